Source: an optimization exercise on an open RTL-to-GDS flow (aim: small area). Production flows keep margins and buffers that such runs may drop. Where RTL was checked, it was by simulation tests only, not by an equivalence proof against the original. Order is by start time. A run may have started before the one above it ended, and the first run may already hold edits. Some runs may be left out. An edit can pass the tests and still lose a function that they never use. Function not checked in runs 3 to 8, 18 and 26: the RTL went through the layout flow alone. The flow treats the clock pin as an ideal source, which a real chip does not have. Power and IR drop assume default switching activity.

==> flow/design.v <==
module ajq_bq #(
    parameter N  = 16,
    parameter IW = (N > 1) ? $clog2(N) : 1,
    parameter CW = $clog2(N + 1)
) (
    input  wire       clk,
    input  wire       rst,
    input  wire       a_push,
    input  wire       a_pop,
    input  wire [7:0] a_data,
    output wire       a_ok,
    output wire [7:0] a_rdata,
    input  wire       b_init,
    input  wire       b_push,
    input  wire       b_pop,
    input  wire [7:0] b_data,
    output wire       b_ok,
    output wire [7:0] b_rdata,
    output wire       empty,
    output wire       full
);
    reg [7:0]    buf_q [0:N-1];
    reg [IW-1:0] start_q, end_q;
    reg [CW-1:0] count_q;
    function [IW-1:0] inc;
        input [IW-1:0] i;
        begin
            if (i == N - 1) inc = {IW{1'b0}};
            else            inc = i + 1'b1;
        end
    endfunction
    assign empty = (count_q == 0);
    assign full  = (count_q == N);
    wire a_push_ok = a_push && (count_q != N);
    wire a_pop_ok  = a_pop  && (count_q != 0);
    assign a_ok    = a_push_ok | a_pop_ok;
    assign a_rdata = a_pop_ok ? buf_q[start_q] : 8'h00;
    wire [IW-1:0] start_a = a_pop_ok  ? inc(start_q) : start_q;
    wire [IW-1:0] end_a   = a_push_ok ? inc(end_q)   : end_q;
    wire [CW-1:0] count_a = a_push_ok ? count_q + 1'b1 :
                            a_pop_ok  ? count_q - 1'b1 : count_q;
    wire b_push_ok = b_push && (count_a != N);
    wire b_pop_ok  = b_pop  && (count_a != 0);
    assign b_ok    = b_init | b_push_ok | b_pop_ok;
    wire [7:0] b_head = (a_push_ok && (start_a == end_q)) ? a_data : buf_q[start_a];
    assign b_rdata = b_pop_ok ? b_head : 8'h00;
    always @(posedge clk) begin
        if (rst) begin
            start_q <= {IW{1'b0}};
            end_q   <= {IW{1'b0}};
            count_q <= {CW{1'b0}};
        end else if (b_init) begin
            start_q <= {IW{1'b0}};
            end_q   <= {IW{1'b0}};
            count_q <= {CW{1'b0}};
        end else begin
            start_q <= b_pop_ok  ? inc(start_a) : start_a;
            end_q   <= b_push_ok ? inc(end_a)   : end_a;
            count_q <= b_push_ok ? count_a + 1'b1 :
                       b_pop_ok  ? count_a - 1'b1 : count_a;
        end
    end
    always @(posedge clk) begin
        if (!rst && a_push_ok)
            buf_q[end_q] <= a_data;
        if (!rst && b_push_ok)
            buf_q[end_a] <= b_data;
    end
endmodule
module ajq_top #(
    parameter N_RX = 16,
    parameter N_TX = 16
) (
    input  wire        clk,
    input  wire        rst,
    input  wire        drx_req_valid,
    input  wire [39:0] drx_req,
    output wire        drx_req_ready,
    output reg         drx_rsp_valid,
    output reg  [33:0] drx_rsp,
    input  wire        dtx_req_valid,
    input  wire [39:0] dtx_req,
    output wire        dtx_req_ready,
    output reg         dtx_rsp_valid,
    output reg  [33:0] dtx_rsp,
    input  wire        m_req_valid,
    input  wire [39:0] m_req,
    output wire        m_req_ready,
    output reg         m_rsp_valid,
    output reg  [33:0] m_rsp,
    output wire        rxq_empty,
    output wire        rxq_full,
    output wire        txq_empty,
    output wire        txq_full,
    output wire        tx_irq_en,
    output wire [31:0] pkt
);
    localparam [3:0] OP_NOP      = 4'h0,
                     OP_Q_INIT   = 4'h1,
                     OP_Q_PUSH   = 4'h2,
                     OP_Q_POP    = 4'h3,
                     OP_TP_INIT  = 4'h4,
                     OP_RX_EVENT = 4'h5,
                     OP_TX_EVENT = 4'h6,
                     OP_TRY_RECV = 4'h7,
                     OP_TRY_SEND = 4'h8,
                     OP_FR_INIT  = 4'h9,
                     OP_FEED     = 4'hA,
                     OP_POLL     = 4'hB,
                     OP_ENCODE   = 4'hC;
    reg        tx_irq_en_q;
    reg  [7:0] fw_q [0:4];       
    reg  [2:0] position_q;       
    reg  [7:0] pkt_q [0:3];      
    reg        enc_busy_q;
    reg  [2:0] enc_idx_q;
    reg  [7:0] enc_b_q [0:4];
    assign drx_req_ready = 1'b1;
    assign dtx_req_ready = 1'b1;
    assign m_req_ready   = ~enc_busy_q;
    assign tx_irq_en     = tx_irq_en_q;
    assign pkt           = {pkt_q[0], pkt_q[1], pkt_q[2], pkt_q[3]};
    wire       drx_acc = drx_req_valid && !rst;
    wire [3:0] drx_op  = drx_req[39:36];
    wire       dtx_acc = dtx_req_valid && !rst;
    wire [3:0] dtx_op  = dtx_req[39:36];
    wire       m_acc   = m_req_valid && !enc_busy_q && !rst;
    wire [3:0] m_op    = m_req[39:36];
    wire       m_q     = m_req[35];
    wire [7:0] m_b     = m_req[7:0];
    wire       enc_step = enc_busy_q && !rst;    
    wire rx_event = drx_acc && (drx_op == OP_RX_EVENT);
    wire tx_event = dtx_acc && (dtx_op == OP_TX_EVENT) && tx_irq_en_q;
    wire m_is = m_acc;
    wire m_tp_init  = m_is && (m_op == OP_TP_INIT);
    wire m_q_init   = m_is && (m_op == OP_Q_INIT);
    wire m_q_push   = m_is && (m_op == OP_Q_PUSH);
    wire m_q_pop    = m_is && (m_op == OP_Q_POP);
    wire m_try_recv = m_is && (m_op == OP_TRY_RECV);
    wire m_try_send = m_is && (m_op == OP_TRY_SEND);
    wire m_fr_init  = m_is && (m_op == OP_FR_INIT);
    wire m_feed     = m_is && (m_op == OP_FEED);
    wire m_poll     = m_is && (m_op == OP_POLL);
    wire m_encode   = m_is && (m_op == OP_ENCODE);
    wire [7:0] enc_c  = m_req[31:24];
    wire [7:0] enc_p1 = m_req[23:16];
    wire [7:0] enc_p2 = m_req[15:8];
    wire [7:0] enc_p3 = m_req[7:0];
    wire [7:0] enc_ck = enc_c ^ enc_p1 ^ enc_p2 ^ enc_p3;
    wire       rxq_a_ok, rxq_b_ok, txq_a_ok, txq_b_ok;
    wire [7:0] rxq_a_rdata, rxq_b_rdata, txq_a_rdata, txq_b_rdata;
    wire rxq_b_init = m_tp_init || (m_q_init && !m_q);
    wire rxq_b_push = m_q_push && !m_q;
    wire rxq_b_pop  = (m_q_pop && !m_q) || m_try_recv || m_poll;
    wire       txq_b_init = m_tp_init || (m_q_init && m_q);
    wire       txq_b_pop  = m_q_pop && m_q;
    wire       txq_b_push = (m_q_push && m_q) || m_try_send || m_encode || enc_step;
    wire [7:0] txq_b_data = enc_step ? enc_b_q[enc_idx_q] :
                            m_encode ? enc_c : m_b;
    ajq_bq #(.N(N_RX)) u_rxq (
        .clk(clk), .rst(rst),
        .a_push(rx_event), .a_pop(1'b0), .a_data(drx_req[7:0]),
        .a_ok(rxq_a_ok), .a_rdata(rxq_a_rdata),
        .b_init(rxq_b_init), .b_push(rxq_b_push), .b_pop(rxq_b_pop), .b_data(m_b),
        .b_ok(rxq_b_ok), .b_rdata(rxq_b_rdata),
        .empty(rxq_empty), .full(rxq_full)
    );
    ajq_bq #(.N(N_TX)) u_txq (
        .clk(clk), .rst(rst),
        .a_push(1'b0), .a_pop(tx_event), .a_data(8'h00),
        .a_ok(txq_a_ok), .a_rdata(txq_a_rdata),
        .b_init(txq_b_init), .b_push(txq_b_push), .b_pop(txq_b_pop), .b_data(txq_b_data),
        .b_ok(txq_b_ok), .b_rdata(txq_b_rdata),
        .empty(txq_empty), .full(txq_full)
    );
    wire       feed_go = m_feed || (m_poll && rxq_b_ok);
    wire [7:0] feed_b  = m_feed ? m_b : rxq_b_rdata;
    wire [7:0] feed_x  = fw_q[0] ^ fw_q[1] ^ fw_q[2] ^ fw_q[3];
    wire       feed_at_ck = (position_q == 3'd4);
    wire       feed_match = feed_go && feed_at_ck && (feed_x == feed_b);
    wire [31:0] fw_word  = {fw_q[0], fw_q[1], fw_q[2], fw_q[3]};
    integer i;
    always @(posedge clk) begin
        if (rst) begin
            position_q <= 3'd0;
        end else if (m_fr_init) begin
            position_q <= 3'd0;
        end else if (feed_go) begin
            if (!feed_at_ck) begin
                fw_q[position_q] <= feed_b;
                position_q <= position_q + 3'd1;
            end else if (feed_match) begin
                fw_q[4] <= feed_b;
                for (i = 0; i < 4; i = i + 1)
                    pkt_q[i] <= fw_q[i];
                position_q <= 3'd0;
            end else begin
                fw_q[0] <= fw_q[1];
                fw_q[1] <= fw_q[2];
                fw_q[2] <= fw_q[3];
                fw_q[3] <= feed_b;
                fw_q[4] <= feed_b;
            end
        end
    end
    always @(posedge clk) begin
        if (rst) begin
            enc_busy_q <= 1'b0;
        end else if (m_encode) begin
            enc_busy_q  <= txq_b_ok;
            enc_idx_q   <= 3'd1;
            enc_b_q[0]  <= enc_c;
            enc_b_q[1]  <= enc_p1;
            enc_b_q[2]  <= enc_p2;
            enc_b_q[3]  <= enc_p3;
            enc_b_q[4]  <= enc_ck;
        end else if (enc_step) begin
            if (!txq_b_ok || enc_idx_q == 3'd4)
                enc_busy_q <= 1'b0;
            enc_idx_q <= enc_idx_q + 3'd1;
        end
    end
    always @(posedge clk) begin
        if (rst)
            tx_irq_en_q <= 1'b0;
        else if (m_tp_init)
            tx_irq_en_q <= 1'b0;
        else if ((m_try_send || m_encode || enc_step) && txq_b_ok)
            tx_irq_en_q <= 1'b1;
        else if (tx_event && !txq_a_ok)
            tx_irq_en_q <= 1'b0;
    end
    localparam [33:0] RSP_ERR = {2'b10, 32'h0};
    always @(posedge clk) begin
        if (rst) begin
            drx_rsp_valid <= 1'b0;
        end else begin
            drx_rsp_valid <= drx_acc;
            case (drx_op)
                OP_NOP:      drx_rsp <= {2'b01, 32'h0};
                OP_RX_EVENT: drx_rsp <= {1'b0, rxq_a_ok, 32'h0};
                default:     drx_rsp <= RSP_ERR;
            endcase
        end
    end
    always @(posedge clk) begin
        if (rst) begin
            dtx_rsp_valid <= 1'b0;
        end else begin
            dtx_rsp_valid <= dtx_acc;
            if (dtx_op == OP_NOP)
                dtx_rsp <= {2'b01, 32'h0};
            else if (tx_event)
                dtx_rsp <= {1'b0, txq_a_ok, 24'h0, txq_a_rdata};
            else
                dtx_rsp <= RSP_ERR;
        end
    end
    always @(posedge clk) begin
        if (rst) begin
            m_rsp_valid <= 1'b0;
        end else if (enc_step) begin
            m_rsp_valid <= !txq_b_ok || (enc_idx_q == 3'd4);
            m_rsp       <= {1'b0, txq_b_ok, 32'h0};
        end else begin
            m_rsp_valid <= m_acc && !(m_encode && txq_b_ok);
            case (m_op)
                OP_NOP, OP_TP_INIT, OP_FR_INIT, OP_Q_INIT:
                    m_rsp <= {2'b01, 32'h0};
                OP_Q_PUSH:
                    m_rsp <= {1'b0, m_q ? txq_b_ok : rxq_b_ok, 32'h0};
                OP_TRY_SEND, OP_ENCODE:
                    m_rsp <= {1'b0, txq_b_ok, 32'h0};
                OP_Q_POP:
                    m_rsp <= m_q ? {1'b0, txq_b_ok, 24'h0, txq_b_rdata}
                                 : {1'b0, rxq_b_ok, 24'h0, rxq_b_rdata};
                OP_TRY_RECV:
                    m_rsp <= {1'b0, rxq_b_ok, 24'h0, rxq_b_rdata};
                OP_FEED, OP_POLL:
                    m_rsp <= feed_match ? {2'b01, fw_word} : {2'b00, 32'h0};
                default:
                    m_rsp <= RSP_ERR;
            endcase
        end
    end
endmodule
==> flow/run.sh <==
#!/bin/bash
# synth_recipe.tcl (not shown) runs the flow's synth.tcl, then flattens the netlist and writes it again
# the make line also repeats each setting of config.mk as NAME=value (left out here)
make -C /OpenROAD-flow-scripts/flow DESIGN_CONFIG=/design/flow/config.mk WORK_HOME=/design/flow/orfs CLKGATE_MAP_FILE= SYNTH_SCRIPT=/design/flow/synth_recipe.tcl finish
==> flow/config.mk <==
export PLATFORM = sky130hd
export DESIGN_NAME = ajq_top
export DESIGN_NICKNAME = ajq_top
export VERILOG_FILES = /design/flow/design.v
export SDC_FILE = /design/flow/constraint.sdc
export NUM_CORES = 4
export LEC_CHECK = 0
export CAP_MARGIN = 20
export CORE_MARGIN = 2
export CORE_UTILIZATION = 40
export SLEW_MARGIN = 20
==> flow/constraint.sdc <==
create_clock -name core_clock -period 10.0 [get_ports {clk}]
set_input_delay 2.0000 -clock core_clock [delete_from_list [all_inputs] [get_ports {clk}]]
set_output_delay 2.0000 -clock core_clock [all_outputs]
set_load 0.01 [all_outputs]
==> flow_summary.ini, run 1 <==
[sta]
finalSetupTns_ns = 0
timing_hold_violations_final = 0
maxSlewViolCount = 0
maxClockFrequency_ghz = 0.147
min_period_ns = 6.81
grt_setup_unrepaired = false
hold_slack_ns = 0.492
finalSetupViolCount = 0
slew_headroom_pct = 25.3
post-route-period-util_pct = 68.1
skew_ns = 0.0285
worst_pin_slew_ns = 1.11

[floorplanning]
die_y_um = 242
core_um2 = 56200
die-area_um2 = 58500
row_count = 87
die-width_um = 242
io_pins = 270
start_util_pct = 40.3

[min_path]
hold_class = flip-flop to flip-flop
holdPathEnd = pkt_q[0][1]$_DFFE_PP_
whs_path_depth = 0
hp-start = fw_q[0][1]$_DFFE_PP_

[global_route]
antenna_found_initial = 4
grt-ovfl-total = 0
grt_max_degree = 67
grt_pass1_wl_um = 90000
grt_usage_pct = 20.3
grt_pass1_vias = 14600

[run_status]
status = timing/DRC/antenna clean

[route]
drtIter0Drc = 1486
num_vias = 14700
wl_per_cell_um = 22.8
firstDrtPassIters = 5
vias_per_cell = 5.56
drt-total-wl_um = 60200
ant_nets = 0
drc = 0

[clock_tree]
clock_latency_ns = 0.59
path_clk_slew_ns = 0.06
cts_inserted_buffers = 49
clock-sinks = 447
post_cts_resized = 0
tritoncts = built
htreeDepth = 2
clockRootBuffer = clkbuf_16
cts_setup_buffers = 0
clockBufferDepth = 3
cts_hold_buf = 0

[power]
seqPwrFrac_pct = 51.3
vdd_ir_drop_max_mv = 0.104
p_int_mw = 3.14
power_frac_comb_pct = 5.7
p_leak_nw = 9.09
swShare_pct = 21.7
power_density_nw_per_um2 = 152
p_sw_uw = 869
p_clk_share_pct = 43.0

[critical_path]
worst-setup-path-type = primary input to flip-flop
crit_path_end_kind = flip-flop
r2r_slack_ns = 4.66
crit_fanout = 15
cp.arrival_ns = 7.01
regToRegStartpoint = u_txq.count_q[0]$_SDFF_PP0_
setup.worst_path.start_class = primary input
r2r_end = m_rsp[7]$_SDFFCE_PP0N_
r2r_cells = 14
cp_data_required_time_ns = 10.20

[synth]
yosysUniqueCellTypes = 78
syn_avg_cell_area_um2 = 13.2
yosys_warnings = 4
netlist_area_um2 = 22600
async_flop_share_pct = 0
ys.flop_type = edfxtp_1
ys_seq_area_share_pct = 57.6
synth_seq_cells = 447
syn_inst = 1717
synth_edf_count = 409

[cells_and_area]
syn2layout_area_growth_pct = 16.3
layout_commonest_cell = edfxtp_1
final_cell_mix = edfxtp_1, nand2_1, clkdlybuf4s50_1, mux2_2
n_fill_cell = 5003
post-route-util_pct = 46.8
final_nets = 1999
drive_gt1_share_pct = 18.8

[place]
numPortBuffers = 144
dp_hpwl_um = 40300
gp_congestion = 0.879

[job]
cap_violations = 0
[cell families after synthesis]
group,share of synthesized area [%]
DFF,57.6
AOI/OAI and AO/OA,7.25
adders and majority gates,1.66
xor gates and xnor gates,3.02
muxes,15.8
and+or+nand+nor,10.0
other,0.0332
buffers and inverters,4.58
[worst max path at each step]
stage / start / end / cells past startpoint
2_1_floorplan: drx_req[37] / m_rsp[0]$_SDFFCE_PP0N_ / 12
3_3_place_gp: rst / pkt_q[0][2]$_DFFE_PP_ / 12
3_5_place_dp: rst / m_rsp[0]$_SDFFCE_PP0N_ / 13
4_1_cts: rst / m_rsp[0]$_SDFFCE_PP0N_ / 13
5_1_grt: rst / fw_q[1][3]$_DFFE_PP_ / 12
6_report: drx_req[38] / fw_q[1][5]$_DFFE_PP_ / 11
[critical path: stages]
cell	delay, ns
clkdlybuf4s50_1	0.65
nand4b_1	0.30
nor3_2	0.65
mux2i_1	0.46
ha_1	0.41
a41o_1	0.53
o21ai_0	0.33
o221ai_1	0.42
or4_4	0.26
nand3_1	0.19
a21oi_1	0.82
[flip-flops by register name, summed over array words and instances (netlist names), 2 cells and up, named ones only]
name           flops
enc_idx_q          3
u_txq.count_q      5
u_rxq.end_q        4
m_rsp             34
pkt_q             32
position_q         3
u_txq.end_q        4
u_txq.start_q      4
u_rxq.start_q      4
dtx_rsp           10
u_rxq.buf_q      128
fw_q              32
u_rxq.count_q      5
u_txq.buf_q      128
enc_b_q           40
drx_rsp            2
[Yosys cell counts (10+ instances only)]
master | number | area [µm²]
a311oi_1 | 18 | 158
and3_1 | 72 | 450
xnor2_1 | 64 | 561
edfxtp_1 | 409 | 12300
mux2_2 | 131 | 1480
mux2_1 | 24 | 270
nand2_1 | 200 | 751
and2_1 | 23 | 144
a211oi_1 | 15 | 113
buf_1 | 11 | 41.3
nor2b_1 | 10 | 62.6
clkbuf_1 | 91 | 342
a22oi_1 | 38 | 285
mux2i_1 | 19 | 190
dfxtp_1 | 38 | 761
o21ai_0 | 39 | 195
nor2_1 | 57 | 214
a31oi_1 | 22 | 138
nand3_1 | 34 | 170
a21oi_1 | 50 | 250
inv_1 | 36 | 135
xor2_1 | 14 | 123
mux4_2 | 72 | 1620
buf_4 | 59 | 443
nor3_1 | 21 | 105
ha_1 | 30 | 375
[per-layer routing]
layer | global-route usage, % | routed length [µm] | up-vias
met5 | 0 | 41 | -
met4 | 7.59 | 2160 | 6
met3 | 3.94 | 4160 | 109
met2 | 33.0 | 28500 | 571
met1 | 26.9 | 25300 | 7323
li1 | - | - | 6664
[final cells by class]
class                   instances  area [µm²]  area share, %
flip-flops and latches        447       13000           49.6
multi-input cells            1116        8860           33.7
repair buffers                193        1810           6.89
clock buffers                  68        1310           4.97
well taps                     756         946           3.60
clock inverters                23         195          0.742
inverters                      37         139          0.528
diodes                          1        2.50        0.00951
[metrics by stage]
step,power (mW),setup WS (ns),cells,cell area (µm²)
6_report,4.01,3.19,2641,26300
5_1_grt,4.14,2.89,2641,26300
4_1_cts,4.04,2.80,2639,26200
3_5_place_dp,2.32,2.20,2548,24700
3_3_place_gp,2.31,2.37,2548,24700
2_1_floorplan,2.24,3.58,1773,22800
[power by group through the flow]
stage / combinational [mW] / clock, mW / sequential, mW
after floorplan: 0.139 / 0 / 2.10
after global placement: 0.219 / 0 / 2.10
after detailed placement: 0.224 / 0 / 2.10
after CTS: 0.225 / 1.76 / 2.06
after global routing: 0.246 / 1.83 / 2.06
final: 0.227 / 1.72 / 2.06
==> run 2: changes to the inputs <==
==> flow/design.v (replaced) <==
module ajq_rxq (
    input  wire       clk,
    input  wire       rst,
    input  wire       a_push,
    input  wire [7:0] a_data,
    output wire       a_ok,
    input  wire       b_init,
    input  wire       b_push,
    input  wire       b_pop,
    input  wire [7:0] b_data,
    output wire       b_push_ok,
    output wire       b_pop_ok,
    output wire [7:0] b_head,       
    output wire       empty,
    output wire       full
);
    reg [7:0] mem [0:15];
    reg [3:0] start_q, end_q;
    reg [4:0] count_q;
    assign empty = (count_q == 5'd0);
    assign full  = count_q[4];
    assign a_ok = a_push && !full;
    wire [3:0] end_a   = end_q + {3'd0, a_ok};
    wire [4:0] count_a = count_q + {4'd0, a_ok};
    assign b_push_ok = b_push && !count_a[4];
    assign b_pop_ok  = b_pop  && (count_a != 5'd0);
    assign b_head = (a_ok && empty) ? a_data : mem[start_q];
    always @(posedge clk) begin
        if (rst || b_init) begin
            start_q <= 4'd0;
            end_q   <= 4'd0;
            count_q <= 5'd0;
        end else begin
            start_q <= start_q + {3'd0, b_pop_ok};
            end_q   <= end_a + {3'd0, b_push_ok};
            count_q <= count_a + {5{b_pop_ok}} + {4'd0, b_push_ok};
        end
    end
    wire [7:0] wd_even = (a_ok && !end_q[0]) ? a_data : b_data;
    wire [7:0] wd_odd  = (a_ok &&  end_q[0]) ? a_data : b_data;
    integer i;
    always @(posedge clk) begin
        for (i = 0; i < 16; i = i + 1)
            if ((a_ok && end_q == i) || (b_push_ok && end_a == i))
                mem[i] <= i[0] ? wd_odd : wd_even;
    end
endmodule
module ajq_txq (
    input  wire       clk,
    input  wire       rst,
    input  wire       a_pop,
    output wire       a_ok,
    output wire [7:0] a_head,       
    input  wire       b_init,
    input  wire       b_push,
    input  wire       b_pop,
    input  wire [7:0] b_data,
    output wire       b_ok,
    output wire [7:0] b_head,       
    output wire       empty,
    output wire       full
);
    reg [7:0] mem [0:15];
    reg [3:0] start_q, end_q;
    reg [4:0] count_q;
    assign empty = (count_q == 5'd0);
    assign full  = count_q[4];
    assign a_ok = a_pop && !empty;
    wire [3:0] start_a = start_q + {3'd0, a_ok};
    wire [4:0] count_a = count_q - {4'd0, a_ok};
    wire b_push_ok = b_push && !count_a[4];
    wire b_pop_ok  = b_pop  && (count_a != 5'd0);
    assign b_ok = b_init || b_push_ok || b_pop_ok;
    wire [2:0] row_even = start_q[3:1] + {2'd0, start_q[0]};
    wire [2:0] row_odd  = start_q[3:1];
    wire [7:0] rd_even  = mem[{row_even, 1'b0}];
    wire [7:0] rd_odd   = mem[{row_odd, 1'b1}];
    assign a_head = start_q[0] ? rd_odd  : rd_even;
    assign b_head = start_a[0] ? rd_odd  : rd_even;
    always @(posedge clk) begin
        if (rst || b_init) begin
            start_q <= 4'd0;
            end_q   <= 4'd0;
            count_q <= 5'd0;
        end else begin
            start_q <= start_a + {3'd0, b_pop_ok};
            end_q   <= end_q + {3'd0, b_push_ok};
            count_q <= count_a + {5{b_pop_ok}} + {4'd0, b_push_ok};
        end
    end
    integer i;
    always @(posedge clk) begin
        for (i = 0; i < 16; i = i + 1)
            if (b_push_ok && end_q == i)
                mem[i] <= b_data;
    end
endmodule
module ajq_top #(
    parameter N_RX = 16,
    parameter N_TX = 16
) (
    input  wire        clk,
    input  wire        rst,
    input  wire        drx_req_valid,
    input  wire [39:0] drx_req,
    output wire        drx_req_ready,
    output reg         drx_rsp_valid,
    output wire [33:0] drx_rsp,
    input  wire        dtx_req_valid,
    input  wire [39:0] dtx_req,
    output wire        dtx_req_ready,
    output reg         dtx_rsp_valid,
    output wire [33:0] dtx_rsp,
    input  wire        m_req_valid,
    input  wire [39:0] m_req,
    output wire        m_req_ready,
    output reg         m_rsp_valid,
    output wire [33:0] m_rsp,
    output wire        rxq_empty,
    output wire        rxq_full,
    output wire        txq_empty,
    output wire        txq_full,
    output wire        tx_irq_en,
    output wire [31:0] pkt
);
    localparam [3:0] OP_NOP      = 4'h0,
                     OP_Q_INIT   = 4'h1,
                     OP_Q_PUSH   = 4'h2,
                     OP_Q_POP    = 4'h3,
                     OP_TP_INIT  = 4'h4,
                     OP_RX_EVENT = 4'h5,
                     OP_TX_EVENT = 4'h6,
                     OP_TRY_RECV = 4'h7,
                     OP_TRY_SEND = 4'h8,
                     OP_FR_INIT  = 4'h9,
                     OP_FEED     = 4'hA,
                     OP_POLL     = 4'hB,
                     OP_ENCODE   = 4'hC;
    reg        tx_irq_en_q;
    reg  [7:0] fw_q [0:3];       
    reg  [2:0] position_q;       
    reg [31:0] pkt_q;            
    reg        enc_busy_q;
    reg  [1:0] enc_cnt_q;        
    reg  [7:0] enc_s_q [0:3];    
    assign drx_req_ready = 1'b1;
    assign dtx_req_ready = 1'b1;
    assign m_req_ready   = ~enc_busy_q;
    assign tx_irq_en     = tx_irq_en_q;
    assign pkt           = pkt_q;
    wire       drx_acc = drx_req_valid && !rst;
    wire [3:0] drx_op  = drx_req[39:36];
    wire       dtx_acc = dtx_req_valid && !rst;
    wire [3:0] dtx_op  = dtx_req[39:36];
    wire       m_acc   = m_req_valid && !enc_busy_q && !rst;
    wire [3:0] m_op    = m_req[39:36];
    wire       m_q     = m_req[35];
    wire [7:0] m_b     = m_req[7:0];
    wire       enc_step = enc_busy_q && !rst;
    wire rx_event = drx_acc && (drx_op == OP_RX_EVENT);
    wire tx_event = dtx_acc && (dtx_op == OP_TX_EVENT) && tx_irq_en_q;
    wire m_tp_init  = m_acc && (m_op == OP_TP_INIT);
    wire m_q_init   = m_acc && (m_op == OP_Q_INIT);
    wire m_q_push   = m_acc && (m_op == OP_Q_PUSH);
    wire m_q_pop    = m_acc && (m_op == OP_Q_POP);
    wire m_try_recv = m_acc && (m_op == OP_TRY_RECV);
    wire m_try_send = m_acc && (m_op == OP_TRY_SEND);
    wire m_fr_init  = m_acc && (m_op == OP_FR_INIT);
    wire m_feed     = m_acc && (m_op == OP_FEED);
    wire m_poll     = m_acc && (m_op == OP_POLL);
    wire m_encode   = m_acc && (m_op == OP_ENCODE);
    wire       rxq_a_ok, rxq_push_ok, rxq_pop_ok;
    wire       txq_a_ok, txq_b_ok;
    wire [7:0] rxq_head, txq_a_head, txq_b_head;
    wire rxq_b_init = m_tp_init || (m_q_init && !m_q);
    wire rxq_b_push = m_q_push && !m_q;
    wire rxq_b_pop  = (m_q_pop && !m_q) || m_try_recv || m_poll;
    wire       txq_b_init = m_tp_init || (m_q_init && m_q);
    wire       txq_b_pop  = m_q_pop && m_q;
    wire       txq_b_push = (m_q_push && m_q) || m_try_send || m_encode || enc_step;
    wire [7:0] txq_b_data = enc_busy_q ? enc_s_q[0] :
                            (m_op == OP_ENCODE) ? m_req[31:24] : m_b;
    ajq_rxq u_rxq (
        .clk(clk), .rst(rst),
        .a_push(rx_event), .a_data(drx_req[7:0]), .a_ok(rxq_a_ok),
        .b_init(rxq_b_init), .b_push(rxq_b_push), .b_pop(rxq_b_pop), .b_data(m_b),
        .b_push_ok(rxq_push_ok), .b_pop_ok(rxq_pop_ok), .b_head(rxq_head),
        .empty(rxq_empty), .full(rxq_full)
    );
    ajq_txq u_txq (
        .clk(clk), .rst(rst),
        .a_pop(tx_event), .a_ok(txq_a_ok), .a_head(txq_a_head),
        .b_init(txq_b_init), .b_push(txq_b_push), .b_pop(txq_b_pop), .b_data(txq_b_data),
        .b_ok(txq_b_ok), .b_head(txq_b_head),
        .empty(txq_empty), .full(txq_full)
    );
    wire       feed_go    = m_feed || (m_poll && rxq_pop_ok);
    wire [7:0] feed_b     = (m_op == OP_FEED) ? m_b : rxq_head;
    wire [7:0] feed_x     = fw_q[0] ^ fw_q[1] ^ fw_q[2] ^ fw_q[3];
    wire       feed_at_ck = position_q[2];
    wire       feed_load  = feed_go && !feed_at_ck;
    wire       feed_match = feed_go && feed_at_ck && (feed_x == feed_b);
    wire       feed_slide = feed_go && feed_at_ck && (feed_x != feed_b);
    always @(posedge clk) begin
        if (rst || m_fr_init)
            position_q <= 3'd0;
        else if (feed_load)
            position_q <= position_q + 3'd1;
        else if (feed_match)
            position_q <= 3'd0;
    end
    always @(posedge clk) begin
        if (feed_slide || (feed_load && position_q[1:0] == 2'd0))
            fw_q[0] <= feed_slide ? fw_q[1] : feed_b;
        if (feed_slide || (feed_load && position_q[1:0] == 2'd1))
            fw_q[1] <= feed_slide ? fw_q[2] : feed_b;
        if (feed_slide || (feed_load && position_q[1:0] == 2'd2))
            fw_q[2] <= feed_slide ? fw_q[3] : feed_b;
        if (feed_slide || (feed_load && position_q[1:0] == 2'd3))
            fw_q[3] <= feed_b;
        if (feed_match)
            pkt_q <= {fw_q[0], fw_q[1], fw_q[2], fw_q[3]};
    end
    always @(posedge clk) begin
        if (rst) begin
            enc_busy_q <= 1'b0;
        end else if (m_encode) begin
            enc_busy_q <= txq_b_ok;
        end else if (enc_step) begin
            if (!txq_b_ok || enc_cnt_q == 2'd3)
                enc_busy_q <= 1'b0;
        end
    end
    always @(posedge clk) begin
        if (enc_busy_q) begin
            enc_cnt_q  <= enc_cnt_q + 2'd1;
            enc_s_q[0] <= enc_s_q[1];
            enc_s_q[1] <= enc_s_q[2];
            enc_s_q[2] <= enc_s_q[3];
        end else begin
            enc_cnt_q  <= 2'd0;
            enc_s_q[0] <= m_req[23:16];
            enc_s_q[1] <= m_req[15:8];
            enc_s_q[2] <= m_req[7:0];
        end
        enc_s_q[3] <= m_req[31:24] ^ m_req[23:16] ^ m_req[15:8] ^ m_req[7:0];
    end
    always @(posedge clk) begin
        if (rst || m_tp_init)
            tx_irq_en_q <= 1'b0;
        else if ((m_try_send || m_encode || enc_step) && txq_b_ok)
            tx_irq_en_q <= 1'b1;
        else if (tx_event && !txq_a_ok)
            tx_irq_en_q <= 1'b0;
    end
    reg drx_err_q, drx_ok_q;
    always @(posedge clk) begin
        drx_rsp_valid <= drx_acc;
        drx_err_q     <= (drx_op != OP_NOP) && (drx_op != OP_RX_EVENT);
        drx_ok_q      <= (drx_op == OP_NOP) || ((drx_op == OP_RX_EVENT) && rxq_a_ok);
    end
    assign drx_rsp = {drx_err_q, drx_ok_q, 32'h0};
    reg       dtx_err_q, dtx_ok_q;
    reg [7:0] dtx_b_q;
    always @(posedge clk) begin
        dtx_rsp_valid <= dtx_acc;
        dtx_err_q     <= (dtx_op != OP_NOP) && !tx_event;
        dtx_ok_q      <= (dtx_op == OP_NOP) || (tx_event && txq_a_ok);
        dtx_b_q       <= (dtx_op == OP_NOP) ? 8'h00 : txq_a_head;
    end
    assign dtx_rsp = {dtx_err_q, dtx_ok_q, 24'h0, dtx_b_q & {8{~dtx_err_q}}};
    reg       m_err_q, m_ok_q, m_pkt_q, m_pop_q;
    reg [7:0] m_b_q;
    wire      m_reserved = (m_op > OP_ENCODE) || (m_op == OP_RX_EVENT) ||
                           (m_op == OP_TX_EVENT);
    always @(posedge clk) begin
        if (rst)
            m_rsp_valid <= 1'b0;
        else if (enc_busy_q)
            m_rsp_valid <= !txq_b_ok || (enc_cnt_q == 2'd3);
        else
            m_rsp_valid <= m_acc && !(m_encode && txq_b_ok);
        m_err_q <= !enc_busy_q && m_reserved;
        m_pkt_q <= feed_match;
        m_pop_q <= !enc_busy_q && ((m_op == OP_Q_POP) || (m_op == OP_TRY_RECV));
        m_b_q   <= (m_op == OP_Q_POP && m_q) ? txq_b_head : rxq_head;
        if (enc_busy_q)
            m_ok_q <= txq_b_ok;
        else case (m_op)
            OP_NOP, OP_TP_INIT, OP_FR_INIT, OP_Q_INIT:
                m_ok_q <= 1'b1;
            OP_Q_PUSH:
                m_ok_q <= m_q ? txq_b_ok : rxq_push_ok;
            OP_TRY_SEND, OP_ENCODE:
                m_ok_q <= txq_b_ok;
            OP_Q_POP:
                m_ok_q <= m_q ? txq_b_ok : rxq_pop_ok;
            OP_TRY_RECV:
                m_ok_q <= rxq_pop_ok;
            OP_FEED, OP_POLL:
                m_ok_q <= feed_match;
            default:
                m_ok_q <= 1'b0;
        endcase
    end
    assign m_rsp = {m_err_q, m_ok_q,
                    pkt_q[31:8] & {24{m_pkt_q}},
                    (pkt_q[7:0] & {8{m_pkt_q}}) | (m_b_q & {8{m_pop_q}})};
endmodule
==> run 2 against run 1 <==
Effect of this change:
- synthesized cell count down 15%
- global-route usage down 0.72 points
- core utilization up 0.81 points
- critical endpoint is now fw_q[0][1]$_DFFE_PP_
- largest power group unchanged
==> flow_summary.ini, run 2 <==
[sta]
timing_hold_violations_final = 0
post-route-period-util_pct = 62.9
setup_ws_ns = 3.71
slew_headroom_pct = 23.7
maxSlewViolCount = 0
maxClockFrequency_ghz = 0.159
min_period_ns = 6.29
finalSetupTns_ns = 0
skew_ns = 0.0158
grt_setup_unrepaired = false
finalSetupViolCount = 0
hold_slack_ns = 0.419
worst_pin_slew_ns = 1.14

[clock_tree]
clock_latency_ns = 0.56
path_clk_slew_ns = 0.06
clockBufferDepth = 3
cts_hold_buf = 0
clock-sinks = 412
clockRootBuffer = clkbuf_16
cts_setup_buffers = 0
post_cts_resized = 0
htreeDepth = 2
tritoncts = built
cts_inserted_buffers = 46

[cells_and_area]
seq_area_um2 = 11500
n_fill_cell = 4055
layout_commonest_cell = edfxtp_1
stdcell_count = 2246
drive_gt1_share_pct = 12.6
design_area_um2 = 22100
final_cell_mix = edfxtp_1, clkdlybuf4s50_1, nor2_1, dfxtp_1, nand2_1
multi_input_area_um2 = 6730
top_regs = u_rxq.mem: 128 flops, u_txq.mem: 128 flops
final_nets = 1760
syn2layout_area_growth_pct = 17.8
num_antenna_cells = 0

[floorplanning]
start_util_pct = 40.4
core_um2 = 46500
row_count = 79
die-area_um2 = 48700
io_pins = 270
die_y_um = 221
die-width_um = 221

[critical_path]
crit_path_end_kind = flip-flop
cp_data_required_time_ns = 10.16
r2r_slack_ns = 5.29
r2r_end = fw_q[0][1]$_DFFE_PP_
worst-setup-path-type = primary input to flip-flop
r2r_cells = 10
setup.worst_path.start_class = primary input
cp.arrival_ns = 6.44
regToRegStartpoint = u_rxq.start_q[1]$_SDFF_PP0_
crit_fanout = 28

[min_path]
whs_path_depth = 1
holdPathEnd = enc_cnt_q[0]$_SDFF_PN0_
hold_class = flip-flop to flip-flop
hp-start = enc_cnt_q[0]$_SDFF_PN0_

[place]
gp_congestion = 0.852
dp_hpwl_um = 33600
numPortBuffers = 144
dpl-instance-area_um2 = 20600
dp.cells = 2161
place_ws_ns = 3.09

[global_route]
antenna_found_initial = 1
grt_pass1_wl_um = 72000
grt_max_degree = 49
grt-ovfl-total = 0
grt_usage_pct = 19.5
grt_pass1_vias = 11900

[run_status]
status = timing/DRC/antenna clean

[synth]
yosysMostFrequentCell = edfxtp_1
synthTopCellsByCount = edfxtp_1, nor2_1, dfxtp_1, nand2_1, buf_4
yosysTopAreaCellShare_pct = 51.2
ys.flop_type = edfxtp_1
syn_inst = 1462
ys_seq_area_share_pct = 61.0
ys_top_cells_by_area = edfxtp_1, dfxtp_1, mux2_2
async_flop_share_pct = 0
yosysUniqueCellTypes = 82
netlist_area_um2 = 18800
synth_top_area_cell = edfxtp_1
synth_seq_cells = 412
synth_edf_count = 320
yosys_warnings = 7
syn_avg_cell_area_um2 = 12.8

[route]
firstDrtPassIters = 7
drt-total-wl_um = 47300
ant_nets = 0
wl_per_cell_um = 21.1
vias_per_cell = 5.42
drtIter0Drc = 998
num_vias = 12200
drc = 0

[power]
vdd_ir_drop_max_mv = 0.107
power_density_nw_per_um2 = 166
p_leak_nw = 7.73

[job]
cap_violations = 0
==> run 2: cell count changes after synthesis, moves of 24 or more <==
cell / delta
and2_1: +25
dfxtp_1: +54
nor2_1: +38
mux4_2: -68
edfxtp_1: -89
clkbuf_1: -49
nand2_1: -114
mux2_2: -72
and3_1: -64
mux2_1: -24
==> run 2: worst max-delay path: stages <==
cell and delay, ns:
clkdlybuf4s50_1 0.59, nor4bb_2 0.59, and4_1 0.72, nor2_2 0.26, o21a_1 0.18, a21o_1 0.29
xnor2_1 0.26, nand2_1 0.16, o21ai_4 0.82, nand2_1 0.54
==> run 2: stage by stage <==
step                utilization, %  power, mW
CTS                           47.5       3.69
global placement              44.4       2.04
detailed placement            44.4       2.05
floorplan                        -       2.00
global route                  47.7       3.78
finish                        47.7       3.67
==> run 2: report_power, final <==
part	internal [mW]	switching [mW]	total, mW
combinational	0.0609	0.0844	0.145
sequential	1.86	0.00595	1.87
clock	0.980	0.673	1.65
==> run 2: worst max path at each step <==
stage                     from                     endpoint  depth (start not counted)
after floorplan            rst           pkt_q[0]$_DFFE_PP_                         13
after global placement     rst  u_txq.count_q[4]$_SDFF_PP0_                         20
after detailed placement   rst    u_rxq.mem[4][1]$_DFFE_PP_                         12
after CTS                  rst  u_txq.count_q[4]$_SDFF_PP0_                         20
after global routing       rst  u_txq.count_q[4]$_SDFF_PP0_                         20
final                      rst         fw_q[0][1]$_DFFE_PP_                         10
==> run 2: cells by family after synthesis <==
| logic type | count (synthesis) | share of synthesized area (%) |
|---|---|---|
| multiplexers | 111 | 7.03 |
| XOR/XNOR | 88 | 4.10 |
| buffers and inverters | 156 | 4.84 |
| AO/OA/AOI/OAI | 262 | 9.99 |
| other | 2 | 0.0400 |
| adder cells (fa/ha/maj) | 31 | 2.14 |
| AND/OR/NAND/NOR | 400 | 10.9 |
| flip-flops | 412 | 61.0 |
==> run 2: routing by layer <==
| layer | wire length (µm) | global-route usage [%] |
|---|---|---|
| met1 | 21000 | 27.6 |
| met2 | 21600 | 31.1 |
| met3 | 3650 | 3.24 |
| met4 | 995 | 5.42 |
| met5 | 0 | 0 |
==> run 2: final cells by class <==
class / instances / share of cell area, %
inverter: 24 / 0.407
tap: 607 / 3.43
timing repair buffer: 170 / 7.41
clock buffer: 66 / 5.87
multi-input combinational: 950 / 30.4
sequential: 412 / 51.7
clock inverter: 17 / 0.757
==> run 3: changes to the inputs <==
--- a/flow/design.v
+++ b/flow/design.v
@@ -18,10 +18,12 @@
     reg [3:0] start_q, end_q;
-    reg [4:0] count_q;
-    assign empty = (count_q == 5'd0);
-    assign full  = count_q[4];
-    assign a_ok = a_push && !full;
-    wire [3:0] end_a   = end_q + {3'd0, a_ok};
-    wire [4:0] count_a = count_q + {4'd0, a_ok};
-    assign b_push_ok = b_push && !count_a[4];
-    assign b_pop_ok  = b_pop  && (count_a != 5'd0);
+    reg       full_q;
+    assign full  = full_q;
+    assign empty = (start_q == end_q) && !full_q;
+    assign a_ok = a_push && !full_q;
+    wire [3:0] end_1  = end_q + 4'd1;
+    wire [3:0] end_2  = end_q + 4'd2;
+    wire [3:0] end_a  = a_ok ? end_1 : end_q;
+    wire       full_a = full_q || (a_ok && end_1 == start_q);
+    assign b_push_ok = b_push && !full_a;
+    assign b_pop_ok  = b_pop  && !empty && !a_ok || b_pop && a_ok;
     assign b_head = (a_ok && empty) ? a_data : mem[start_q];
@@ -31,3 +33,3 @@
             end_q   <= 4'd0;
-            count_q <= 5'd0;
+            full_q  <= 1'b0;
         end else begin
@@ -35,3 +37,4 @@
             end_q   <= end_a + {3'd0, b_push_ok};
-            count_q <= count_a + {5{b_pop_ok}} + {4'd0, b_push_ok};
+            full_q  <= !b_pop_ok && (full_a ||
+                       (b_push_ok && (a_ok ? end_2 : end_1) == start_q));
         end
@@ -64,10 +67,12 @@
     reg [3:0] start_q, end_q;
-    reg [4:0] count_q;
-    assign empty = (count_q == 5'd0);
-    assign full  = count_q[4];
+    reg       full_q;
+    assign full  = full_q;
+    assign empty = (start_q == end_q) && !full_q;
     assign a_ok = a_pop && !empty;
-    wire [3:0] start_a = start_q + {3'd0, a_ok};
-    wire [4:0] count_a = count_q - {4'd0, a_ok};
-    wire b_push_ok = b_push && !count_a[4];
-    wire b_pop_ok  = b_pop  && (count_a != 5'd0);
+    wire [3:0] start_1 = start_q + 4'd1;
+    wire [3:0] start_a = a_ok ? start_1 : start_q;
+    wire       empty_a = empty || (a_ok && start_1 == end_q);
+    wire       full_a  = full_q && !a_ok;
+    wire b_push_ok = b_push && !full_a;
+    wire b_pop_ok  = b_pop  && !empty_a;
     assign b_ok = b_init || b_push_ok || b_pop_ok;
@@ -83,3 +88,3 @@
             end_q   <= 4'd0;
-            count_q <= 5'd0;
+            full_q  <= 1'b0;
         end else begin
@@ -87,3 +92,3 @@
             end_q   <= end_q + {3'd0, b_push_ok};
-            count_q <= count_a + {5{b_pop_ok}} + {4'd0, b_push_ok};
+            full_q  <= b_push_ok ? (end_q + 4'd1 == start_a) : (full_a && !b_pop_ok);
         end
@@ -144,3 +149,4 @@
     reg  [1:0] enc_cnt_q;        
-    reg  [7:0] enc_s_q [0:3];    
+    reg  [7:0] m_b_q;            
+    reg  [7:0] enc_s_q [1:3];    
     assign drx_req_ready = 1'b1;
@@ -180,3 +186,3 @@
     wire       txq_b_push = (m_q_push && m_q) || m_try_send || m_encode || enc_step;
-    wire [7:0] txq_b_data = enc_busy_q ? enc_s_q[0] :
+    wire [7:0] txq_b_data = enc_busy_q ? m_b_q :
                             (m_op == OP_ENCODE) ? m_req[31:24] : m_b;
@@ -202,3 +208,2 @@
     wire       feed_match = feed_go && feed_at_ck && (feed_x == feed_b);
-    wire       feed_slide = feed_go && feed_at_ck && (feed_x != feed_b);
     always @(posedge clk) begin
@@ -212,10 +217,8 @@
     always @(posedge clk) begin
-        if (feed_slide || (feed_load && position_q[1:0] == 2'd0))
-            fw_q[0] <= feed_slide ? fw_q[1] : feed_b;
-        if (feed_slide || (feed_load && position_q[1:0] == 2'd1))
-            fw_q[1] <= feed_slide ? fw_q[2] : feed_b;
-        if (feed_slide || (feed_load && position_q[1:0] == 2'd2))
-            fw_q[2] <= feed_slide ? fw_q[3] : feed_b;
-        if (feed_slide || (feed_load && position_q[1:0] == 2'd3))
+        if (feed_go) begin
+            fw_q[0] <= fw_q[1];
+            fw_q[1] <= fw_q[2];
+            fw_q[2] <= fw_q[3];
             fw_q[3] <= feed_b;
+        end
         if (feed_match)
@@ -236,3 +239,2 @@
             enc_cnt_q  <= enc_cnt_q + 2'd1;
-            enc_s_q[0] <= enc_s_q[1];
             enc_s_q[1] <= enc_s_q[2];
@@ -241,3 +243,2 @@
             enc_cnt_q  <= 2'd0;
-            enc_s_q[0] <= m_req[23:16];
             enc_s_q[1] <= m_req[15:8];
@@ -272,3 +273,2 @@
     reg       m_err_q, m_ok_q, m_pkt_q, m_pop_q;
-    reg [7:0] m_b_q;
     wire      m_reserved = (m_op > OP_ENCODE) || (m_op == OP_RX_EVENT) ||
@@ -285,3 +285,5 @@
         m_pop_q <= !enc_busy_q && ((m_op == OP_Q_POP) || (m_op == OP_TRY_RECV));
-        m_b_q   <= (m_op == OP_Q_POP && m_q) ? txq_b_head : rxq_head;
+        m_b_q   <= enc_busy_q ? enc_s_q[1] :
+                   (m_op == OP_ENCODE) ? m_req[23:16] :
+                   (m_op == OP_Q_POP && m_q) ? txq_b_head : rxq_head;
         if (enc_busy_q)
--- a/flow/config.mk
+++ b/flow/config.mk
@@ -10,2 +10,3 @@
 export CORE_UTILIZATION = 40
+export CTS_BUF_LIST = sky130_fd_sc_hd__clkbuf_4
 export SLEW_MARGIN = 20
==> run 3 against run 2 <==
Effect of this change:
- largest cell class unchanged
- global-route usage grew 0.79 points
- critical path type is now flip-flop to output port
- fmax grew 11%
- register-to-register slack gained 0.40 ns
- largest power group unchanged
==> flow_summary.ini, run 3 <==
[run_status]
status = timing/DRC/antenna clean

[floorplanning]
row_count = 78
die-area_um2 = 47300
die-width_um = 217
io_pins = 270
core_um2 = 45200
die_y_um = 217
start_util_pct = 40.3

[synth]
yosysUniqueCellTypes = 85
syn_avg_cell_area_um2 = 12.7
yosysMostFrequentCell = edfxtp_1
syn_inst = 1430
synth_top_area_cell = edfxtp_1
yosys_warnings = 7
netlist_area_um2 = 18200
synth_seq_cells = 396
ys.flop_type = edfxtp_1
yosysTopAreaCellShare_pct = 52.8
async_flop_share_pct = 0
ys_seq_area_share_pct = 61.1
synthTopCellsByCount = edfxtp_1, nand2_1, nor2_1, dfxtp_1, buf_4
synth_edf_count = 320
ys_top_cells_by_area = edfxtp_1, dfxtp_1, xnor2_1

[global_route]
grt-ovfl-total = 0
grt_pass1_vias = 11900
grt_max_degree = 56
use_met1_pct = 27.9
busiest_layer = met2
met2_usage_pct = 31.6
grt_usage_pct = 20.3
grt_pass1_wl_um = 72000
grtUsageMet3_pct = 4.11
antenna_found_initial = 4

[place]
gp_congestion = 0.854
dp_hpwl_um = 33100
numPortBuffers = 144

[power]
vdd_ir_drop_max_mv = 0.0714
p_total_mw = 3.30
p_leak_nw = 7.42
power_density_nw_per_um2 = 154

[route]
ant_nets = 0
drc = 0
drt-total-wl_um = 48200
firstDrtPassIters = 6
wl_per_cell_um = 20.7
drtIter0Drc = 1298
vias_per_cell = 5.31
num_vias = 12400

[sta]
maxClockFrequency_ghz = 0.176
min_period_ns = 5.67
maxSlewViolCount = 0
grt_setup_unrepaired = false
skew_ns = 0.0794
finalSetupTns_ns = 0
timing_hold_violations_final = 0
post-route-period-util_pct = 56.7
worst_pin_slew_ns = 1.12
slew_headroom_pct = 25.0
finalSetupViolCount = 0

[clock_tree]
path_clk_slew_ns = 0.06
htreeDepth = 3
cts_inserted_buffers = 103
post_cts_resized = 0
clock-sinks = 396
clock_latency_ns = 0.85
clockRootBuffer = clkbuf_4
cts_hold_buf = 0
cts_setup_buffers = 0
tritoncts = built
clockBufferDepth = 3

[cells_and_area]
n_fill_cell = 4044
final_nets = 1784
drive_gt1_share_pct = 16.6
post-route-util_pct = 47.5
final_cell_mix = edfxtp_1, clkbuf_4, clkdlybuf4s50_1, nand2_1, nor2_1
syn2layout_area_growth_pct = 17.8
layout_commonest_cell = edfxtp_1
top_regs = u_rxq.mem: 128 flops, u_txq.mem: 128 flops

[critical_path]
crit_family = simple AND/OR/NAND/NOR gates
crit_cells = 5
crit_fanout = 50
critPathMaxStageDelay_ns = 0.85
crit_buf_inv = 2
crit_chain = buf_4 > xor2_1 > nor3_1 > and2_1 > clkdlybuf4s50_1
cp.arrival_ns = 3.67
setup.worst_path.start_class = flip-flop
worst-setup-path-type = flip-flop to output port
cpMaxStageDelayCell = nor3_1
r2r_cells = 10
crit_path_end_kind = output port
cp_data_required_time_ns = 8.00

[min_path]
whs_path_depth = 1
hold_class = flip-flop to flip-flop

[job]
cap_violations = 0
-- run 3: cell types whose count changed in the layout (fill, tap and decap cells not counted), sizes merged, moves of 9 or more --
cell | before | now
mux4 | 4 | 13
clkinv | 12 | 45
nor3 | 28 | 19
mux2 | 76 | 42
dfxtp | 92 | 76
o21ai | 36 | 56
a221oi | 16 | 2
a22oi | 26 | 13
nand2 | 86 | 108
a22o | 21 | 11
buf | 25 | 36
nor2 | 96 | 80
clkbuf | 67 | 144
-- run 3: metal layers --
metal  vias up  wire length [µm]
li1       5701                 -
met1      6031             21200
met2       554             22400
met3        74              3460
met4         2              1140
met5         -                14
-- run 3: metrics by stage --
stage          cell area (µm²)  worst slack [ns]  std cells  hold WS, ns
2_1_floorplan            18400             0.894       1486        0.390
3_3_place_gp             20100              3.90       2130        0.400
3_5_place_dp             20100              3.82       2130        0.409
4_1_cts                  21400              4.30       2323        0.418
5_1_grt                  21500              4.19       2326        0.433
6_report                 21500              4.33       2326        0.415
-- run 3: kinds of logic after synthesis --
logic type | share of synthesized area, %
fa+ha+maj | 1.58
buf+inv | 5.12
simple gates | 11.2
mux | 6.35
xor+xnor | 4.61
compound gates | 9.98
flops | 61.1
other cells | 0.0412
-- run 3: cell type report --
type / count / area, µm² / area share [%]
Sequential cell: 396 / 11100 / 51.9
Multi-Input combinational cell: 924 / 6430 / 30.0
Timing Repair Buffer: 181 / 1720 / 8.01
Clock buffer: 143 / 1070 / 5.00
Tap cell: 600 / 751 / 3.50
Clock inverter: 50 / 229 / 1.07
Inverter: 30 / 113 / 0.525
Antenna cell: 2 / 5.00 / 0.0233
-- run 3: worst paths after layout --
path                                from                       to  slack (ns)
max          u_rxq.start_q[2]$_SDFF_PP0_                rxq_empty        4.33
min reg2reg      enc_cnt_q[0]$_SDFF_PN0_  enc_cnt_q[0]$_SDFF_PN0_        0.41
min              enc_cnt_q[0]$_SDFF_PN0_  enc_cnt_q[0]$_SDFF_PN0_        0.41
max reg2reg  u_rxq.start_q[2]$_SDFF_PP0_      pkt_q[18]$_DFFE_PP_        5.69
-- run 3: power by group --
| group | internal (mW) | switching [mW] | leakage [nW] |
|---|---|---|---|
| Combinational | 0.0568 | 0.0839 | 3.15 |
| Sequential | 1.79 | 0.00701 | 3.51 |
| Clock | 0.673 | 0.682 | 0.769 |
| Total | 2.52 | 0.773 | 7.42 |
==> run 4: changes to the inputs <==
--- a/flow/config.mk
+++ b/flow/config.mk
@@ -7,2 +7,3 @@
 export LEC_CHECK = 0
+export ABC_AREA = 1
 export CAP_MARGIN = 20
@@ -10,3 +11,5 @@
 export CORE_UTILIZATION = 40
-export CTS_BUF_LIST = sky130_fd_sc_hd__clkbuf_4
+export CTS_BUF_LIST = sky130_fd_sc_hd__clkbuf_16
+export CTS_CLUSTER_DIAMETER = 100
+export CTS_CLUSTER_SIZE = 30
 export SLEW_MARGIN = 20
==> run 4 against run 3 <==
Effect of this change:
- non-clock buffer count is 21 lower
- total power is 14% lower
- register-to-register slack better by 0.71 ns
- clock power is 34% lower
- critical path depth is 9 higher
==> flow_summary.ini, run 4 <==
[critical_path]
crit_chain = clkdlybuf4s50_1 > nand2_1 > nor2_1 > inv_1 > nor2_1 > inv_1 > nor3_1 > o21ai_2 > inv_1 > ha_1 > ha_1 > inv_1 > o21ai_0 > a21oi_1
crit_path_end_kind = flip-flop
regToRegStartpoint = u_rxq.start_q[1]$_SDFF_PP0_
crit_fanout = 11
setup.worst_path.start_class = primary input
cp.arrival_ns = 5.48
critPathMaxStageDelay_ns = 0.79
cpMostUsedCell = inv_1
cpMaxStageDelayCell = nor2_1
cp_data_required_time_ns = 10.43
worst-setup-path-type = primary input to flip-flop
r2r_end = pkt_q[1]$_DFFE_PP_
r2r_cells = 14
crit_buf_inv = 5
crit_family = simple AND/OR/NAND/NOR gates
r2r_slack_ns = 6.40

[clock_tree]
path_clk_slew_ns = 0.10
cts_setup_buffers = 0
cts_hold_buf = 0
clock_latency_ns = 0.55
clockBufferDepth = 3
cts_inserted_buffers = 18
tritoncts = built
htreeDepth = 1
post_cts_resized = 0
clockRootBuffer = clkbuf_16
clock-sinks = 396

[place]
place_ws_ns = 4.19
dpl-instance-area_um2 = 19900
dp_hpwl_um = 35000
gp_congestion = 0.883
dp.cells = 2445
numPortBuffers = 144

[sta]
post-route-period-util_pct = 50.5
skew_ns = 0.0322
setup_ws_ns = 4.95
min_period_ns = 5.05
timing_hold_violations_final = 0
slew_headroom_pct = 25.0
maxSlewViolCount = 0
grt_setup_unrepaired = false
finalSetupTns_ns = 0
worst_pin_slew_ns = 1.12
finalSetupViolCount = 0
maxClockFrequency_ghz = 0.198
hold_slack_ns = 0.431

[cells_and_area]
num_antenna_cells = 0
n_fill_cell = 4160
top_regs = u_rxq.mem: 128 flops, u_txq.mem: 128 flops
drive_gt1_share_pct = 6.57
design_area_um2 = 20500
multi_input_area_um2 = 5760
final_cell_mix = nand2_1, edfxtp_1, inv_1, clkdlybuf4s50_1, nor2_1
stdcell_count = 2480
seq_area_um2 = 11100
layout_commonest_cell = nand2_1
final_nets = 2024
syn2layout_area_growth_pct = 13.6

[synth]
yosysMostFrequentCell = nand2_1
synthTopCellsByCount = nand2_1, edfxtp_1, inv_1, nor2_1, nand3_1
synth_comb_area_leader = simple AND/OR/NAND/NOR gates
syn_avg_cell_area_um2 = 10.4
synth_edf_count = 320
netlist_area_um2 = 18100
muxShareOfSynthArea_pct = 0
synth_seq_cells = 396
synth_fa_ha_area_share_pct = 1.59
async_flop_share_pct = 0
ys_top_cells_by_area = edfxtp_1, nand2_1, dfxtp_1
synth_xor_area_share_pct = 3.33
synth-simple-area-share_pct = 18.4
synth_top_area_cell = edfxtp_1
yosysUniqueCellTypes = 60
ys.flop_type = edfxtp_1
yosys_warnings = 7
synth_compound_area_share_pct = 7.08
syn_inst = 1743
ys_seq_area_share_pct = 61.6
yosysTopAreaCellShare_pct = 53.2

[global_route]
grt_pass1_wl_um = 71100
grt_usage_pct = 20.0
antenna_found_initial = 1
grt-ovfl-total = 0
grt_pass1_vias = 11600
grt_max_degree = 39

[floorplanning]
die-width_um = 216
io_pins = 270
row_count = 77
start_util_pct = 40.7
die-area_um2 = 46900
core_um2 = 44400
die_y_um = 216

[route]
drt-total-wl_um = 47500
ant_nets = 0
drc = 0
num_vias = 12400
drtIter0Drc = 1097
vias_per_cell = 5.01
firstDrtPassIters = 5
wl_per_cell_um = 19.1

[min_path]
hp-start = enc_cnt_q[0]$_SDFF_PN0_
hold_class = flip-flop to flip-flop
holdPathEnd = enc_cnt_q[0]$_SDFF_PN0_
whs_path_depth = 1

[job]
cap_violations = 0

[power]
power_density_nw_per_um2 = 138
p_leak_nw = 7.93
vdd_ir_drop_max_mv = 0.0918

[run_status]
status = timing/DRC/antenna clean
-- run 4: cell count changes in the layout (fill, tap and decap cells not counted), sizes merged, moves of 21 or more --
cell / delta
nand3: +68
clkbuf: -123
nor2: +61
mux2: -42
clkinv: -42
mux2i: -39
and2: -39
buf: -22
nor2b: -21
nand2: +352
o21ai: +49
inv: +165
xnor2: -24
-- run 4: report_power, final --
part	internal, mW	total [mW]	leakage (nW)	switching (mW)
Sequential	1.79	1.80	3.51	0.00601
Clock	0.365	0.897	0.312	0.532
Combinational	0.0500	0.143	4.11	0.0925
-- run 4: kinds of logic (layout without fill, tap and decap cells) --
| family | count (synthesis) | after routing |
|---|---|---|
| compound gates | 212 | 212 |
| xor+xnor | 67 | 67 |
| fa+ha+maj | 23 | 23 |
| buf+inv | 290 | 379 |
| flops | 396 | 396 |
| other cells | 2 | 58 |
| simple gates | 753 | 753 |
-- run 4: metrics by stage --
step | power (mW) | utilization (%)
after floorplan | 1.92 | -
after global placement | 1.98 | 44.7
after detailed placement | 1.98 | 44.8
after CTS | 2.86 | 46.0
after global routing | 2.92 | 46.2
final | 2.84 | 46.2
-- run 4: layout make-up --
cell class / instances / share of cell area [%]
Inverter: 187 / 3.53
Clock buffer: 19 / 2.32
Sequential cell: 396 / 54.3
Tap cell: 592 / 3.61
Multi-Input combinational cell: 1113 / 28.1
Clock inverter: 13 / 0.476
Timing Repair Buffer: 160 / 7.71
-- run 4: worst max path at each step --
stage,to,cells past startpoint,slack [ns],start
4_1_cts,m_ok_q$_DFF_P_,17,4.75,rst
2_1_floorplan,pkt_q[0]$_DFFE_PP_,9,4.32,rst
3_5_place_dp,pkt_q[29]$_DFFE_PP_,15,4.19,rst
3_3_place_gp,pkt_q[29]$_DFFE_PP_,15,4.27,rst
6_report,u_txq.start_q[2]$_SDFF_PP0_,14,4.95,m_req[37]
5_1_grt,u_txq.start_q[2]$_SDFF_PP0_,14,4.70,m_req[37]
-- run 4: per-layer routing --
metal  vias to the layer above  GRT usage (%)  wire length [µm]
met5                         -              0                 0
met4                         0           5.48              1130
met3                        52           2.57              3140
met2                       442           31.9             21300
met1                      5956           28.9             21900
li1                       5987              -                 -
==> run 5: changes to the inputs <==
--- a/flow/config.mk
+++ b/flow/config.mk
@@ -11,5 +11,5 @@
 export CORE_UTILIZATION = 40
-export CTS_BUF_LIST = sky130_fd_sc_hd__clkbuf_16
-export CTS_CLUSTER_DIAMETER = 100
-export CTS_CLUSTER_SIZE = 30
+export CTS_BUF_LIST = sky130_fd_sc_hd__clkbuf_8
+export CTS_CLUSTER_DIAMETER = 60
+export CTS_CLUSTER_SIZE = 18
 export SLEW_MARGIN = 20
==> run 5 against run 4 <==
Effect of this change:
- total power up 3.4%
- sequential cell count did not move
- clock-buffer cell count is 16 higher
- sequential power about the same
- global-route usage rose by 0.36 points
- register-to-register slack hardly changed
- worst setup slack gained 0.10 ns
- non-clock buffer count shrank 1
- die area did not move
- critical path type unchanged
- largest cell class unchanged
- clock skew is 0.0083 ns higher
- routed wire length up 0.68%
- sequential share of layout area fell by 0.37 points
==> flow_summary.ini, run 5 <==
[run_status]
status = timing/DRC/antenna clean

[min_path]
hp-start = enc_cnt_q[0]$_SDFF_PN0_
hold_class = flip-flop to flip-flop

[sta]
worst_pin_slew_ns = 1.11
maxSlewViolCount = 0
hold_slack_ns = 0.429
min_period_ns = 4.94
skew_ns = 0.0405
post-route-period-util_pct = 49.4
timing_hold_violations_final = 0
maxClockFrequency_ghz = 0.202
grt_setup_unrepaired = false
finalSetupViolCount = 0
finalSetupTns_ns = 0
slew_headroom_pct = 26.0

[synth]
synth_fa_ha_area_share_pct = 1.59
yosysUniqueCellTypes = 60
synth_top_area_cell = edfxtp_1
synth-simple-area-share_pct = 18.4
syn_inst = 1743
yosysTopAreaCellShare_pct = 53.2
ys.flop_type = edfxtp_1
netlist_area_um2 = 18100
synth_comb_area_leader = simple AND/OR/NAND/NOR gates
ys_top_cells_by_area = edfxtp_1, nand2_1, dfxtp_1
synth_compound_area_share_pct = 7.08
ys_seq_area_share_pct = 61.6
async_flop_share_pct = 0
muxShareOfSynthArea_pct = 0
yosysMostFrequentCell = nand2_1
synth_xor_area_share_pct = 3.33
syn_avg_cell_area_um2 = 10.4
synth_seq_cells = 396
synthTopCellsByCount = nand2_1, edfxtp_1, inv_1, nor2_1, nand3_1
synth_edf_count = 320
yosys_warnings = 7

[cells_and_area]
post-route-util_pct = 46.5
final_cell_mix = nand2_1, edfxtp_1, inv_1, clkdlybuf4s50_1, nor2_1
n_fill_cell = 4134
drive_gt1_share_pct = 7.99
multi_input_area_um2 = 5760
top_regs = u_rxq.mem: 128 flops, u_txq.mem: 128 flops
layout_commonest_cell = nand2_1
design_area_um2 = 20600
final_nets = 2039
syn2layout_area_growth_pct = 14.3
seq_area_um2 = 11100

[clock_tree]
clock_latency_ns = 0.61
cts_hold_buf = 0
cts_inserted_buffers = 34
htreeDepth = 2
clockBufferDepth = 3
cts_setup_buffers = 0
post_cts_resized = 0
path_clk_slew_ns = 0.09
clockRootBuffer = clkbuf_8
clock-sinks = 396
tritoncts = built

[route]
vias_per_cell = 5.01
drt-total-wl_um = 47800
ant_nets = 0
firstDrtPassIters = 7
drtIter0Drc = 1200
drc = 0
wl_per_cell_um = 19.0
num_vias = 12600

[power]
seqPwrFrac_pct = 61.3
vdd_ir_drop_max_mv = 0.0844
p_int_mw = 2.25
swShare_pct = 23.4
p_sw_uw = 686
power_density_nw_per_um2 = 142
p_leak_nw = 8.01
power_frac_comb_pct = 4.9
p_clk_share_pct = 33.8

[floorplanning]
start_util_pct = 40.7
io_pins = 270
row_count = 77
core_um2 = 44400
die_y_um = 216
die-width_um = 216
die-area_um2 = 46900

[place]
dp_hpwl_um = 35000
gp_congestion = 0.883
numPortBuffers = 144
dpl-instance-area_um2 = 19900

[critical_path]
cp.arrival_ns = 5.23
regToRegStartpoint = u_rxq.start_q[2]$_SDFF_PP0_
cpMaxStageDelayCell = clkdlybuf4s50_1
cp_data_required_time_ns = 10.29
crit_path_end_kind = flip-flop
setup.worst_path.start_class = primary input
startpoint = m_req[39]
critPathMaxStageDelay_ns = 0.55
crit_chain = clkdlybuf4s50_1 > inv_1 > nor2_1 > nand2_1 > o21ai_4 > buf_4 > nand3_1 > inv_1 > nand3_1 > nor2_4 > buf_16
worst-setup-path-type = primary input to flip-flop
crit_fanout = 34

[global_route]
busiest_layer = met2
grt_pass1_wl_um = 71500
use_met1_pct = 28.4
antenna_found_initial = 1
grt-ovfl-total = 0
grt_max_degree = 39
met2_usage_pct = 31.3
grtUsageMet3_pct = 4.35
grt_usage_pct = 20.4
grt_pass1_vias = 11800

[job]
cap_violations = 0
-- run 5: worst paths after layout --
path | end | slack [ns] | depth (start not counted)
worst max-delay path | pkt_q[9]$_DFFE_PP_ | 5.06 | 11
worst min-delay path | enc_cnt_q[0]$_SDFF_PN0_ | 0.43 | 1
worst max register to register | pkt_q[9]$_DFFE_PP_ | 6.39 | 17
worst min register to register | enc_cnt_q[0]$_SDFF_PN0_ | 0.43 | 1
-- run 5: metal layers --
metal  up-vias  part of all wire, %
met2       544                   44
met1      5924                   44
li1       6031                    -
met3        81                  8.5
met5         -                    0
met4         0                  3.1
-- run 5: power by group through the flow --
| stage | combinational, mW | clock [mW] | sequential (mW) |
|---|---|---|---|
| 2_1_floorplan | 0.0849 | 0 | 1.84 |
| 3_3_place_gp | 0.139 | 0 | 1.84 |
| 3_5_place_dp | 0.142 | 0 | 1.84 |
| 4_1_cts | 0.142 | 1.01 | 1.80 |
| 5_1_grt | 0.155 | 1.08 | 1.80 |
| 6_report | 0.143 | 0.992 | 1.80 |
-- run 5: cell type report --
cell class,instances,share of cell area (%)
tap,592,3.59
clock buffer,35,2.33
inverter,187,3.50
multi-input combinational,1113,27.9
sequential,396,53.9
clock inverter,26,1.11
antenna,2,0.0242
timing repair buffer,159,7.62
-- run 5: per-stage QoR --
stage,worst slack (ns),total power [mW],cells
finish,5.06,2.93,2510
floorplan,4.32,1.92,1799
CTS,4.82,2.95,2506
detailed placement,4.19,1.98,2445
global route,4.76,3.03,2508
global placement,4.27,1.98,2444
-- run 5: worst max-delay path, delay by kind of cell --
kind                   cells  cell delay [ns]
AO/OA/AOI/OAI              1             0.26
AND/OR/NAND/NOR            5             1.48
buffers and inverters      5             1.43
-- run 5: cells by family after synthesis --
kind of cell	count (synthesis)
compound gates	212
buf+inv	290
other cells	2
fa+ha+maj	23
flops	396
simple gates	753
xor+xnor	67
==> run 6: changes to the inputs <==
==> flow/flow/run.sh (new file) <==
#!/bin/bash
# Layout: the standard flow (standard.sh), with smaller port buffers,
# the synthesis buffers removed and non-critical cells downsized.
set -euo pipefail
export BUFFER_PORTS_ARGS="-buffer_cell sky130_fd_sc_hd__buf_1"
export REMOVE_ABC_BUFFERS=1
export RECOVER_POWER=100
bash standard.sh \
  "BUFFER_PORTS_ARGS=$BUFFER_PORTS_ARGS" \
  "REMOVE_ABC_BUFFERS=$REMOVE_ABC_BUFFERS" \
  "RECOVER_POWER=$RECOVER_POWER" \
  finish > make_finish.log 2>&1
==> flow/standard.sh (new file) <==
#!/bin/bash
# synth_recipe.tcl (not shown) runs the flow's synth.tcl, then flattens the netlist and writes it again
# the make line also repeats each setting of config.mk as NAME=value (left out here)
make -C /OpenROAD-flow-scripts/flow DESIGN_CONFIG=/design/flow/config.mk WORK_HOME=/design/flow/orfs CLKGATE_MAP_FILE= SYNTH_SCRIPT=/design/flow/synth_recipe.tcl "${@:-finish}"
--- a/flow/config.mk
+++ b/flow/config.mk
@@ -11,5 +11,5 @@
 export CORE_UTILIZATION = 40
-export CTS_BUF_LIST = sky130_fd_sc_hd__clkbuf_8
-export CTS_CLUSTER_DIAMETER = 60
-export CTS_CLUSTER_SIZE = 18
+export CTS_BUF_LIST = sky130_fd_sc_hd__clkbuf_16
+export CTS_CLUSTER_DIAMETER = 100
+export CTS_CLUSTER_SIZE = 30
 export SLEW_MARGIN = 20
removed: flow/run.sh
==> run 6 against run 5 <==
Effect of this change:
- cell area is 5.7% lower
- now fails the layout checks on capacitance limit, slew limit
- sequential share of layout area rose by 3.3 points
- routed wire length decreased by 1.4%
- die area unchanged
- hold slack better by 0.0050 ns
- sequential cell count is the same
- final cell count fell by 1.2%
- critical path depth rose by 5
==> flow_summary.ini, run 6 <==
[power]
p_int_mw = 2.20
p_sw_uw = 626
swShare_pct = 22.2
seqPwrFrac_pct = 63.7
p_clk_share_pct = 32.2
power_density_nw_per_um2 = 145
vdd_ir_drop_max_mv = 0.0898
power_frac_comb_pct = 4.2
p_leak_nw = 7.48

[clock_tree]
clockBufferDepth = 3
htreeDepth = 1
cts_hold_buf = 0
clock-sinks = 396
cts_setup_buffers = 0
tritoncts = built
post_cts_resized = 0
clock_latency_ns = 0.55
clockRootBuffer = clkbuf_16
path_clk_slew_ns = 0.11
cts_inserted_buffers = 18

[sta]
finalSetupTns_ns = 0
timing_hold_violations_final = 0
finalSetupViolCount = 0
grt_setup_unrepaired = false
hold_slack_ns = 0.435
maxClockFrequency_ghz = 0.156
post-route-period-util_pct = 64.1
skew_ns = 0.0284
min_period_ns = 6.41
slew_headroom_pct = -80.3
worst_pin_slew_ns = 2.68
maxSlewViolCount = 177

[synth]
syn_inst = 1743
yosysTopAreaCellShare_pct = 53.2
ys.flop_type = edfxtp_1
syn_avg_cell_area_um2 = 10.4
ys_seq_area_share_pct = 61.6
synth_edf_count = 320
yosysUniqueCellTypes = 60
synth_top_area_cell = edfxtp_1
netlist_area_um2 = 18100
yosys_warnings = 7
ys_top_cells_by_area = edfxtp_1, nand2_1, dfxtp_1
synthTopCellsByCount = nand2_1, edfxtp_1, inv_1, nor2_1, nand3_1
async_flop_share_pct = 0
yosysMostFrequentCell = nand2_1
synth_seq_cells = 396

[global_route]
grt_pass1_wl_um = 70200
antenna_found_initial = 4
grt_max_degree = 39
grt-ovfl-total = 0
grt_pass1_vias = 11700
grt_usage_pct = 19.8

[route]
drt-total-wl_um = 47100
wl_per_cell_um = 19.0
drc = 0
num_vias = 12500
ant_nets = 0
vias_per_cell = 5.06
firstDrtPassIters = 5
drtIter0Drc = 1220

[cells_and_area]
layout_commonest_cell = nand2_1
final_nets = 2023
top_regs = u_rxq.mem: 128 flops, u_txq.mem: 128 flops
final_cell_mix = nand2_1, edfxtp_1, inv_1, buf_1, nor2_1
drive_gt1_share_pct = 4.82
n_fill_cell = 4208
syn2layout_area_growth_pct = 7.83

[critical_path]
r2r_end = u_txq.mem[3][0]$_DFFE_PP_
startpoint = rst
cp.arrival_ns = 6.68
crit_fanout = 34
crit_path_end_kind = flip-flop
r2r_slack_ns = 4.50
endpoint = pkt_q[14]$_DFFE_PP_
worst-setup-path-type = primary input to flip-flop
regToRegStartpoint = enc_busy_q$_SDFFE_PP0P_
cp_data_required_time_ns = 10.26
r2r_cells = 4
setup.worst_path.start_class = primary input

[min_path]
hold_class = flip-flop to flip-flop

[place]
numPortBuffers = 144
dp_hpwl_um = 34600
gp_congestion = 0.856

[floorplanning]
start_util_pct = 40.7
die-area_um2 = 46900
io_pins = 270
die-width_um = 216
core_um2 = 44400
row_count = 77
die_y_um = 216

[run_status]
status = finished with violations
so.violations = capacitance limit, slew limit

[job]
cap_violations = 7
==> run 6: worst min-delay path by stage <==
| stage | from | end | slack (ns) | cells past startpoint |
|---|---|---|---|---|
| global route | enc_cnt_q[0]$_SDFF_PN0_ | enc_cnt_q[0]$_SDFF_PN0_ | 0.44 | 1 |
| global placement | enc_cnt_q[0]$_SDFF_PN0_ | enc_cnt_q[0]$_SDFF_PN0_ | 0.41 | 1 |
| detailed placement | enc_s_q[2][6]$_DFF_P_ | enc_s_q[1][6]$_DFF_P_ | 0.41 | 2 |
| finish | enc_cnt_q[0]$_SDFF_PN0_ | enc_cnt_q[0]$_SDFF_PN0_ | 0.43 | 1 |
| floorplan | enc_cnt_q[0]$_SDFF_PN0_ | enc_cnt_q[0]$_SDFF_PN0_ | 0.40 | 1 |
| CTS | enc_cnt_q[0]$_SDFF_PN0_ | enc_cnt_q[0]$_SDFF_PN0_ | 0.44 | 1 |
==> run 6: per-layer routing <==
| metal | vias to the layer above | global-route usage (%) | part of all wire, % | wire, µm |
|---|---|---|---|---|
| met1 | 6002 | 28.1 | 45 | 21300 |
| met4 | 4 | 5.91 | 2.8 | 1310 |
| met5 | - | 0 | 0.038 | 18 |
| met3 | 71 | 3.03 | 7.1 | 3360 |
| li1 | 5985 | - | - | - |
| met2 | 478 | 31.5 | 45 | 21100 |
==> run 6: per-stage QoR <==
stage	util [%]	power (mW)	area, µm²	setup WS, ns	std cells
floorplan	-	1.90	17600	4.25	1696
global placement	42.7	1.95	19000	4.65	2445
detailed placement	42.7	1.96	19000	4.57	2445
CTS	44.0	2.84	19600	5.16	2477
global route	43.8	2.91	19500	3.08	2479
finish	43.8	2.83	19500	3.59	2480
==> run 6: power groups by stage <==
stage | Combinational, mW | Sequential, mW | Clock (mW)
after floorplan | 0.0650 | 1.84 | 0
after global placement | 0.117 | 1.84 | 0
after detailed placement | 0.119 | 1.84 | 0
after CTS | 0.120 | 1.80 | 0.924
after global routing | 0.130 | 1.80 | 0.975
final | 0.117 | 1.80 | 0.910
==> run 6: cell type report <==
class	count	area, µm²	area share, %
diodes	1	2.50	0.0129
clock inverters	12	91.3	0.469
inverters	187	719	3.69
clock buffers	20	500	2.57
well taps	592	741	3.80
repair buffers	159	628	3.23
multi-input cells	1113	5660	29.1
flip-flops and latches	396	11100	57.2
==> run 6: worst max-delay path: stages <==
cell	delay, ns
buf_1	0.13
inv_1	0.21
nand2_1	0.07
inv_1	0.07
nand2_1	0.05
nor2_1	0.76
o21ai_0	0.28
inv_1	0.12
nand3_1	0.12
o21ai_4	0.08
clkbuf_1	1.51
nand3_1	0.17
inv_1	0.14
nand3_1	0.12
nor2_4	0.52
buf_16	0.25
==> run 6: cells by family (layout without fill, tap and decap cells) <==
| kind of cell | count (synthesis) | in the layout | synth area share, % |
|---|---|---|---|
| simple gates | 753 | 753 | 18.4 |
| flops | 396 | 396 | 61.6 |
| buf+inv | 290 | 378 | 7.93 |
| compound gates | 212 | 212 | 7.08 |
| xor+xnor | 67 | 67 | 3.33 |
| fa+ha+maj | 23 | 23 | 1.59 |
| other cells | 2 | 59 | 0.0416 |
==> run 7: changes to the inputs <==
--- a/flow/flow/run.sh
+++ b/flow/flow/run.sh
@@ -6,3 +6,2 @@
 export REMOVE_ABC_BUFFERS=1
-export RECOVER_POWER=100
 bash standard.sh \
@@ -10,3 +9,2 @@
   "REMOVE_ABC_BUFFERS=$REMOVE_ABC_BUFFERS" \
-  "RECOVER_POWER=$RECOVER_POWER" \
   finish > make_finish.log 2>&1
==> run 7 against run 6 <==
Effect of this change:
- routed wire length shrank 0.24%
- critical endpoint is now pkt_q[18]$_DFFE_PP_
- now clean on timing, DRC and antenna
- global-route usage unchanged
- register-to-register slack improved by 1.8 ns
- fmax rose by 39%
- cell area grew 0.90%
- synthesized cell count is the same
- critical path depth unchanged
- non-clock buffer count did not move
- first-iteration DRC count grew 2.1%
==> flow_summary.ini, run 7 <==
[run_status]
status = timing/DRC/antenna clean

[synth]
synth_edf_count = 320
synth_top_area_cell = edfxtp_1
yosysTopAreaCellShare_pct = 53.2
ys.flop_type = edfxtp_1
ys_seq_area_share_pct = 61.6
ys_top_cells_by_area = edfxtp_1, nand2_1, dfxtp_1
synthTopCellsByCount = nand2_1, edfxtp_1, inv_1, nor2_1, nand3_1
yosysUniqueCellTypes = 60
async_flop_share_pct = 0
yosysMostFrequentCell = nand2_1
syn_inst = 1743
synth_seq_cells = 396
netlist_area_um2 = 18100
yosys_warnings = 7
syn_avg_cell_area_um2 = 10.4

[route]
firstDrtPassIters = 9
num_vias = 12500
vias_per_cell = 5.04
drc = 0
ant_nets = 0
drt-total-wl_um = 47000
drtIter0Drc = 1246
wl_per_cell_um = 19.0

[floorplanning]
io_pins = 270
die-width_um = 216
row_count = 77
die_y_um = 216
die-area_um2 = 46900
start_util_pct = 40.7
core_um2 = 44400

[clock_tree]
clockBufferDepth = 3
tritoncts = built
cts_inserted_buffers = 18
path_clk_slew_ns = 0.11
cts_setup_buffers = 0
clockRootBuffer = clkbuf_16
cts_hold_buf = 0
clock-sinks = 396
htreeDepth = 1
post_cts_resized = 0
clock_latency_ns = 0.55

[cells_and_area]
post-route-util_pct = 44.2
top_regs = u_rxq.mem: 128 flops, u_txq.mem: 128 flops
drive_gt1_share_pct = 6.89
final_nets = 2023
seq_area_um2 = 11100
syn2layout_area_growth_pct = 8.80
layout_commonest_cell = nand2_1
design_area_um2 = 19600
stdcell_count = 2480
multi_input_area_um2 = 5790
n_fill_cell = 4169
final_cell_mix = nand2_1, edfxtp_1, inv_1, buf_1, nor2_1

[critical_path]
cp.arrival_ns = 4.88
cp_data_required_time_ns = 10.27
r2r_slack_ns = 6.30
worst-setup-path-type = primary input to flip-flop
crit_fanout = 34
r2r_cells = 14
crit_path_end_kind = flip-flop
regToRegStartpoint = u_rxq.start_q[1]$_SDFF_PP0_
r2r_end = pkt_q[18]$_DFFE_PP_
setup.worst_path.start_class = primary input

[sta]
post-route-period-util_pct = 46.2
slew_headroom_pct = 22.6
finalSetupViolCount = 0
maxClockFrequency_ghz = 0.217
worst_pin_slew_ns = 1.15
finalSetupTns_ns = 0
setup_ws_ns = 5.38
skew_ns = 0.0254
maxSlewViolCount = 0
grt_setup_unrepaired = false
min_period_ns = 4.62
timing_hold_violations_final = 0

[global_route]
use_met1_pct = 28.1
busiest_layer = met2
grt_pass1_wl_um = 70200
grt_pass1_vias = 11700
antenna_found_initial = 3
grt_max_degree = 39
met2_usage_pct = 31.5
grt_usage_pct = 19.8
grt-ovfl-total = 0
grtUsageMet3_pct = 3.03

[job]
cap_violations = 0

[place]
numPortBuffers = 144
place_ws_ns = 4.57
dp_hpwl_um = 34600
gp_congestion = 0.856
dpl-instance-area_um2 = 19000
dp.cells = 2445

[power]
power_density_nw_per_um2 = 144
vdd_ir_drop_max_mv = 0.0891
p_leak_nw = 7.56

[min_path]
hp-start = enc_cnt_q[0]$_SDFF_PN0_
whs_path_depth = 1
hold_class = flip-flop to flip-flop
holdPathEnd = enc_cnt_q[0]$_SDFF_PN0_
-- run 7: how the worst max path moves through the flow --
stage / startpoint / to / slack (ns) / depth (start not counted)
final: rst / pkt_q[18]$_DFFE_PP_ / 5.38 / 16
after global routing: rst / pkt_q[6]$_DFFE_PP_ / 5.13 / 16
after CTS: rst / pkt_q[17]$_DFFE_PP_ / 5.16 / 15
after detailed placement: rst / pkt_q[27]$_DFFE_PP_ / 4.57 / 15
after global placement: rst / pkt_q[9]$_DFFE_PP_ / 4.65 / 15
after floorplan: m_req[39] / pkt_q[0]$_DFFE_PP_ / 4.25 / 8
-- run 7: where the power goes --
group / switching, mW / internal [mW]
clock network: 0.531 / 0.378
registers: 0.00545 / 1.79
logic: 0.0901 / 0.0306
total: 0.627 / 2.20
-- run 7: cell families after synthesis --
kind of cell             share of synthesized area [%]
adder cells (fa/ha/maj)                           1.59
other                                           0.0416
buffers and inverters                             7.93
AO/OA/AOI/OAI                                     7.08
flip-flops                                        61.6
XOR/XNOR                                          3.33
AND/OR/NAND/NOR                                   18.4
-- run 7: cell type report --
class	instances	share of cell area, %
clock inverters	12	0.465
inverters	187	3.68
multi-input cells	1113	29.5
clock buffers	20	2.55
repair buffers	159	3.41
diodes	1	0.0127
well taps	592	3.77
flip-flops and latches	396	56.7
-- run 7: routing by layer --
metal / vias to the layer above / part of all wire [%]
li1: 5984 / -
met1: 5962 / 45
met2: 491 / 45
met3: 68 / 7.2
met4: 4 / 2.7
met5: - / 0.038
-- run 7: metrics by stage --
step	hold WS, ns	total power [mW]
after floorplan	0.399	1.90
after global placement	0.406	1.95
after detailed placement	0.415	1.96
after CTS	0.436	2.84
after global routing	0.445	2.91
final	0.435	2.83
-- run 7: worst max-delay path, cell delays in order --
cell and delay [ns]:
buf_1 0.14, inv_2 0.15, nand2_1 0.08, inv_2 0.06
nand2_1 0.07, nor2_4 0.33, o21ai_1 0.16, inv_1 0.09
nand3_1 0.12, o21ai_4 0.08, buf_4 0.44, nand3_1 0.13
inv_1 0.09, nand3_1 0.11, nor2_4 0.53, buf_16 0.24
==> run 8: changes to the inputs <==
--- a/flow/flow/run.sh
+++ b/flow/flow/run.sh
@@ -5,6 +5,4 @@
 export BUFFER_PORTS_ARGS="-buffer_cell sky130_fd_sc_hd__buf_1"
-export REMOVE_ABC_BUFFERS=1
 bash standard.sh \
   "BUFFER_PORTS_ARGS=$BUFFER_PORTS_ARGS" \
-  "REMOVE_ABC_BUFFERS=$REMOVE_ABC_BUFFERS" \
   finish > make_finish.log 2>&1
==> run 8 against run 7 <==
Effect of this change:
- critical path type unchanged
- combinational power hardly changed
- sequential share of layout area is 0.078 points higher
- largest power group unchanged
- synthesized cell count stayed put
- clock-buffer cell count is 1 lower
- fmax is 3.6% lower
- critical path depth is 1 lower
- final cell count is 0.24% higher
- largest cell class unchanged
- register-to-register slack worse by 0.15 ns
- worst setup slack worse by 0.17 ns
- sequential power hardly changed
- core utilization is 0.056 points lower
- total power is 0.62% lower
==> flow_summary.ini, run 8 <==
[power]
power_density_nw_per_um2 = 143
power_frac_comb_pct = 4.4
p_total_mw = 2.81
vdd_ir_drop_max_mv = 0.110
swShare_pct = 22.2
p_sw_uw = 623
p_leak_nw = 7.56
p_clk_share_pct = 31.6
seqPwrFrac_pct = 64.0
p_int_mw = 2.19

[synth]
syn_avg_cell_area_um2 = 10.4
yosysTopAreaCellShare_pct = 53.2
yosysUniqueCellTypes = 60
netlist_area_um2 = 18100
ys_seq_area_share_pct = 61.6
async_flop_share_pct = 0
yosys_warnings = 7
synth_seq_cells = 396
synth_top_area_cell = edfxtp_1
syn_inst = 1743
ys_top_cells_by_area = edfxtp_1, nand2_1, dfxtp_1
yosysMostFrequentCell = nand2_1
ys.flop_type = edfxtp_1
synth_edf_count = 320
synthTopCellsByCount = nand2_1, edfxtp_1, inv_1, nor2_1, nand3_1

[sta]
timing_hold_violations_final = 0
setup_ws_ns = 5.21
post-route-period-util_pct = 47.9
maxSlewViolCount = 0
worst_pin_slew_ns = 1.17
grt_setup_unrepaired = false
min_period_ns = 4.79
finalSetupTns_ns = 0
maxClockFrequency_ghz = 0.209
skew_ns = 0.0211
finalSetupViolCount = 0
slew_headroom_pct = 21.1

[route]
drc = 0
wl_met3_um = 3800
met1_length_um = 21000
ant_nets = 0
firstDrtPassIters = 5
vias_per_cell = 5.07
wl_met2_um = 21000
num_vias = 12600
drt-total-wl_um = 47100
routed.top_layer = met5
wl_per_cell_um = 19.0
drtIter0Drc = 1306

[cells_and_area]
post-route-util_pct = 44.2
layout_commonest_cell = nand2_1
final_nets = 2028
drive_gt1_share_pct = 6.87
seq_area_um2 = 11100
top_regs = u_rxq.mem: 128 flops, u_txq.mem: 128 flops
n_fill_cell = 4153
design_area_um2 = 19600
multi_input_area_um2 = 5760
final_cell_mix = nand2_1, edfxtp_1, inv_1, buf_1, nor2_1
syn2layout_area_growth_pct = 8.66

[clock_tree]
cts_hold_buf = 0
clock_latency_ns = 0.55
post_cts_resized = 0
path_clk_slew_ns = 0.10
clockRootBuffer = clkbuf_16
cts_inserted_buffers = 18
cts_setup_buffers = 0
tritoncts = built
clock-sinks = 396
clockBufferDepth = 3
htreeDepth = 1

[critical_path]
crit_fanout = 34
worst-setup-path-type = primary input to flip-flop
cp_data_required_time_ns = 10.16
crit_chain = buf_1 > inv_2 > nand2_1 > inv_2 > nand2_1 > nor2_4 > o21ai_1 > inv_1 > nand3_1 > o21ai_4 > buf_4 > nand3_1 > inv_1 > nand3_1 > nor2_4
cpMaxStageDelayCell = nor2_4
cpMostUsedCell = nand3_1
critPathMaxStageDelay_ns = 0.86
setup.worst_path.start_class = primary input
crit_path_end_kind = flip-flop
cp.arrival_ns = 4.95

[floorplanning]
row_count = 77
die-width_um = 216
core_um2 = 44400
die_y_um = 216
io_pins = 270
start_util_pct = 40.7
die-area_um2 = 46900

[global_route]
grt_usage_pct = 19.7
grt_pass1_vias = 11600
grt-ovfl-total = 0
antenna_found_initial = 5
grt_max_degree = 39
grt_pass1_wl_um = 70000

[place]
dpl-instance-area_um2 = 19000
gp_congestion = 0.866
dp_hpwl_um = 34700
numPortBuffers = 144
place_ws_ns = 4.64

[run_status]
status = timing/DRC/antenna clean

[min_path]
hold_class = flip-flop to flip-flop

[job]
cap_violations = 0
## run 8: cell types whose count changed in the layout (fill, tap and decap cells not counted), moves of 2 or more
cell,change
inv_8,+2
diode_2,+2
o21ai_2,-2
o21ai_1,+2
o22ai_2,-2
buf_4,+5
clkbuf_4,+2
o22ai_1,+2
## run 8: final timing paths
path	depth (start not counted)	start	endpoint	slack, ns
setup / recovery	15	rst	pkt_q[9]$_DFFE_PP_	5.21
hold / removal	1	enc_cnt_q[0]$_SDFF_PN0_	enc_cnt_q[0]$_SDFF_PN0_	0.44
setup reg to reg	16	u_rxq.start_q[0]$_SDFF_PP0_	pkt_q[9]$_DFFE_PP_	6.15
hold reg to reg	1	enc_cnt_q[0]$_SDFF_PN0_	enc_cnt_q[0]$_SDFF_PN0_	0.44
## run 8: through the flow
stage / cells / hold slack [ns]
after CTS: 2480 / 0.439
final: 2486 / 0.436
after global routing: 2484 / 0.448
after global placement: 2448 / 0.407
after floorplan: 1799 / 0.399
after detailed placement: 2449 / 0.414
## run 8: layer usage
layer	vias to the layer above	global-route usage, %
li1	6003	-
met1	5976	28.5
met2	558	31.0
met3	70	2.93
met4	4	5.68
met5	-	0
## run 8: logic make-up after synthesis
logic type / after synthesis / share of synthesized area [%]
flops: 396 / 61.6
other cells: 2 / 0.0416
xor+xnor: 67 / 3.33
buf+inv: 290 / 7.93
fa+ha+maj: 23 / 1.59
compound gates: 212 / 7.08
simple gates: 753 / 18.4
## run 8: area by class of cell
type	count	share of cell area (%)
sequential	396	56.7
multi-input combinational	1113	29.4
tap	592	3.77
inverter	187	3.69
timing repair buffer	164	3.52
clock buffer	19	2.42
clock inverter	12	0.459
antenna	3	0.0383
## run 8: power groups by stage
stage	Clock, mW	Combinational, mW	Sequential (mW)
2_1_floorplan	0	0.0849	1.84
3_3_place_gp	0	0.120	1.84
3_5_place_dp	0	0.122	1.84
4_1_cts	0.903	0.123	1.80
5_1_grt	0.960	0.135	1.80
6_report	0.889	0.123	1.80
## run 8: critical path, delay by kind of cell
kind	cells	cell delay [ns]
and+or+nand+nor	7	1.70
buffers and inverters	6	0.96
AOI/OAI and AO/OA	2	0.23
==> run 9: changes to the inputs <==
--- a/flow/design.v
+++ b/flow/design.v
@@ -1,102 +1,42 @@
-module ajq_rxq (
-    input  wire       clk,
-    input  wire       rst,
-    input  wire       a_push,
-    input  wire [7:0] a_data,
-    output wire       a_ok,
-    input  wire       b_init,
-    input  wire       b_push,
-    input  wire       b_pop,
-    input  wire [7:0] b_data,
-    output wire       b_push_ok,
-    output wire       b_pop_ok,
-    output wire [7:0] b_head,       
-    output wire       empty,
-    output wire       full
+module ajq_mux4 #(
+    parameter W = 8
+) (
+    input  wire [1:0]   s,
+    input  wire [W-1:0] d0,
+    input  wire [W-1:0] d1,
+    input  wire [W-1:0] d2,
+    input  wire [W-1:0] d3,
+    output wire [W-1:0] y
 );
-    reg [7:0] mem [0:15];
-    reg [3:0] start_q, end_q;
-    reg       full_q;
-    assign full  = full_q;
-    assign empty = (start_q == end_q) && !full_q;
-    assign a_ok = a_push && !full_q;
-    wire [3:0] end_1  = end_q + 4'd1;
-    wire [3:0] end_2  = end_q + 4'd2;
-    wire [3:0] end_a  = a_ok ? end_1 : end_q;
-    wire       full_a = full_q || (a_ok && end_1 == start_q);
-    assign b_push_ok = b_push && !full_a;
-    assign b_pop_ok  = b_pop  && !empty && !a_ok || b_pop && a_ok;
-    assign b_head = (a_ok && empty) ? a_data : mem[start_q];
-    always @(posedge clk) begin
-        if (rst || b_init) begin
-            start_q <= 4'd0;
-            end_q   <= 4'd0;
-            full_q  <= 1'b0;
-        end else begin
-            start_q <= start_q + {3'd0, b_pop_ok};
-            end_q   <= end_a + {3'd0, b_push_ok};
-            full_q  <= !b_pop_ok && (full_a ||
-                       (b_push_ok && (a_ok ? end_2 : end_1) == start_q));
-        end
-    end
-    wire [7:0] wd_even = (a_ok && !end_q[0]) ? a_data : b_data;
-    wire [7:0] wd_odd  = (a_ok &&  end_q[0]) ? a_data : b_data;
-    integer i;
-    always @(posedge clk) begin
-        for (i = 0; i < 16; i = i + 1)
-            if ((a_ok && end_q == i) || (b_push_ok && end_a == i))
-                mem[i] <= i[0] ? wd_odd : wd_even;
-    end
+    assign y = s[1] ? (s[0] ? d3 : d2) : (s[0] ? d1 : d0);
 endmodule
-module ajq_txq (
-    input  wire       clk,
-    input  wire       rst,
-    input  wire       a_pop,
-    output wire       a_ok,
-    output wire [7:0] a_head,       
-    input  wire       b_init,
-    input  wire       b_push,
-    input  wire       b_pop,
-    input  wire [7:0] b_data,
-    output wire       b_ok,
-    output wire [7:0] b_head,       
-    output wire       empty,
-    output wire       full
+module ajq_mux16 (
+    input  wire [3:0]   s,
+    input  wire [127:0] d,       
+    output wire [7:0]   y
 );
-    reg [7:0] mem [0:15];
-    reg [3:0] start_q, end_q;
-    reg       full_q;
-    assign full  = full_q;
-    assign empty = (start_q == end_q) && !full_q;
-    assign a_ok = a_pop && !empty;
-    wire [3:0] start_1 = start_q + 4'd1;
-    wire [3:0] start_a = a_ok ? start_1 : start_q;
-    wire       empty_a = empty || (a_ok && start_1 == end_q);
-    wire       full_a  = full_q && !a_ok;
-    wire b_push_ok = b_push && !full_a;
-    wire b_pop_ok  = b_pop  && !empty_a;
-    assign b_ok = b_init || b_push_ok || b_pop_ok;
-    wire [2:0] row_even = start_q[3:1] + {2'd0, start_q[0]};
-    wire [2:0] row_odd  = start_q[3:1];
-    wire [7:0] rd_even  = mem[{row_even, 1'b0}];
-    wire [7:0] rd_odd   = mem[{row_odd, 1'b1}];
-    assign a_head = start_q[0] ? rd_odd  : rd_even;
-    assign b_head = start_a[0] ? rd_odd  : rd_even;
-    always @(posedge clk) begin
-        if (rst || b_init) begin
-            start_q <= 4'd0;
-            end_q   <= 4'd0;
-            full_q  <= 1'b0;
-        end else begin
-            start_q <= start_a + {3'd0, b_pop_ok};
-            end_q   <= end_q + {3'd0, b_push_ok};
-            full_q  <= b_push_ok ? (end_q + 4'd1 == start_a) : (full_a && !b_pop_ok);
+    wire [31:0] l1;
+    genvar g;
+    generate
+        for (g = 0; g < 4; g = g + 1) begin : grp
+            ajq_mux4 u (.s(s[1:0]),
+                        .d0(d[(4*g+0)*8 +: 8]), .d1(d[(4*g+1)*8 +: 8]),
+                        .d2(d[(4*g+2)*8 +: 8]), .d3(d[(4*g+3)*8 +: 8]),
+                        .y(l1[g*8 +: 8]));
         end
-    end
-    integer i;
-    always @(posedge clk) begin
-        for (i = 0; i < 16; i = i + 1)
-            if (b_push_ok && end_q == i)
-                mem[i] <= b_data;
-    end
+    endgenerate
+    ajq_mux4 u_top (.s(s[3:2]), .d0(l1[7:0]), .d1(l1[15:8]), .d2(l1[23:16]),
+                    .d3(l1[31:24]), .y(y));
+endmodule
+module ajq_mux8 (
+    input  wire [2:0]  s,
+    input  wire [63:0] d,        
+    output wire [7:0]  y
+);
+    wire [7:0] lo, hi;
+    ajq_mux4 u_lo (.s(s[1:0]), .d0(d[7:0]), .d1(d[15:8]), .d2(d[23:16]),
+                   .d3(d[31:24]), .y(lo));
+    ajq_mux4 u_hi (.s(s[1:0]), .d0(d[39:32]), .d1(d[47:40]), .d2(d[55:48]),
+                   .d3(d[63:56]), .y(hi));
+    assign y = s[2] ? hi : lo;
 endmodule
@@ -177,5 +117,8 @@
     wire m_encode   = m_acc && (m_op == OP_ENCODE);
-    wire       rxq_a_ok, rxq_push_ok, rxq_pop_ok;
-    wire       txq_a_ok, txq_b_ok;
-    wire [7:0] rxq_head, txq_a_head, txq_b_head;
+    reg  [7:0] rx_mem [0:15];
+    reg  [3:0] rx_start_q, rx_end_q;
+    reg        rx_full_q;
+    reg  [7:0] tx_mem [0:15];
+    reg  [3:0] tx_start_q, tx_end_q;
+    reg        tx_full_q;
     wire rxq_b_init = m_tp_init || (m_q_init && !m_q);
@@ -188,16 +131,86 @@
                             (m_op == OP_ENCODE) ? m_req[31:24] : m_b;
-    ajq_rxq u_rxq (
-        .clk(clk), .rst(rst),
-        .a_push(rx_event), .a_data(drx_req[7:0]), .a_ok(rxq_a_ok),
-        .b_init(rxq_b_init), .b_push(rxq_b_push), .b_pop(rxq_b_pop), .b_data(m_b),
-        .b_push_ok(rxq_push_ok), .b_pop_ok(rxq_pop_ok), .b_head(rxq_head),
-        .empty(rxq_empty), .full(rxq_full)
-    );
-    ajq_txq u_txq (
-        .clk(clk), .rst(rst),
-        .a_pop(tx_event), .a_ok(txq_a_ok), .a_head(txq_a_head),
-        .b_init(txq_b_init), .b_push(txq_b_push), .b_pop(txq_b_pop), .b_data(txq_b_data),
-        .b_ok(txq_b_ok), .b_head(txq_b_head),
-        .empty(txq_empty), .full(txq_full)
-    );
+    wire [7:0] rx_a_data = drx_req[7:0];
+    assign rxq_full  = rx_full_q;
+    assign rxq_empty = (rx_start_q == rx_end_q) && !rx_full_q;
+    wire       rxq_a_ok   = rx_event && !rx_full_q;
+    wire [3:0] rx_end_1   = rx_end_q + 4'd1;
+    wire [3:0] rx_end_2   = rx_end_q + 4'd2;
+    wire [3:0] rx_end_a   = rxq_a_ok ? rx_end_1 : rx_end_q;
+    wire       rx_full_a  = rx_full_q || (rxq_a_ok && rx_end_1 == rx_start_q);
+    wire       rxq_push_ok = rxq_b_push && !rx_full_a;
+    wire       rxq_pop_ok  = rxq_b_pop && (!rxq_empty || rxq_a_ok);
+    wire [127:0] rx_flat;
+    wire [7:0]   rx_rd;
+    genvar gi;
+    generate
+        for (gi = 0; gi < 16; gi = gi + 1) begin : rx_f
+            assign rx_flat[gi*8 +: 8] = rx_mem[gi];
+        end
+    endgenerate
+    ajq_mux16 u_rx_rd (.s(rx_start_q), .d(rx_flat), .y(rx_rd));
+    wire [7:0] rxq_head = (rxq_a_ok && rxq_empty) ? rx_a_data : rx_rd;
+    always @(posedge clk) begin
+        if (rst || rxq_b_init) begin
+            rx_start_q <= 4'd0;
+            rx_end_q   <= 4'd0;
+            rx_full_q  <= 1'b0;
+        end else begin
+            rx_start_q <= rx_start_q + {3'd0, rxq_pop_ok};
+            rx_end_q   <= rx_end_a + {3'd0, rxq_push_ok};
+            rx_full_q  <= !rxq_pop_ok && (rx_full_a ||
+                          (rxq_push_ok && (rxq_a_ok ? rx_end_2 : rx_end_1) == rx_start_q));
+        end
+    end
+    wire [7:0]  rx_wd_even = (rxq_a_ok && !rx_end_q[0]) ? rx_a_data : m_b;
+    wire [7:0]  rx_wd_odd  = (rxq_a_ok &&  rx_end_q[0]) ? rx_a_data : m_b;
+    wire        rx_any     = rxq_a_ok || rxq_push_ok;
+    wire        rx_both    = rxq_a_ok && rxq_push_ok;
+    wire [15:0] rx_dec     = 16'd1 << rx_end_q;
+    wire [15:0] rx_we      = (rx_dec & {16{rx_any}}) |
+                             ({rx_dec[14:0], rx_dec[15]} & {16{rx_both}});
+    integer i;
+    always @(posedge clk) begin
+        for (i = 0; i < 16; i = i + 1)
+            if (rx_we[i])
+                rx_mem[i] <= i[0] ? rx_wd_odd : rx_wd_even;
+    end
+    assign txq_full  = tx_full_q;
+    assign txq_empty = (tx_start_q == tx_end_q) && !tx_full_q;
+    wire       txq_a_ok   = tx_event && !txq_empty;
+    wire [3:0] tx_start_1 = tx_start_q + 4'd1;
+    wire [3:0] tx_start_a = txq_a_ok ? tx_start_1 : tx_start_q;
+    wire       tx_empty_a = txq_empty || (txq_a_ok && tx_start_1 == tx_end_q);
+    wire       tx_full_a  = tx_full_q && !txq_a_ok;
+    wire       txq_push_ok = txq_b_push && !tx_full_a;
+    wire       txq_pop_ok  = txq_b_pop && !tx_empty_a;
+    wire       txq_b_ok    = txq_b_init || txq_push_ok || txq_pop_ok;
+    wire [63:0] tx_even, tx_odd;
+    wire [7:0]  tx_rd_even, tx_rd_odd;
+    generate
+        for (gi = 0; gi < 8; gi = gi + 1) begin : tx_f
+            assign tx_even[gi*8 +: 8] = tx_mem[2*gi];
+            assign tx_odd[gi*8 +: 8]  = tx_mem[2*gi+1];
+        end
+    endgenerate
+    ajq_mux8 u_tx_even (.s(tx_start_q[3:1] + {2'd0, tx_start_q[0]}), .d(tx_even), .y(tx_rd_even));
+    ajq_mux8 u_tx_odd  (.s(tx_start_q[3:1]), .d(tx_odd), .y(tx_rd_odd));
+    wire [7:0] txq_a_head = tx_start_q[0] ? tx_rd_odd : tx_rd_even;
+    wire [7:0] txq_b_head = tx_start_a[0] ? tx_rd_odd : tx_rd_even;
+    always @(posedge clk) begin
+        if (rst || txq_b_init) begin
+            tx_start_q <= 4'd0;
+            tx_end_q   <= 4'd0;
+            tx_full_q  <= 1'b0;
+        end else begin
+            tx_start_q <= tx_start_a + {3'd0, txq_pop_ok};
+            tx_end_q   <= tx_end_q + {3'd0, txq_push_ok};
+            tx_full_q  <= txq_push_ok ? (tx_end_q + 4'd1 == tx_start_a)
+                                      : (tx_full_a && !txq_pop_ok);
+        end
+    end
+    always @(posedge clk) begin
+        for (i = 0; i < 16; i = i + 1)
+            if (txq_push_ok && tx_end_q == i)
+                tx_mem[i] <= txq_b_data;
+    end
     wire       feed_go    = m_feed || (m_poll && rxq_pop_ok);
==> flow/flow/run.sh (replaced) <==
#!/bin/bash
# Layout: the standard flow (standard.sh), with the smallest buffer on each port,
# as the standard flow otherwise.
set -euo pipefail
export BUFFER_PORTS_ARGS="-buffer_cell sky130_fd_sc_hd__buf_1"
bash standard.sh \
  "BUFFER_PORTS_ARGS=$BUFFER_PORTS_ARGS" \
  finish > make_finish.log 2>&1
--- a/flow/config.mk
+++ b/flow/config.mk
@@ -7,3 +7,2 @@
 export LEC_CHECK = 0
-export ABC_AREA = 1
 export CAP_MARGIN = 20
@@ -11,5 +10,5 @@
 export CORE_UTILIZATION = 40
-export CTS_BUF_LIST = sky130_fd_sc_hd__clkbuf_16
-export CTS_CLUSTER_DIAMETER = 100
-export CTS_CLUSTER_SIZE = 30
+export CTS_BUF_LIST = sky130_fd_sc_hd__clkbuf_8
+export CTS_CLUSTER_DIAMETER = 50
+export CTS_CLUSTER_SIZE = 20
 export SLEW_MARGIN = 20
==> run 9 against run 8 <==
Effect of this change:
- sequential power is essentially flat
- synthesized area shrank 2.1%
- cell area shrank 0.26%
- critical path type unchanged
- largest cell class unchanged
- global-route usage shrank 2.2 points
- first-iteration DRC count shrank 46%
- combinational power is essentially flat
- die area shrank 2.1%
- via count shrank 21%
==> flow_summary.ini, run 9 <==
[run_status]
status = timing/DRC/antenna clean

[floorplanning]
start_util_pct = 40.2
row_count = 77
io_pins = 270
die_y_um = 214
die-area_um2 = 45900
die-width_um = 214
core_um2 = 43900

[power]
vdd_ir_drop_max_mv = 0.0819
p_leak_nw = 6.47
power_density_nw_per_um2 = 158
p_total_mw = 3.09

[synth]
ys_seq_area_share_pct = 63.0
synthTopCellsByCount = edfxtp_1, dfxtp_1, buf_4, nor2_1, xnor2_1
synth_comb_area_leader = multiplexers
synth-simple-area-share_pct = 7.14
synth_compound_area_share_pct = 3.92
synth_fa_ha_area_share_pct = 1.77
yosysUniqueCellTypes = 70
yosysTopAreaCellShare_pct = 54.4
synth_xor_area_share_pct = 5.26
ys_top_cells_by_area = edfxtp_1, dfxtp_1, mux4_2
synth_seq_cells = 396
yosys_warnings = 5
async_flop_share_pct = 0
netlist_area_um2 = 17700
yosysMostFrequentCell = edfxtp_1
synth_edf_count = 320
syn_inst = 1167
synth_top_area_cell = edfxtp_1
syn_avg_cell_area_um2 = 15.1
ys.flop_type = edfxtp_1
muxShareOfSynthArea_pct = 14.3

[critical_path]
critPathMaxStageDelay_ns = 0.47
crit_buf_inv = 2
cp_data_required_time_ns = 10.27
worst-setup-path-type = primary input to flip-flop
regToRegStartpoint = rx_start_q[1]$_SDFF_PP0_
crit_fanout = 33
r2r_end = pkt_q[23]$_DFFE_PP_
cpMaxStageDelayCell = buf_1
startpoint = rst
cp.arrival_ns = 5.06
crit_chain = buf_1 > nor2b_1 > and3b_1 > nand3_2 > mux2i_1 > a21oi_1 > xnor2_1 > nand4bb_1 > a211oi_4 > buf_4
setup.worst_path.start_class = primary input
r2r_cells = 10
crit_family = simple AND/OR/NAND/NOR gates
endpoint = pkt_q[23]$_DFFE_PP_
crit_cells = 10
r2r_slack_ns = 5.87
crit_path_end_kind = flip-flop

[clock_tree]
clockRootBuffer = clkbuf_8
cts_hold_buf = 0
post_cts_resized = 0
clock-sinks = 396
clock_latency_ns = 0.62
clockBufferDepth = 3
tritoncts = built
htreeDepth = 2
cts_inserted_buffers = 37
path_clk_slew_ns = 0.10
cts_setup_buffers = 0

[cells_and_area]
n_fill_cell = 3923
drive_gt1_share_pct = 16.6
layout_commonest_cell = edfxtp_1
design_area_um2 = 19600
final_nets = 1462
stdcell_count = 1933
final_cell_mix = edfxtp_1, buf_1, dfxtp_1, xnor2_1, nor2_1
post-route-util_pct = 44.5
syn2layout_area_growth_pct = 10.7
top_regs = rx_mem: 128 flops, tx_mem: 128 flops
num_antenna_cells = 0

[place]
dp.cells = 1865
numPortBuffers = 144
place_ws_ns = 4.59
dpl-instance-area_um2 = 18600
dp_hpwl_um = 28400
gp_congestion = 0.832

[route]
drtIter0Drc = 702
firstDrtPassIters = 5
ant_nets = 0
num_vias = 9934
drc = 0
wl_per_cell_um = 21.0
vias_per_cell = 5.14
drt-total-wl_um = 40700

[sta]
grt_setup_unrepaired = false
min_period_ns = 4.80
timing_hold_violations_final = 0
worst_pin_slew_ns = 1.12
finalSetupViolCount = 0
maxSlewViolCount = 0
setup_ws_ns = 5.20
maxClockFrequency_ghz = 0.208
slew_headroom_pct = 25.5
hold_slack_ns = 0.426
skew_ns = 0.0405
post-route-period-util_pct = 48.0
finalSetupTns_ns = 0

[global_route]
grt-ovfl-total = 0
grt_usage_pct = 17.5
grt_max_degree = 56
grt_pass1_wl_um = 60800
grt_pass1_vias = 9728
antenna_found_initial = 1

[min_path]
hp-start = enc_s_q[1][7]$_DFF_P_
whs_path_depth = 2
hold_class = flip-flop to flip-flop

[job]
cap_violations = 0
==> run 9: metal layers <==
metal | vias to the layer above | share of wire, % | track usage, %
li1 | 4538 | - | -
met1 | 4984 | 47 | 25.5
met2 | 356 | 45 | 27.1
met3 | 56 | 6.1 | 3.35
met4 | 0 | 2.1 | 4.61
met5 | - | 0 | 0
==> run 9: report_power, final <==
group | switching [mW] | total, mW | internal, mW
sequential | 0.00789 | 1.80 | 1.79
clock | 0.654 | 1.17 | 0.515
combinational | 0.0809 | 0.122 | 0.0413
==> run 9: final cells by class <==
cell class	count	area, µm²	share of cell area (%)
multi-input combinational	695	6000	30.7
sequential	396	11100	56.9
tap	592	741	3.78
clock inverter	30	403	2.06
timing repair buffer	167	713	3.64
clock buffer	38	523	2.67
inverter	15	56.3	0.288
==> run 9: cell families (layout without fill, tap and decap cells) <==
group | after synthesis | count (layout)
flops | 396 | 396
simple gates | 245 | 245
mux | 165 | 165
buf+inv | 132 | 250
compound gates | 103 | 103
xor+xnor | 99 | 99
fa+ha+maj | 25 | 25
other cells | 2 | 58
==> run 9: worst min path at each step <==
stage / slack, ns / to
floorplan: 0.39 / enc_cnt_q[0]$_SDFF_PN0_
global placement: 0.40 / enc_cnt_q[0]$_SDFF_PN0_
detailed placement: 0.41 / enc_cnt_q[0]$_SDFF_PN0_
CTS: 0.42 / m_b_q[7]$_DFF_P_
global route: 0.44 / enc_cnt_q[0]$_SDFF_PN0_
finish: 0.43 / m_b_q[7]$_DFF_P_
==> run 9: worst register-to-register path: stages (launching register included) <==
cell and delay (ns):
dfxtp_1 0.80, buf_4 0.43, xor2_1 0.12, nor2_1 0.25, nand3_2 0.32, mux2i_1 0.46, a21oi_1 0.24, xnor2_1 0.37
nand4bb_1 0.20, a211oi_4 0.19, buf_4 0.40
==> run 10: changes to the inputs <==
--- a/flow/config.mk
+++ b/flow/config.mk
@@ -10,5 +10,5 @@
 export CORE_UTILIZATION = 40
-export CTS_BUF_LIST = sky130_fd_sc_hd__clkbuf_8
-export CTS_CLUSTER_DIAMETER = 50
-export CTS_CLUSTER_SIZE = 20
+export CTS_BUF_LIST = sky130_fd_sc_hd__clkbuf_16
+export CTS_CLUSTER_DIAMETER = 100
+export CTS_CLUSTER_SIZE = 30
 export SLEW_MARGIN = 20
==> run 10 against run 9 <==
Effect of this change:
- global-route usage fell by 0.43 points
- largest power group unchanged
- die area unchanged
- largest cell class unchanged
- worst setup slack got worse by 0.017 ns
- clock power fell by 22%
- sequential cell count unchanged
- routed wire length fell by 1.5%
==> flow_summary.ini, run 10 <==
[run_status]
status = timing/DRC/antenna clean

[place]
dpl-instance-area_um2 = 18600
gp_congestion = 0.832
dp.cells = 1865
dp_hpwl_um = 28400
numPortBuffers = 144

[cells_and_area]
drive_gt1_share_pct = 13.9
design_area_um2 = 19200
top_regs = rx_mem: 128 flops, tx_mem: 128 flops
seq_area_um2 = 11100
syn2layout_area_growth_pct = 8.87
post-route-util_pct = 43.8
stdcell_count = 1897
final_cell_mix = edfxtp_1, buf_1, dfxtp_1, xnor2_1, nor2_1
n_fill_cell = 3961
layout_commonest_cell = edfxtp_1
final_nets = 1443
num_antenna_cells = 0
multi_input_area_um2 = 6000

[synth]
ys.flop_type = edfxtp_1
ys_top_cells_by_area = edfxtp_1, dfxtp_1, mux4_2
netlist_area_um2 = 17700
yosysUniqueCellTypes = 70
syn_avg_cell_area_um2 = 15.1
synth_top_area_cell = edfxtp_1
synth_edf_count = 320
ys_seq_area_share_pct = 63.0
yosysMostFrequentCell = edfxtp_1
synth_seq_cells = 396
async_flop_share_pct = 0
yosys_warnings = 5
yosysTopAreaCellShare_pct = 54.4
syn_inst = 1167
synthTopCellsByCount = edfxtp_1, dfxtp_1, buf_4, nor2_1, xnor2_1

[global_route]
grt_usage_pct = 17.1
grt_pass1_wl_um = 59900
antenna_found_initial = 1
grt_pass1_vias = 9536
grt_max_degree = 56
grt-ovfl-total = 0

[sta]
finalSetupTns_ns = 0
worst_pin_slew_ns = 1.14
skew_ns = 0.0221
timing_hold_violations_final = 0
hold_slack_ns = 0.424
finalSetupViolCount = 0
grt_setup_unrepaired = false
maxSlewViolCount = 0
slew_headroom_pct = 24.0
maxClockFrequency_ghz = 0.208
min_period_ns = 4.82
post-route-period-util_pct = 48.2

[critical_path]
cp.arrival_ns = 5.02
crit_chain = buf_1 > nor2b_1 > and3b_1 > nand3_2 > mux2i_1 > a21oi_1 > xnor2_1 > nand4bb_1 > a211oi_4 > buf_4
crit_family = simple AND/OR/NAND/NOR gates
critPathMaxStageDelay_ns = 0.47
setup.worst_path.start_class = primary input
cp_data_required_time_ns = 10.20
crit_fanout = 33
cpMaxStageDelayCell = buf_1
crit_path_end_kind = flip-flop
crit_buf_inv = 2
worst-setup-path-type = primary input to flip-flop

[route]
num_vias = 9789
vias_per_cell = 5.16
drtIter0Drc = 737
firstDrtPassIters = 5
ant_nets = 0
drt-total-wl_um = 40100
wl_per_cell_um = 21.1
drc = 0

[floorplanning]
io_pins = 270
start_util_pct = 40.2
die-area_um2 = 45900
die-width_um = 214
row_count = 77
die_y_um = 214
core_um2 = 43900

[clock_tree]
cts_inserted_buffers = 18
path_clk_slew_ns = 0.10
clockRootBuffer = clkbuf_16
cts_setup_buffers = 0
tritoncts = built
clockBufferDepth = 3
clock-sinks = 396
cts_hold_buf = 0
clock_latency_ns = 0.54
htreeDepth = 1
post_cts_resized = 0

[min_path]
hold_class = flip-flop to flip-flop

[power]
vdd_ir_drop_max_mv = 0.0875
power_density_nw_per_um2 = 147
p_leak_nw = 6.32

[job]
cap_violations = 0
-- run 10: changes by cell type in the layout (fill, tap and decap cells not counted), moves of 4 or more --
cell	previous run	this run
clkinv_8	4	0
clkbuf_8	38	0
clkbuf_16	0	20
inv_1	16	22
inv_6	5	0
bufinv_16	4	0
-- run 10: layer usage --
metal  global-route usage [%]  wire (µm)  part of all wire [%]  vias to the layer above
met4                     4.19       1020                   2.6                        0
li1                         -          -                     -                     4486
met5                        0          0                     0                        -
met2                     26.7      18000                    45                      329
met1                     25.5      18900                    47                     4925
met3                     2.31       2200                   5.5                       49
-- run 10: cells by family after synthesis --
kind of cell / count (synthesis) / synth area share [%]
AND/OR/NAND/NOR: 245 / 7.14
other: 2 / 0.0425
multiplexers: 165 / 14.3
buffers and inverters: 132 / 4.57
AO/OA/AOI/OAI: 103 / 3.92
adder cells (fa/ha/maj): 25 / 1.77
XOR/XNOR: 99 / 5.26
flip-flops: 396 / 63.0
-- run 10: per-stage QoR --
step           total power, mW  setup WS (ns)
2_1_floorplan             1.93           3.29
3_3_place_gp              1.96           4.65
3_5_place_dp              1.96           4.59
4_1_cts                   2.86           5.15
5_1_grt                   2.92           4.98
6_report                  2.83           5.18
-- run 10: worst paths after layout --
| kind | start | endpoint | slack [ns] | depth (start not counted) |
|---|---|---|---|---|
| max | rst | pkt_q[1]$_DFFE_PP_ | 5.18 | 10 |
| min | enc_cnt_q[0]$_SDFF_PN0_ | enc_cnt_q[0]$_SDFF_PN0_ | 0.42 | 1 |
| max reg2reg | rx_start_q[1]$_SDFF_PP0_ | pkt_q[1]$_DFFE_PP_ | 5.88 | 10 |
| min reg2reg | enc_cnt_q[0]$_SDFF_PN0_ | enc_cnt_q[0]$_SDFF_PN0_ | 0.42 | 1 |
-- run 10: power by group --
part	leakage [nW]	internal, mW	switching (mW)
logic	2.50	0.0413	0.0808
clock network	0.316	0.379	0.530
registers	3.51	1.79	0.00779
total	6.32	2.21	0.618
-- run 10: area by class of cell --
type	count	area share (%)
Sequential cell	396	57.9
Tap cell	592	3.85
Inverter	15	0.293
Multi-Input combinational cell	695	31.2
Timing Repair Buffer	167	3.71
Clock inverter	12	0.488
Clock buffer	20	2.60
==> run 11: changes to the inputs <==
--- a/flow/config.mk
+++ b/flow/config.mk
@@ -9,3 +9,3 @@
 export CORE_MARGIN = 2
-export CORE_UTILIZATION = 40
+export CORE_UTILIZATION = 60
 export CTS_BUF_LIST = sky130_fd_sc_hd__clkbuf_16
@@ -13,2 +13,3 @@
 export CTS_CLUSTER_SIZE = 30
+export PLACE_DENSITY = 0.75
 export SLEW_MARGIN = 20
==> run 11 against run 10 <==
Effect of this change:
- sequential power is essentially flat
- sequential share of layout area grew 1.1 points
- clock-buffer cell count shrank 3
- worst setup slack gained 0.17 ns
- largest cell class unchanged
==> flow_summary.ini, run 11 <==
[run_status]
status = timing/DRC/antenna clean

[global_route]
use_met1_pct = 36.6
grt_pass1_wl_um = 56000
antenna_found_initial = 0
grt_usage_pct = 24.4
grtUsageMet3_pct = 3.51
grt_max_degree = 57
met2_usage_pct = 38.3
grt_pass1_vias = 9359
grt-ovfl-total = 0
busiest_layer = met2

[route]
vias_per_cell = 5.95
ant_nets = 0
drtIter0Drc = 968
drt-total-wl_um = 37800
wl_per_cell_um = 22.4
num_vias = 10000
drc = 0
firstDrtPassIters = 6

[cells_and_area]
drive_gt1_share_pct = 13.4
num_antenna_cells = 0
layout_commonest_cell = edfxtp_1
design_area_um2 = 18900
post-route-util_pct = 65.4
n_fill_cell = 2061
final_cell_mix = edfxtp_1, buf_1, dfxtp_1, xnor2_1, nor2_1
final_nets = 1445
syn2layout_area_growth_pct = 6.81
stdcell_count = 1689
top_regs = rx_mem: 128 flops, tx_mem: 128 flops

[critical_path]
cp_data_required_time_ns = 10.14
worst-setup-path-type = primary input to flip-flop
r2r_slack_ns = 6.11
setup.worst_path.start_class = primary input
r2r_end = rx_mem[13][4]$_DFFE_PP_
crit_fanout = 14
r2r_cells = 9
regToRegStartpoint = rx_end_q[2]$_SDFF_PP0_
crit_path_end_kind = flip-flop
cp.arrival_ns = 4.79

[min_path]
whs_path_depth = 1
holdPathEnd = enc_cnt_q[0]$_SDFF_PN0_
hold_class = flip-flop to flip-flop
hp-start = enc_cnt_q[0]$_SDFF_PN0_

[clock_tree]
clockRootBuffer = clkbuf_16
tritoncts = built
htreeDepth = 1
cts_inserted_buffers = 17
clock-sinks = 396
clock_latency_ns = 0.54
cts_setup_buffers = 0
post_cts_resized = 0
cts_hold_buf = 0
path_clk_slew_ns = 0.11
clockBufferDepth = 3

[synth]
syn_avg_cell_area_um2 = 15.1
yosysUniqueCellTypes = 70
ys.flop_type = edfxtp_1
ys_seq_area_share_pct = 63.0
netlist_area_um2 = 17700
synthTopCellsByCount = edfxtp_1, dfxtp_1, buf_4, nor2_1, xnor2_1
yosysTopAreaCellShare_pct = 54.4
syn_inst = 1167
synth_seq_cells = 396
synth_edf_count = 320
async_flop_share_pct = 0
synth_top_area_cell = edfxtp_1
yosys_warnings = 5
ys_top_cells_by_area = edfxtp_1, dfxtp_1, mux4_2
yosysMostFrequentCell = edfxtp_1

[floorplanning]
core_um2 = 28900
die-area_um2 = 30800
die_y_um = 176
die-width_um = 176
start_util_pct = 61.2
row_count = 62
io_pins = 270

[sta]
skew_ns = 0.0316
slew_headroom_pct = 20.9
timing_hold_violations_final = 0
finalSetupViolCount = 0
hold_slack_ns = 0.436
maxClockFrequency_ghz = 0.215
maxSlewViolCount = 0
min_period_ns = 4.65
post-route-period-util_pct = 46.5
grt_setup_unrepaired = false
setup_ws_ns = 5.35
worst_pin_slew_ns = 1.18
finalSetupTns_ns = 0

[place]
dp_hpwl_um = 26600
numPortBuffers = 144
dpl-instance-area_um2 = 18400
gp_congestion = 0.836
dp.cells = 1659
place_ws_ns = 4.85

[job]
cap_violations = 0

[power]
vdd_ir_drop_max_mv = 0.0956
power_density_nw_per_um2 = 145
p_leak_nw = 6.29
p_total_mw = 2.73
## run 11: critical path, cell delays in order
cell,delay [ns]
buf_1,0.07
buf_4,0.19
or3b_1,0.50
nor2_1,0.19
nand4_1,0.18
o21ai_0,0.45
a22oi_1,0.26
nor2_1,0.95
## run 11: cell type report
cell class                 count  area (µm²)  area share, %
clock buffer                  17         425           2.25
sequential                   396       11100           59.0
clock inverter                12        67.6          0.358
inverter                      15        56.3          0.298
multi-input combinational    695        5980           31.7
timing repair buffer         170         736           3.90
tap                          384         480           2.55
## run 11: how the worst max path moves through the flow
stage               from                        to  slack (ns)
2_1_floorplan  m_req[39]        pkt_q[0]$_DFFE_PP_        3.29
6_report             rst   rx_mem[13][4]$_DFFE_PP_        5.35
3_5_place_dp         rst    rx_mem[5][4]$_DFFE_PP_        4.85
4_1_cts              rst    rx_mem[5][7]$_DFFE_PP_        5.40
5_1_grt        m_req[36]  tx_irq_en_q$_SDFFE_PP0P_        5.18
3_3_place_gp         rst       pkt_q[30]$_DFFE_PP_        4.92
## run 11: layer usage
metal | vias to the layer above | share of wire, % | routed length [µm]
li1 | 4491 | - | -
met1 | 5004 | 43 | 16400
met2 | 502 | 46 | 17500
met3 | 49 | 8.2 | 3110
met4 | 0 | 2.3 | 877
met5 | - | 0 | 0
## run 11: power breakdown
group / switching, mW / leakage (nW) / internal [mW] / total, mW
Clock: 0.487 / 0.274 / 0.323 / 0.810
Combinational: 0.0792 / 2.51 / 0.0418 / 0.121
Sequential: 0.00714 / 3.51 / 1.79 / 1.80
## run 11: cell families after synthesis
logic type	synth area share, %
adders and majority gates	1.77
buffers and inverters	4.57
xor gates and xnor gates	5.26
DFF	63.0
other	0.0425
muxes	14.3
AOI/OAI and AO/OA	3.92
and+or+nand+nor	7.14
==> run 12: changes to the inputs <==
--- a/flow/config.mk
+++ b/flow/config.mk
@@ -9,3 +9,3 @@
 export CORE_MARGIN = 2
-export CORE_UTILIZATION = 60
+export CORE_UTILIZATION = 75
 export CTS_BUF_LIST = sky130_fd_sc_hd__clkbuf_16
@@ -13,3 +13,3 @@
 export CTS_CLUSTER_SIZE = 30
-export PLACE_DENSITY = 0.75
+export PLACE_DENSITY = 0.88
 export SLEW_MARGIN = 20
==> run 12 against run 11 <==
Effect of this change:
- global-route usage increased by 8.6 points
- still clean on timing, DRC and antenna
- sequential cell count is the same
- final cell count decreased by 4.0%
==> flow_summary.ini, run 12 <==
[run_status]
status = timing/DRC/antenna clean

[synth]
yosys_warnings = 5
muxShareOfSynthArea_pct = 14.3
synth_comb_area_leader = multiplexers
netlist_area_um2 = 17700
synth_fa_ha_area_share_pct = 1.77
ys_seq_area_share_pct = 63.0
syn_avg_cell_area_um2 = 15.1
yosysMostFrequentCell = edfxtp_1
synth-simple-area-share_pct = 7.14
ys.flop_type = edfxtp_1
ys_top_cells_by_area = edfxtp_1, dfxtp_1, mux4_2
yosysUniqueCellTypes = 70
syn_inst = 1167
synthTopCellsByCount = edfxtp_1, dfxtp_1, buf_4, nor2_1, xnor2_1
synth_compound_area_share_pct = 3.92
synth_edf_count = 320
yosysTopAreaCellShare_pct = 54.4
synth_top_area_cell = edfxtp_1
synth_seq_cells = 396
async_flop_share_pct = 0
synth_xor_area_share_pct = 5.26

[floorplanning]
die-area_um2 = 24800
io_pins = 270
die-width_um = 158
start_util_pct = 75.7
die_y_um = 158
core_um2 = 23300
row_count = 56

[route]
wl_per_cell_um = 25.0
vias_per_cell = 6.44
num_vias = 10400
drc = 0
drt-total-wl_um = 40500
drtIter0Drc = 1225
ant_nets = 0
firstDrtPassIters = 6

[sta]
slew_headroom_pct = 26.9
post-route-period-util_pct = 47.5
timing_hold_violations_final = 0
skew_ns = 0.0211
grt_setup_unrepaired = false
maxClockFrequency_ghz = 0.211
maxSlewViolCount = 0
setup_ws_ns = 5.25
finalSetupTns_ns = 0
worst_pin_slew_ns = 1.09
finalSetupViolCount = 0
min_period_ns = 4.75

[critical_path]
r2r_end = pkt_q[18]$_DFFE_PP_
crit_cells = 9
crit_chain = buf_1 > nand4bb_1 > inv_1 > a41oi_1 > a21bo_1 > and3_1 > nand4bb_1 > a211oi_4 > buf_4
endpoint = pkt_q[18]$_DFFE_PP_
cpMostUsedCell = nand4bb_1
cp_data_required_time_ns = 10.18
crit_family = simple AND/OR/NAND/NOR gates
r2r_slack_ns = 6.24
worst-setup-path-type = primary input to flip-flop
cp.arrival_ns = 4.93
startpoint = m_req[36]
critPathMaxStageDelay_ns = 0.66
regToRegStartpoint = rx_start_q[3]$_SDFF_PP0_
r2r_cells = 9
crit_fanout = 33
cpMaxStageDelayCell = nand4bb_1
crit_buf_inv = 3
crit_path_end_kind = flip-flop
setup.worst_path.start_class = primary input

[min_path]
hp-start = enc_cnt_q[0]$_SDFF_PN0_
hold_class = flip-flop to flip-flop

[cells_and_area]
top_regs = rx_mem: 128 flops, tx_mem: 128 flops
n_fill_cell = 1206
layout_commonest_cell = edfxtp_1
drive_gt1_share_pct = 13.4
final_cell_mix = edfxtp_1, buf_1, dfxtp_1, xnor2_1, nor2_1
final_nets = 1442
syn2layout_area_growth_pct = 6.29

[global_route]
use_met1_pct = 45.9
busiest_layer = met2
grtUsageMet3_pct = 7.30
grt_pass1_wl_um = 59500
antenna_found_initial = 1
grt_max_degree = 57
met2_usage_pct = 52.3
grt_usage_pct = 33.0
grt-ovfl-total = 0
grt_pass1_vias = 9993

[clock_tree]
cts_inserted_buffers = 17
tritoncts = built
clockBufferDepth = 3
clock_latency_ns = 0.52
path_clk_slew_ns = 0.11
cts_hold_buf = 0
cts_setup_buffers = 0
clockRootBuffer = clkbuf_16
clock-sinks = 396
htreeDepth = 1
post_cts_resized = 0

[place]
gp_congestion = 0.906
dp_hpwl_um = 28200
numPortBuffers = 144
place_ws_ns = 4.89

[power]
power_density_nw_per_um2 = 146
p_leak_nw = 6.28
vdd_ir_drop_max_mv = 0.102

[job]
cap_violations = 0
[run 12: cell types whose count changed in the layout (fill, tap and decap cells not counted), moves of 2 or more]
cell | before | now
buf_4 | 25 | 23
nor2_1 | 64 | 66
nor2_2 | 2 | 0
nor3_1 | 13 | 11
nor3_2 | 2 | 4
[run 12: kinds of logic (layout without fill, tap and decap cells)]
| logic type | after synthesis | count (layout) |
|---|---|---|
| compound gates | 103 | 103 |
| xor+xnor | 99 | 99 |
| fa+ha+maj | 25 | 25 |
| buf+inv | 132 | 211 |
| flops | 396 | 396 |
| mux | 165 | 165 |
| other cells | 2 | 59 |
| simple gates | 245 | 245 |
[run 12: worst reg2reg max path, delay by kind of cell (launching register included)]
kind	cells	cell delay (ns)
DFF	1	0.75
xor gates and xnor gates	2	0.53
AOI/OAI and AO/OA	2	0.36
and+or+nand+nor	3	0.81
buffers and inverters	1	0.41
muxes	1	0.54
[run 12: worst min path at each step]
stage / slack (ns) / endpoint / cells past startpoint
floorplan: 0.39 / enc_cnt_q[0]$_SDFF_PN0_ / 1
global placement: 0.40 / enc_cnt_q[0]$_SDFF_PN0_ / 1
detailed placement: 0.41 / enc_cnt_q[0]$_SDFF_PN0_ / 1
CTS: 0.43 / enc_cnt_q[0]$_SDFF_PN0_ / 1
global route: 0.45 / enc_cnt_q[0]$_SDFF_PN0_ / 1
finish: 0.43 / enc_cnt_q[0]$_SDFF_PN0_ / 1
[run 12: layer usage]
layer,vias to the layer above,wire (µm)
li1,4496,-
met1,5133,14800
met2,719,19400
met3,100,4860
met4,0,1500
met5,-,0
[run 12: metrics by stage]
step	total power [mW]	instances	instance area, µm²	hold slack, ns	util [%]
3_5_place_dp	1.96	1592	18300	0.413	78.4
5_1_grt	2.80	1621	18800	0.448	80.5
6_report	2.74	1622	18800	0.425	80.5
2_1_floorplan	1.93	1223	17900	0.390	-
4_1_cts	2.73	1621	18800	0.428	80.5
3_3_place_gp	1.95	1592	18300	0.401	78.3
[run 12: cell type report]
class / instances / area, µm² / area share [%]
Antenna cell: 1 / 2.50 / 0.0133
Clock inverter: 12 / 62.6 / 0.333
Inverter: 15 / 56.3 / 0.300
Multi-Input combinational cell: 695 / 5990 / 31.9
Tap cell: 319 / 399 / 2.12
Clock buffer: 17 / 425 / 2.26
Timing Repair Buffer: 167 / 713 / 3.80
Sequential cell: 396 / 11100 / 59.3
[run 12: report_power, final]
part | switching (mW) | total, mW | internal, mW
sequential | 0.00775 | 1.80 | 1.79
combinational | 0.0841 | 0.127 | 0.0424
clock | 0.487 | 0.808 | 0.321
total | 0.579 | 2.74 | 2.16
==> run 13: changes to the inputs <==
==> flow/flow/run.sh (replaced) <==
#!/bin/bash
# Layout: the standard flow (standard.sh) with two changes: the smallest
# buffer on each port, and one tie cell per constant value (no tie fanout
# repair).
set -euo pipefail
export BUFFER_PORTS_ARGS="-buffer_cell sky130_fd_sc_hd__buf_1"
export SKIP_REPAIR_TIE_FANOUT=1
bash standard.sh \
  "BUFFER_PORTS_ARGS=$BUFFER_PORTS_ARGS" \
  "SKIP_REPAIR_TIE_FANOUT=$SKIP_REPAIR_TIE_FANOUT" \
  finish > make_finish.log 2>&1
--- a/flow/config.mk
+++ b/flow/config.mk
@@ -9,3 +9,3 @@
 export CORE_MARGIN = 2
-export CORE_UTILIZATION = 75
+export CORE_UTILIZATION = 60
 export CTS_BUF_LIST = sky130_fd_sc_hd__clkbuf_16
@@ -13,3 +13,3 @@
 export CTS_CLUSTER_SIZE = 30
-export PLACE_DENSITY = 0.88
+export PLACE_DENSITY = 0.75
 export SLEW_MARGIN = 20
==> run 13 against run 12 <==
Effect of this change:
- core utilization shrank 16 points
- worst setup slack better by 0.040 ns
- critical path type unchanged
- clock-buffer cell count unchanged
- hold slack got worse by 0.0016 ns
- register-to-register slack worse by 0.17 ns
- critical path depth increased by 2
- clock skew shrank 0.0031 ns
- still clean on timing, DRC and antenna
- first-iteration DRC count is 4.2% lower
- die area increased by 24%
==> flow_summary.ini, run 13 <==
[sta]
setup_ws_ns = 5.29
post-route-period-util_pct = 47.1
skew_ns = 0.0181
hold_slack_ns = 0.424
min_period_ns = 4.71
maxSlewViolCount = 0
maxClockFrequency_ghz = 0.212
worst_pin_slew_ns = 1.09
timing_hold_violations_final = 0
finalSetupViolCount = 0
grt_setup_unrepaired = false
finalSetupTns_ns = 0
slew_headroom_pct = 26.7

[cells_and_area]
final_nets = 1387
final_cell_mix = edfxtp_1, buf_1, dfxtp_1, xnor2_1, nor2_1
design_area_um2 = 18700
drive_gt1_share_pct = 13.9
syn2layout_area_growth_pct = 5.60
layout_commonest_cell = edfxtp_1
top_regs = rx_mem: 128 flops, tx_mem: 128 flops

[synth]
ys.flop_type = edfxtp_1
yosys_warnings = 5
ys_top_cells_by_area = edfxtp_1, dfxtp_1, mux4_2
syn_inst = 1167
synthTopCellsByCount = edfxtp_1, dfxtp_1, buf_4, nor2_1, xnor2_1
yosysTopAreaCellShare_pct = 54.4
syn_avg_cell_area_um2 = 15.1
netlist_area_um2 = 17700
ys_seq_area_share_pct = 63.0
yosysMostFrequentCell = edfxtp_1
synth_seq_cells = 396
async_flop_share_pct = 0
yosysUniqueCellTypes = 70
synth_top_area_cell = edfxtp_1
synth_edf_count = 320

[route]
wl_per_cell_um = 23.0
num_vias = 9679
drc = 0
ant_nets = 0
firstDrtPassIters = 5
drt-total-wl_um = 37600
drtIter0Drc = 1174
vias_per_cell = 5.92

[clock_tree]
cts_inserted_buffers = 17
post_cts_resized = 0
clock-sinks = 396
htreeDepth = 1
cts_setup_buffers = 0
path_clk_slew_ns = 0.11
clockBufferDepth = 3
clock_latency_ns = 0.52
cts_hold_buf = 0
clockRootBuffer = clkbuf_16
tritoncts = built

[critical_path]
cp.arrival_ns = 4.88
setup.worst_path.start_class = primary input
cpMaxStageDelayCell = mux2i_1
crit_buf_inv = 3
crit_cells = 11
crit_path_end_kind = flip-flop
r2r_slack_ns = 6.07
crit_fanout = 33
worst-setup-path-type = primary input to flip-flop
r2r_cells = 8
endpoint = pkt_q[31]$_DFFE_PP_
cpMostUsedCell = buf_4
regToRegStartpoint = rx_start_q[2]$_SDFF_PP0_
crit_chain = buf_1 > buf_4 > nor2b_1 > and3b_1 > nand3_2 > mux2i_1 > a21oi_1 > xnor2_1 > nand4bb_1 > a211oi_4 > buf_4
startpoint = rst
critPathMaxStageDelay_ns = 0.55
r2r_end = pkt_q[31]$_DFFE_PP_
crit_family = simple AND/OR/NAND/NOR gates
cp_data_required_time_ns = 10.17

[power]
p_clk_share_pct = 29.5
swShare_pct = 20.9
power_density_nw_per_um2 = 146
seqPwrFrac_pct = 66.0
p_total_mw = 2.72
p_leak_nw = 6.09
vdd_ir_drop_max_mv = 0.0949
p_int_mw = 2.16
p_sw_uw = 569
power_frac_comb_pct = 4.5

[job]
cap_violations = 0

[global_route]
grt_max_degree = 57
grt_usage_pct = 24.5
grt_pass1_wl_um = 56400
grt_pass1_vias = 9423
antenna_found_initial = 4
grt-ovfl-total = 0

[floorplanning]
die-width_um = 176
io_pins = 270
row_count = 62
die-area_um2 = 30800
start_util_pct = 61.2
die_y_um = 176
core_um2 = 28900

[place]
numPortBuffers = 144
dpl-instance-area_um2 = 18200
gp_congestion = 0.835
place_ws_ns = 4.78
dp_hpwl_um = 26600

[min_path]
hp-start = enc_cnt_q[0]$_SDFF_PN0_
hold_class = flip-flop to flip-flop

[run_status]
status = timing/DRC/antenna clean
run 13: worst min-delay path by stage:
stage                                   end  slack [ns]  depth (start not counted)
finish              enc_cnt_q[0]$_SDFF_PN0_        0.42                          1
global route        enc_cnt_q[0]$_SDFF_PN0_        0.44                          1
CTS                 enc_cnt_q[0]$_SDFF_PN0_        0.43                          1
detailed placement  enc_cnt_q[0]$_SDFF_PN0_        0.41                          1
global placement    enc_cnt_q[0]$_SDFF_PN0_        0.40                          1
floorplan           enc_cnt_q[0]$_SDFF_PN0_        0.39                          1
run 13: worst register-to-register path, cell delays in order (launching register included):
cell      delay [ns]
dfxtp_2         0.51
buf_4           0.47
mux4_1          0.65
mux2i_1         0.31
mux2i_1         0.21
xnor2_1         0.18
or4_1           0.60
a211oi_4        0.25
buf_4           0.40
run 13: cell families after synthesis:
kind of cell,Yosys count,synth area share (%)
DFF,396,63.0
and+or+nand+nor,245,7.14
muxes,165,14.3
buffers and inverters,132,4.57
AOI/OAI and AO/OA,103,3.92
xor gates and xnor gates,99,5.26
adders and majority gates,25,1.77
other,2,0.0425
run 13: final cells by class:
type | instances | area (µm²)
flip-flops and latches | 396 | 11100
fillers | 2048 | 10200
multi-input cells | 639 | 5770
repair buffers | 168 | 721
well taps | 384 | 480
clock buffers | 17 | 425
clock inverters | 12 | 67.6
inverters | 15 | 56.3
diodes | 4 | 10.0
run 13: metrics by stage:
stage / cells / util [%]
floorplan: 1167 / -
global placement: 1602 / 62.9
CTS: 1631 / 64.6
finish: 1635 / 64.7
detailed placement: 1602 / 62.9
global route: 1633 / 64.7
run 13: metal layers:
layer	wire length, µm	vias to the layer above	global-route usage [%]
met5	13	-	0
met4	500	2	4.72
met3	3220	37	4.24
met2	17600	416	38.3
met1	16300	4794	36.8
li1	-	4430	-
run 13: power by group through the flow:
stage	logic (mW)	registers, mW	clock network, mW
finish	0.121	1.80	0.804
CTS	0.121	1.80	0.819
global placement	0.116	1.84	0
detailed placement	0.120	1.84	0
global route	0.132	1.80	0.868
floorplan	0.0920	1.83	0
==> run 14: changes to the inputs <==
--- a/flow/config.mk
+++ b/flow/config.mk
@@ -13,2 +13,3 @@
 export CTS_CLUSTER_SIZE = 30
+export GPL_TIMING_DRIVEN = 0
 export PLACE_DENSITY = 0.75
==> run 14 against run 13 <==
Effect of this change:
- still clean
- cell area grew 3.7%
- critical path type unchanged
- sequential power is essentially flat
- die area is the same
- largest cell class unchanged
- synthesized cell count is the same
- fmax shrank 9.4%
- worst setup slack lost 0.49 ns
==> flow_summary.ini, run 14 <==
[run_status]
status = timing/DRC/antenna clean

[route]
drtIter0Drc = 1085
drt-total-wl_um = 41700
vias_per_cell = 5.97
drc = 0
ant_nets = 0
num_vias = 10300
firstDrtPassIters = 5
wl_per_cell_um = 24.1

[power]
power_density_nw_per_um2 = 142
vdd_ir_drop_max_mv = 0.0941
p_leak_nw = 6.56
p_total_mw = 2.75

[synth]
muxShareOfSynthArea_pct = 14.3
yosysMostFrequentCell = edfxtp_1
syn_inst = 1167
async_flop_share_pct = 0
ys.flop_type = edfxtp_1
synth-simple-area-share_pct = 7.14
netlist_area_um2 = 17700
synth_fa_ha_area_share_pct = 1.77
yosys_warnings = 5
ys_top_cells_by_area = edfxtp_1, dfxtp_1, mux4_2
syn_avg_cell_area_um2 = 15.1
synth_xor_area_share_pct = 5.26
synth_edf_count = 320
ys_seq_area_share_pct = 63.0
synth_compound_area_share_pct = 3.92
synthTopCellsByCount = edfxtp_1, dfxtp_1, buf_4, nor2_1, xnor2_1
synth_seq_cells = 396
synth_top_area_cell = edfxtp_1
synth_comb_area_leader = multiplexers
yosysTopAreaCellShare_pct = 54.4
yosysUniqueCellTypes = 70

[critical_path]
setup.worst_path.start_class = primary input
cp_data_required_time_ns = 10.23
crit_fanout = 16
cp.arrival_ns = 5.43
worst-setup-path-type = primary input to flip-flop
crit_path_end_kind = flip-flop

[floorplanning]
row_count = 62
die_y_um = 176
start_util_pct = 61.2
io_pins = 270
core_um2 = 28900
die-width_um = 176
die-area_um2 = 30800

[global_route]
grt_pass1_wl_um = 61300
grt_max_degree = 57
grt-ovfl-total = 0
grt_usage_pct = 26.9
grt_pass1_vias = 9982
antenna_found_initial = 1

[clock_tree]
cts_inserted_buffers = 17
tritoncts = built
path_clk_slew_ns = 0.11
clockBufferDepth = 3
clock-sinks = 396
cts_setup_buffers = 0
htreeDepth = 1
clock_latency_ns = 0.52
cts_hold_buf = 0
clockRootBuffer = clkbuf_16
post_cts_resized = 0

[sta]
grt_setup_unrepaired = false
post-route-period-util_pct = 52.0
finalSetupTns_ns = 0
worst_pin_slew_ns = 1.15
hold_slack_ns = 0.435
skew_ns = 0.0358
timing_hold_violations_final = 0
maxClockFrequency_ghz = 0.192
slew_headroom_pct = 23.4
maxSlewViolCount = 0
min_period_ns = 5.20
finalSetupViolCount = 0

[cells_and_area]
top_regs = rx_mem: 128 flops, tx_mem: 128 flops
layout_commonest_cell = edfxtp_1
num_antenna_cells = 0
seq_area_um2 = 11100
drive_gt1_share_pct = 18.6
syn2layout_area_growth_pct = 9.50
final_cell_mix = edfxtp_1, buf_1, dfxtp_1, buf_4
multi_input_area_um2 = 5820
final_nets = 1487
n_fill_cell = 2001

[job]
cap_violations = 0

[place]
dp_hpwl_um = 30200
numPortBuffers = 141
gp_congestion = 0.877

[min_path]
hold_class = flip-flop to flip-flop
-- run 14: logic make-up (layout without fill, tap and decap cells) --
group / Yosys count / in the layout
AND/OR/NAND/NOR: 245 / 245
flip-flops: 396 / 396
multiplexers: 165 / 165
buffers and inverters: 132 / 312
other: 2 / 2
XOR/XNOR: 99 / 99
AO/OA/AOI/OAI: 103 / 103
adder cells (fa/ha/maj): 25 / 25
-- run 14: path summary, 6_finish.rpt --
kind	start	endpoint	slack, ns	depth (start not counted)
hold reg to reg	enc_cnt_q[0]$_SDFF_PN0_	enc_cnt_q[0]$_SDFF_PN0_	0.44	1
setup reg to reg	rx_end_q[2]$_SDFF_PP0_	rx_mem[9][5]$_DFFE_PP_	5.99	10
setup / recovery	rst	pkt_q[12]$_DFFE_PP_	4.80	12
hold / removal	enc_cnt_q[0]$_SDFF_PN0_	enc_cnt_q[0]$_SDFF_PN0_	0.44	1
-- run 14: where the power goes --
| group | switching (mW) | total (mW) | internal, mW |
|---|---|---|---|
| Sequential | 0.00636 | 1.80 | 1.79 |
| Combinational | 0.0896 | 0.147 | 0.0572 |
| Clock | 0.480 | 0.801 | 0.321 |
| Total | 0.576 | 2.75 | 2.17 |
-- run 14: per-layer routing --
metal | global-route usage (%) | part of all wire [%]
met1 | 39.3 | 41
met2 | 42.6 | 46
met3 | 4.91 | 9.7
met4 | 6.71 | 2.4
met5 | 0 | 0
-- run 14: worst max-delay path: stages --
cell and delay (ns):
buf_1 0.22, nor2b_1 0.22, and3b_1 0.17, clkbuf_1 0.37, nand3_2 0.35, mux2i_1 0.59
a21oi_1 0.19, xnor2_1 0.24, nand4bb_1 0.19, a211oi_4 0.47, buf_8 0.23, buf_8 0.17
-- run 14: area by class of cell --
cell class | instances | area share, %
Buffer | 117 | 3.88
Clock buffer | 17 | 2.20
Clock inverter | 12 | 0.369
Inverter | 15 | 0.291
Multi-Input combinational cell | 639 | 30.1
Sequential cell | 396 | 57.5
Tap cell | 384 | 2.48
Timing Repair Buffer | 151 | 3.21
-- run 14: stage by stage --
step           util, %  setup slack [ns]  area (µm²)  instances
6_report          67.1              4.80       19400       1731
5_1_grt           67.1              4.55       19400       1731
4_1_cts           67.0              4.85       19300       1731
3_5_place_dp      65.3              4.33       18900       1702
3_3_place_gp      64.7              1.32       18700       1692
2_1_floorplan        -              3.29       17700       1167
==> run 15: changes to the inputs <==
--- a/flow/design.v
+++ b/flow/design.v
@@ -249,2 +249,3 @@
     end
+    wire [7:0] enc_x = enc_s_q[3] ^ m_b_q;
     always @(posedge clk) begin
@@ -253,3 +254,3 @@
             enc_s_q[1] <= enc_s_q[2];
-            enc_s_q[2] <= enc_s_q[3];
+            enc_s_q[3] <= enc_x;
         end else begin
@@ -257,5 +258,5 @@
             enc_s_q[1] <= m_req[15:8];
-            enc_s_q[2] <= m_req[7:0];
+            enc_s_q[3] <= m_req[31:24];
         end
-        enc_s_q[3] <= m_req[31:24] ^ m_req[23:16] ^ m_req[15:8] ^ m_req[7:0];
+        enc_s_q[2] <= m_req[7:0];
     end
@@ -298,3 +299,3 @@
         m_pop_q <= !enc_busy_q && ((m_op == OP_Q_POP) || (m_op == OP_TRY_RECV));
-        m_b_q   <= enc_busy_q ? enc_s_q[1] :
+        m_b_q   <= enc_busy_q ? ((enc_cnt_q == 2'd2) ? enc_x : enc_s_q[1]) :
                    (m_op == OP_ENCODE) ? m_req[23:16] :
--- a/flow/config.mk
+++ b/flow/config.mk
@@ -13,3 +13,2 @@
 export CTS_CLUSTER_SIZE = 30
-export GPL_TIMING_DRIVEN = 0
 export PLACE_DENSITY = 0.75
==> run 15 against run 14 <==
Effect of this change:
- clock skew decreased by 0.014 ns
- total power decreased by 1.6%
- synthesized cell count shrank 0.17%
- sequential power barely moved
- worst setup slack improved by 0.32 ns
- critical path depth down 1
- core utilization shrank 2.6 points
- non-clock buffer count down 97
- die area fell by 0.64%
- critical path type unchanged
- largest power group unchanged
- cell area fell by 4.1%
==> flow_summary.ini, run 15 <==
[run_status]
status = timing/DRC/antenna clean

[clock_tree]
clockRootBuffer = clkbuf_16
clock_latency_ns = 0.52
tritoncts = built
clockBufferDepth = 3
clock-sinks = 396
cts_hold_buf = 0
post_cts_resized = 0
cts_inserted_buffers = 17
htreeDepth = 1
cts_setup_buffers = 0
path_clk_slew_ns = 0.11

[place]
dp_hpwl_um = 27400
place_ws_ns = 4.57
numPortBuffers = 144
dpl-instance-area_um2 = 18000
gp_congestion = 0.891

[power]
vdd_ir_drop_max_mv = 0.107
power_density_nw_per_um2 = 146
p_leak_nw = 6.02

[synth]
syn_avg_cell_area_um2 = 15.1
synthTopCellsByCount = edfxtp_1, nor2_1, dfxtp_1, buf_4, nand2_1
synth_edf_count = 320
syn_inst = 1165
yosysMostFrequentCell = edfxtp_1
synth_top_area_cell = edfxtp_1
yosys_warnings = 5
async_flop_share_pct = 0
yosysUniqueCellTypes = 66
ys.flop_type = edfxtp_1
synth_seq_cells = 396
netlist_area_um2 = 17600
ys_top_cells_by_area = edfxtp_1, dfxtp_1, mux4_2
ys_seq_area_share_pct = 63.4
yosysTopAreaCellShare_pct = 54.7

[sta]
skew_ns = 0.0223
maxSlewViolCount = 0
setup_ws_ns = 5.12
grt_setup_unrepaired = false
slew_headroom_pct = 19.0
finalSetupTns_ns = 0
maxClockFrequency_ghz = 0.205
worst_pin_slew_ns = 1.21
timing_hold_violations_final = 0
finalSetupViolCount = 0
hold_slack_ns = 0.461
min_period_ns = 4.88
post-route-period-util_pct = 48.8

[cells_and_area]
syn2layout_area_growth_pct = 5.70
multi_input_area_um2 = 5640
drive_gt1_share_pct = 12.5
n_fill_cell = 2049
final_cell_mix = edfxtp_1, buf_1, nor2_1, dfxtp_1, nand2_1
design_area_um2 = 18600
top_regs = rx_mem: 128 flops, tx_mem: 128 flops
seq_area_um2 = 11100
layout_commonest_cell = edfxtp_1
final_nets = 1388

[min_path]
hp-start = enc_cnt_q[0]$_SDFF_PN0_
holdPathEnd = enc_cnt_q[0]$_SDFF_PN0_
whs_path_depth = 1
hold_class = flip-flop to flip-flop

[route]
drt-total-wl_um = 38300
ant_nets = 0
drtIter0Drc = 1139
vias_per_cell = 6.02
num_vias = 9852
firstDrtPassIters = 5
wl_per_cell_um = 23.4
drc = 0

[critical_path]
r2r_cells = 9
r2r_end = rx_mem[7][1]$_DFFE_PP_
setup.worst_path.start_class = primary input
regToRegStartpoint = rx_end_q[2]$_SDFF_PP0_
crit_fanout = 33
crit_chain = buf_1 > nor2b_1 > nand4_1 > nor3_2 > buf_4 > mux2i_1 > a21o_2 > xor2_1 > nand3_1 > nor4_2 > buf_4
crit_path_end_kind = flip-flop
cpMostUsedCell = buf_4
cp.arrival_ns = 5.06
cpMaxStageDelayCell = mux2i_1
cp_data_required_time_ns = 10.18
crit_buf_inv = 3
crit_family = simple AND/OR/NAND/NOR gates
r2r_slack_ns = 6.23
critPathMaxStageDelay_ns = 0.50
worst-setup-path-type = primary input to flip-flop

[global_route]
grt_pass1_vias = 9349
antenna_found_initial = 7
grt_usage_pct = 25.1
grt_pass1_wl_um = 57100
grt-ovfl-total = 0
grt_max_degree = 65

[floorplanning]
start_util_pct = 61.0
core_um2 = 28800
io_pins = 270
die-width_um = 175
row_count = 62
die-area_um2 = 30600
die_y_um = 175

[job]
cap_violations = 0
[run 15: changes by cell type in the layout (fill, tap and decap cells not counted), moves of 8 or more]
cell | previous run | this run
mux2i_1 | 44 | 29
mux4_1 | 8 | 16
o21ai_0 | 25 | 15
xnor2_1 | 66 | 49
o31ai_1 | 0 | 10
buf_2 | 14 | 0
nor2_1 | 66 | 89
nand2_1 | 55 | 64
a211oi_1 | 3 | 17
clkbuf_1 | 29 | 0
mux2_2 | 59 | 37
buf_4 | 72 | 27
[run 15: cell type report]
cell class	instances	area share (%)
repair buffers	171	4.01
clock buffers	17	2.29
well taps	384	2.59
inverters	15	0.303
diodes	5	0.0674
multi-input cells	636	30.4
clock inverters	12	0.357
flip-flops and latches	396	60.0
[run 15: how the worst max path moves through the flow]
stage	to	startpoint	slack (ns)	cells after the start
finish	pkt_q[20]$_DFFE_PP_	rst	5.12	11
floorplan	pkt_q[0]$_DFFE_PP_	rst	1.92	8
CTS	pkt_q[15]$_DFFE_PP_	rst	5.09	11
global route	pkt_q[20]$_DFFE_PP_	m_req[39]	4.89	10
global placement	pkt_q[27]$_DFFE_PP_	rst	4.60	11
detailed placement	pkt_q[15]$_DFFE_PP_	rst	4.57	11
[run 15: kinds of logic after synthesis]
logic type	synth area share, %
compound gates	4.94
xor+xnor	4.31
fa+ha+maj	1.85
buf+inv	4.63
flops	63.4
mux	13.1
other cells	0.0428
simple gates	7.73
[run 15: through the flow]
| step | util, % | power (mW) | instances |
|---|---|---|---|
| after global routing | 64.5 | 2.78 | 1634 |
| after floorplan | - | 1.91 | 1165 |
| after global placement | 62.7 | 1.94 | 1602 |
| final | 64.5 | 2.70 | 1636 |
| after CTS | 64.4 | 2.72 | 1631 |
| after detailed placement | 62.7 | 1.94 | 1602 |
[run 15: routing by layer]
metal | share of wire (%) | vias up | routed length, µm | global-route usage (%)
met4 | 3.2 | 4 | 1220 | 8.13
met3 | 7.6 | 59 | 2890 | 4.29
met5 | 0.068 | - | 26 | 0
met1 | 42 | 4885 | 16100 | 36.1
met2 | 47 | 434 | 18000 | 39.5
li1 | - | 4470 | - | -
[run 15: power breakdown]
group          total (mW)  internal, mW  switching [mW]
sequential           1.79          1.79         0.00711
clock               0.799         0.321           0.478
combinational       0.109        0.0333          0.0759
[run 15: worst reg2reg max path, stage by stage (launching register included)]
cell and delay [ns]:
dfxtp_1 0.67, inv_1 0.16, ha_1 0.38, xnor2_1 0.16
nor2_1 0.06, a41oi_1 0.25, nand2_1 0.17, nor2_1 0.38
a22o_1 0.22, nor2b_1 0.95
==> run 16: changes to the inputs <==
==> flow/flow/run.sh (replaced) <==
#!/bin/bash
# Layout: the standard flow (standard.sh) with three changes: the
# smallest buffer on each port, one tie cell per constant value (no tie
# fanout repair), and after floorplan each mux4_1 swapped for the smaller
# mux4_2 (flow/post_floorplan.tcl).
set -euo pipefail
here=$(pwd)
export BUFFER_PORTS_ARGS="-buffer_cell sky130_fd_sc_hd__buf_1"
export SKIP_REPAIR_TIE_FANOUT=1
export POST_FLOORPLAN_TCL="$here/flow/post_floorplan.tcl"
bash standard.sh \
  "BUFFER_PORTS_ARGS=$BUFFER_PORTS_ARGS" \
  "SKIP_REPAIR_TIE_FANOUT=$SKIP_REPAIR_TIE_FANOUT" \
  "POST_FLOORPLAN_TCL=$POST_FLOORPLAN_TCL" \
  finish > make_finish.log 2>&1
==> flow/flow/post_floorplan.tcl (new file) <==
# After floorplan: swap each 4:1 mux for the library's smaller-area variant
# of the same function (sky130_fd_sc_hd__mux4_2 is smaller than mux4_1).
set n 0
foreach inst [[ord::get_db_block] getInsts] {
  if {[[$inst getMaster] getName] eq "sky130_fd_sc_hd__mux4_1"} {
    replace_cell [$inst getName] sky130_fd_sc_hd__mux4_2
    incr n
  }
}
puts "post_floorplan: swapped $n mux4_1 for mux4_2"
==> run 16 against run 15 <==
Effect of this change:
- critical path type unchanged
- total power increased by 0.24%
- highest routed layer is now met4
- clock power increased by 0.6%
- hold slack got worse by 0.0081 ns
- global-route usage increased by 0.38 points
==> flow_summary.ini, run 16 <==
[power]
p_leak_nw = 5.97
vdd_ir_drop_max_mv = 0.101
power_density_nw_per_um2 = 147

[synth]
ys.flop_type = edfxtp_1
syn_avg_cell_area_um2 = 15.1
ys_seq_area_share_pct = 63.4
netlist_area_um2 = 17600
async_flop_share_pct = 0
yosys_warnings = 5
syn_inst = 1165
synthTopCellsByCount = edfxtp_1, nor2_1, dfxtp_1, buf_4, nand2_1
ys_top_cells_by_area = edfxtp_1, dfxtp_1, mux4_2
yosysTopAreaCellShare_pct = 54.7
synth_edf_count = 320
yosysMostFrequentCell = edfxtp_1
synth_top_area_cell = edfxtp_1
synth_seq_cells = 396
yosysUniqueCellTypes = 66

[global_route]
antenna_found_initial = 0
grt-ovfl-total = 0
grt_usage_pct = 25.5
grt_max_degree = 58
grt_pass1_vias = 9576
grt_pass1_wl_um = 57900

[clock_tree]
cts_inserted_buffers = 17
htreeDepth = 1
post_cts_resized = 0
tritoncts = built
cts_setup_buffers = 0
clockRootBuffer = clkbuf_16
clock_latency_ns = 0.52
path_clk_slew_ns = 0.11
cts_hold_buf = 0
clockBufferDepth = 3
clock-sinks = 396

[cells_and_area]
drive_gt1_share_pct = 14.0
layout_commonest_cell = edfxtp_1
syn2layout_area_growth_pct = 5.27
final_cell_mix = edfxtp_1, buf_1, nor2_1, dfxtp_1, mux4_2
stdcell_count = 1630
num_antenna_cells = 0
top_regs = rx_mem: 128 flops, tx_mem: 128 flops
final_nets = 1387
n_fill_cell = 2108

[floorplanning]
die_y_um = 175
die-area_um2 = 30600
row_count = 62
io_pins = 270
start_util_pct = 61.0
core_um2 = 28800
die-width_um = 175

[critical_path]
worst-setup-path-type = primary input to flip-flop
regToRegStartpoint = rx_end_q[3]$_SDFF_PP0_
crit_family = simple AND/OR/NAND/NOR gates
r2r_cells = 9
r2r_slack_ns = 6.06
cpMaxStageDelayCell = nor3_2
crit_fanout = 33
cp.arrival_ns = 5.16
cpMostUsedCell = buf_4
setup.worst_path.start_class = primary input
r2r_end = pkt_q[9]$_DFFE_PP_
crit_buf_inv = 3
cp_data_required_time_ns = 10.18
crit_chain = buf_1 > buf_4 > nor2b_1 > nand4_1 > nor3_2 > mux2i_1 > a21o_2 > xor2_1 > nand3_1 > nor4_2 > buf_4
critPathMaxStageDelay_ns = 0.75
crit_path_end_kind = flip-flop

[route]
firstDrtPassIters = 5
ant_nets = 0
num_vias = 9828
wl_per_cell_um = 23.8
drtIter0Drc = 1044
drt-total-wl_um = 38700
drc = 0
vias_per_cell = 6.03

[place]
gp_congestion = 0.874
dp.cells = 1600
dp_hpwl_um = 27400
numPortBuffers = 144

[job]
cap_violations = 0

[min_path]
hold_class = flip-flop to flip-flop
holdPathEnd = enc_cnt_q[0]$_SDFF_PN0_
hp-start = enc_cnt_q[0]$_SDFF_PN0_
whs_path_depth = 1

[sta]
slew_headroom_pct = 20.1
finalSetupTns_ns = 0
skew_ns = 0.0278
maxSlewViolCount = 0
finalSetupViolCount = 0
post-route-period-util_pct = 49.8
timing_hold_violations_final = 0
grt_setup_unrepaired = false
maxClockFrequency_ghz = 0.201
worst_pin_slew_ns = 1.19
min_period_ns = 4.98

[run_status]
status = timing/DRC/antenna clean
==> run 16: cell counts after synthesis <==
No cell type changed its count.
==> run 16: how the worst max path moves through the flow <==
stage / from / to / slack (ns) / cells after the start
global placement: rst / pkt_q[12]$_DFFE_PP_ / 4.48 / 11
finish: rst / pkt_q[9]$_DFFE_PP_ / 5.02 / 11
global route: rst / pkt_q[25]$_DFFE_PP_ / 4.75 / 11
detailed placement: rst / pkt_q[20]$_DFFE_PP_ / 4.46 / 11
floorplan: rst / pkt_q[0]$_DFFE_PP_ / 1.92 / 8
CTS: rst / pkt_q[17]$_DFFE_PP_ / 5.00 / 11
==> run 16: cells by family (layout without fill, tap and decap cells) <==
kind of cell | after synthesis | after routing | synth area share [%]
other cells | 2 | 2 | 0.0428
simple gates | 272 | 272 | 7.73
flops | 396 | 396 | 63.4
fa+ha+maj | 26 | 26 | 1.85
compound gates | 119 | 119 | 4.94
xor+xnor | 83 | 83 | 4.31
buf+inv | 133 | 214 | 4.63
mux | 134 | 134 | 13.1
==> run 16: per-stage QoR <==
| step | hold WS [ns] | utilization, % | setup slack, ns | total power [mW] | area (µm²) |
|---|---|---|---|---|---|
| after floorplan | 0.402 | - | 1.92 | 1.91 | 17600 |
| after global placement | 0.412 | 62.5 | 4.48 | 1.94 | 18000 |
| after detailed placement | 0.422 | 62.5 | 4.46 | 1.94 | 18000 |
| after CTS | 0.448 | 64.2 | 5.00 | 2.72 | 18500 |
| after global routing | 0.481 | 64.2 | 4.75 | 2.78 | 18500 |
| final | 0.453 | 64.2 | 5.02 | 2.71 | 18500 |
==> run 16: power breakdown <==
part | total [mW] | switching, mW | internal, mW
registers | 1.79 | 0.00718 | 1.79
clock network | 0.804 | 0.483 | 0.321
logic | 0.111 | 0.0774 | 0.0335
==> run 16: layout make-up <==
cell class                 count  area (µm²)  share of cell area (%)
inverter                      15        56.3                   0.305
multi-input combinational    636        5590                    30.2
clock buffer                  17         425                    2.30
timing repair buffer         170         736                    3.98
tap                          384         480                    2.60
clock inverter                12        62.6                   0.339
sequential                   396       11100                    60.2
==> run 16: per-layer routing <==
metal  track usage, %  share of wire (%)  wire length [µm]  vias up
met1             37.3                 42             16400     4834
li1                 -                  -                 -     4451
met4             7.43                3.0              1170        0
met3             3.35                7.8              3030       62
met2             40.6                 47             18100      481
met5                0                  0                 0        -
==> run 17: changes to the inputs <==
--- a/flow/config.mk
+++ b/flow/config.mk
@@ -7,3 +7,3 @@
 export LEC_CHECK = 0
-export CAP_MARGIN = 20
+export CAP_MARGIN = 0
 export CORE_MARGIN = 2
@@ -14,2 +14,2 @@
 export PLACE_DENSITY = 0.75
-export SLEW_MARGIN = 20
+export SLEW_MARGIN = 0
==> run 17 against run 16 <==
Effect of this change:
- clock-buffer cell count stayed put
- hold slack is essentially flat
- first-iteration DRC count decreased by 6.7%
- final cell count is essentially flat
- highest routed layer unchanged
- global-route usage is the same
- routed wire length is 0.13% lower
- critical path type unchanged
- total power is essentially flat
- clock skew fell by 0.0046 ns
==> flow_summary.ini, run 17 <==
[clock_tree]
cts_setup_buffers = 0
clockBufferDepth = 3
cts_hold_buf = 0
clock_latency_ns = 0.52
clockRootBuffer = clkbuf_16
tritoncts = built
clock-sinks = 396
path_clk_slew_ns = 0.11
post_cts_resized = 0
htreeDepth = 1
cts_inserted_buffers = 17

[sta]
finalSetupViolCount = 0
grt_setup_unrepaired = false
slew_headroom_pct = 13.8
worst_pin_slew_ns = 1.29
setup_ws_ns = 5.03
hold_slack_ns = 0.454
finalSetupTns_ns = 0
timing_hold_violations_final = 0
skew_ns = 0.0232
maxSlewViolCount = 0
post-route-period-util_pct = 49.7
maxClockFrequency_ghz = 0.201
min_period_ns = 4.97

[global_route]
grt-ovfl-total = 0
grt_usage_pct = 25.5
grt_max_degree = 58
grt_pass1_wl_um = 57900
antenna_found_initial = 0
grt_pass1_vias = 9576

[critical_path]
critPathMaxStageDelay_ns = 0.75
regToRegStartpoint = rx_start_q[3]$_SDFF_PP0_
setup.worst_path.start_class = primary input
crit_chain = buf_1 > buf_4 > nor2b_1 > nand4_1 > nor3_2 > mux2i_1 > a21o_2 > xor2_1 > nand3_1 > nor4_2 > buf_4
endpoint = pkt_q[28]$_DFFE_PP_
r2r_end = pkt_q[28]$_DFFE_PP_
r2r_cells = 9
worst-setup-path-type = primary input to flip-flop
cp.arrival_ns = 5.16
crit_fanout = 33
cp_data_required_time_ns = 10.18
startpoint = rst
crit_path_end_kind = flip-flop
r2r_slack_ns = 5.68
cpMostUsedCell = buf_4
cpMaxStageDelayCell = nor3_2

[route]
drtIter0Drc = 974
num_vias = 9901
ant_nets = 0
vias_per_cell = 6.08
wl_per_cell_um = 23.7
drc = 0
firstDrtPassIters = 4
drt-total-wl_um = 38700

[power]
p_sw_uw = 567
swShare_pct = 20.9
power_density_nw_per_um2 = 147
p_clk_share_pct = 29.7
p_leak_nw = 5.97
seqPwrFrac_pct = 66.2
p_int_mw = 2.14
power_frac_comb_pct = 4.1
vdd_ir_drop_max_mv = 0.100

[synth]
netlist_area_um2 = 17600
synthTopCellsByCount = edfxtp_1, nor2_1, dfxtp_1, buf_4, nand2_1
async_flop_share_pct = 0
synth_edf_count = 320
synth_seq_cells = 396
yosysUniqueCellTypes = 66
ys_seq_area_share_pct = 63.4
yosys_warnings = 5
ys_top_cells_by_area = edfxtp_1, dfxtp_1, mux4_2
yosysTopAreaCellShare_pct = 54.7
synth_top_area_cell = edfxtp_1
ys.flop_type = edfxtp_1
yosysMostFrequentCell = edfxtp_1
syn_inst = 1165
syn_avg_cell_area_um2 = 15.1

[job]
cap_violations = 0

[floorplanning]
die-width_um = 175
row_count = 62
io_pins = 270
core_um2 = 28800
die_y_um = 175
die-area_um2 = 30600
start_util_pct = 61.0

[cells_and_area]
drive_gt1_share_pct = 13.7
layout_commonest_cell = edfxtp_1
top_regs = rx_mem: 128 flops, tx_mem: 128 flops
n_fill_cell = 2104
final_nets = 1386
final_cell_mix = edfxtp_1, buf_1, nor2_1, dfxtp_1, mux4_2
syn2layout_area_growth_pct = 5.20
num_antenna_cells = 0

[min_path]
hold_class = flip-flop to flip-flop

[place]
dp_hpwl_um = 27400
gp_congestion = 0.874
numPortBuffers = 144
place_ws_ns = 4.46

[run_status]
status = timing/DRC/antenna clean
## run 17: worst min-delay path by stage
| stage | from | to | slack (ns) | depth (start not counted) |
|---|---|---|---|---|
| floorplan | enc_cnt_q[0]$_SDFF_PN0_ | enc_cnt_q[0]$_SDFF_PN0_ | 0.40 | 1 |
| global placement | enc_cnt_q[0]$_SDFF_PN0_ | enc_cnt_q[0]$_SDFF_PN0_ | 0.41 | 1 |
| detailed placement | enc_cnt_q[0]$_SDFF_PN0_ | enc_cnt_q[0]$_SDFF_PN0_ | 0.42 | 1 |
| CTS | enc_cnt_q[0]$_SDFF_PN0_ | enc_cnt_q[0]$_SDFF_PN0_ | 0.45 | 1 |
| global route | enc_s_q[2][0]$_DFF_P_ | enc_s_q[1][0]$_DFF_P_ | 0.48 | 1 |
| finish | enc_cnt_q[0]$_SDFF_PN0_ | enc_cnt_q[0]$_SDFF_PN0_ | 0.45 | 1 |
## run 17: metal layers
| layer | up-vias | routed length (µm) | global-route usage [%] |
|---|---|---|---|
| li1 | 4452 | - | - |
| met1 | 4877 | 16200 | 37.3 |
| met2 | 513 | 18200 | 40.6 |
| met3 | 59 | 3190 | 3.35 |
| met4 | 0 | 1110 | 7.43 |
| met5 | - | 0 | 0 |
## run 17: cell type report
class | count | area, µm² | share of cell area [%]
inverter | 15 | 56.3 | 0.305
multi-input combinational | 636 | 5580 | 30.2
clock inverter | 12 | 62.6 | 0.339
timing repair buffer | 169 | 728 | 3.94
clock buffer | 17 | 425 | 2.30
tap | 384 | 480 | 2.60
sequential | 396 | 11100 | 60.3
## run 17: kinds of logic after synthesis
| family | after synthesis | share of synthesized area [%] |
|---|---|---|
| multiplexers | 134 | 13.1 |
| other | 2 | 0.0428 |
| AO/OA/AOI/OAI | 119 | 4.94 |
| buffers and inverters | 133 | 4.63 |
| XOR/XNOR | 83 | 4.31 |
| AND/OR/NAND/NOR | 272 | 7.73 |
| flip-flops | 396 | 63.4 |
| adder cells (fa/ha/maj) | 26 | 1.85 |
## run 17: metrics by stage
stage | util, % | area [µm²] | cells | total power, mW
after floorplan | - | 17600 | 1165 | 1.91
after global placement | 62.5 | 18000 | 1600 | 1.94
after detailed placement | 62.5 | 18000 | 1600 | 1.94
after CTS | 64.2 | 18500 | 1629 | 2.72
after global routing | 64.2 | 18500 | 1629 | 2.78
final | 64.2 | 18500 | 1629 | 2.71
## run 17: critical path: cells and delay by family
kind	cells	cell delay, ns
AO/OA/AOI/OAI	1	0.24
AND/OR/NAND/NOR	5	1.58
multiplexers	1	0.48
buffers and inverters	3	0.66
XOR/XNOR	1	0.17
## run 17: power groups by stage
stage	logic [mW]	registers [mW]	clock network, mW
after floorplan	0.0820	1.83	0
after global placement	0.107	1.83	0
after detailed placement	0.109	1.83	0
after CTS	0.110	1.79	0.816
after global routing	0.120	1.80	0.869
final	0.111	1.79	0.803
==> run 18: changes to the inputs <==
--- a/flow/design.v
+++ b/flow/design.v
@@ -283,5 +283,5 @@
         dtx_ok_q      <= (dtx_op == OP_NOP) || (tx_event && txq_a_ok);
-        dtx_b_q       <= (dtx_op == OP_NOP) ? 8'h00 : txq_a_head;
+        dtx_b_q       <= tx_event ? txq_a_head : 8'h00;
     end
-    assign dtx_rsp = {dtx_err_q, dtx_ok_q, 24'h0, dtx_b_q & {8{~dtx_err_q}}};
+    assign dtx_rsp = {dtx_err_q, dtx_ok_q, 24'h0, dtx_b_q};
     reg       m_err_q, m_ok_q, m_pkt_q, m_pop_q;
--- a/flow/config.mk
+++ b/flow/config.mk
@@ -7,3 +7,3 @@
 export LEC_CHECK = 0
-export CAP_MARGIN = 0
+export CAP_MARGIN = 20
 export CORE_MARGIN = 2
@@ -14,2 +14,2 @@
 export PLACE_DENSITY = 0.75
-export SLEW_MARGIN = 0
+export SLEW_MARGIN = 20
==> run 18 against run 17 <==
Effect of this change:
- largest power group unchanged
- first-iteration DRC count is 38% higher
- sequential power hardly changed
- non-clock buffer count is 6 lower
- clock-buffer cell count stayed put
- highest routed layer unchanged
==> flow_summary.ini, run 18 <==
[run_status]
status = timing/DRC/antenna clean

[clock_tree]
clock_latency_ns = 0.54
cts_setup_buffers = 0
post_cts_resized = 0
path_clk_slew_ns = 0.11
cts_inserted_buffers = 17
clockRootBuffer = clkbuf_16
clockBufferDepth = 3
clock-sinks = 396
tritoncts = built
cts_hold_buf = 0
htreeDepth = 1

[synth]
ys_seq_area_share_pct = 62.4
ys_top_cells_by_area = edfxtp_1, dfxtp_1, mux4_2
yosysMostFrequentCell = edfxtp_1
synth_top_area_cell = edfxtp_1
synth_seq_cells = 396
syn_inst = 1215
netlist_area_um2 = 17800
synth_edf_count = 320
yosysTopAreaCellShare_pct = 53.9
yosysUniqueCellTypes = 80
async_flop_share_pct = 0
syn_avg_cell_area_um2 = 14.7
synthTopCellsByCount = edfxtp_1, nor2_1, dfxtp_1, buf_4, mux4_2
yosys_warnings = 5
ys.flop_type = edfxtp_1

[cells_and_area]
n_fill_cell = 2141
drive_gt1_share_pct = 12.6
num_antenna_cells = 0
syn2layout_area_growth_pct = 5.11
design_area_um2 = 18800
top_regs = rx_mem: 128 flops, tx_mem: 128 flops
final_cell_mix = edfxtp_1, buf_1, nor2_1, dfxtp_1, mux4_2
final_nets = 1424
stdcell_count = 1670
layout_commonest_cell = edfxtp_1

[critical_path]
crit_family = simple AND/OR/NAND/NOR gates
worst-setup-path-type = primary input to flip-flop
crit_path_end_kind = flip-flop
crit_chain = buf_1 > nand2b_1 > or4_1 > clkinv_4 > a41oi_1 > and2_1 > nor3b_1 > a22oi_1 > nor2_1
cpMaxStageDelayCell = nor2_1
crit_fanout = 17
crit_buf_inv = 2
critPathMaxStageDelay_ns = 0.91
cp.arrival_ns = 5.98
setup.worst_path.start_class = primary input
cp_data_required_time_ns = 10.15

[floorplanning]
die-area_um2 = 31100
start_util_pct = 60.5
core_um2 = 29500
row_count = 63
io_pins = 270
die-width_um = 176
die_y_um = 176

[route]
met1_length_um = 16800
drt-total-wl_um = 39000
ant_nets = 0
wl_met2_um = 18000
routed.top_layer = met4
drc = 0
firstDrtPassIters = 5
vias_per_cell = 6.16
num_vias = 10300
wl_met3_um = 3560
wl_per_cell_um = 23.4
drtIter0Drc = 1340

[sta]
worst_pin_slew_ns = 1.16
finalSetupViolCount = 0
min_period_ns = 5.83
timing_hold_violations_final = 0
finalSetupTns_ns = 0
skew_ns = 0.0370
post-route-period-util_pct = 58.3
grt_setup_unrepaired = false
maxClockFrequency_ghz = 0.172
slew_headroom_pct = 22.3
maxSlewViolCount = 0

[job]
cap_violations = 0

[place]
gp_congestion = 0.851
dp.cells = 1644
dp_hpwl_um = 27400
dpl-instance-area_um2 = 18300
numPortBuffers = 144

[power]
p_leak_nw = 6.15
vdd_ir_drop_max_mv = 0.144
power_density_nw_per_um2 = 145

[global_route]
grt_max_degree = 65
antenna_found_initial = 0
grt_pass1_wl_um = 58300
grt-ovfl-total = 0
grt_pass1_vias = 9681
grt_usage_pct = 25.1

[min_path]
hold_class = flip-flop to flip-flop
run 18: changes by cell type in the layout (fill, tap and decap cells not counted), sizes merged, moves of 5 or more:
cell and change:
nor3b +5, nand2 -17, a21o +5, mux2i +24
a21oi +8, mux4 -10, a22oi +7, a32o +6
nor4 -5, nand3 +15, a211oi -6, nor2 -5
buf -6
run 18: worst paths after layout:
| path | start | endpoint | slack, ns | cells after the start |
|---|---|---|---|---|
| max | rst | rx_mem[1][3]$_DFFE_PP_ | 4.17 | 9 |
| min | enc_cnt_q[0]$_SDFF_PN0_ | enc_cnt_q[0]$_SDFF_PN0_ | 0.45 | 1 |
| max reg2reg | rx_full_q$_SDFF_PP0_ | rx_mem[1][3]$_DFFE_PP_ | 5.66 | 7 |
| min reg2reg | enc_cnt_q[0]$_SDFF_PN0_ | enc_cnt_q[0]$_SDFF_PN0_ | 0.45 | 1 |
run 18: metrics by stage:
stage                     utilization (%)  hold WS, ns  worst slack [ns]  total power, mW
after floorplan                         -        0.402              4.18             1.92
after global placement               61.9        0.414              3.87             1.94
after detailed placement             61.9        0.430              3.75             1.95
after CTS                            63.6        0.458              4.31             2.73
after global routing                 63.6        0.482              3.88             2.79
final                                63.6        0.454              4.17             2.72
run 18: metal layers:
layer | vias to the layer above | GRT usage (%)
li1 | 4638 | -
met1 | 5087 | 37.4
met2 | 514 | 39.7
met3 | 47 | 4.37
met4 | 0 | 4.55
met5 | - | 0
run 18: power breakdown:
part           switching (mW)  total (mW)  leakage [nW]  internal (mW)
Clock                   0.486       0.807         0.256          0.321
Sequential            0.00719        1.79          3.50           1.79
Combinational          0.0786       0.115          2.39         0.0365
run 18: cells by family (layout without fill, tap and decap cells):
kind of cell,after synthesis,after routing,share of synthesized area (%)
flip-flops,396,396,62.4
AND/OR/NAND/NOR,269,269,7.73
AO/OA/AOI/OAI,154,154,6.44
multiplexers,147,147,12.6
buffers and inverters,140,205,4.79
XOR/XNOR,81,81,4.20
adder cells (fa/ha/maj),26,26,1.82
other,2,2,0.0421
run 18: worst reg2reg max path, stage by stage (launching register included):
cell	delay, ns
dfxtp_1	0.46
or4_1	0.71
clkinv_4	0.30
a41oi_1	0.45
and2_1	0.27
nor3b_1	0.63
a22oi_1	0.21
nor2_1	0.91
run 18: cell type report:
| type | count | area (µm²) | area share [%] |
|---|---|---|---|
| flip-flops and latches | 396 | 11100 | 59.4 |
| well taps | 390 | 488 | 2.60 |
| repair buffers | 163 | 683 | 3.64 |
| clock buffers | 17 | 425 | 2.27 |
| inverters | 16 | 65.1 | 0.347 |
| multi-input cells | 679 | 5900 | 31.5 |
| clock inverters | 9 | 58.8 | 0.314 |
==> run 19: changes to the inputs <==
--- a/flow/design.v
+++ b/flow/design.v
@@ -283,5 +283,5 @@
         dtx_ok_q      <= (dtx_op == OP_NOP) || (tx_event && txq_a_ok);
-        dtx_b_q       <= tx_event ? txq_a_head : 8'h00;
+        dtx_b_q       <= (dtx_op == OP_NOP) ? 8'h00 : txq_a_head;
     end
-    assign dtx_rsp = {dtx_err_q, dtx_ok_q, 24'h0, dtx_b_q};
+    assign dtx_rsp = {dtx_err_q, dtx_ok_q, 24'h0, dtx_b_q & {8{~dtx_err_q}}};
     reg       m_err_q, m_ok_q, m_pkt_q, m_pop_q;
--- a/flow/config.mk
+++ b/flow/config.mk
@@ -15 +15,2 @@
 export SLEW_MARGIN = 20
+export SYNTH_HIERARCHICAL = 1
==> run 19 against run 18 <==
Effect of this change:
- global-route usage grew 0.088 points
- critical endpoint is now pkt_q[28]$_DFFE_PP_
- clock-buffer cell count is the same
- die area shrank 2.0%
- clock power shrank 0.5%
- synthesized area shrank 2.1%
- core utilization grew 0.63 points
- clock skew shrank 0.011 ns
- final cell count shrank 3.7%
- critical path depth grew 2
- routed wire length shrank 1.1%
- non-clock buffer count grew 3
- hold slack gained 0.0077 ns
==> flow_summary.ini, run 19 <==
[route]
routed.top_layer = met5
ant_nets = 0
wl_met3_um = 3020
firstDrtPassIters = 5
drc = 0
vias_per_cell = 6.09
wl_per_cell_um = 24.0
wl_met2_um = 18400
drtIter0Drc = 1239
num_vias = 9793
met1_length_um = 16400
drt-total-wl_um = 38600

[clock_tree]
clock-sinks = 396
cts_inserted_buffers = 17
htreeDepth = 1
tritoncts = built
path_clk_slew_ns = 0.11
clock_latency_ns = 0.52
clockBufferDepth = 3
clockRootBuffer = clkbuf_16
cts_setup_buffers = 0
cts_hold_buf = 0
post_cts_resized = 0

[global_route]
grt_pass1_wl_um = 57700
grt-ovfl-total = 0
grt_usage_pct = 25.2
grt_pass1_vias = 9354
grt_max_degree = 64
antenna_found_initial = 4

[synth]
syn_avg_cell_area_um2 = 15.3
synth_edf_count = 320
yosys_warnings = 11
yosysUniqueCellTypes = 63
async_flop_share_pct = 0
yosysTopAreaCellShare_pct = 55.0
yosysMostFrequentCell = edfxtp_1
netlist_area_um2 = 17500
ys_top_cells_by_area = edfxtp_1, mux4_2, dfxtp_1
synth_seq_cells = 396
synthTopCellsByCount = edfxtp_1, dfxtp_1, nor2_1, mux4_2, buf_4
ys.flop_type = edfxtp_1
ys_seq_area_share_pct = 63.7
synth_top_area_cell = edfxtp_1
syn_inst = 1143

[place]
dp_hpwl_um = 27600
place_ws_ns = 4.43
numPortBuffers = 144
gp_congestion = 0.887

[critical_path]
crit_fanout = 33
cp_data_required_time_ns = 10.18
setup.worst_path.start_class = primary input
cpMaxStageDelayCell = or3_1
crit_path_end_kind = flip-flop
critPathMaxStageDelay_ns = 0.51
crit_chain = buf_1 > nand2b_1 > or3_1 > clkinv_2 > nand2_1 > mux2i_1 > a21oi_1 > xnor2_1 > nor4_1 > and3_1 > buf_4
worst-setup-path-type = primary input to flip-flop
cp.arrival_ns = 5.28

[cells_and_area]
drive_gt1_share_pct = 14.4
final_nets = 1362
layout_commonest_cell = edfxtp_1
syn2layout_area_growth_pct = 5.55
top_regs = rx_mem: 128 flops, tx_mem: 128 flops
final_cell_mix = edfxtp_1, buf_1, nor2_1, dfxtp_1, mux4_2

[sta]
grt_setup_unrepaired = false
maxClockFrequency_ghz = 0.196
min_period_ns = 5.10
finalSetupTns_ns = 0
setup_ws_ns = 4.90
skew_ns = 0.0260
slew_headroom_pct = 32.7
timing_hold_violations_final = 0
maxSlewViolCount = 0
finalSetupViolCount = 0
worst_pin_slew_ns = 1.01
post-route-period-util_pct = 51.0

[floorplanning]
core_um2 = 28700
start_util_pct = 60.9
die-width_um = 175
row_count = 62
io_pins = 270
die-area_um2 = 30500
die_y_um = 175

[power]
p_leak_nw = 5.97
power_density_nw_per_um2 = 147
vdd_ir_drop_max_mv = 0.155

[min_path]
hold_class = flip-flop to flip-flop

[job]
cap_violations = 0

[run_status]
status = timing/DRC/antenna clean
[run 19: changes by cell type after synthesis, sizes merged, moves of 12 or more]
cell    previous run  this run
o211ai            14         0
mux2i             53        28
o21ai             19        34
a22oi             16         4
mux4              58        72
xor2              31        18
[run 19: path summary, 6_finish.rpt]
| kind | from | end | slack (ns) | cells after the start |
|---|---|---|---|---|
| hold / removal | enc_cnt_q[0]$_SDFF_PN0_ | enc_cnt_q[0]$_SDFF_PN0_ | 0.46 | 1 |
| hold reg to reg | enc_cnt_q[0]$_SDFF_PN0_ | enc_cnt_q[0]$_SDFF_PN0_ | 0.46 | 1 |
| setup reg to reg | rx_start_q[0]$_SDFF_PP0_ | pkt_q[28]$_DFFE_PP_ | 6.15 | 9 |
| setup / recovery | rst | pkt_q[28]$_DFFE_PP_ | 4.90 | 11 |
[run 19: area by class of cell]
| cell class | count | area, µm² |
|---|---|---|
| Tap cell | 384 | 480 |
| Timing Repair Buffer | 166 | 706 |
| Multi-Input combinational cell | 612 | 5540 |
| Antenna cell | 4 | 10.0 |
| Clock buffer | 17 | 425 |
| Clock inverter | 12 | 72.6 |
| Sequential cell | 396 | 11100 |
| Fill cell | 2088 | 10300 |
| Inverter | 18 | 68.8 |
[run 19: power by group]
part	total (mW)	internal [mW]	switching [mW]
clock network	0.803	0.321	0.482
logic	0.110	0.0328	0.0769
registers	1.79	1.79	0.00694
[run 19: layer usage]
metal / global-route usage (%) / vias to the layer above
met5: 0 / -
met3: 3.61 / 51
li1: - / 4357
met1: 37.3 / 4911
met4: 6.08 / 2
met2: 40.2 / 472
[run 19: cell families (layout without fill, tap and decap cells)]
| logic type | Yosys count | after routing | synth area share (%) |
|---|---|---|---|
| AOI/OAI and AO/OA | 118 | 118 | 4.53 |
| adders and majority gates | 26 | 26 | 1.86 |
| muxes | 141 | 141 | 13.9 |
| and+or+nand+nor | 248 | 248 | 7.16 |
| DFF | 396 | 396 | 63.7 |
| buffers and inverters | 135 | 213 | 4.88 |
| xor gates and xnor gates | 77 | 77 | 3.95 |
| other | 2 | 6 | 0.0430 |
[run 19: through the flow]
stage	power [mW]	hold slack, ns	utilization [%]	area, µm²	std cells
after global placement	1.93	0.411	62.4	17900	1576
after global routing	2.78	0.481	64.2	18400	1607
after CTS	2.72	0.467	64.1	18400	1605
after floorplan	1.91	0.402	-	17500	1143
after detailed placement	1.94	0.440	62.4	17900	1576
final	2.71	0.461	64.2	18400	1609
[run 19: critical path: cells and delay by family]
| family | cells | cell delay, ns |
|---|---|---|
| AO/OA/AOI/OAI | 1 | 0.19 |
| XOR/XNOR | 1 | 0.19 |
| AND/OR/NAND/NOR | 5 | 1.30 |
| buffers and inverters | 3 | 1.26 |
| multiplexers | 1 | 0.32 |
[run 19: Yosys stat by module (local to each module, per instance), a selection]
module,times used,cells
ajq_top,1,1035
ajq_mux4,9,10
ajq_mux8,2,9
==> run 20: changes to the inputs <==
--- a/flow/flow/run.sh
+++ b/flow/flow/run.sh
@@ -3,4 +3,4 @@
 # smallest buffer on each port, one tie cell per constant value (no tie
-# fanout repair), and after floorplan each mux4_1 swapped for the smaller
-# mux4_2 (flow/post_floorplan.tcl).
+# fanout repair), and after floorplan each logic cell set to the
+# smallest-area drive strength of its function (flow/post_floorplan.tcl).
 set -euo pipefail
==> flow/flow/post_floorplan.tcl (replaced) <==
# After floorplan: give each logic cell the smallest-area drive strength of
# its own function (same cell family, e.g. mux2_4 -> mux2_1, mux4_1 ->
# mux4_2, which is smaller in this library).  Registers, tie cells and
# don't-use cells are left alone; placement's repair_design and the later
# timing repairs resize again wherever slew, load or timing need it.
set db [ord::get_db]
set block [ord::get_db_block]
set dont_use $::env(DONT_USE_CELLS)
proc cell_area {m} { expr {[$m getWidth] * [$m getHeight]} }
set n 0
set saved 0
foreach inst [$block getInsts] {
  set m [$inst getMaster]
  set name [$m getName]
  if {![regexp {^(sky130_fd_sc_hd__[a-z0-9]+)_([0-9]+)$} $name -> base drive]} { continue }
  if {[regexp {dfxtp|dfxbp|dfrtp|dfstp|dfbbp|dlx|dlrt|sdf|edf|conb|clkbuf|clkinv|dlygate|clkdly|tap|fill|decap|diode} $base]} { continue }
  set best $m
  set best_area [cell_area $m]
  foreach d {0 1 2 3 4 6 8 12 16} {
    set cand "${base}_$d"
    if {$cand eq $name || [lsearch -exact $dont_use $cand] >= 0} { continue }
    set cm [$db findMaster $cand]
    if {$cm eq "NULL" || $cm eq ""} { continue }
    if {[cell_area $cm] < $best_area} {
      set best $cm
      set best_area [cell_area $cm]
    }
  }
  if {$best ne $m} {
    set saved [expr {$saved + [cell_area $m] - $best_area}]
    replace_cell [$inst getName] [$best getName]
    incr n
  }
}
puts "post_floorplan: resized $n cells to their smallest drive, [expr {$saved / 1e6}] um2 less"
--- a/flow/config.mk
+++ b/flow/config.mk
@@ -15,2 +15 @@
 export SLEW_MARGIN = 20
-export SYNTH_HIERARCHICAL = 1
==> run 20 against run 19 <==
Effect of this change:
- still clean
- sequential share of layout area up 0.12 points
- sequential cell count stayed put
- worst setup slack better by 0.059 ns
- non-clock buffer count is 3 higher
- combinational power barely moved
- fmax grew 1.2%
- register-to-register slack got worse by 0.33 ns
- die area is 0.49% higher
- global-route usage grew 0.63 points
- critical path type unchanged
- highest routed layer unchanged
==> flow_summary.ini, run 20 <==
[clock_tree]
clockRootBuffer = clkbuf_16
clockBufferDepth = 3
cts_hold_buf = 0
post_cts_resized = 0
clock-sinks = 396
clock_latency_ns = 0.53
htreeDepth = 1
path_clk_slew_ns = 0.10
cts_inserted_buffers = 17
cts_setup_buffers = 0
tritoncts = built

[cells_and_area]
final_nets = 1386
syn2layout_area_growth_pct = 4.80
post-route-util_pct = 63.9
layout_commonest_cell = edfxtp_1
top_regs = rx_mem: 128 flops, tx_mem: 128 flops
drive_gt1_share_pct = 12.8
n_fill_cell = 2127
seq_area_um2 = 11100
multi_input_area_um2 = 5490
final_cell_mix = edfxtp_1, buf_1, nor2_1, dfxtp_1, mux4_2

[min_path]
hp-start = enc_cnt_q[0]$_SDFF_PN0_
whs_path_depth = 1
hold_class = flip-flop to flip-flop
holdPathEnd = enc_cnt_q[0]$_SDFF_PN0_

[synth]
ys_seq_area_share_pct = 63.4
ys_top_cells_by_area = edfxtp_1, dfxtp_1, mux4_2
yosysMostFrequentCell = edfxtp_1
ys.flop_type = edfxtp_1
synth_top_area_cell = edfxtp_1
netlist_area_um2 = 17600
async_flop_share_pct = 0
synth_edf_count = 320
syn_inst = 1165
syn_avg_cell_area_um2 = 15.1
synthTopCellsByCount = edfxtp_1, nor2_1, dfxtp_1, buf_4, nand2_1
yosysUniqueCellTypes = 66
yosysTopAreaCellShare_pct = 54.7
yosys_warnings = 5
synth_seq_cells = 396

[sta]
maxSlewViolCount = 0
slew_headroom_pct = 20.4
finalSetupTns_ns = 0
finalSetupViolCount = 0
worst_pin_slew_ns = 1.19
post-route-period-util_pct = 50.4
min_period_ns = 5.04
maxClockFrequency_ghz = 0.198
skew_ns = 0.0357
timing_hold_violations_final = 0
setup_ws_ns = 4.96
grt_setup_unrepaired = false

[global_route]
grt_pass1_vias = 9709
grt_pass1_wl_um = 58700
grt-ovfl-total = 0
grt_usage_pct = 25.8
grt_max_degree = 66
antenna_found_initial = 6

[power]
seqPwrFrac_pct = 66.2
vdd_ir_drop_max_mv = 0.142
p_clk_share_pct = 29.7
p_int_mw = 2.14
swShare_pct = 20.9
power_frac_comb_pct = 4.1
p_sw_uw = 567
p_leak_nw = 5.94
power_density_nw_per_um2 = 147

[critical_path]
r2r_end = pkt_q[0]$_DFFE_PP_
crit_family = simple AND/OR/NAND/NOR gates
crit_buf_inv = 4
worst-setup-path-type = primary input to flip-flop
r2r_cells = 10
setup.worst_path.start_class = primary input
critPathMaxStageDelay_ns = 0.54
cpMostUsedCell = buf_4
r2r_slack_ns = 5.82
crit_path_end_kind = flip-flop
crit_fanout = 33
crit_chain = buf_1 > buf_4 > nor2b_1 > nand4_1 > nor3_1 > buf_4 > mux2i_1 > a21o_1 > xor2_1 > nand3_1 > nor4_2 > buf_4
cp_data_required_time_ns = 10.19
regToRegStartpoint = rx_start_q[3]$_SDFF_PP0_
cp.arrival_ns = 5.23
cpMaxStageDelayCell = mux2i_1

[route]
vias_per_cell = 6.04
firstDrtPassIters = 5
wl_per_cell_um = 24.1
ant_nets = 0
drt-total-wl_um = 39400
drtIter0Drc = 1108
drc = 0
num_vias = 9879

[floorplanning]
core_um2 = 28800
start_util_pct = 61.0
die_y_um = 175
die-area_um2 = 30600
row_count = 62
io_pins = 270
die-width_um = 175

[place]
numPortBuffers = 144
dp_hpwl_um = 28300
gp_congestion = 0.865
place_ws_ns = 4.50

[run_status]
status = timing/DRC/antenna clean

[job]
cap_violations = 0
[run 20: changes by cell type after synthesis, sizes merged, moves of 9 or more]
cell / before / now
nand2: 46 / 66
o21ai: 34 / 15
nor2: 76 / 89
o211ai: 0 / 12
xor2: 18 / 30
o31ai: 0 / 11
buf: 82 / 91
[run 20: metal layers]
layer	wire length, µm	global-route usage, %	part of all wire [%]	vias up
met4	1290	9.69	3.3	2
li1	-	-	-	4450
met2	19100	41.6	48	449
met1	15800	35.6	40	4911
met3	3260	4.61	8.3	67
met5	11	0	0.028	-
[run 20: worst max-delay path by stage]
stage | startpoint | to | slack [ns] | cells after the start
final | rst | pkt_q[0]$_DFFE_PP_ | 4.96 | 12
after global routing | rst | pkt_q[22]$_DFFE_PP_ | 4.83 | 12
after CTS | rst | pkt_q[19]$_DFFE_PP_ | 5.03 | 12
after detailed placement | rst | pkt_q[19]$_DFFE_PP_ | 4.50 | 12
after global placement | rst | pkt_q[19]$_DFFE_PP_ | 4.54 | 12
after floorplan | rst | pkt_q[0]$_DFFE_PP_ | 1.92 | 8
[run 20: kinds of logic (layout without fill, tap and decap cells)]
| group | count (synthesis) | count (layout) | share of synthesized area (%) |
|---|---|---|---|
| AOI/OAI and AO/OA | 119 | 119 | 4.94 |
| xor gates and xnor gates | 83 | 83 | 4.31 |
| adders and majority gates | 26 | 26 | 1.85 |
| buffers and inverters | 133 | 214 | 4.63 |
| DFF | 396 | 396 | 63.4 |
| muxes | 134 | 134 | 13.1 |
| other | 2 | 7 | 0.0428 |
| and+or+nand+nor | 272 | 272 | 7.73 |
[run 20: power by group through the flow]
stage	registers [mW]	clock network, mW	logic, mW
2_1_floorplan	1.83	0	0.0820
3_3_place_gp	1.83	0	0.105
3_5_place_dp	1.83	0	0.109
4_1_cts	1.79	0.821	0.109
5_1_grt	1.80	0.883	0.120
6_report	1.79	0.805	0.111
[run 20: metrics by stage]
step | hold WS (ns) | instance area, µm² | total power [mW] | std cells
floorplan | 0.402 | 17600 | 1.91 | 1165
global placement | 0.415 | 17900 | 1.94 | 1599
detailed placement | 0.424 | 17900 | 1.94 | 1600
CTS | 0.446 | 18400 | 2.73 | 1630
global route | 0.487 | 18400 | 2.80 | 1633
finish | 0.440 | 18400 | 2.71 | 1635
[run 20: area by class of cell]
class | count | share of cell area [%]
clock inverter | 13 | 0.408
timing repair buffer | 169 | 3.96
tap | 384 | 2.61
inverter | 15 | 0.306
antenna | 5 | 0.0680
sequential | 396 | 60.5
multi-input combinational | 636 | 29.8
clock buffer | 17 | 2.31
==> run 21: changes to the inputs <==
--- a/flow/config.mk
+++ b/flow/config.mk
@@ -15 +15,2 @@
 export SLEW_MARGIN = 20
+export SYNTH_HIERARCHICAL = 1
==> run 21 against run 20 <==
Effect of this change:
- largest cell class unchanged
- clock-buffer cell count unchanged
- sequential share of layout area increased by 0.30 points
- critical path type unchanged
- final cell count decreased by 1.5%
- die area decreased by 0.49%
- critical path depth decreased by 3
- register-to-register slack got worse by 0.19 ns
- combinational power decreased by 4%
- synthesized area decreased by 0.49%
- non-clock buffer count decreased by 4
- first-iteration DRC count increased by 19%
- clock skew decreased by 0.0028 ns
- total power increased by 0.17%
==> flow_summary.ini, run 21 <==
[route]
num_vias = 9581
drt-total-wl_um = 37200
drtIter0Drc = 1321
wl_per_cell_um = 23.1
vias_per_cell = 5.95
ant_nets = 0
drc = 0
firstDrtPassIters = 5

[floorplanning]
die-width_um = 175
row_count = 62
die_y_um = 175
core_um2 = 28700
die-area_um2 = 30500
start_util_pct = 60.9
io_pins = 270

[place]
numPortBuffers = 144
dp_hpwl_um = 25900
dpl-instance-area_um2 = 17800
gp_congestion = 0.872
dp.cells = 1575

[sta]
grt_setup_unrepaired = false
post-route-period-util_pct = 52.5
slew_headroom_pct = 22.1
maxSlewViolCount = 0
min_period_ns = 5.25
skew_ns = 0.0329
finalSetupTns_ns = 0
finalSetupViolCount = 0
maxClockFrequency_ghz = 0.191
worst_pin_slew_ns = 1.16
timing_hold_violations_final = 0

[synth]
yosysUniqueCellTypes = 63
ys.flop_type = edfxtp_1
syn_avg_cell_area_um2 = 15.3
synth_fa_ha_area_share_pct = 1.86
yosys_warnings = 11
netlist_area_um2 = 17500
async_flop_share_pct = 0
syn_inst = 1143
synth_edf_count = 320
synth_seq_cells = 396
yosysTopAreaCellShare_pct = 55.0
synth_xor_area_share_pct = 3.95
synth-simple-area-share_pct = 7.16
ys_top_cells_by_area = edfxtp_1, mux4_2, dfxtp_1
muxShareOfSynthArea_pct = 13.9
ys_seq_area_share_pct = 63.7
yosysMostFrequentCell = edfxtp_1
synth_top_area_cell = edfxtp_1
synthTopCellsByCount = edfxtp_1, dfxtp_1, nor2_1, mux4_2, buf_4
synth_compound_area_share_pct = 4.53
synth_comb_area_leader = multiplexers

[global_route]
grt-ovfl-total = 0
grt_usage_pct = 24.5
antenna_found_initial = 6
grt_pass1_vias = 9260
grt_max_degree = 65
grt_pass1_wl_um = 55800

[cells_and_area]
seq_area_um2 = 11100
design_area_um2 = 18300
drive_gt1_share_pct = 12.3
n_fill_cell = 2072
stdcell_count = 1610
final_nets = 1361
top_regs = rx_mem: 128 flops, tx_mem: 128 flops
layout_commonest_cell = edfxtp_1
syn2layout_area_growth_pct = 4.84
final_cell_mix = edfxtp_1, buf_1, nor2_1, dfxtp_1, mux4_2
multi_input_area_um2 = 5420

[critical_path]
r2r_slack_ns = 5.63
crit_path_end_kind = flip-flop
crit_fanout = 12
r2r_cells = 10
setup.worst_path.start_class = primary input
worst-setup-path-type = primary input to flip-flop
r2r_end = rx_mem[6][6]$_DFFE_PP_
regToRegStartpoint = rx_end_q[2]$_SDFF_PP0_
cp.arrival_ns = 5.39
cp_data_required_time_ns = 10.14

[min_path]
whs_path_depth = 1
hold_class = flip-flop to flip-flop
hp-start = enc_cnt_q[0]$_SDFF_PN0_
holdPathEnd = enc_cnt_q[0]$_SDFF_PN0_

[clock_tree]
tritoncts = built
cts_inserted_buffers = 17
post_cts_resized = 0
htreeDepth = 1
clock-sinks = 396
cts_hold_buf = 0
cts_setup_buffers = 0
path_clk_slew_ns = 0.11
clockBufferDepth = 3
clockRootBuffer = clkbuf_16
clock_latency_ns = 0.55

[power]
p_total_mw = 2.72
power_density_nw_per_um2 = 148
p_leak_nw = 5.91
vdd_ir_drop_max_mv = 0.127

[run_status]
status = timing/DRC/antenna clean

[job]
cap_violations = 0
run 21: cell count changes after synthesis, moves of 12 or more:
cell,before,now
xor2_1,30,16
mux4_2,52,72
mux4_1,16,0
nor2_1,89,76
mux2_2,37,25
o211ai_1,12,0
mux2_4,0,16
nand2_1,64,46
run 21: worst max path at each step:
stage	start	endpoint	slack [ns]
after global placement	rst	rx_mem[14][5]$_DFFE_PP_	4.37
after detailed placement	rst	rx_mem[13][5]$_DFFE_PP_	4.29
final	rst	rx_mem[6][6]$_DFFE_PP_	4.75
after floorplan	rst	pkt_q[0]$_DFFE_PP_	3.85
after CTS	rst	rx_mem[13][6]$_DFFE_PP_	4.81
after global routing	rst	rx_mem[13][6]$_DFFE_PP_	4.55
run 21: logic make-up (layout without fill, tap and decap cells):
group / Yosys count / count (layout)
other cells: 2 / 7
simple gates: 248 / 248
mux: 141 / 141
buf+inv: 135 / 213
flops: 396 / 396
fa+ha+maj: 26 / 26
compound gates: 118 / 118
xor+xnor: 77 / 77
run 21: Yosys stat by module (local to each module, per instance), a selection:
module | cells inside | cell area, µm² | flip-flops and latches
ajq_top | 1035 | 15400 | 396
ajq_mux8 | 9 | 131 | 0
ajq_mux4 | 10 | 196 | 0
run 21: layout make-up:
cell class / instances / area share, %
Tap cell: 384 / 2.62
Antenna cell: 5 / 0.0683
Clock buffer: 17 / 2.32
Inverter: 18 / 0.376
Clock inverter: 13 / 0.410
Timing Repair Buffer: 165 / 3.81
Sequential cell: 396 / 60.8
Multi-Input combinational cell: 612 / 29.6
run 21: critical path, stage by stage:
cell	delay, ns
buf_1	0.07
buf_4	0.18
nor3b_1	0.45
nand3_1	0.24
nor4_1	0.92
nor2_1	0.13
nor2_1	0.35
a22oi_1	0.14
nor2_1	0.90
run 21: stage by stage:
stage / utilization [%] / setup WS [ns] / hold slack [ns]
after CTS: 63.7 / 4.81 / 0.448
after global routing: 63.8 / 4.55 / 0.469
after floorplan: - / 3.85 / 0.402
final: 63.8 / 4.75 / 0.448
after detailed placement: 62.0 / 4.29 / 0.422
after global placement: 62.0 / 4.37 / 0.413
run 21: metal layers:
| metal | part of all wire (%) | vias to the layer above | global-route usage (%) |
|---|---|---|---|
| met4 | 2.2 | 0 | 6.25 |
| li1 | - | 4366 | - |
| met5 | 0 | - | 0 |
| met2 | 50 | 385 | 40.6 |
| met1 | 41 | 4784 | 34.6 |
| met3 | 7.4 | 46 | 3.70 |
run 21: power by group:
part | internal, mW | total (mW) | switching (mW)
Clock | 0.324 | 0.815 | 0.491
Sequential | 1.79 | 1.79 | 0.00687
Combinational | 0.0325 | 0.107 | 0.0742
Total | 2.14 | 2.72 | 0.572
==> run 22: changes to the inputs <==
--- a/flow/config.mk
+++ b/flow/config.mk
@@ -10,3 +10,3 @@
 export CORE_UTILIZATION = 60
-export CTS_BUF_LIST = sky130_fd_sc_hd__clkbuf_16
+export CTS_BUF_LIST = sky130_fd_sc_hd__clkbuf_8 sky130_fd_sc_hd__clkbuf_16
 export CTS_CLUSTER_DIAMETER = 100
==> run 22 against run 21 <==
Effect of this change:
- still clean on timing, DRC and antenna
- critical path depth unchanged
- combinational power about the same
- core utilization is the same
- hold slack is the same
- die area unchanged
- final cell count unchanged
- first-iteration DRC count unchanged
- sequential cell count unchanged
- critical path type unchanged
- largest cell class unchanged
==> flow_summary.ini, run 22 <==
[sta]
skew_ns = 0.0329
maxClockFrequency_ghz = 0.191
worst_pin_slew_ns = 1.16
finalSetupViolCount = 0
min_period_ns = 5.25
finalSetupTns_ns = 0
maxSlewViolCount = 0
timing_hold_violations_final = 0
slew_headroom_pct = 22.1
post-route-period-util_pct = 52.5
grt_setup_unrepaired = false
setup_ws_ns = 4.75

[route]
wl_per_cell_um = 23.1
vias_per_cell = 5.95
drc = 0
ant_nets = 0
firstDrtPassIters = 5
num_vias = 9581
drt-total-wl_um = 37200
drtIter0Drc = 1321

[floorplanning]
row_count = 62
die_y_um = 175
core_um2 = 28700
die-width_um = 175
die-area_um2 = 30500
io_pins = 270
start_util_pct = 60.9

[clock_tree]
cts_inserted_buffers = 17
htreeDepth = 1
clockBufferDepth = 3
path_clk_slew_ns = 0.11
cts_setup_buffers = 0
post_cts_resized = 0
tritoncts = built
clockRootBuffer = clkbuf_16
clock-sinks = 396
cts_hold_buf = 0
clock_latency_ns = 0.55

[synth]
synthTopCellsByCount = edfxtp_1, dfxtp_1, nor2_1, mux4_2, buf_4
ys_seq_area_share_pct = 63.7
netlist_area_um2 = 17500
synth_edf_count = 320
syn_inst = 1143
yosysMostFrequentCell = edfxtp_1
synth_top_area_cell = edfxtp_1
ys.flop_type = edfxtp_1
syn_avg_cell_area_um2 = 15.3
ys_top_cells_by_area = edfxtp_1, mux4_2, dfxtp_1
synth_seq_cells = 396
yosysTopAreaCellShare_pct = 55.0
yosys_warnings = 11
yosysUniqueCellTypes = 63
async_flop_share_pct = 0

[critical_path]
crit_chain = buf_1 > buf_4 > nor3b_1 > nand3_1 > nor4_1 > nor2_1 > nor2_1 > a22oi_1 > nor2_1
crit_path_end_kind = flip-flop
cpMostUsedCell = nor2_1
worst-setup-path-type = primary input to flip-flop
crit_family = simple AND/OR/NAND/NOR gates
crit_fanout = 12
cp_data_required_time_ns = 10.14
crit_buf_inv = 2
cpMaxStageDelayCell = nor4_1
cp.arrival_ns = 5.39
critPathMaxStageDelay_ns = 0.92
setup.worst_path.start_class = primary input

[cells_and_area]
top_regs = rx_mem: 128 flops, tx_mem: 128 flops
final_nets = 1361
drive_gt1_share_pct = 12.3
final_cell_mix = edfxtp_1, buf_1, nor2_1, dfxtp_1, mux4_2
n_fill_cell = 2072
post-route-util_pct = 63.8
syn2layout_area_growth_pct = 4.84
layout_commonest_cell = edfxtp_1

[min_path]
hold_class = flip-flop to flip-flop

[place]
dp_hpwl_um = 25900
place_ws_ns = 4.29
gp_congestion = 0.872
numPortBuffers = 144

[job]
cap_violations = 0

[run_status]
status = timing/DRC/antenna clean

[power]
p_total_mw = 2.72
power_density_nw_per_um2 = 148
vdd_ir_drop_max_mv = 0.127
p_leak_nw = 5.91

[global_route]
grt_pass1_wl_um = 55800
grt_usage_pct = 24.5
grt-ovfl-total = 0
antenna_found_initial = 6
grt_max_degree = 65
grt_pass1_vias = 9260
## run 22: cell counts in the layout (fill, tap and decap cells not counted)
Identical to the previous run, type by type.
## run 22: layout make-up
cell class,instances,area (µm²),share of cell area (%)
clock buffer,17,425,2.32
sequential,396,11100,60.8
timing repair buffer,165,698,3.81
antenna,5,12.5,0.0683
multi-input combinational,612,5420,29.6
clock inverter,13,75.1,0.410
tap,384,480,2.62
inverter,18,68.8,0.376
## run 22: per-module statistics from Yosys (local to each module, per instance), a selection
module    area [µm²]  cells  times used  flip-flops and latches
ajq_mux4         196     10           9                       0
ajq_mux8         131      9           2                       0
ajq_top        15400   1035           1                     396
## run 22: per-layer routing
metal	GRT usage (%)	part of all wire (%)	vias to the layer above
li1	-	-	4366
met1	34.6	41	4784
met2	40.6	50	385
met3	3.70	7.4	46
met4	6.25	2.2	0
met5	0	0	-
## run 22: per-stage QoR
step	std cells	hold slack, ns	area, µm²
3_5_place_dp	1575	0.422	17800
3_3_place_gp	1575	0.413	17800
6_report	1610	0.448	18300
5_1_grt	1607	0.469	18300
4_1_cts	1605	0.448	18300
2_1_floorplan	1143	0.402	17500
## run 22: report_power, final
part | internal, mW | switching, mW | total [mW]
logic | 0.0325 | 0.0742 | 0.107
clock network | 0.324 | 0.491 | 0.815
registers | 1.79 | 0.00687 | 1.79
## run 22: cell families after synthesis
family	share of synthesized area, %
flip-flops	63.7
AND/OR/NAND/NOR	7.16
multiplexers	13.9
buffers and inverters	4.88
AO/OA/AOI/OAI	4.53
XOR/XNOR	3.95
adder cells (fa/ha/maj)	1.86
other	0.0430
## run 22: path summary, 6_finish.rpt
kind,cells past startpoint,startpoint,slack [ns],to
min reg2reg,1,enc_cnt_q[0]$_SDFF_PN0_,0.45,enc_cnt_q[0]$_SDFF_PN0_
max reg2reg,10,rx_end_q[2]$_SDFF_PP0_,5.63,rx_mem[6][6]$_DFFE_PP_
max,9,rst,4.75,rx_mem[6][6]$_DFFE_PP_
min,1,enc_cnt_q[0]$_SDFF_PN0_,0.45,enc_cnt_q[0]$_SDFF_PN0_
==> run 23: changes to the inputs <==
==> flow/flow/run.sh (replaced) <==
#!/bin/bash
# Layout: the standard flow (standard.sh) with these changes: the
# smallest buffer on each port, one tie cell per constant value (no tie
# fanout repair), and after floorplan each logic cell set to the
# smallest-area drive strength of its function (flow/post_floorplan.tcl);
# after CTS the branch level of clock buffers is removed (flow/post_cts.tcl).
set -euo pipefail
here=$(pwd)
export BUFFER_PORTS_ARGS="-buffer_cell sky130_fd_sc_hd__buf_1"
export SKIP_REPAIR_TIE_FANOUT=1
export POST_FLOORPLAN_TCL="$here/flow/post_floorplan.tcl"
export POST_CTS_TCL="$here/flow/post_cts.tcl"
bash standard.sh \
  "BUFFER_PORTS_ARGS=$BUFFER_PORTS_ARGS" \
  "SKIP_REPAIR_TIE_FANOUT=$SKIP_REPAIR_TIE_FANOUT" \
  "POST_FLOORPLAN_TCL=$POST_FLOORPLAN_TCL" \
  "POST_CTS_TCL=$POST_CTS_TCL" \
  finish > make_finish.log 2>&1
==> flow/flow/post_cts.tcl (new file) <==
# After CTS: the clock tree is a root buffer, one level of branch buffers
# and the leaf buffers.  Drive the leaf buffers straight from the root
# buffer and remove the branch level, whose buffers only split a fanout
# the root buffer can drive itself.  Every register still gets its clock
# through the root and a leaf buffer, so the skew between them is kept.
set block [ord::get_db_block]
set n 0
foreach inst [$block getInsts] {
  set name [$inst getName]
  if {![string match "clkbuf_1_*__f_*" $name]} { continue }
  set in_net ""
  set out_net ""
  foreach it [$inst getITerms] {
    set net [$it getNet]
    if {$net eq "NULL" || $net eq ""} { continue }
    if {[$it isInputSignal]} { set in_net $net }
    if {[$it isOutputSignal]} { set out_net $net }
  }
  if {$in_net eq "" || $out_net eq ""} { continue }
  set loads {}
  foreach it [$out_net getITerms] {
    if {[$it getInst] ne $inst} { lappend loads $it }
  }
  foreach it $loads {
    $it disconnect
    $it connect $in_net
  }
  foreach it [$inst getITerms] { $it disconnect }
  odb::dbInst_destroy $inst
  odb::dbNet_destroy $out_net
  incr n
}
puts "post_cts: removed $n branch clock buffers"
estimate_parasitics -placement
report_clock_min_period
--- a/flow/config.mk
+++ b/flow/config.mk
@@ -10,3 +10,3 @@
 export CORE_UTILIZATION = 60
-export CTS_BUF_LIST = sky130_fd_sc_hd__clkbuf_8 sky130_fd_sc_hd__clkbuf_16
+export CTS_BUF_LIST = sky130_fd_sc_hd__clkbuf_16
 export CTS_CLUSTER_DIAMETER = 100
==> run 23 against run 22 <==
Effect of this change:
- still clean
- via count is essentially flat
- clock power fell by 6.3%
- sequential cell count unchanged
- critical path type unchanged
- critical endpoint is now rx_mem[13][6]$_DFFE_PP_
==> flow_summary.ini, run 23 <==
[min_path]
hold_class = flip-flop to flip-flop
whs_path_depth = 1
hp-start = enc_cnt_q[0]$_SDFF_PN0_
holdPathEnd = enc_cnt_q[0]$_SDFF_PN0_

[global_route]
grt_pass1_vias = 9224
grt_usage_pct = 25.1
grt_max_degree = 65
antenna_found_initial = 5
grt-ovfl-total = 0
grt_pass1_wl_um = 55600

[sta]
maxClockFrequency_ghz = 0.189
worst_pin_slew_ns = 1.15
min_period_ns = 5.29
finalSetupViolCount = 0
slew_headroom_pct = 23.4
setup_ws_ns = 4.71
finalSetupTns_ns = 0
skew_ns = 0.0212
maxSlewViolCount = 0
hold_slack_ns = 0.455
grt_setup_unrepaired = false
timing_hold_violations_final = 0
post-route-period-util_pct = 52.9

[synth]
ys_seq_area_share_pct = 63.7
syn_inst = 1143
async_flop_share_pct = 0
yosys_warnings = 11
yosysTopAreaCellShare_pct = 55.0
synth_seq_cells = 396
ys_top_cells_by_area = edfxtp_1, mux4_2, dfxtp_1
synthTopCellsByCount = edfxtp_1, dfxtp_1, nor2_1, mux4_2, buf_4
syn_avg_cell_area_um2 = 15.3
ys.flop_type = edfxtp_1
synth_top_area_cell = edfxtp_1
synth_edf_count = 320
netlist_area_um2 = 17500
yosysMostFrequentCell = edfxtp_1
yosysUniqueCellTypes = 63

[floorplanning]
io_pins = 270
start_util_pct = 60.9
die_y_um = 175
die-area_um2 = 30500
row_count = 62
core_um2 = 28700
die-width_um = 175

[route]
wl_per_cell_um = 23.1
firstDrtPassIters = 6
ant_nets = 0
drtIter0Drc = 1299
vias_per_cell = 5.96
drt-total-wl_um = 37100
num_vias = 9578
drc = 0

[critical_path]
crit_buf_inv = 2
r2r_cells = 10
r2r_slack_ns = 5.62
cpMostUsedCell = nor2_1
r2r_end = rx_mem[13][6]$_DFFE_PP_
crit_family = simple AND/OR/NAND/NOR gates
crit_fanout = 12
cp.arrival_ns = 5.41
critPathMaxStageDelay_ns = 0.91
regToRegStartpoint = rx_end_q[2]$_SDFF_PP0_
cp_data_required_time_ns = 10.12
worst-setup-path-type = primary input to flip-flop
setup.worst_path.start_class = primary input
crit_chain = buf_1 > buf_4 > nor3b_1 > nand3_1 > nor4_1 > nor2_1 > nor2b_1 > a22oi_1 > nor2_1
cpMaxStageDelayCell = nor4_1
crit_path_end_kind = flip-flop

[place]
place_ws_ns = 4.29
numPortBuffers = 144
gp_congestion = 0.872
dpl-instance-area_um2 = 17800
dp_hpwl_um = 25900

[power]
power_density_nw_per_um2 = 146
vdd_ir_drop_max_mv = 0.126
p_leak_nw = 5.89

[cells_and_area]
top_regs = rx_mem: 128 flops, tx_mem: 128 flops
syn2layout_area_growth_pct = 4.54
layout_commonest_cell = edfxtp_1
final_cell_mix = edfxtp_1, buf_1, nor2_1, dfxtp_1, mux4_2
final_nets = 1359
drive_gt1_share_pct = 12.1
design_area_um2 = 18300

[run_status]
status = timing/DRC/antenna clean

[clock_tree]
tritoncts = built
path_clk_slew_ns = 0.11
clock_latency_ns = 0.51
clock-sinks = 396

[job]
cap_violations = 0
-- run 23: per-module statistics from Yosys (local to each module, per instance), excerpt --
module    cells  flops+latches
ajq_mux4     10              0
ajq_mux8      9              0
ajq_top    1035            396
-- run 23: layout make-up --
type | instances | area (µm²)
antenna | 4 | 10.0
clock buffer | 15 | 375
clock inverter | 13 | 75.1
fill | 2073 | 10400
inverter | 18 | 68.8
multi-input combinational | 612 | 5420
sequential | 396 | 11100
tap | 384 | 480
timing repair buffer | 165 | 698
-- run 23: cell families after synthesis --
logic type	count (synthesis)	synth area share, %
flops	396	63.7
mux	141	13.9
other cells	2	0.0430
xor+xnor	77	3.95
simple gates	248	7.16
compound gates	118	4.53
buf+inv	135	4.88
fa+ha+maj	26	1.86
-- run 23: how the worst max path moves through the flow --
stage	start	end	slack, ns	depth (start not counted)
2_1_floorplan	rst	pkt_q[0]$_DFFE_PP_	3.85	7
3_3_place_gp	rst	rx_mem[14][5]$_DFFE_PP_	4.37	9
3_5_place_dp	rst	rx_mem[13][5]$_DFFE_PP_	4.29	9
5_1_grt	rst	rx_mem[14][0]$_DFFE_PP_	4.54	9
6_report	rst	rx_mem[13][6]$_DFFE_PP_	4.71	9
-- run 23: report_power, final --
part	switching, mW	internal, mW
Sequential	0.00689	1.79
Combinational	0.0740	0.0325
Clock	0.480	0.285
Total	0.561	2.10
-- run 23: routing by layer --
layer,part of all wire [%],global-route usage [%],wire length [µm]
met5,0,0,0
met4,2.2,7.92,821
met3,7.6,5.42,2840
met2,50,40.7,18500
met1,40,34.5,15000
-- run 23: per-stage QoR --
step | total power, mW | util (%) | std cells
2_1_floorplan | 1.91 | - | 1143
3_3_place_gp | 1.93 | 62.0 | 1575
3_5_place_dp | 1.94 | 62.0 | 1575
5_1_grt | 2.75 | 63.6 | 1604
6_report | 2.66 | 63.6 | 1607
==> run 24: changes to the inputs <==
--- a/flow/flow/run.sh
+++ b/flow/flow/run.sh
@@ -4,3 +4,4 @@
 # fanout repair), and after floorplan each logic cell set to the
-# smallest-area drive strength of its function (flow/post_floorplan.tcl);
+# smallest-area drive strength of its function (flow/post_floorplan.tcl,
+# run again after global placement, before repair_design);
 # after CTS the branch level of clock buffers is removed (flow/post_cts.tcl).
@@ -11,2 +12,3 @@
 export POST_FLOORPLAN_TCL="$here/flow/post_floorplan.tcl"
+export POST_GLOBAL_PLACE_TCL="$here/flow/post_floorplan.tcl"
 export POST_CTS_TCL="$here/flow/post_cts.tcl"
@@ -16,2 +18,3 @@
   "POST_FLOORPLAN_TCL=$POST_FLOORPLAN_TCL" \
+  "POST_GLOBAL_PLACE_TCL=$POST_GLOBAL_PLACE_TCL" \
   "POST_CTS_TCL=$POST_CTS_TCL" \
==> run 24 against run 23 <==
Effect of this change:
- still clean
- cell area is 0.19% lower
- critical path depth stayed put
- total power hardly changed
- critical path type unchanged
==> flow_summary.ini, run 24 <==
[critical_path]
cp.arrival_ns = 5.72
critPathMaxStageDelay_ns = 0.88
setup.worst_path.start_class = primary input
cpMaxStageDelayCell = nor4_1
cp_data_required_time_ns = 10.13
crit_path_end_kind = flip-flop
worst-setup-path-type = primary input to flip-flop
crit_fanout = 12
crit_chain = buf_1 > buf_1 > nor3b_1 > nand3_1 > nor4_1 > nor2_1 > nor2b_1 > a22oi_1 > nor2_1

[synth]
ys.flop_type = edfxtp_1
yosysMostFrequentCell = edfxtp_1
yosysTopAreaCellShare_pct = 55.0
yosys_warnings = 11
ys_top_cells_by_area = edfxtp_1, mux4_2, dfxtp_1
synth_seq_cells = 396
synth_edf_count = 320
synthTopCellsByCount = edfxtp_1, dfxtp_1, nor2_1, mux4_2, buf_4
synth_top_area_cell = edfxtp_1
netlist_area_um2 = 17500
async_flop_share_pct = 0
yosysUniqueCellTypes = 63
ys_seq_area_share_pct = 63.7
syn_avg_cell_area_um2 = 15.3
syn_inst = 1143

[floorplanning]
core_um2 = 28700
die_y_um = 175
die-width_um = 175
io_pins = 270
die-area_um2 = 30500
row_count = 62
start_util_pct = 60.9

[global_route]
grt_usage_pct = 25.4
antenna_found_initial = 5
grt_pass1_wl_um = 56300
grt_pass1_vias = 9228
grt_max_degree = 65
grt-ovfl-total = 0

[power]
vdd_ir_drop_max_mv = 0.124
power_density_nw_per_um2 = 146
p_leak_nw = 5.86

[route]
drt-total-wl_um = 37300
vias_per_cell = 6.02
drtIter0Drc = 1287
ant_nets = 0
firstDrtPassIters = 6
num_vias = 9687
wl_per_cell_um = 23.2
drc = 0

[sta]
grt_setup_unrepaired = false
maxClockFrequency_ghz = 0.179
timing_hold_violations_final = 0
finalSetupTns_ns = 0
slew_headroom_pct = 21.8
skew_ns = 0.0311
maxSlewViolCount = 0
finalSetupViolCount = 0
min_period_ns = 5.58
worst_pin_slew_ns = 1.17
post-route-period-util_pct = 55.8
hold_slack_ns = 0.447

[clock_tree]
clock-sinks = 396
path_clk_slew_ns = 0.11
clock_latency_ns = 0.51
tritoncts = built

[cells_and_area]
post-route-util_pct = 63.5
syn2layout_area_growth_pct = 4.34
drive_gt1_share_pct = 11.0
final_cell_mix = edfxtp_1, buf_1, nor2_1, dfxtp_1, mux4_2
final_nets = 1363
top_regs = rx_mem: 128 flops, tx_mem: 128 flops
layout_commonest_cell = edfxtp_1

[place]
dp_hpwl_um = 26100
numPortBuffers = 144

[min_path]
hold_class = flip-flop to flip-flop

[job]
cap_violations = 0

[run_status]
status = timing/DRC/antenna clean
-- run 24: cell type report --
class / count / area, µm²
diodes: 3 / 7.51
clock buffers: 15 / 375
clock inverters: 13 / 71.3
fillers: 2085 / 10500
inverters: 18 / 68.8
multi-input cells: 612 / 5390
flip-flops and latches: 396 / 11100
well taps: 384 / 480
repair buffers: 169 / 702
-- run 24: logic make-up after synthesis --
| kind of cell | count (synthesis) | share of synthesized area, % |
|---|---|---|
| multiplexers | 141 | 13.9 |
| AND/OR/NAND/NOR | 248 | 7.16 |
| buffers and inverters | 135 | 4.88 |
| adder cells (fa/ha/maj) | 26 | 1.86 |
| AO/OA/AOI/OAI | 118 | 4.53 |
| other | 2 | 0.0430 |
| XOR/XNOR | 77 | 3.95 |
| flip-flops | 396 | 63.7 |
-- run 24: modules after synthesis (local to each module, per instance), excerpt --
| module | flip-flops and latches | times used | area (µm²) | cells inside |
|---|---|---|---|---|
| ajq_mux4 | 0 | 9 | 196 | 10 |
| ajq_mux8 | 0 | 2 | 131 | 9 |
| ajq_top | 396 | 1 | 15400 | 1035 |
-- run 24: path summary, 6_finish.rpt --
kind / from / end / slack (ns) / depth (start not counted)
worst min register to register: enc_cnt_q[0]$_SDFF_PN0_ / enc_cnt_q[0]$_SDFF_PN0_ / 0.45 / 1
worst min-delay path: enc_cnt_q[0]$_SDFF_PN0_ / enc_cnt_q[0]$_SDFF_PN0_ / 0.45 / 1
worst max-delay path: rst / rx_mem[14][5]$_DFFE_PP_ / 4.42 / 9
worst max register to register: rx_end_q[2]$_SDFF_PP0_ / rx_mem[14][5]$_DFFE_PP_ / 5.57 / 10
-- run 24: per-layer routing --
metal	GRT usage (%)	share of wire, %	up-vias	wire length (µm)
met5	0	0.035	-	13
met4	7.71	2.1	2	782
met3	5.70	7.3	46	2720
met2	41.7	50	387	18600
met1	34.3	41	4893	15200
li1	-	-	4359	-
-- run 24: power breakdown --
group | internal, mW | switching, mW
Sequential | 1.79 | 0.00693
Clock | 0.283 | 0.481
Combinational | 0.0304 | 0.0736
-- run 24: worst max-delay path, delay by kind of cell --
family | cells | cell delay (ns)
buf+inv | 2 | 0.37
simple gates | 6 | 3.13
compound gates | 1 | 0.21
-- run 24: metrics by stage --
step	instances	worst slack [ns]	power, mW	cell area, µm²
after floorplan	1143	3.85	1.91	17500
after global placement	1575	4.37	1.93	17800
after detailed placement	1579	4.01	1.93	17800
after global routing	1608	4.24	2.75	18200
final	1610	4.42	2.66	18200
==> run 25: changes to the inputs <==
--- a/flow/config.mk
+++ b/flow/config.mk
@@ -9,3 +9,3 @@
 export CORE_MARGIN = 2
-export CORE_UTILIZATION = 60
+export CORE_UTILIZATION = 68
 export CTS_BUF_LIST = sky130_fd_sc_hd__clkbuf_16
@@ -13,3 +13,3 @@
 export CTS_CLUSTER_SIZE = 30
-export PLACE_DENSITY = 0.75
+export PLACE_DENSITY = 0.82
 export SLEW_MARGIN = 20
==> run 25 against run 24 <==
Effect of this change:
- still clean
- core utilization is 8.7 points higher
- fmax is 0.91% higher
- synthesized area stayed put
- hold slack better by 0.0032 ns
- global-route usage is 4.3 points higher
- die area is 12% lower
- cell area is 0.27% lower
- register-to-register slack worse by 0.07 ns
- sequential power hardly changed
- critical path depth is 2 higher
- clock power is 0.8% lower
- combinational power is 4% higher
- critical path type unchanged
- largest cell class unchanged
==> flow_summary.ini, run 25 <==
[route]
wl_met2_um = 19500
met1_length_um = 15200
num_vias = 9899
drtIter0Drc = 1484
firstDrtPassIters = 7
vias_per_cell = 6.39
wl_met3_um = 3220
ant_nets = 0
wl_per_cell_um = 25.3
drc = 0
routed.top_layer = met4
drt-total-wl_um = 39200

[floorplanning]
core_um2 = 25200
die-width_um = 164
row_count = 58
io_pins = 270
start_util_pct = 69.4
die_y_um = 164
die-area_um2 = 27000

[synth]
synth_compound_area_share_pct = 4.53
synth_top_area_cell = edfxtp_1
synth_seq_cells = 396
synth_edf_count = 320
yosys_warnings = 11
syn_inst = 1143
ys.flop_type = edfxtp_1
synthTopCellsByCount = edfxtp_1, dfxtp_1, nor2_1, mux4_2, buf_4
yosysMostFrequentCell = edfxtp_1
netlist_area_um2 = 17500
muxShareOfSynthArea_pct = 13.9
async_flop_share_pct = 0
ys_top_cells_by_area = edfxtp_1, mux4_2, dfxtp_1
synth-simple-area-share_pct = 7.16
synth_fa_ha_area_share_pct = 1.86
syn_avg_cell_area_um2 = 15.3
yosysUniqueCellTypes = 63
synth_comb_area_leader = multiplexers
synth_xor_area_share_pct = 3.95
yosysTopAreaCellShare_pct = 55.0
ys_seq_area_share_pct = 63.7

[min_path]
hold_class = flip-flop to flip-flop

[clock_tree]
clock-sinks = 396
path_clk_slew_ns = 0.12
clock_latency_ns = 0.50
tritoncts = built

[cells_and_area]
top_regs = rx_mem: 128 flops, tx_mem: 128 flops
design_area_um2 = 18200
post-route-util_pct = 72.2
final_nets = 1361
final_cell_mix = edfxtp_1, buf_1, nor2_1, dfxtp_1, mux4_2
layout_commonest_cell = edfxtp_1
syn2layout_area_growth_pct = 4.05
num_antenna_cells = 0
stdcell_count = 1550
drive_gt1_share_pct = 11.5
n_fill_cell = 1569

[sta]
grt_setup_unrepaired = false
maxSlewViolCount = 0
slew_headroom_pct = 25.0
finalSetupViolCount = 0
skew_ns = 0.0265
min_period_ns = 5.53
setup_ws_ns = 4.47
finalSetupTns_ns = 0
timing_hold_violations_final = 0
maxClockFrequency_ghz = 0.181
post-route-period-util_pct = 55.3
hold_slack_ns = 0.451
worst_pin_slew_ns = 1.12

[run_status]
status = timing/DRC/antenna clean

[global_route]
grt-ovfl-total = 0
grt_pass1_vias = 9392
grt_max_degree = 57
grt_usage_pct = 29.6
grt_pass1_wl_um = 56800
antenna_found_initial = 0

[power]
p_total_mw = 2.66
power_density_nw_per_um2 = 146
p_leak_nw = 5.86
vdd_ir_drop_max_mv = 0.142

[critical_path]
setup.worst_path.start_class = primary input
crit_fanout = 26
cp_data_required_time_ns = 10.14
crit_chain = buf_1 > nand2b_1 > or3_1 > clkinv_2 > nand2_1 > mux2i_1 > a21oi_1 > xnor2_1 > nor4_1 > and3_1 > buf_2
r2r_slack_ns = 5.50
critPathMaxStageDelay_ns = 0.57
crit_path_end_kind = flip-flop
crit_buf_inv = 3
worst-setup-path-type = primary input to flip-flop
crit_family = buffers and inverters
cp.arrival_ns = 5.67
cpMaxStageDelayCell = buf_2

[place]
dpl-instance-area_um2 = 17700
place_ws_ns = 3.96
numPortBuffers = 144
dp_hpwl_um = 27600
dp.cells = 1523

[job]
cap_violations = 0
[run 25: cell counts after synthesis]
No cell type changed its count.
[run 25: kinds of logic after synthesis]
family,Yosys count
DFF,396
and+or+nand+nor,248
muxes,141
buffers and inverters,135
AOI/OAI and AO/OA,118
xor gates and xnor gates,77
adders and majority gates,26
other,2
[run 25: final timing paths]
kind,cells past startpoint,endpoint,from
hold reg to reg,1,enc_cnt_q[0]$_SDFF_PN0_,enc_cnt_q[0]$_SDFF_PN0_
hold / removal,1,enc_cnt_q[0]$_SDFF_PN0_,enc_cnt_q[0]$_SDFF_PN0_
setup / recovery,11,pkt_q[26]$_DFFE_PP_,rst
setup reg to reg,10,pkt_q[26]$_DFFE_PP_,rx_start_q[0]$_SDFF_PP0_
[run 25: layout make-up]
type / count / area [µm²] / share of cell area (%)
Sequential cell: 396 / 11100 / 61.2
Multi-Input combinational cell: 612 / 5400 / 29.7
Timing Repair Buffer: 167 / 719 / 3.96
Tap cell: 330 / 413 / 2.27
Clock buffer: 15 / 375 / 2.06
Inverter: 18 / 68.8 / 0.379
Clock inverter: 12 / 65.1 / 0.358
[run 25: per-module statistics from Yosys, one instance, submodules excluded, excerpt]
| module | area (µm²) | times used | cells | flops+latches |
|---|---|---|---|---|
| ajq_mux4 | 196 | 9 | 10 | 0 |
| ajq_top | 15400 | 1 | 1035 | 396 |
| ajq_mux8 | 131 | 2 | 9 | 0 |
[run 25: report_power, final]
part / leakage, nW / internal, mW / switching (mW)
combinational: 2.11 / 0.0304 / 0.0780
clock: 0.248 / 0.282 / 0.476
sequential: 3.51 / 1.79 / 0.00767
total: 5.86 / 2.10 / 0.562
[run 25: layer usage]
| layer | vias to the layer above | track usage, % |
|---|---|---|
| li1 | 4361 | - |
| met1 | 4950 | 39.5 |
| met2 | 505 | 49.4 |
| met3 | 83 | 5.00 |
| met4 | 0 | 11.4 |
| met5 | - | 0 |
==> run 26: changes to the inputs <==
--- a/flow/design.v
+++ b/flow/design.v
@@ -133,8 +133,8 @@
     assign rxq_full  = rx_full_q;
-    assign rxq_empty = (rx_start_q == rx_end_q) && !rx_full_q;
+    wire [3:0] rx_gap    = rx_start_q - rx_end_q;    
+    assign rxq_empty = (rx_gap == 4'd0) && !rx_full_q;
     wire       rxq_a_ok   = rx_event && !rx_full_q;
     wire [3:0] rx_end_1   = rx_end_q + 4'd1;
-    wire [3:0] rx_end_2   = rx_end_q + 4'd2;
     wire [3:0] rx_end_a   = rxq_a_ok ? rx_end_1 : rx_end_q;
-    wire       rx_full_a  = rx_full_q || (rxq_a_ok && rx_end_1 == rx_start_q);
+    wire       rx_full_a  = rx_full_q || (rxq_a_ok && rx_gap == 4'd1);
     wire       rxq_push_ok = rxq_b_push && !rx_full_a;
@@ -160,3 +160,3 @@
             rx_full_q  <= !rxq_pop_ok && (rx_full_a ||
-                          (rxq_push_ok && (rxq_a_ok ? rx_end_2 : rx_end_1) == rx_start_q));
+                          (rxq_push_ok && rx_gap == (rxq_a_ok ? 4'd2 : 4'd1)));
         end
@@ -177,3 +177,4 @@
     assign txq_full  = tx_full_q;
-    assign txq_empty = (tx_start_q == tx_end_q) && !tx_full_q;
+    wire [3:0] tx_used   = tx_end_q - tx_start_q;    
+    assign txq_empty = (tx_used == 4'd0) && !tx_full_q;
     wire       txq_a_ok   = tx_event && !txq_empty;
@@ -181,3 +182,3 @@
     wire [3:0] tx_start_a = txq_a_ok ? tx_start_1 : tx_start_q;
-    wire       tx_empty_a = txq_empty || (txq_a_ok && tx_start_1 == tx_end_q);
+    wire       tx_empty_a = txq_empty || (txq_a_ok && tx_used == 4'd1);
     wire       tx_full_a  = tx_full_q && !txq_a_ok;
@@ -206,3 +207,3 @@
             tx_end_q   <= tx_end_q + {3'd0, txq_push_ok};
-            tx_full_q  <= txq_push_ok ? (tx_end_q + 4'd1 == tx_start_a)
+            tx_full_q  <= txq_push_ok ? (tx_used == (txq_a_ok ? 4'd0 : 4'd15))
                                       : (tx_full_a && !txq_pop_ok);
--- a/flow/config.mk
+++ b/flow/config.mk
@@ -9,3 +9,3 @@
 export CORE_MARGIN = 2
-export CORE_UTILIZATION = 68
+export CORE_UTILIZATION = 60
 export CTS_BUF_LIST = sky130_fd_sc_hd__clkbuf_16
@@ -13,3 +13,3 @@
 export CTS_CLUSTER_SIZE = 30
-export PLACE_DENSITY = 0.82
+export PLACE_DENSITY = 0.75
 export SLEW_MARGIN = 20
==> run 26 against run 25 <==
Effect of this change:
- core utilization down 8.8 points
- sequential cell count unchanged
- fmax up 7.3%
- first-iteration DRC count down 34%
- critical path depth down 2
- sequential power about the same
- sequential share of layout area down 1.5 points
- worst setup slack better by 0.38 ns
- final cell count up 7.3%
- combinational power about the same
- clock power up 0.8%
- via count up 1.3%
- largest cell class unchanged
- largest power group unchanged
==> flow_summary.ini, run 26 <==
[sta]
maxClockFrequency_ghz = 0.194
grt_setup_unrepaired = false
maxSlewViolCount = 0
worst_pin_slew_ns = 1.13
timing_hold_violations_final = 0
finalSetupTns_ns = 0
slew_headroom_pct = 24.7
finalSetupViolCount = 0
setup_ws_ns = 4.84
skew_ns = 0.0289
post-route-period-util_pct = 51.6
min_period_ns = 5.16
hold_slack_ns = 0.447

[floorplanning]
die-width_um = 176
start_util_pct = 60.6
die_y_um = 176
row_count = 63
core_um2 = 29400
die-area_um2 = 31100
io_pins = 270

[synth]
async_flop_share_pct = 0
ys_top_cells_by_area = edfxtp_1, mux4_2, dfxtp_1
synth_fa_ha_area_share_pct = 2.12
synth_compound_area_share_pct = 4.62
ys.flop_type = edfxtp_1
synth_edf_count = 320
synth_comb_area_leader = multiplexers
ys_seq_area_share_pct = 62.5
yosysMostFrequentCell = edfxtp_1
synth_seq_cells = 396
syn_avg_cell_area_um2 = 15.1
yosysUniqueCellTypes = 79
yosysTopAreaCellShare_pct = 54.0
muxShareOfSynthArea_pct = 14.6
synth_top_area_cell = edfxtp_1
yosys_warnings = 11
netlist_area_um2 = 17800
syn_inst = 1182
synth-simple-area-share_pct = 8.42
synth_xor_area_share_pct = 2.68
synthTopCellsByCount = edfxtp_1, nor2_1, dfxtp_1, mux4_2, buf_4

[cells_and_area]
layout_commonest_cell = edfxtp_1
design_area_um2 = 18600
syn2layout_area_growth_pct = 4.58
final_cell_mix = edfxtp_1, buf_1, nor2_1, dfxtp_1, mux4_2
stdcell_count = 1663
final_nets = 1415
drive_gt1_share_pct = 12.1
top_regs = rx_mem: 128 flops, tx_mem: 128 flops

[critical_path]
r2r_cells = 13
cp.arrival_ns = 3.16
r2r_end = pkt_q[24]$_DFFE_PP_
regToRegStartpoint = rx_end_q[2]$_SDFF_PP0_
crit_fanout = 13
r2r_slack_ns = 5.56
crit_path_end_kind = output port
worst-setup-path-type = flip-flop to output port
setup.worst_path.start_class = flip-flop
startpoint = tx_start_q[0]$_SDFF_PP0_
endpoint = txq_empty
cp_data_required_time_ns = 8.00

[route]
firstDrtPassIters = 7
num_vias = 10000
drt-total-wl_um = 38200
drc = 0
drtIter0Drc = 978
ant_nets = 0
wl_per_cell_um = 23.0
vias_per_cell = 6.03

[min_path]
hold_class = flip-flop to flip-flop

[clock_tree]
path_clk_slew_ns = 0.11
tritoncts = built
clock-sinks = 396
clock_latency_ns = 0.52

[run_status]
status = timing/DRC/antenna clean

[place]
dp_hpwl_um = 26900
dp.cells = 1634
dpl-instance-area_um2 = 18200
numPortBuffers = 144
place_ws_ns = 4.31

[global_route]
grt_usage_pct = 25.4
grt_pass1_vias = 9712
grt_max_degree = 57
grt_pass1_wl_um = 57600
antenna_found_initial = 3
grt-ovfl-total = 0

[power]
power_density_nw_per_um2 = 143
vdd_ir_drop_max_mv = 0.148
p_leak_nw = 6.06

[job]
cap_violations = 0
run 26: Yosys stat by module (local to each module, per instance), a selection:
module	area, µm²	copies in the design	cells inside
ajq_mux8	131	2	9
ajq_top	15800	1	1074
ajq_mux4	196	9	10
run 26: through the flow:
stage,power (mW),util [%]
detailed placement,1.94,61.8
finish,2.67,63.3
global route,2.75,63.3
floorplan,1.92,-
global placement,1.94,61.7
run 26: cell type report:
class / count / area [µm²]
Clock inverter: 12 / 71.3
Inverter: 21 / 78.8
Antenna cell: 2 / 5.00
Fill cell: 2071 / 10800
Multi-Input combinational cell: 644 / 5650
Clock buffer: 15 / 375
Sequential cell: 396 / 11100
Timing Repair Buffer: 183 / 823
Tap cell: 390 / 488
run 26: critical path: stages, from the launching register on:
cell and delay (ns):
dfxtp_1 0.32, buf_1 0.74, ha_1 0.30, inv_1 0.06, fa_1 0.37, xor2_1 0.17, nor2_1 0.14, nand4b_1 0.23
inv_1 0.14, buf_1 0.17
run 26: kinds of logic (layout without fill, tap and decap cells):
logic type                 count (synthesis)  after routing
xor gates and xnor gates                  52             52
other                                      2              4
muxes                                    157            157
and+or+nand+nor                          288            288
DFF                                      396            396
buffers and inverters                    142            231
AOI/OAI and AO/OA                        116            116
adders and majority gates                 29             29
run 26: report_power, final:
part / switching, mW / internal (mW) / total [mW] / leakage (nW)
combinational: 0.0771 / 0.0340 / 0.111 / 2.30
sequential: 0.00733 / 1.79 / 1.79 / 3.51
clock: 0.480 / 0.283 / 0.764 / 0.251
run 26: worst min path at each step:
stage | from | to | slack [ns] | depth (start not counted)
after global placement | enc_cnt_q[0]$_SDFF_PN0_ | enc_cnt_q[0]$_SDFF_PN0_ | 0.41 | 1
after floorplan | enc_cnt_q[0]$_SDFF_PN0_ | enc_cnt_q[0]$_SDFF_PN0_ | 0.40 | 1
after global routing | enc_cnt_q[0]$_SDFF_PN0_ | enc_cnt_q[0]$_SDFF_PN0_ | 0.48 | 1
final | enc_cnt_q[0]$_SDFF_PN0_ | enc_cnt_q[0]$_SDFF_PN0_ | 0.45 | 1
after detailed placement | enc_cnt_q[0]$_SDFF_PN0_ | enc_cnt_q[0]$_SDFF_PN0_ | 0.43 | 1
run 26: metal layers:
| layer | share of wire [%] | track usage [%] |
|---|---|---|
| met4 | 2.5 | 9.06 |
| met1 | 40 | 33.0 |
| met2 | 51 | 42.9 |
| met5 | 0.034 | 0 |
| met3 | 6.6 | 4.87 |

-- static timing again, ports no longer ideal --
In the flow no input, the clock included, has a driving cell. The finished layouts below were timed again as built, in two steps. Step 1: set_driving_cell puts a clkbuf_16 on clk and a buf_2 on each other input, an assumption about the parent block. Step 2 moves the port delays by t, midway between the first and last clock arrival at a register: inputs arrive t later, outputs are due t later. That takes back most of the time a late clock gives input paths. a / b / c = no drivers / after step 1 / after step 2; a / b = the first two.
run	shift t [ns]	slack for setup (ns)	worst hold slack (ns)	worst setup path after step 2	worst slew at a driven data input, ns
run 1	0.629	3.190 / 3.223 / 2.595	0.492 / 0.492 / 0.492	input to register	0.11
run 2	0.609	3.715 / 3.745 / 3.136	0.419 / 0.419 / 0.419	input to register	0.09
run 3	0.854	4.331 / 4.283 / 3.779	0.415 / 0.415 / 0.415	input to register	0.14
run 4	0.592	4.953 / 4.972 / 4.380	0.431 / 0.431 / 0.431	input to register	0.10
run 5	0.642	5.056 / 5.066 / 4.424	0.429 / 0.429 / 0.429	input to register	0.09
run 6	0.602	3.585 / 3.629 / 3.027	0.435 / 0.435 / 0.435	input to register	0.11
run 7	0.602	5.385 / 5.427 / 4.825	0.435 / 0.435 / 0.435	input to register	0.11
run 8	0.593	5.214 / 5.235 / 4.643	0.436 / 0.436 / 0.436	input to register	0.09
run 9	0.651	5.201 / 5.230 / 4.579	0.426 / 0.426 / 0.426	input to register	0.05
run 10	0.589	5.184 / 5.217 / 4.628	0.424 / 0.424 / 0.424	input to register	0.05
run 11	0.572	5.352 / 5.382 / 4.810	0.436 / 0.436 / 0.436	input to register	0.08
run 12	0.565	5.250 / 5.257 / 4.693	0.425 / 0.425 / 0.425	input to register	0.07
run 13	0.557	5.290 / 5.319 / 4.762	0.424 / 0.424 / 0.424	input to register	0.10
run 14	0.555	4.801 / 4.823 / 4.268	0.435 / 0.435 / 0.435	input to register	0.08
run 15	0.555	5.120 / 5.138 / 4.582	0.461 / 0.461 / 0.461	input to register	0.09
run 16	0.557	5.021 / 5.048 / 4.491	0.453 / 0.453 / 0.453	input to register	0.04
run 17	0.557	5.025 / 5.052 / 4.494	0.454 / 0.454 / 0.454	input to register	0.04
run 18	0.575	4.170 / 4.200 / 3.625	0.454 / 0.454 / 0.454	input to register	0.06
run 19	0.561	4.900 / 4.928 / 4.366	0.461 / 0.461 / 0.461	input to register	0.13
run 20	0.567	4.959 / 4.981 / 4.414	0.440 / 0.440 / 0.440	input to register	0.09
run 21	0.581	4.752 / 4.761 / 4.181	0.448 / 0.448 / 0.448	input to register	0.11
run 22	0.581	4.752 / 4.761 / 4.181	0.448 / 0.448 / 0.448	input to register	0.11
run 23	0.550	4.708 / 4.715 / 4.165	0.455 / 0.455 / 0.455	input to register	0.11
run 24	0.553	4.416 / 4.444 / 3.891	0.447 / 0.447 / 0.447	input to register	0.12
run 25	0.538	4.466 / 4.495 / 3.957	0.451 / 0.451 / 0.451	input to register	0.11
run 26	0.551	4.844 / 4.796 / 4.354	0.447 / 0.447 / 0.447	input to register	0.09
The setup slack of run 5, which loses most, moves by +0.010 ns with the drivers and by -0.632 ns with both steps.
